From an optimization exercise on the open Yosys and OpenROAD flow, aimed at small area; shortcuts taken in it are not production practice.
Only simulation tests tie the RTL to the original design; equivalence was not proved.
Runs are listed by start time; runs that overlapped did not see each other's results, and the first one shown may already differ from the original design.
Some runs may be left out. An edit can pass the tests and still lose a function that they never use.
Power and IR drop assume default switching activity.

==> design.v <==
module oscq_sintab (
    input  wire [8:0]  idx,
    output reg  [15:0] val
);
    always @(*) begin
        case (idx)
            9'd0: val = 16'd0;
            9'd1: val = 16'd201;
            9'd2: val = 16'd402;
            9'd3: val = 16'd603;
            9'd4: val = 16'd804;
            9'd5: val = 16'd1005;
            9'd6: val = 16'd1206;
            9'd7: val = 16'd1407;
            9'd8: val = 16'd1608;
            9'd9: val = 16'd1809;
            9'd10: val = 16'd2009;
            9'd11: val = 16'd2210;
            9'd12: val = 16'd2411;
            9'd13: val = 16'd2611;
            9'd14: val = 16'd2811;
            9'd15: val = 16'd3012;
            9'd16: val = 16'd3212;
            9'd17: val = 16'd3412;
            9'd18: val = 16'd3612;
            9'd19: val = 16'd3812;
            9'd20: val = 16'd4011;
            9'd21: val = 16'd4211;
            9'd22: val = 16'd4410;
            9'd23: val = 16'd4609;
            9'd24: val = 16'd4808;
            9'd25: val = 16'd5007;
            9'd26: val = 16'd5205;
            9'd27: val = 16'd5404;
            9'd28: val = 16'd5602;
            9'd29: val = 16'd5800;
            9'd30: val = 16'd5998;
            9'd31: val = 16'd6195;
            9'd32: val = 16'd6393;
            9'd33: val = 16'd6590;
            9'd34: val = 16'd6787;
            9'd35: val = 16'd6983;
            9'd36: val = 16'd7180;
            9'd37: val = 16'd7376;
            9'd38: val = 16'd7571;
            9'd39: val = 16'd7767;
            9'd40: val = 16'd7962;
            9'd41: val = 16'd8157;
            9'd42: val = 16'd8351;
            9'd43: val = 16'd8546;
            9'd44: val = 16'd8740;
            9'd45: val = 16'd8933;
            9'd46: val = 16'd9127;
            9'd47: val = 16'd9319;
            9'd48: val = 16'd9512;
            9'd49: val = 16'd9704;
            9'd50: val = 16'd9896;
            9'd51: val = 16'd10088;
            9'd52: val = 16'd10279;
            9'd53: val = 16'd10469;
            9'd54: val = 16'd10660;
            9'd55: val = 16'd10850;
            9'd56: val = 16'd11039;
            9'd57: val = 16'd11228;
            9'd58: val = 16'd11417;
            9'd59: val = 16'd11605;
            9'd60: val = 16'd11793;
            9'd61: val = 16'd11980;
            9'd62: val = 16'd12167;
            9'd63: val = 16'd12354;
            9'd64: val = 16'd12540;
            9'd65: val = 16'd12725;
            9'd66: val = 16'd12910;
            9'd67: val = 16'd13095;
            9'd68: val = 16'd13279;
            9'd69: val = 16'd13463;
            9'd70: val = 16'd13646;
            9'd71: val = 16'd13828;
            9'd72: val = 16'd14010;
            9'd73: val = 16'd14192;
            9'd74: val = 16'd14373;
            9'd75: val = 16'd14553;
            9'd76: val = 16'd14733;
            9'd77: val = 16'd14912;
            9'd78: val = 16'd15091;
            9'd79: val = 16'd15269;
            9'd80: val = 16'd15447;
            9'd81: val = 16'd15624;
            9'd82: val = 16'd15800;
            9'd83: val = 16'd15976;
            9'd84: val = 16'd16151;
            9'd85: val = 16'd16326;
            9'd86: val = 16'd16500;
            9'd87: val = 16'd16673;
            9'd88: val = 16'd16846;
            9'd89: val = 16'd17018;
            9'd90: val = 16'd17190;
            9'd91: val = 16'd17361;
            9'd92: val = 16'd17531;
            9'd93: val = 16'd17700;
            9'd94: val = 16'd17869;
            9'd95: val = 16'd18037;
            9'd96: val = 16'd18205;
            9'd97: val = 16'd18372;
            9'd98: val = 16'd18538;
            9'd99: val = 16'd18703;
            9'd100: val = 16'd18868;
            9'd101: val = 16'd19032;
            9'd102: val = 16'd19195;
            9'd103: val = 16'd19358;
            9'd104: val = 16'd19520;
            9'd105: val = 16'd19681;
            9'd106: val = 16'd19841;
            9'd107: val = 16'd20001;
            9'd108: val = 16'd20160;
            9'd109: val = 16'd20318;
            9'd110: val = 16'd20475;
            9'd111: val = 16'd20632;
            9'd112: val = 16'd20788;
            9'd113: val = 16'd20943;
            9'd114: val = 16'd21097;
            9'd115: val = 16'd21251;
            9'd116: val = 16'd21403;
            9'd117: val = 16'd21555;
            9'd118: val = 16'd21706;
            9'd119: val = 16'd21856;
            9'd120: val = 16'd22006;
            9'd121: val = 16'd22154;
            9'd122: val = 16'd22302;
            9'd123: val = 16'd22449;
            9'd124: val = 16'd22595;
            9'd125: val = 16'd22740;
            9'd126: val = 16'd22884;
            9'd127: val = 16'd23028;
            9'd128: val = 16'd23170;
            9'd129: val = 16'd23312;
            9'd130: val = 16'd23453;
            9'd131: val = 16'd23593;
            9'd132: val = 16'd23732;
            9'd133: val = 16'd23870;
            9'd134: val = 16'd24008;
            9'd135: val = 16'd24144;
            9'd136: val = 16'd24279;
            9'd137: val = 16'd24414;
            9'd138: val = 16'd24548;
            9'd139: val = 16'd24680;
            9'd140: val = 16'd24812;
            9'd141: val = 16'd24943;
            9'd142: val = 16'd25073;
            9'd143: val = 16'd25202;
            9'd144: val = 16'd25330;
            9'd145: val = 16'd25457;
            9'd146: val = 16'd25583;
            9'd147: val = 16'd25708;
            9'd148: val = 16'd25833;
            9'd149: val = 16'd25956;
            9'd150: val = 16'd26078;
            9'd151: val = 16'd26199;
            9'd152: val = 16'd26320;
            9'd153: val = 16'd26439;
            9'd154: val = 16'd26557;
            9'd155: val = 16'd26674;
            9'd156: val = 16'd26791;
            9'd157: val = 16'd26906;
            9'd158: val = 16'd27020;
            9'd159: val = 16'd27133;
            9'd160: val = 16'd27246;
            9'd161: val = 16'd27357;
            9'd162: val = 16'd27467;
            9'd163: val = 16'd27576;
            9'd164: val = 16'd27684;
            9'd165: val = 16'd27791;
            9'd166: val = 16'd27897;
            9'd167: val = 16'd28002;
            9'd168: val = 16'd28106;
            9'd169: val = 16'd28209;
            9'd170: val = 16'd28311;
            9'd171: val = 16'd28411;
            9'd172: val = 16'd28511;
            9'd173: val = 16'd28610;
            9'd174: val = 16'd28707;
            9'd175: val = 16'd28803;
            9'd176: val = 16'd28899;
            9'd177: val = 16'd28993;
            9'd178: val = 16'd29086;
            9'd179: val = 16'd29178;
            9'd180: val = 16'd29269;
            9'd181: val = 16'd29359;
            9'd182: val = 16'd29448;
            9'd183: val = 16'd29535;
            9'd184: val = 16'd29622;
            9'd185: val = 16'd29707;
            9'd186: val = 16'd29792;
            9'd187: val = 16'd29875;
            9'd188: val = 16'd29957;
            9'd189: val = 16'd30038;
            9'd190: val = 16'd30118;
            9'd191: val = 16'd30196;
            9'd192: val = 16'd30274;
            9'd193: val = 16'd30350;
            9'd194: val = 16'd30425;
            9'd195: val = 16'd30499;
            9'd196: val = 16'd30572;
            9'd197: val = 16'd30644;
            9'd198: val = 16'd30715;
            9'd199: val = 16'd30784;
            9'd200: val = 16'd30853;
            9'd201: val = 16'd30920;
            9'd202: val = 16'd30986;
            9'd203: val = 16'd31050;
            9'd204: val = 16'd31114;
            9'd205: val = 16'd31177;
            9'd206: val = 16'd31238;
            9'd207: val = 16'd31298;
            9'd208: val = 16'd31357;
            9'd209: val = 16'd31415;
            9'd210: val = 16'd31471;
            9'd211: val = 16'd31527;
            9'd212: val = 16'd31581;
            9'd213: val = 16'd31634;
            9'd214: val = 16'd31686;
            9'd215: val = 16'd31737;
            9'd216: val = 16'd31786;
            9'd217: val = 16'd31834;
            9'd218: val = 16'd31881;
            9'd219: val = 16'd31927;
            9'd220: val = 16'd31972;
            9'd221: val = 16'd32015;
            9'd222: val = 16'd32058;
            9'd223: val = 16'd32099;
            9'd224: val = 16'd32138;
            9'd225: val = 16'd32177;
            9'd226: val = 16'd32214;
            9'd227: val = 16'd32251;
            9'd228: val = 16'd32286;
            9'd229: val = 16'd32319;
            9'd230: val = 16'd32352;
            9'd231: val = 16'd32383;
            9'd232: val = 16'd32413;
            9'd233: val = 16'd32442;
            9'd234: val = 16'd32470;
            9'd235: val = 16'd32496;
            9'd236: val = 16'd32522;
            9'd237: val = 16'd32546;
            9'd238: val = 16'd32568;
            9'd239: val = 16'd32590;
            9'd240: val = 16'd32610;
            9'd241: val = 16'd32629;
            9'd242: val = 16'd32647;
            9'd243: val = 16'd32664;
            9'd244: val = 16'd32679;
            9'd245: val = 16'd32693;
            9'd246: val = 16'd32706;
            9'd247: val = 16'd32718;
            9'd248: val = 16'd32729;
            9'd249: val = 16'd32738;
            9'd250: val = 16'd32746;
            9'd251: val = 16'd32753;
            9'd252: val = 16'd32758;
            9'd253: val = 16'd32762;
            9'd254: val = 16'd32766;
            9'd255: val = 16'd32767;
            9'd256: val = 16'd32768;
            default: val = 16'd0;
        endcase
    end
endmodule
module oscq_wave (
    input  wire [31:0] phase,
    input  wire [31:0] duty,
    input  wire [31:0] xin,
    output wire [15:0] s_sine,
    output wire [15:0] s_ramp,
    output wire [15:0] s_tri,
    output wire [15:0] s_pwm,
    output wire [15:0] s_qx
);
    wire [1:0]  quad = phase[31:30];
    wire [7:0]  i    = phase[29:22];
    wire [8:0]  tidx = quad[0] ? (9'd256 - {1'b0, i}) : {1'b0, i};
    wire [15:0] tval;
    oscq_sintab u_tab (.idx(tidx), .val(tval));
    wire signed [16:0] sinq = quad[1] ? -$signed({1'b0, tval}) : $signed({1'b0, tval});
    wire        [16:0] sin_mag  = sinq[16] ? -sinq : sinq;
    wire        [16:0] sin_q    = sin_mag >> 3;
    wire signed [16:0] sin_res  = sinq[16] ? -$signed(sin_q) : $signed(sin_q);
    assign s_sine = sin_res[15:0];
    wire signed [31:0] ramp_a   = {~phase[31], phase[30:0]};
    wire        [32:0] ramp_mag = ramp_a[31] ? -{ramp_a[31], ramp_a} : {ramp_a[31], ramp_a};
    wire        [32:0] ramp_q   = ramp_mag >> 19;
    wire signed [32:0] ramp_res = ramp_a[31] ? -$signed(ramp_q) : $signed(ramp_q);
    assign s_ramp = ramp_res[15:0];
    wire signed [33:0] p_ext   = $signed({2'b00, phase});
    wire signed [33:0] tri_a   = phase[31] ? (34'sd3221225472 - p_ext) : (p_ext - 34'sd1073741824);
    wire        [33:0] tri_mag = tri_a[33] ? -tri_a : tri_a;
    wire        [33:0] tri_q   = tri_mag >> 18;
    wire signed [33:0] tri_res = tri_a[33] ? -$signed(tri_q) : $signed(tri_q);
    assign s_tri = tri_res[15:0];
    assign s_pwm = (phase > duty) ? 16'h1000 : 16'hF000;
    wire signed [32:0] x_ext = {xin[31], xin};
    wire        [32:0] x_mag = x_ext[32] ? -x_ext : x_ext;
    wire        [32:0] x_q   = x_mag >> 12;
    wire signed [32:0] x_res = x_ext[32] ? -$signed(x_q) : $signed(x_q);
    assign s_qx = x_res[15:0];
endmodule
module oscq (
    input  wire        clk,
    input  wire        rst,         
    input  wire        tx_valid,
    input  wire        tx_rw,       
    input  wire [3:0]  tx_idx,
    input  wire [31:0] tx_data,
    output reg         rd_valid,
    output reg  [31:0] rd_data,
    output reg         smp_valid,
    output wire [15:0] smp_data,
    output wire        done
);
    localparam [3:0] IDX_FREQ   = 4'd0,
                     IDX_PHASE  = 4'd1,
                     IDX_DUTY   = 4'd2,
                     IDX_COUNT  = 4'd3,
                     IDX_XIN    = 4'd4,
                     IDX_CMD    = 4'd5,
                     IDX_SAMPLE = 4'd6,
                     IDX_STATUS = 4'd7;
    localparam [7:0] OP_NOP   = 8'h00,
                     OP_SINE  = 8'h01,
                     OP_RAMP  = 8'h02,
                     OP_TRI   = 8'h03,
                     OP_PWM   = 8'h04,
                     OP_QX    = 8'h05,
                     OP_PASS  = 8'h06,
                     OP_RESET = 8'h07;
    reg [31:0] freq_r;
    reg [31:0] phase_r;
    reg [31:0] duty_r;
    reg [31:0] count_r;
    reg [31:0] xin_r;
    reg [15:0] sample_r;
    reg        err_overrun;
    reg        err_illcmd;
    reg        err_addr;
    assign done     = (count_r == 32'd0);
    assign smp_data = sample_r;
    wire       is_rd   = tx_valid & ~tx_rw;
    wire       is_wr   = tx_valid &  tx_rw;
    wire [7:0] op      = tx_data[7:0];
    wire [7:0] zero    = tx_data[15:8];
    wire [15:0] imm16  = tx_data[31:16];
    wire rd_legal = (tx_idx <= 4'd4) || (tx_idx == IDX_SAMPLE) || (tx_idx == IDX_STATUS);
    wire wr_reg   = is_wr && (tx_idx <= 4'd4);
    wire wr_cmd   = is_wr && (tx_idx == IDX_CMD);
    wire addr_err = (is_rd && !rd_legal) || (is_wr && (tx_idx >= 4'd6));
    wire cmd_legal = (zero == 8'd0) && (op <= 8'h07) && ((op == OP_PASS) || (imm16 == 16'd0));
    wire cmd_ok    = wr_cmd && cmd_legal;
    wire ill_cmd   = wr_cmd && !cmd_legal;
    wire is_osc    = cmd_ok && ((op == OP_SINE) || (op == OP_RAMP) ||
                                (op == OP_TRI)  || (op == OP_PWM));
    wire overrun   = is_osc && (count_r == 32'd0);
    wire osc_go    = is_osc && (count_r != 32'd0);
    wire do_qx     = cmd_ok && (op == OP_QX);
    wire do_pass   = cmd_ok && (op == OP_PASS);
    wire do_reset  = cmd_ok && (op == OP_RESET);
    wire emit      = osc_go || do_qx || do_pass;
    wire [15:0] s_sine, s_ramp, s_tri, s_pwm, s_qx;
    oscq_wave u_wave (
        .phase (phase_r),
        .duty  (duty_r),
        .xin   (xin_r),
        .s_sine(s_sine),
        .s_ramp(s_ramp),
        .s_tri (s_tri),
        .s_pwm (s_pwm),
        .s_qx  (s_qx)
    );
    reg [15:0] new_sample;
    always @(*) begin
        case (op)
            OP_SINE: new_sample = s_sine;
            OP_RAMP: new_sample = s_ramp;
            OP_TRI:  new_sample = s_tri;
            OP_PWM:  new_sample = s_pwm;
            OP_QX:   new_sample = s_qx;
            default: new_sample = imm16;    
        endcase
    end
    reg [31:0] rd_mux;
    always @(*) begin
        case (tx_idx)
            IDX_FREQ:   rd_mux = freq_r;
            IDX_PHASE:  rd_mux = phase_r;
            IDX_DUTY:   rd_mux = duty_r;
            IDX_COUNT:  rd_mux = count_r;
            IDX_XIN:    rd_mux = xin_r;
            IDX_SAMPLE: rd_mux = {{16{sample_r[15]}}, sample_r};
            IDX_STATUS: rd_mux = {28'd0, err_addr, err_illcmd, err_overrun, done};
            default:    rd_mux = 32'd0;
        endcase
    end
    always @(posedge clk) begin
        if (rst || do_reset) begin
            freq_r      <= 32'd0;
            phase_r     <= 32'd0;
            duty_r      <= 32'd0;
            count_r     <= 32'd0;
            xin_r       <= 32'd0;
            sample_r    <= 16'd0;
            err_overrun <= 1'b0;
            err_illcmd  <= 1'b0;
            err_addr    <= 1'b0;
        end else begin
            if (wr_reg) begin
                case (tx_idx)
                    IDX_FREQ:  freq_r  <= tx_data;
                    IDX_PHASE: phase_r <= tx_data;
                    IDX_DUTY:  duty_r  <= tx_data;
                    IDX_COUNT: count_r <= tx_data;
                    default:   xin_r   <= tx_data;
                endcase
            end
            if (osc_go) begin
                phase_r <= phase_r + freq_r;
                count_r <= count_r - 32'd1;
            end
            if (emit)     sample_r    <= new_sample;
            if (overrun)  err_overrun <= 1'b1;
            if (ill_cmd)  err_illcmd  <= 1'b1;
            if (addr_err) err_addr    <= 1'b1;
        end
    end
    always @(posedge clk) begin
        if (rst) begin
            rd_valid  <= 1'b0;
            smp_valid <= 1'b0;
            rd_data   <= 32'd0;
        end else begin
            rd_valid  <= is_rd;
            smp_valid <= emit;
            if (is_rd) rd_data <= rd_legal ? rd_mux : 32'd0;
        end
    end
endmodule
==> run.sh <==
#!/bin/bash
# synth_recipe.tcl (not shown) runs the flow's synth.tcl, then flattens the netlist and writes it again
# the make line also repeats each setting of config.mk as NAME=value (left out here)
make -C /OpenROAD-flow-scripts/flow DESIGN_CONFIG=/design/flow/config.mk WORK_HOME=/design/flow/orfs CLKGATE_MAP_FILE= SYNTH_SCRIPT=/design/flow/synth_recipe.tcl finish
==> config.mk <==
export PLATFORM = sky130hd
export DESIGN_NAME = oscq
export DESIGN_NICKNAME = oscq
export VERILOG_FILES = /design/flow/design.v
export SDC_FILE = /design/flow/constraint.sdc
export NUM_CORES = 4
export LEC_CHECK = 0
export CAP_MARGIN = 20
export CORE_MARGIN = 2
export CORE_UTILIZATION = 40
export SLEW_MARGIN = 20
export SYNTH_MEMORY_MAX_BITS = 16384
==> constraint.sdc <==
create_clock -name core_clock -period 10.0 [get_ports {clk}]
set_input_delay 2.0000 -clock core_clock [delete_from_list [all_inputs] [get_ports {clk}]]
set_output_delay 2.0000 -clock core_clock [all_outputs]
set_load 0.01 [all_outputs]
==> results.sh, run 1 <==
export IMPL_status="complete, no violations"
export IMPL_worstSkewPairLatency_ns=0.55
export IMPL_drc=0
export IMPL_dieArea_um2=55530
export IMPL_hp_start="xin_r[29]$_SDFFE_PP0P_"
export IMPL_cts_sinks=213
export IMPL_synth_distinct_cells=113
export IMPL_area_growth_pct=10.45
export IMPL_rsz0062_at_grt="false"
export IMPL_dieWidth_um=235.7
export IMPL_cts_buffers_inserted=25
export IMPL_layout_min_cycle_time_ns=8.090
export IMPL_antenna_found_initial=4
export IMPL_synth_warnings=2
export IMPL_dp_slack_ns=2.131
export IMPL_fmax_mhz=123.6
export IMPL_clkTransAtPathRegs_ns=0.06
export IMPL_yosysTopAreaCell="dfxtp_1"
export IMPL_p_int_mw=1.661
export IMPL_clkPwrFrac=0.430
export IMPL_combPwrFrac=0.205
export IMPL_ant_nets=0
export IMPL_wl_met3_um=10930
export IMPL_powerDensity_nw_per_um2=100.2
export IMPL_max_stage_delay_ns=0.77
export IMPL_grt_pass1_vias=23290
export IMPL_rows=84
export IMPL_ys_seq_elements=213
export IMPL_wl_um=108400
export IMPL_hpwl_um=79920
export IMPL_root_buffer="clkbuf_16"
export IMPL_end_kind="flip-flop"
export IMPL_slew_headroom=0.1767
export IMPL_dr_wl_met2_um=48010
export IMPL_cp_required_ns=10.39
export IMPL_sequentialPowerShare=0.365
export IMPL_dr_total_vias=25590
export IMPL_fin_skew_ns=0.01685
export IMPL_htree_levels=1
export IMPL_finalWorstSetupSlack_ns=1.910
export IMPL_min_to="xin_r[29]$_SDFFE_PP0P_"
export IMPL_ys_seq_area_frac=0.1986
export IMPL_die_h_um=235.7
export IMPL_core_um2=52760
export IMPL_timing_rr_start="phase_r[23]$_SDFFE_PP0P_"
export IMPL_rrSetupSlack_ns=1.91
export IMPL_max_vdd_ir_drop_uv=116.3
export IMPL_worstMarginPinSlew_ns=1.235
export IMPL_power_leakage_nw=8.131
export IMPL_setup_viol=0
export IMPL_r2r_end="sample_r[14]$_SDFFE_PP0P_"
export IMPL_synthCells=3071
export IMPL_startpoint_type="flip-flop"
export IMPL_ios=91
export IMPL_synth_top_area_share=0.1986
export IMPL_cts_tree="done"
export IMPL_hp_class="reg2reg"
export IMPL_switchingPower_mw=0.7158
export IMPL_cts_setup_buffers=0
export IMPL_finalSetupTns_ns=0
export IMPL_avgViaCountPerCell=6.894
export IMPL_drv_slew=0
export IMPL_grt_usage=0.3725
export IMPL_path_class="reg2reg"
export IMPL_worstPathMaxFanout=18
export IMPL_fin_crit_sh=0.8090
export IMPL_cp_common_cell="ha_1"
export IMPL_max_cap_viol_count=0
export IMPL_finalNetCount=3137
export IMPL_r2r_cells=28
export IMPL_avgSynthCellArea_um2=6.990
export IMPL_cp_arrival_ns=8.48
export IMPL_portBuffers=90
export IMPL_slowest_stage="ha_1"
export IMPL_initial_core_util=0.4068
export IMPL_synthArstFlopShare=0
export IMPL_ys_flop_type="dfxtp_1"
export IMPL_synth_most_common_cell="nand2_1"
export IMPL_drt_iter0_markers=3462
export IMPL_overflow=0
export IMPL_ctsHoldBuffers=0
export IMPL_routed_top_layer="met5"
export IMPL_synth_top_cells_by_count="nand2_1, a21oi_1, nor2_1"
export IMPL_drt_pass1_iter_count=8
export IMPL_drive_gt1_frac=0.07046
export IMPL_clock_path_buffers=3
export IMPL_synth_top_cells_by_area="dfxtp_1, a21oi_1, nand2_1"
export IMPL_grt_pass1_wl_um=158500
export IMPL_synth_cell_area_um2=21470
export IMPL_switching_share=0.3012
export IMPL_wire_per_inst_um=29.20
export IMPL_min_path_cells=2
export IMPL_synth_edf_count=0
export IMPL_route_layer_met1_wl_um=43830
export IMPL_hold_viol_final=0
export IMPL_postCtsResizedCells=0
export IMPL_grt_max_degree=91
export IMPL_gp_congestion=1.019
routing by layer:
layer / track usage / up-vias
li1: - / 11360
met1: 0.4921 / 12370
met2: 0.5922 / 1545
met3: 0.06426 / 311
met4: 0.1693 / 4
met5: 0 / -
state kept, by name, summed over array words and instances, names as in the netlist:
| name | flops |
|---|---|
| count_r | 32 |
| phase_r | 32 |
| err_addr | 1 |
| err_overrun | 1 |
| xin_r | 32 |
| smp_valid | 1 |
| rd_valid | 1 |
| sample_r | 16 |
| rd_data | 32 |
| duty_r | 32 |
| err_illcmd | 1 |
| freq_r | 32 |
placed cells by master (no fill, tap or decap), drive strengths merged, types with 41 or more instances in the layout:
cell           Yosys  routed
nand2            418     418
xnor2            104     104
nor2             234     234
o211ai            53      53
inv               74      75
nand3             92      92
a211oi            59      59
o21ai            172     172
buf               95      77
dfxtp            213     213
a22oi             92      92
ha                91      91
nor4              45      45
clkdlybuf4s50      0      90
a21oi            329     329
nor2b             44      44
nor3             101     101
nand2b            42      42
a221oi            41      41
layout make-up:
cell class                      count  area, µm²
Fill cell                        5457      29050
Antenna cell                        1      2.502
Inverter                           78      292.8
Sequential cell                   213       4269
Timing Repair Buffer              167       1491
Clock inverter                     11      190.2
Clock buffer                       34      719.4
Multi-Input combinational cell   2520      15880
Tap cell                          688      860.8
through the flow:
stage               utilization  power (mW)  hold WS [ns]  cell area [µm²]  instances
floorplan                     -       1.202        0.4313            21470       3071
global placement         0.4321       1.352        0.4465            22800       3666
detailed placement       0.4321       1.357        0.4569            22800       3666
CTS                      0.4493       2.367        0.4651            23710       3711
global route             0.4493       2.447        0.4825            23710       3711
finish                   0.4494       2.376        0.4723            23710       3712
cell families (layout without fill, tap and decap cells):
group | after synthesis | after routing | share of synthesized area
compound gates | 1078 | 1078 | 0.3373
xor+xnor | 139 | 139 | 0.05864
fa+ha+maj | 92 | 92 | 0.05398
buf+inv | 338 | 290 | 0.06598
flops | 213 | 213 | 0.1986
mux | 47 | 47 | 0.02372
other cells | 0 | 1 | 0
simple gates | 1164 | 1164 | 0.2618
power by group through the flow:
stage	Sequential, mW	Clock, mW	Combinational [mW]
final	0.867	1.02	0.487
after detailed placement	0.885	0	0.472
after CTS	0.866	1.03	0.474
after global routing	0.867	1.06	0.519
after global placement	0.885	0	0.467
after floorplan	0.883	0	0.319
critical path: cells and delay by family (launching register included):
| family | cells | cell delay (ns) |
|---|---|---|
| multiplexers | 1 | 0.49 |
| buffers and inverters | 5 | 1.04 |
| AO/OA/AOI/OAI | 8 | 2.34 |
| AND/OR/NAND/NOR | 9 | 1.83 |
| flip-flops | 1 | 0.34 |
| adder cells (fa/ha/maj) | 4 | 1.70 |
| XOR/XNOR | 1 | 0.18 |
worst max path at each step:
stage / slack [ns] / end / start
2_1_floorplan: 3.12 / sample_r[12]$_SDFFE_PP0P_ / phase_r[22]$_SDFFE_PP0P_
3_3_place_gp: 2.39 / sample_r[12]$_SDFFE_PP0P_ / phase_r[23]$_SDFFE_PP0P_
3_5_place_dp: 2.13 / sample_r[14]$_SDFFE_PP0P_ / phase_r[23]$_SDFFE_PP0P_
4_1_cts: 2.09 / sample_r[12]$_SDFFE_PP0P_ / phase_r[23]$_SDFFE_PP0P_
5_1_grt: 1.44 / sample_r[14]$_SDFFE_PP0P_ / phase_r[23]$_SDFFE_PP0P_
6_report: 1.91 / sample_r[14]$_SDFFE_PP0P_ / phase_r[23]$_SDFFE_PP0P_
==> run 2, diff against run 1 <==
==> design.v (replaced) <==
module oscq_sintab (
    input  wire [8:0]  idx,
    output reg  [12:0] val
);
    always @(*) begin
        case (idx)
            9'd0: val = 13'd0;
            9'd1: val = 13'd25;
            9'd2: val = 13'd50;
            9'd3: val = 13'd75;
            9'd4: val = 13'd100;
            9'd5: val = 13'd125;
            9'd6: val = 13'd150;
            9'd7: val = 13'd175;
            9'd8: val = 13'd201;
            9'd9: val = 13'd226;
            9'd10: val = 13'd251;
            9'd11: val = 13'd276;
            9'd12: val = 13'd301;
            9'd13: val = 13'd326;
            9'd14: val = 13'd351;
            9'd15: val = 13'd376;
            9'd16: val = 13'd401;
            9'd17: val = 13'd426;
            9'd18: val = 13'd451;
            9'd19: val = 13'd476;
            9'd20: val = 13'd501;
            9'd21: val = 13'd526;
            9'd22: val = 13'd551;
            9'd23: val = 13'd576;
            9'd24: val = 13'd601;
            9'd25: val = 13'd625;
            9'd26: val = 13'd650;
            9'd27: val = 13'd675;
            9'd28: val = 13'd700;
            9'd29: val = 13'd725;
            9'd30: val = 13'd749;
            9'd31: val = 13'd774;
            9'd32: val = 13'd799;
            9'd33: val = 13'd823;
            9'd34: val = 13'd848;
            9'd35: val = 13'd872;
            9'd36: val = 13'd897;
            9'd37: val = 13'd922;
            9'd38: val = 13'd946;
            9'd39: val = 13'd970;
            9'd40: val = 13'd995;
            9'd41: val = 13'd1019;
            9'd42: val = 13'd1043;
            9'd43: val = 13'd1068;
            9'd44: val = 13'd1092;
            9'd45: val = 13'd1116;
            9'd46: val = 13'd1140;
            9'd47: val = 13'd1164;
            9'd48: val = 13'd1189;
            9'd49: val = 13'd1213;
            9'd50: val = 13'd1237;
            9'd51: val = 13'd1261;
            9'd52: val = 13'd1284;
            9'd53: val = 13'd1308;
            9'd54: val = 13'd1332;
            9'd55: val = 13'd1356;
            9'd56: val = 13'd1379;
            9'd57: val = 13'd1403;
            9'd58: val = 13'd1427;
            9'd59: val = 13'd1450;
            9'd60: val = 13'd1474;
            9'd61: val = 13'd1497;
            9'd62: val = 13'd1520;
            9'd63: val = 13'd1544;
            9'd64: val = 13'd1567;
            9'd65: val = 13'd1590;
            9'd66: val = 13'd1613;
            9'd67: val = 13'd1636;
            9'd68: val = 13'd1659;
            9'd69: val = 13'd1682;
            9'd70: val = 13'd1705;
            9'd71: val = 13'd1728;
            9'd72: val = 13'd1751;
            9'd73: val = 13'd1774;
            9'd74: val = 13'd1796;
            9'd75: val = 13'd1819;
            9'd76: val = 13'd1841;
            9'd77: val = 13'd1864;
            9'd78: val = 13'd1886;
            9'd79: val = 13'd1908;
            9'd80: val = 13'd1930;
            9'd81: val = 13'd1953;
            9'd82: val = 13'd1975;
            9'd83: val = 13'd1997;
            9'd84: val = 13'd2018;
            9'd85: val = 13'd2040;
            9'd86: val = 13'd2062;
            9'd87: val = 13'd2084;
            9'd88: val = 13'd2105;
            9'd89: val = 13'd2127;
            9'd90: val = 13'd2148;
            9'd91: val = 13'd2170;
            9'd92: val = 13'd2191;
            9'd93: val = 13'd2212;
            9'd94: val = 13'd2233;
            9'd95: val = 13'd2254;
            9'd96: val = 13'd2275;
            9'd97: val = 13'd2296;
            9'd98: val = 13'd2317;
            9'd99: val = 13'd2337;
            9'd100: val = 13'd2358;
            9'd101: val = 13'd2379;
            9'd102: val = 13'd2399;
            9'd103: val = 13'd2419;
            9'd104: val = 13'd2440;
            9'd105: val = 13'd2460;
            9'd106: val = 13'd2480;
            9'd107: val = 13'd2500;
            9'd108: val = 13'd2520;
            9'd109: val = 13'd2539;
            9'd110: val = 13'd2559;
            9'd111: val = 13'd2579;
            9'd112: val = 13'd2598;
            9'd113: val = 13'd2617;
            9'd114: val = 13'd2637;
            9'd115: val = 13'd2656;
            9'd116: val = 13'd2675;
            9'd117: val = 13'd2694;
            9'd118: val = 13'd2713;
            9'd119: val = 13'd2732;
            9'd120: val = 13'd2750;
            9'd121: val = 13'd2769;
            9'd122: val = 13'd2787;
            9'd123: val = 13'd2806;
            9'd124: val = 13'd2824;
            9'd125: val = 13'd2842;
            9'd126: val = 13'd2860;
            9'd127: val = 13'd2878;
            9'd128: val = 13'd2896;
            9'd129: val = 13'd2914;
            9'd130: val = 13'd2931;
            9'd131: val = 13'd2949;
            9'd132: val = 13'd2966;
            9'd133: val = 13'd2983;
            9'd134: val = 13'd3001;
            9'd135: val = 13'd3018;
            9'd136: val = 13'd3034;
            9'd137: val = 13'd3051;
            9'd138: val = 13'd3068;
            9'd139: val = 13'd3085;
            9'd140: val = 13'd3101;
            9'd141: val = 13'd3117;
            9'd142: val = 13'd3134;
            9'd143: val = 13'd3150;
            9'd144: val = 13'd3166;
            9'd145: val = 13'd3182;
            9'd146: val = 13'd3197;
            9'd147: val = 13'd3213;
            9'd148: val = 13'd3229;
            9'd149: val = 13'd3244;
            9'd150: val = 13'd3259;
            9'd151: val = 13'd3274;
            9'd152: val = 13'd3290;
            9'd153: val = 13'd3304;
            9'd154: val = 13'd3319;
            9'd155: val = 13'd3334;
            9'd156: val = 13'd3348;
            9'd157: val = 13'd3363;
            9'd158: val = 13'd3377;
            9'd159: val = 13'd3391;
            9'd160: val = 13'd3405;
            9'd161: val = 13'd3419;
            9'd162: val = 13'd3433;
            9'd163: val = 13'd3447;
            9'd164: val = 13'd3460;
            9'd165: val = 13'd3473;
            9'd166: val = 13'd3487;
            9'd167: val = 13'd3500;
            9'd168: val = 13'd3513;
            9'd169: val = 13'd3526;
            9'd170: val = 13'd3538;
            9'd171: val = 13'd3551;
            9'd172: val = 13'd3563;
            9'd173: val = 13'd3576;
            9'd174: val = 13'd3588;
            9'd175: val = 13'd3600;
            9'd176: val = 13'd3612;
            9'd177: val = 13'd3624;
            9'd178: val = 13'd3635;
            9'd179: val = 13'd3647;
            9'd180: val = 13'd3658;
            9'd181: val = 13'd3669;
            9'd182: val = 13'd3681;
            9'd183: val = 13'd3691;
            9'd184: val = 13'd3702;
            9'd185: val = 13'd3713;
            9'd186: val = 13'd3724;
            9'd187: val = 13'd3734;
            9'd188: val = 13'd3744;
            9'd189: val = 13'd3754;
            9'd190: val = 13'd3764;
            9'd191: val = 13'd3774;
            9'd192: val = 13'd3784;
            9'd193: val = 13'd3793;
            9'd194: val = 13'd3803;
            9'd195: val = 13'd3812;
            9'd196: val = 13'd3821;
            9'd197: val = 13'd3830;
            9'd198: val = 13'd3839;
            9'd199: val = 13'd3848;
            9'd200: val = 13'd3856;
            9'd201: val = 13'd3865;
            9'd202: val = 13'd3873;
            9'd203: val = 13'd3881;
            9'd204: val = 13'd3889;
            9'd205: val = 13'd3897;
            9'd206: val = 13'd3904;
            9'd207: val = 13'd3912;
            9'd208: val = 13'd3919;
            9'd209: val = 13'd3926;
            9'd210: val = 13'd3933;
            9'd211: val = 13'd3940;
            9'd212: val = 13'd3947;
            9'd213: val = 13'd3954;
            9'd214: val = 13'd3960;
            9'd215: val = 13'd3967;
            9'd216: val = 13'd3973;
            9'd217: val = 13'd3979;
            9'd218: val = 13'd3985;
            9'd219: val = 13'd3990;
            9'd220: val = 13'd3996;
            9'd221: val = 13'd4001;
            9'd222: val = 13'd4007;
            9'd223: val = 13'd4012;
            9'd224: val = 13'd4017;
            9'd225: val = 13'd4022;
            9'd226: val = 13'd4026;
            9'd227: val = 13'd4031;
            9'd228: val = 13'd4035;
            9'd229: val = 13'd4039;
            9'd230: val = 13'd4044;
            9'd231: val = 13'd4047;
            9'd232: val = 13'd4051;
            9'd233: val = 13'd4055;
            9'd234: val = 13'd4058;
            9'd235: val = 13'd4062;
            9'd236: val = 13'd4065;
            9'd237: val = 13'd4068;
            9'd238: val = 13'd4071;
            9'd239: val = 13'd4073;
            9'd240: val = 13'd4076;
            9'd241: val = 13'd4078;
            9'd242: val = 13'd4080;
            9'd243: val = 13'd4083;
            9'd244: val = 13'd4084;
            9'd245: val = 13'd4086;
            9'd246: val = 13'd4088;
            9'd247: val = 13'd4089;
            9'd248: val = 13'd4091;
            9'd249: val = 13'd4092;
            9'd250: val = 13'd4093;
            9'd251: val = 13'd4094;
            9'd252: val = 13'd4094;
            9'd253: val = 13'd4095;
            9'd254: val = 13'd4095;
            9'd255: val = 13'd4095;
            9'd256: val = 13'd4096;
            default: val = 13'd0;
        endcase
    end
endmodule
module oscq_wave (
    input  wire [2:0]  op,       
    input  wire [31:0] phase,
    input  wire [31:0] duty,
    input  wire [31:0] xin,
    input  wire [15:0] imm16,
    output wire [15:0] sample
);
    wire p31 = phase[31];
    wire [8:0]  tidx = phase[30] ? (9'd256 - {1'b0, phase[29:22]}) : {1'b0, phase[29:22]};
    wire [12:0] smag;
    oscq_sintab u_tab (.idx(tidx), .val(smag));
    wire [15:0] sin_b = {3'b000, smag} ^ {16{p31}};
    wire [15:0] ramp_b = {{4{~p31}}, phase[30:19]};
    wire        ramp_c = ~p31 & (|phase[18:0]);
    wire [15:0] tri_t  = {{4{~phase[30]}}, phase[29:18]};
    wire        tri_tc = ~phase[30] & (|phase[17:0]);
    wire [15:0] tri_b  = tri_t ^ {16{p31}};
    wire        tri_c  = tri_tc ^ p31;
    wire [15:0] pwm_b = (phase > duty) ? 16'h1000 : 16'hF000;
    wire [15:0] qx_b = xin[27:12];
    wire        qx_c = xin[31] & (|xin[11:0]);
    reg [15:0] base;
    reg        cin;
    always @(*) begin
        case (op)
            3'd1:    begin base = sin_b;  cin = p31;    end
            3'd2:    begin base = ramp_b; cin = ramp_c; end
            3'd3:    begin base = tri_b;  cin = tri_c;  end
            3'd4:    begin base = pwm_b;  cin = 1'b0;   end
            3'd5:    begin base = qx_b;   cin = qx_c;   end
            default: begin base = imm16;  cin = 1'b0;   end
        endcase
    end
    assign sample = base + {15'd0, cin};
endmodule
module oscq (
    input  wire        clk,
    input  wire        rst,         
    input  wire        tx_valid,
    input  wire        tx_rw,       
    input  wire [3:0]  tx_idx,
    input  wire [31:0] tx_data,
    output reg         rd_valid,
    output reg  [31:0] rd_data,
    output reg         smp_valid,
    output wire [15:0] smp_data,
    output wire        done
);
    reg [31:0] freq_r;
    reg [31:0] phase_r;
    reg [31:0] duty_r;
    reg [31:0] count_r;
    reg [31:0] xin_r;
    reg [15:0] sample_r;
    reg        err_overrun;
    reg        err_illcmd;
    reg        err_addr;
    reg [2:0]  rd_sel;
    assign done     = (count_r == 32'd0);
    assign smp_data = sample_r;
    wire       is_rd   = tx_valid & ~tx_rw;
    wire       is_wr   = tx_valid &  tx_rw;
    wire [7:0] op      = tx_data[7:0];
    wire [15:0] imm16  = tx_data[31:16];
    wire lo_slot  = ~tx_idx[3] & (~tx_idx[2] | (tx_idx[1:0] == 2'b00));    
    wire wr_reg   = is_wr & lo_slot;
    wire wr_cmd   = is_wr & (tx_idx == 4'd5);
    wire addr_err = (is_rd & (tx_idx[3] | (tx_idx[2:0] == 3'd5))) |
                    (is_wr & (tx_idx[3] | (tx_idx[2:1] == 2'b11)));
    wire cmd_legal = (tx_data[15:3] == 13'd0) & ((op[2:0] == 3'd6) | (imm16 == 16'd0));
    wire cmd_ok    = wr_cmd & cmd_legal;
    wire ill_cmd   = wr_cmd & ~cmd_legal;
    wire is_osc    = cmd_ok & (op[2:0] != 3'd0) & ~op[2] | cmd_ok & (op[2:0] == 3'd4);
    wire overrun   = is_osc & done;
    wire osc_go    = is_osc & ~done;
    wire do_xp     = cmd_ok & op[2] & ~op[1] & op[0] | cmd_ok & (op[2:0] == 3'd6);
    wire do_reset  = cmd_ok & (op[2:0] == 3'd7);
    wire emit      = osc_go | do_xp;
    wire clr       = rst | do_reset;
    wire [15:0] new_sample;
    oscq_wave u_wave (
        .op    (op[2:0]),
        .phase (phase_r),
        .duty  (duty_r),
        .xin   (xin_r),
        .imm16 (imm16),
        .sample(new_sample)
    );
    always @(*) begin
        case (rd_sel)
            3'd0:    rd_data = freq_r;
            3'd1:    rd_data = phase_r;
            3'd2:    rd_data = duty_r;
            3'd3:    rd_data = count_r;
            3'd4:    rd_data = xin_r;
            3'd6:    rd_data = {{16{sample_r[15]}}, sample_r};
            3'd7:    rd_data = {28'd0, err_addr, err_illcmd, err_overrun, done};
            default: rd_data = 32'd0;
        endcase
    end
    always @(posedge clk) begin
        if (clr) begin
            freq_r      <= 32'd0;
            phase_r     <= 32'd0;
            duty_r      <= 32'd0;
            count_r     <= 32'd0;
            xin_r       <= 32'd0;
            sample_r    <= 16'd0;
            err_overrun <= 1'b0;
            err_illcmd  <= 1'b0;
            err_addr    <= 1'b0;
        end else begin
            if (wr_reg) begin
                case (tx_idx[2:0])
                    3'd0:    freq_r  <= tx_data;
                    3'd1:    phase_r <= tx_data;
                    3'd2:    duty_r  <= tx_data;
                    3'd3:    count_r <= tx_data;
                    default: xin_r   <= tx_data;
                endcase
            end
            if (osc_go) begin
                phase_r <= phase_r + freq_r;
                count_r <= count_r - 32'd1;
            end
            if (emit)     sample_r    <= new_sample;
            if (overrun)  err_overrun <= 1'b1;
            if (ill_cmd)  err_illcmd  <= 1'b1;
            if (addr_err) err_addr    <= 1'b1;
        end
    end
    always @(posedge clk) begin
        rd_valid  <= ~rst & is_rd;
        smp_valid <= ~rst & emit;
        rd_sel    <= tx_idx[3] ? 3'd5 : tx_idx[2:0];
    end
endmodule
==> results.sh, run 2 <==
export IMPL_fin_skew_ns=0.01975
export IMPL_die_h_um=208.2
export IMPL_layout_min_cycle_time_ns=7.022
export IMPL_synth_distinct_cells=111
export IMPL_max_stage_delay_ns=0.69
export IMPL_fmax_mhz=142.4
export IMPL_synth_warnings=3
export IMPL_final_common_cell="nand2_1"
export IMPL_path_class="reg2reg"
export IMPL_path_cells="clkinv_1 > ha_1 > mux2_2 > clkinv_1 > ha_1 > or2_2 > mux2i_1 > nor3_1 > a211oi_1 > a211oi_1 > a311oi_1 > nor3_1 > o21ai_0 > xnor2_1 > nor2_1 > o32a_1 > ha_1 > ha_1 > and4_1 > and3_1 > xnor2_1 > a211oi_2"
export IMPL_grt_pass1_vias=17750
export IMPL_drt_pass1_iter_count=6
export IMPL_clkTransAtPathRegs_ns=0.07
export IMPL_synth_top_cells_by_area="dfxtp_1, a21oi_1, nand2_1"
export IMPL_use_met1=0.4361
export IMPL_grt_max_degree=83
export IMPL_postCtsResizedCells=0
export IMPL_path_delay_family="adder cells"
export IMPL_grt_busiest_layer="met2"
export IMPL_setup_viol=0
export IMPL_dieWidth_um=208.2
export IMPL_cts_buffers_inserted=17
export IMPL_slew_headroom=0.2414
export IMPL_ctsHoldBuffers=0
export IMPL_startpoint_type="flip-flop"
export IMPL_cts_tree="done"
export IMPL_antenna_found_initial=3
export IMPL_ys_seq_area_frac=0.2209
export IMPL_drt_iter0_markers=2726
export IMPL_grt_usage=0.3330
export IMPL_drc=0
export IMPL_synth_cell_area_um2=16670
export IMPL_worstPathMaxFanout=19
export IMPL_drv_slew=0
export IMPL_area_growth_pct=10.12
export IMPL_drive_gt1_frac=0.06894
export IMPL_ys_flop_type="dfxtp_1"
export IMPL_hp_class="reg2reg"
export IMPL_grt_use_met3=0.05811
export IMPL_cp_required_ns=10.38
export IMPL_cp_common_cell="ha_1"
export IMPL_crit_buf_inv=2
export IMPL_portBuffers=90
export IMPL_slowest_stage="ha_1"
export IMPL_finalSetupTns_ns=0
export IMPL_overflow=0
export IMPL_hpwl_um=51900
export IMPL_finalNetCount=2403
export IMPL_end_kind="flip-flop"
export IMPL_ant_nets=0
export IMPL_ios=91
export IMPL_grt_met2_usage=0.5304
export IMPL_ys_seq_elements=184
export IMPL_clock_path_buffers=2
export IMPL_worstSkewPairLatency_ns=0.48
export IMPL_power_leakage_nw=6.596
export IMPL_cts_sinks=184
export IMPL_wl_um=74930
export IMPL_max_cap_viol_count=0
export IMPL_avgViaCountPerCell=6.761
export IMPL_synth_edf_count=0
export IMPL_cts_setup_buffers=0
export IMPL_hold_viol_final=0
export IMPL_status="complete, no violations"
export IMPL_core_um2=41020
export IMPL_rows=74
export IMPL_powerDensity_nw_per_um2=94.63
export IMPL_avgSynthCellArea_um2=7.141
export IMPL_synth_top_area_share=0.2209
export IMPL_yosysTopAreaCell="dfxtp_1"
export IMPL_fin_crit_sh=0.7022
export IMPL_max_vdd_ir_drop_uv=125.7
export IMPL_synthCells=2335
export IMPL_gp_congestion=1.027
export IMPL_synthArstFlopShare=0
export IMPL_dieArea_um2=43340
export IMPL_htree_levels=4
export IMPL_dr_total_vias=19100
export IMPL_nFillCells=4208
export IMPL_wire_per_inst_um=26.52
export IMPL_worstMarginPinSlew_ns=1.135
export IMPL_grt_pass1_wl_um=112000
export IMPL_rsz0062_at_grt="false"
export IMPL_root_buffer="clkbuf_16"
export IMPL_synth_top_cells_by_count="nand2_1, a21oi_1, dfxtp_1"
export IMPL_utilization=0.4477
export IMPL_initial_core_util=0.4065
export IMPL_synth_most_common_cell="nand2_1"
export IMPL_cp_arrival_ns=7.41
export IMPL_layout_common_cells="nand2_1, a21oi_1, dfxtp_1"
[run 2: per-stage QoR]
| step | setup WS (ns) | instances | cell area (µm²) | power, mW | hold WS (ns) |
|---|---|---|---|---|---|
| floorplan | 4.326 | 2335 | 16670 | 0.8915 | 0.4360 |
| global placement | 3.392 | 2792 | 17720 | 0.9806 | 0.4428 |
| detailed placement | 3.232 | 2792 | 17720 | 0.9815 | 0.4469 |
| CTS | 3.176 | 2824 | 18360 | 1.732 | 0.4571 |
| global route | 2.797 | 2824 | 18360 | 1.781 | 0.4804 |
| finish | 2.978 | 2825 | 18360 | 1.738 | 0.4613 |
[run 2: worst reg2reg max path, stage by stage (launching register included)]
cell	delay, ns
dfxtp_1	0.35
clkinv_1	0.53
ha_1	0.64
mux2_2	0.52
clkinv_1	0.54
ha_1	0.69
or2_2	0.43
mux2i_1	0.37
nor3_1	0.12
a211oi_1	0.24
a211oi_1	0.08
a311oi_1	0.30
nor3_1	0.08
o21ai_0	0.34
xnor2_1	0.17
nor2_1	0.07
o32a_1	0.30
ha_1	0.20
ha_1	0.23
and4_1	0.21
and3_1	0.21
xnor2_1	0.13
a211oi_2	0.21
[run 2: cell type report]
type | count | area [µm²] | area share
Tap cell | 532 | 665.6 | 0.03625
Clock buffer | 18 | 429.2 | 0.02337
Timing Repair Buffer | 137 | 1249 | 0.06800
Multi-Input combinational cell | 1869 | 11860 | 0.6458
Sequential cell | 184 | 3686 | 0.2007
Antenna cell | 1 | 2.502 | 0.0001363
Inverter | 70 | 265.3 | 0.01445
Clock inverter | 14 | 206.4 | 0.01124
[run 2: power breakdown]
| part | switching, mW | internal (mW) |
|---|---|---|
| Combinational | 0.155 | 0.0714 |
| Clock | 0.338 | 0.426 |
| Sequential | 0.00947 | 0.738 |
| Total | 0.503 | 1.23 |
[run 2: kinds of logic (layout without fill, tap and decap cells)]
group / count (synthesis) / in the layout / synth area share
multiplexers: 38 / 38 / 0.02514
buffers and inverters: 282 / 239 / 0.07188
AND/OR/NAND/NOR: 852 / 852 / 0.2436
other: 0 / 1 / 0
flip-flops: 184 / 184 / 0.2209
XOR/XNOR: 62 / 62 / 0.03497
AO/OA/AOI/OAI: 833 / 833 / 0.3401
adder cells (fa/ha/maj): 84 / 84 / 0.06348
[run 2: layer usage]
metal  share of wire  routed length [µm]
met5         0.00017                  13
met4           0.049                3639
met3           0.086                6425
met2            0.45               33740
met1            0.42               31110
[run 2: final timing paths]
check	startpoint	to	slack, ns	depth (start not counted)
max	phase_r[22]$_SDFFE_PP0P_	sample_r[10]$_SDFFE_PP0N_	2.98	22
min	xin_r[28]$_SDFFE_PP0P_	xin_r[28]$_SDFFE_PP0P_	0.46	2
max reg2reg	phase_r[22]$_SDFFE_PP0P_	sample_r[10]$_SDFFE_PP0N_	2.98	22
min reg2reg	xin_r[28]$_SDFFE_PP0P_	xin_r[28]$_SDFFE_PP0P_	0.46	2
==> run 3, diff against run 2 <==
==> design.v (replaced) <==
module oscq_sine (
    input  wire        q0,
    input  wire [7:0]  i,
    output wire [12:0] val
);
    wire [8:0] k = q0 ? (9'd256 - {1'b0, i}) : {1'b0, i};
    wire [4:0] h = k[8:4];
    wire [3:0] l = k[3:0];
    reg  [12:0] a;
    reg  [4:0]  b;
    reg  [3:0]  r;
    always @(*) begin
        case (h)
            5'd0: begin a = 13'd0; b = 5'd25; end
            5'd1: begin a = 13'd399; b = 5'd25; end
            5'd2: begin a = 13'd799; b = 5'd24; end
            5'd3: begin a = 13'd1184; b = 5'd24; end
            5'd4: begin a = 13'd1563; b = 5'd23; end
            5'd5: begin a = 13'd1924; b = 5'd22; end
            5'd6: begin a = 13'd2275; b = 5'd20; end
            5'd7: begin a = 13'd2593; b = 5'd19; end
            5'd8: begin a = 13'd2895; b = 5'd17; end
            5'd9: begin a = 13'd3166; b = 5'd15; end
            5'd10: begin a = 13'd3405; b = 5'd13; end
            5'd11: begin a = 13'd3609; b = 5'd11; end
            5'd12: begin a = 13'd3777; b = 5'd9; end
            5'd13: begin a = 13'd3919; b = 5'd6; end
            5'd14: begin a = 13'd4013; b = 5'd4; end
            5'd15: begin a = 13'd4076; b = 5'd1; end
            5'd16: begin a = 13'd4096; b = 5'd0; end
            default: begin a = 13'd0; b = 5'd0; end
        endcase
    end
    always @(*) begin
        case (k)
            9'd0: r = 4'd0;
            9'd1: r = 4'd0;
            9'd2: r = 4'd0;
            9'd3: r = 4'd0;
            9'd4: r = 4'd0;
            9'd5: r = 4'd0;
            9'd6: r = 4'd0;
            9'd7: r = 4'd0;
            9'd8: r = 4'd1;
            9'd9: r = 4'd1;
            9'd10: r = 4'd1;
            9'd11: r = 4'd1;
            9'd12: r = 4'd1;
            9'd13: r = 4'd1;
            9'd14: r = 4'd1;
            9'd15: r = 4'd1;
            9'd16: r = 4'd2;
            9'd17: r = 4'd2;
            9'd18: r = 4'd2;
            9'd19: r = 4'd2;
            9'd20: r = 4'd2;
            9'd21: r = 4'd2;
            9'd22: r = 4'd2;
            9'd23: r = 4'd2;
            9'd24: r = 4'd2;
            9'd25: r = 4'd1;
            9'd26: r = 4'd1;
            9'd27: r = 4'd1;
            9'd28: r = 4'd1;
            9'd29: r = 4'd1;
            9'd30: r = 4'd0;
            9'd31: r = 4'd0;
            9'd32: r = 4'd0;
            9'd33: r = 4'd0;
            9'd34: r = 4'd1;
            9'd35: r = 4'd1;
            9'd36: r = 4'd2;
            9'd37: r = 4'd3;
            9'd38: r = 4'd3;
            9'd39: r = 4'd3;
            9'd40: r = 4'd4;
            9'd41: r = 4'd4;
            9'd42: r = 4'd4;
            9'd43: r = 4'd5;
            9'd44: r = 4'd5;
            9'd45: r = 4'd5;
            9'd46: r = 4'd5;
            9'd47: r = 4'd5;
            9'd48: r = 4'd5;
            9'd49: r = 4'd5;
            9'd50: r = 4'd5;
            9'd51: r = 4'd5;
            9'd52: r = 4'd4;
            9'd53: r = 4'd4;
            9'd54: r = 4'd4;
            9'd55: r = 4'd4;
            9'd56: r = 4'd3;
            9'd57: r = 4'd3;
            9'd58: r = 4'd3;
            9'd59: r = 4'd2;
            9'd60: r = 4'd2;
            9'd61: r = 4'd1;
            9'd62: r = 4'd0;
            9'd63: r = 4'd0;
            9'd64: r = 4'd4;
            9'd65: r = 4'd4;
            9'd66: r = 4'd4;
            9'd67: r = 4'd4;
            9'd68: r = 4'd4;
            9'd69: r = 4'd4;
            9'd70: r = 4'd4;
            9'd71: r = 4'd4;
            9'd72: r = 4'd4;
            9'd73: r = 4'd4;
            9'd74: r = 4'd3;
            9'd75: r = 4'd3;
            9'd76: r = 4'd2;
            9'd77: r = 4'd2;
            9'd78: r = 4'd1;
            9'd79: r = 4'd0;
            9'd80: r = 4'd6;
            9'd81: r = 4'd7;
            9'd82: r = 4'd7;
            9'd83: r = 4'd7;
            9'd84: r = 4'd6;
            9'd85: r = 4'd6;
            9'd86: r = 4'd6;
            9'd87: r = 4'd6;
            9'd88: r = 4'd5;
            9'd89: r = 4'd5;
            9'd90: r = 4'd4;
            9'd91: r = 4'd4;
            9'd92: r = 4'd3;
            9'd93: r = 4'd2;
            9'd94: r = 4'd1;
            9'd95: r = 4'd0;
            9'd96: r = 4'd0;
            9'd97: r = 4'd1;
            9'd98: r = 4'd2;
            9'd99: r = 4'd2;
            9'd100: r = 4'd3;
            9'd101: r = 4'd4;
            9'd102: r = 4'd4;
            9'd103: r = 4'd4;
            9'd104: r = 4'd5;
            9'd105: r = 4'd5;
            9'd106: r = 4'd5;
            9'd107: r = 4'd5;
            9'd108: r = 4'd5;
            9'd109: r = 4'd4;
            9'd110: r = 4'd4;
            9'd111: r = 4'd4;
            9'd112: r = 4'd5;
            9'd113: r = 4'd5;
            9'd114: r = 4'd6;
            9'd115: r = 4'd6;
            9'd116: r = 4'd6;
            9'd117: r = 4'd6;
            9'd118: r = 4'd6;
            9'd119: r = 4'd6;
            9'd120: r = 4'd5;
            9'd121: r = 4'd5;
            9'd122: r = 4'd4;
            9'd123: r = 4'd4;
            9'd124: r = 4'd3;
            9'd125: r = 4'd2;
            9'd126: r = 4'd1;
            9'd127: r = 4'd0;
            9'd128: r = 4'd1;
            9'd129: r = 4'd2;
            9'd130: r = 4'd2;
            9'd131: r = 4'd3;
            9'd132: r = 4'd3;
            9'd133: r = 4'd3;
            9'd134: r = 4'd4;
            9'd135: r = 4'd4;
            9'd136: r = 4'd3;
            9'd137: r = 4'd3;
            9'd138: r = 4'd3;
            9'd139: r = 4'd3;
            9'd140: r = 4'd2;
            9'd141: r = 4'd1;
            9'd142: r = 4'd1;
            9'd143: r = 4'd0;
            9'd144: r = 4'd0;
            9'd145: r = 4'd1;
            9'd146: r = 4'd1;
            9'd147: r = 4'd2;
            9'd148: r = 4'd3;
            9'd149: r = 4'd3;
            9'd150: r = 4'd3;
            9'd151: r = 4'd3;
            9'd152: r = 4'd4;
            9'd153: r = 4'd3;
            9'd154: r = 4'd3;
            9'd155: r = 4'd3;
            9'd156: r = 4'd2;
            9'd157: r = 4'd2;
            9'd158: r = 4'd1;
            9'd159: r = 4'd0;
            9'd160: r = 4'd0;
            9'd161: r = 4'd1;
            9'd162: r = 4'd2;
            9'd163: r = 4'd3;
            9'd164: r = 4'd3;
            9'd165: r = 4'd3;
            9'd166: r = 4'd4;
            9'd167: r = 4'd4;
            9'd168: r = 4'd4;
            9'd169: r = 4'd4;
            9'd170: r = 4'd3;
            9'd171: r = 4'd3;
            9'd172: r = 4'd2;
            9'd173: r = 4'd2;
            9'd174: r = 4'd1;
            9'd175: r = 4'd0;
            9'd176: r = 4'd3;
            9'd177: r = 4'd4;
            9'd178: r = 4'd4;
            9'd179: r = 4'd5;
            9'd180: r = 4'd5;
            9'd181: r = 4'd5;
            9'd182: r = 4'd6;
            9'd183: r = 4'd5;
            9'd184: r = 4'd5;
            9'd185: r = 4'd5;
            9'd186: r = 4'd5;
            9'd187: r = 4'd4;
            9'd188: r = 4'd3;
            9'd189: r = 4'd2;
            9'd190: r = 4'd1;
            9'd191: r = 4'd0;
            9'd192: r = 4'd7;
            9'd193: r = 4'd7;
            9'd194: r = 4'd8;
            9'd195: r = 4'd8;
            9'd196: r = 4'd8;
            9'd197: r = 4'd8;
            9'd198: r = 4'd8;
            9'd199: r = 4'd8;
            9'd200: r = 4'd7;
            9'd201: r = 4'd7;
            9'd202: r = 4'd6;
            9'd203: r = 4'd5;
            9'd204: r = 4'd4;
            9'd205: r = 4'd3;
            9'd206: r = 4'd1;
            9'd207: r = 4'd0;
            9'd208: r = 4'd0;
            9'd209: r = 4'd1;
            9'd210: r = 4'd2;
            9'd211: r = 4'd3;
            9'd212: r = 4'd4;
            9'd213: r = 4'd5;
            9'd214: r = 4'd5;
            9'd215: r = 4'd6;
            9'd216: r = 4'd6;
            9'd217: r = 4'd6;
            9'd218: r = 4'd6;
            9'd219: r = 4'd5;
            9'd220: r = 4'd5;
            9'd221: r = 4'd4;
            9'd222: r = 4'd4;
            9'd223: r = 4'd3;
            9'd224: r = 4'd4;
            9'd225: r = 4'd5;
            9'd226: r = 4'd5;
            9'd227: r = 4'd6;
            9'd228: r = 4'd6;
            9'd229: r = 4'd6;
            9'd230: r = 4'd7;
            9'd231: r = 4'd6;
            9'd232: r = 4'd6;
            9'd233: r = 4'd6;
            9'd234: r = 4'd5;
            9'd235: r = 4'd5;
            9'd236: r = 4'd4;
            9'd237: r = 4'd3;
            9'd238: r = 4'd2;
            9'd239: r = 4'd0;
            9'd240: r = 4'd0;
            9'd241: r = 4'd1;
            9'd242: r = 4'd2;
            9'd243: r = 4'd4;
            9'd244: r = 4'd4;
            9'd245: r = 4'd5;
            9'd246: r = 4'd6;
            9'd247: r = 4'd6;
            9'd248: r = 4'd7;
            9'd249: r = 4'd7;
            9'd250: r = 4'd7;
            9'd251: r = 4'd7;
            9'd252: r = 4'd6;
            9'd253: r = 4'd6;
            9'd254: r = 4'd5;
            9'd255: r = 4'd4;
            9'd256: r = 4'd0;
            default: r = 4'd0;
        endcase
    end
    assign val = a + b * l + r;
endmodule
module oscq_wave (
    input  wire [2:0]  op,       
    input  wire [31:0] phase,
    input  wire [31:0] duty,
    input  wire [31:0] xin,
    input  wire [15:0] imm16,
    output wire [15:0] sample
);
    wire p31 = phase[31];
    wire [12:0] smag;
    oscq_sine u_sine (.q0(phase[30]), .i(phase[29:22]), .val(smag));
    wire [15:0] sin_b = {3'b000, smag} ^ {16{p31}};
    wire [15:0] ramp_b = {{4{~p31}}, phase[30:19]};
    wire        ramp_c = ~p31 & (|phase[18:0]);
    wire [15:0] tri_t  = {{4{~phase[30]}}, phase[29:18]};
    wire        tri_tc = ~phase[30] & (|phase[17:0]);
    wire [15:0] tri_b  = tri_t ^ {16{p31}};
    wire        tri_c  = tri_tc ^ p31;
    wire gt;
    oscq_cmp32 u_cmp (.a(phase), .b(duty), .gt(gt));
    wire [15:0] pwm_b = {~gt, ~gt, ~gt, 1'b1, 12'd0};
    wire [15:0] qx_b = xin[27:12];
    wire        qx_c = xin[31] & (|xin[11:0]);
    reg [15:0] base;
    reg        cin;
    always @(*) begin
        case (op)
            3'd1:    begin base = sin_b;  cin = p31;    end
            3'd2:    begin base = ramp_b; cin = ramp_c; end
            3'd3:    begin base = tri_b;  cin = tri_c;  end
            3'd4:    begin base = pwm_b;  cin = 1'b0;   end
            3'd5:    begin base = qx_b;   cin = qx_c;   end
            default: begin base = imm16;  cin = 1'b0;   end
        endcase
    end
    oscq_inc16 u_inc (.a(base), .ci(cin), .s(sample));
endmodule
module oscq_inc16 (input wire [15:0] a, input wire ci, output wire [15:0] s);
    wire [16:0] c;
    assign c[0] = ci;
    genvar i;
    generate
        for (i = 0; i < 16; i = i + 1) begin : g_i
            oscq_ha u_h (.a(a[i]), .b(c[i]), .s(s[i]), .co(c[i+1]));
        end
    endgenerate
endmodule
module oscq_gtc (input wire a, input wire bn, input wire ci, output wire co);
    assign co = (a & bn) | (ci & (a | bn));
endmodule
module oscq_cmp32 (input wire [31:0] a, input wire [31:0] b, output wire gt);
    wire [31:0] bn = ~b;
    wire [16:0] cl;
    wire [16:0] c0;
    wire [16:0] c1;
    assign cl[0] = 1'b0;
    assign c0[0] = 1'b0;
    assign c1[0] = 1'b1;
    genvar i;
    generate
        for (i = 0; i < 16; i = i + 1) begin : g_c
            oscq_gtc u_l  (.a(a[i]),      .bn(bn[i]),      .ci(cl[i]), .co(cl[i+1]));
            oscq_gtc u_h0 (.a(a[16 + i]), .bn(bn[16 + i]), .ci(c0[i]), .co(c0[i+1]));
            oscq_gtc u_h1 (.a(a[16 + i]), .bn(bn[16 + i]), .ci(c1[i]), .co(c1[i+1]));
        end
    endgenerate
    assign gt = cl[16] ? c1[16] : c0[16];
endmodule
module oscq (
    input  wire        clk,
    input  wire        rst,         
    input  wire        tx_valid,
    input  wire        tx_rw,       
    input  wire [3:0]  tx_idx,
    input  wire [31:0] tx_data,
    output reg         rd_valid,
    output wire [31:0] rd_data,
    output reg         smp_valid,
    output wire [15:0] smp_data,
    output wire        done
);
    reg [31:0] freq_r;
    reg [31:0] phase_r;
    reg [31:0] duty_r;
    reg [31:0] count_r;
    reg [31:0] xin_r;
    reg [15:0] sample_r;
    reg        err_overrun;
    reg        err_illcmd;
    reg        err_addr;
    reg [2:0]  rd_sel;
    assign done     = ~|count_r;
    assign smp_data = sample_r;
    wire       is_rd   = tx_valid & ~tx_rw;
    wire       is_wr   = tx_valid &  tx_rw;
    wire [2:0] op      = tx_data[2:0];
    wire [15:0] imm16  = tx_data[31:16];
    wire lo_slot  = ~tx_idx[3] & (~tx_idx[2] | (tx_idx[1:0] == 2'b00));    
    wire wr_reg   = is_wr & lo_slot;
    wire wr_cmd   = is_wr & (tx_idx == 4'd5);
    wire addr_err = (is_rd & (tx_idx[3] | (tx_idx[2:0] == 3'd5))) |
                    (is_wr & (tx_idx[3] | (tx_idx[2:1] == 2'b11)));
    wire cmd_legal = (tx_data[15:3] == 13'd0) & ((op == 3'd6) | (imm16 == 16'd0));
    wire cmd_ok    = wr_cmd & cmd_legal;
    wire ill_cmd   = wr_cmd & ~cmd_legal;
    wire is_osc    = cmd_ok & ((op != 3'd0) & ~op[2] | (op == 3'd4));
    wire overrun   = is_osc & done;
    wire osc_go    = is_osc & ~done;
    wire do_xp     = cmd_ok & ((op == 3'd5) | (op == 3'd6));
    wire do_reset  = cmd_ok & (op == 3'd7);
    wire emit      = osc_go | do_xp;
    wire clr       = rst | do_reset;
    wire [31:0] phase_sum;
    wire [31:0] count_dec;       
    oscq_add32 u_add (.a(phase_r), .b(freq_r), .s(phase_sum));
    oscq_dec32 u_dec (.a(count_r), .g(osc_go), .s(count_dec));
    wire [15:0] new_sample;
    oscq_wave u_wave (
        .op    (op),
        .phase (phase_r),
        .duty  (duty_r),
        .xin   (xin_r),
        .imm16 (imm16),
        .sample(new_sample)
    );
    wire [7:0] rs;      
    assign rs[0] = (rd_sel == 3'd0);
    assign rs[1] = (rd_sel == 3'd1);
    assign rs[2] = (rd_sel == 3'd2);
    assign rs[3] = (rd_sel == 3'd3);
    assign rs[4] = (rd_sel == 3'd4);
    assign rs[5] = 1'b0;
    assign rs[6] = (rd_sel == 3'd6);
    assign rs[7] = (rd_sel == 3'd7);
    wire [31:0] smp_ext = {{16{sample_r[15]}}, sample_r};
    wire [3:0]  status  = {err_addr, err_illcmd, err_overrun, done};
    genvar gi;
    generate
        for (gi = 0; gi < 32; gi = gi + 1) begin : g_rd
            if (gi < 4) begin : g_st
                oscq_rd7 u_rd (.s(rs), .f(freq_r[gi]), .p(phase_r[gi]), .d(duty_r[gi]), .c(count_r[gi]),
                               .x(xin_r[gi]), .m(smp_ext[gi]), .t(status[gi]), .y(rd_data[gi]));
            end else begin : g_no
                oscq_rd6 u_rd (.s(rs), .f(freq_r[gi]), .p(phase_r[gi]), .d(duty_r[gi]), .c(count_r[gi]),
                               .x(xin_r[gi]), .m(smp_ext[gi]), .y(rd_data[gi]));
            end
        end
    endgenerate
    wire wr_freq  = wr_reg & (tx_idx[2:0] == 3'd0);
    wire wr_phase = wr_reg & (tx_idx[2:0] == 3'd1);
    wire wr_duty  = wr_reg & (tx_idx[2:0] == 3'd2);
    wire wr_count = wr_reg & (tx_idx[2:0] == 3'd3);
    wire wr_xin   = wr_reg & tx_idx[2];
    wire w_freq  = wr_freq  & ~rst,  h_freq  = ~(wr_freq  | clr);
    wire w_duty  = wr_duty  & ~rst,  h_duty  = ~(wr_duty  | clr);
    wire w_xin   = wr_xin   & ~rst,  h_xin   = ~(wr_xin   | clr);
    wire w_phase = wr_phase & ~rst,  g_phase = osc_go & ~rst,  h_phase = ~(wr_phase | osc_go | clr);
    wire w_count = wr_count & ~rst,  h_count = ~(wr_count | clr);
    wire w_smp   = emit & ~rst,      h_smp   = ~(emit | clr);
    wire [31:0] freq_nx, duty_nx, xin_nx, phase_nx, count_nx;
    wire [15:0] sample_nx;
    generate
        for (gi = 0; gi < 32; gi = gi + 1) begin : g_up
            oscq_upd2 u_f (.w(w_freq),  .d(tx_data[gi]), .h(h_freq),  .q(freq_r[gi]),  .y(freq_nx[gi]));
            oscq_upd2 u_d (.w(w_duty),  .d(tx_data[gi]), .h(h_duty),  .q(duty_r[gi]),  .y(duty_nx[gi]));
            oscq_upd2 u_x (.w(w_xin),   .d(tx_data[gi]), .h(h_xin),   .q(xin_r[gi]),   .y(xin_nx[gi]));
            oscq_upd2 u_c (.w(w_count), .d(tx_data[gi]), .h(h_count), .q(count_dec[gi]), .y(count_nx[gi]));
            oscq_upd3 u_p (.w(w_phase), .d(tx_data[gi]), .g(g_phase), .u(phase_sum[gi]),
                           .h(h_phase), .q(phase_r[gi]), .y(phase_nx[gi]));
        end
        for (gi = 0; gi < 16; gi = gi + 1) begin : g_us
            oscq_upd2 u_s (.w(w_smp), .d(new_sample[gi]), .h(h_smp), .q(sample_r[gi]), .y(sample_nx[gi]));
        end
    endgenerate
    always @(posedge clk) begin
        freq_r   <= freq_nx;
        phase_r  <= phase_nx;
        duty_r   <= duty_nx;
        count_r  <= count_nx;
        xin_r    <= xin_nx;
        sample_r <= sample_nx;
        if (clr) begin
            err_overrun <= 1'b0;
            err_illcmd  <= 1'b0;
            err_addr    <= 1'b0;
        end else begin
            if (overrun)  err_overrun <= 1'b1;
            if (ill_cmd)  err_illcmd  <= 1'b1;
            if (addr_err) err_addr    <= 1'b1;
        end
    end
    always @(posedge clk) begin
        rd_valid  <= ~rst & is_rd;
        smp_valid <= ~rst & emit;
        rd_sel    <= tx_idx[3] ? 3'd5 : tx_idx[2:0];
    end
endmodule
module oscq_fa (input wire a, input wire b, input wire c, output wire s, output wire co);
    assign s  = a ^ b ^ c;
    assign co = (a & b) | (c & (a ^ b));
endmodule
module oscq_ha (input wire a, input wire b, output wire s, output wire co);
    assign s  = a ^ b;
    assign co = a & b;
endmodule
module oscq_zc_n (input wire z, input wire a, output wire zn);
    assign zn = ~(z & ~a);
endmodule
module oscq_zc_p (input wire zn, input wire a, output wire z);
    assign z = ~(zn | a);
endmodule
module oscq_add32 (input wire [31:0] a, input wire [31:0] b, output wire [31:0] s);
    wire [16:0] cl;
    wire [16:0] ch;
    wire [15:0] h0;
    oscq_ha u_l0 (.a(a[0]),  .b(b[0]),  .s(s[0]), .co(cl[1]));
    oscq_ha u_h0 (.a(a[16]), .b(b[16]), .s(h0[0]), .co(ch[1]));
    genvar i;
    generate
        for (i = 1; i < 16; i = i + 1) begin : g_rc
            oscq_fa u_l (.a(a[i]),      .b(b[i]),      .c(cl[i]), .s(s[i]),  .co(cl[i+1]));
            oscq_fa u_h (.a(a[16 + i]), .b(b[16 + i]), .c(ch[i]), .s(h0[i]), .co(ch[i+1]));
        end
    endgenerate
    wire [15:0] p;
    assign p[0] = 1'b1;
    generate
        for (i = 1; i < 16; i = i + 1) begin : g_p
            assign p[i] = p[i-1] & h0[i-1];
        end
    endgenerate
    assign s[31:16] = h0 ^ (p & {16{cl[16]}});
endmodule
module oscq_dec32 (input wire [31:0] a, input wire g, output wire [31:0] s);
    wire [32:0] z;    
    assign z[0] = g;
    genvar i;
    generate
        for (i = 0; i < 32; i = i + 2) begin : g_d
            oscq_zc_n u_n (.z(z[i]),     .a(a[i]),   .zn(z[i+1]));
            oscq_zc_p u_p (.zn(z[i+1]),  .a(a[i+1]), .z(z[i+2]));
            assign s[i]   = a[i] ^ z[i];
            assign s[i+1] = ~(a[i+1] ^ z[i+1]);
        end
    endgenerate
endmodule
module oscq_upd2 (input wire w, input wire d, input wire h, input wire q, output wire y);
    assign y = (w & d) | (h & q);
endmodule
module oscq_upd3 (input wire w, input wire d, input wire g, input wire u,
                  input wire h, input wire q, output wire y);
    assign y = (w & d) | (g & u) | (h & q);
endmodule
module oscq_rd6 (input wire [7:0] s, input wire f, input wire p, input wire d, input wire c,
                 input wire x, input wire m, output wire y);
    assign y = (s[0] & f) | (s[1] & p) | (s[2] & d) | (s[3] & c) | (s[4] & x) | (s[6] & m);
endmodule
module oscq_rd7 (input wire [7:0] s, input wire f, input wire p, input wire d, input wire c,
                 input wire x, input wire m, input wire t, output wire y);
    assign y = (s[0] & f) | (s[1] & p) | (s[2] & d) | (s[3] & c) | (s[4] & x) | (s[6] & m) | (s[7] & t);
endmodule
--- a/config.mk
+++ b/config.mk
@@ -11,2 +11,3 @@
 export SLEW_MARGIN = 20
+export SYNTH_HIERARCHICAL = 1
 export SYNTH_MEMORY_MAX_BITS = 16384
==> results.sh, run 3 <==
export IMPL_dieArea_um2=33880
export IMPL_slew_headroom=0.2165
export IMPL_startpoint_type="flip-flop"
export IMPL_grt_pass1_wl_um=70430
export IMPL_die_h_um=184.1
export IMPL_antenna_found_initial=2
export IMPL_finalSetupTns_ns=0
export IMPL_finalNetCount=1642
export IMPL_worstMarginPinSlew_ns=1.173
export IMPL_drc=0
export IMPL_wire_per_inst_um=23.46
export IMPL_clkTransAtPathRegs_ns=0.07
export IMPL_grt_usage=0.2677
export IMPL_overflow=0
export IMPL_drv_slew=0
export IMPL_wl_um=45190
export IMPL_dieWidth_um=184.1
export IMPL_setup_viol=0
export IMPL_cts_sinks=184
export IMPL_avgViaCountPerCell=6.413
export IMPL_drt_iter0_markers=1560
export IMPL_hold_viol_final=0
export IMPL_powerDensity_nw_per_um2=106.6
export IMPL_layout_common_cells="dfxtp_1, a22o_1, inv_1"
export IMPL_fin_skew_ns=0.01454
export IMPL_max_cap_viol_count=0
export IMPL_path_class="reg2reg"
export IMPL_cp_required_ns=10.32
export IMPL_clock_path_buffers=2
export IMPL_cp_arrival_ns=8.95
export IMPL_cts_setup_buffers=0
export IMPL_cp_common_cell="ha_1"
export IMPL_ctsHoldBuffers=0
export IMPL_synthCells=1416
export IMPL_end_kind="flip-flop"
export IMPL_ios=91
export IMPL_p_total_mw=1.609
export IMPL_max_stage_delay_ns=0.59
export IMPL_slowest_stage="fa_1"
export IMPL_grt_pass1_vias=11820
export IMPL_fmax_mhz=115.9
export IMPL_fin_crit_sh=0.8630
export IMPL_max_vdd_ir_drop_uv=114.1
export IMPL_final_common_cell="dfxtp_1"
export IMPL_dr_total_vias=12350
export IMPL_ant_nets=0
export IMPL_cts_tree="done"
export IMPL_nFillCells=3057
export IMPL_postCtsResizedCells=0
export IMPL_initial_core_util=0.4089
export IMPL_hp_class="reg2reg"
export IMPL_drive_gt1_frac=0.1116
export IMPL_cts_buffers_inserted=17
export IMPL_htree_levels=4
export IMPL_root_buffer="clkbuf_16"
export IMPL_drt_pass1_iter_count=6
export IMPL_hpwl_um=31080
export IMPL_grt_max_degree=40
export IMPL_synth_warnings=9
export IMPL_status="complete, no violations"
export IMPL_area_growth_pct=16.41
export IMPL_gp_congestion=0.9272
export IMPL_core_um2=31720
export IMPL_power_leakage_nw=6.192
export IMPL_rows=65
export IMPL_avgSynthCellArea_um2=9.159
export IMPL_worstPathMaxFanout=18
export IMPL_rsz0062_at_grt="false"
export IMPL_portBuffers=90
export IMPL_synth_cell_area_um2=12970
export IMPL_worstSkewPairLatency_ns=0.44
export IMPL_layout_min_cycle_time_ns=8.630
## run 3: area by class of cell
type,count,area [µm²],area share
Clock buffer,20,446.7,0.02959
Sequential cell,184,3684,0.2440
Timing Repair Buffer,130,1216,0.08056
Multi-Input combinational cell,1075,8735,0.5786
Tap cell,402,503.0,0.03332
Antenna cell,1,2.502,0.0001658
Inverter,102,385.4,0.02553
Clock inverter,12,125.1,0.008288
## run 3: path summary, 6_finish.rpt
path	from	end	slack (ns)	cells past startpoint
worst max-delay path	phase_r[23]$_DFF_P_	sample_r[15]$_DFF_P_	1.37	34
worst min-delay path	xin_r[28]$_DFF_P_	xin_r[28]$_DFF_P_	0.47	1
worst max register to register	phase_r[23]$_DFF_P_	sample_r[15]$_DFF_P_	1.37	34
worst min register to register	xin_r[28]$_DFF_P_	xin_r[28]$_DFF_P_	0.47	1
## run 3: metal layers
layer,vias to the layer above,GRT usage,share of wire
met5,-,0,0.00024
met4,2,0.07552,0.021
met3,73,0.04675,0.073
met2,533,0.4270,0.46
met1,6098,0.3713,0.45
li1,5645,-,-
## run 3: critical path, delay by kind of cell, from the launching register on
family	cells	cell delay [ns]
mux	1	0.38
flops	1	0.31
fa+ha+maj	19	4.70
simple gates	2	0.36
compound gates	7	1.70
buf+inv	4	0.84
xor+xnor	1	0.22
## run 3: through the flow
stage | worst slack (ns) | util | hold WS [ns] | instance area, µm² | cells
finish | 1.370 | 0.4760 | 0.4736 | 15100 | 1926
global placement | 1.469 | 0.4568 | 0.4525 | 14490 | 1891
detailed placement | 1.304 | 0.4570 | 0.4592 | 14500 | 1892
global route | 0.9717 | 0.4759 | 0.4973 | 15090 | 1925
CTS | 1.468 | 0.4750 | 0.4754 | 15070 | 1924
floorplan | 1.358 | - | 0.4374 | 12970 | 1417
## run 3: report_power, final
group	switching, mW	internal (mW)	total, mW	leakage [nW]
Combinational	0.116	0.0744	0.190	4.43
Sequential	0.00803	0.738	0.746	1.48
Clock	0.299	0.374	0.673	0.276
Total	0.422	1.19	1.61	6.19
==> run 4, diff against run 3 <==
==> design.v (replaced) <==
module oscq_sine (
    input  wire        q0,
    input  wire [7:0]  i,
    output wire [12:0] val
);
    wire [8:0] k = q0 ? (9'd256 - {1'b0, i}) : {1'b0, i};
    wire [5:0] h = k[8:3];
    wire [2:0] l = k[2:0];
    wire [12:0] a;
    wire [4:0] b;
    wire [1:0] r;
    oscq_sine_ab u_ab (.h(h), .a(a), .b(b));
    oscq_sine_r  u_r  (.k(k), .r(r));
    wire [4:0] pp [0:2];
    assign pp[0] = b & {5{l[0]}};
    assign pp[1] = b & {5{l[1]}};
    assign pp[2] = b & {5{l[2]}};
    wire w1;
    wire w2;
    oscq_fa u_w1 (.a(a[0]), .b(r[0]), .c(pp[0][0]), .s(w1), .co(w2));
    wire w3;
    wire w4;
    oscq_fa u_w3 (.a(a[1]), .b(r[1]), .c(pp[0][1]), .s(w3), .co(w4));
    wire w5;
    wire w6;
    oscq_fa u_w5 (.a(a[2]), .b(pp[0][2]), .c(pp[1][1]), .s(w5), .co(w6));
    wire w7;
    wire w8;
    oscq_fa u_w7 (.a(a[3]), .b(pp[0][3]), .c(pp[1][2]), .s(w7), .co(w8));
    wire w9;
    wire w10;
    oscq_fa u_w9 (.a(a[4]), .b(pp[0][4]), .c(pp[1][3]), .s(w9), .co(w10));
    wire w11;
    wire w12;
    oscq_fa u_w11 (.a(a[5]), .b(pp[1][4]), .c(pp[2][3]), .s(w11), .co(w12));
    wire w13;
    wire w14;
    oscq_fa u_w13 (.a(w2), .b(w3), .c(pp[1][0]), .s(w13), .co(w14));
    wire w15;
    wire w16;
    oscq_fa u_w15 (.a(w4), .b(w5), .c(pp[2][0]), .s(w15), .co(w16));
    wire w17;
    wire w18;
    oscq_fa u_w17 (.a(w6), .b(w7), .c(pp[2][1]), .s(w17), .co(w18));
    wire w19;
    wire w20;
    oscq_fa u_w19 (.a(w8), .b(w9), .c(pp[2][2]), .s(w19), .co(w20));
    wire w21;
    wire w22;
    oscq_fa u_w21 (.a(w12), .b(a[6]), .c(pp[2][4]), .s(w21), .co(w22));
    wire w23;
    wire w24;
    oscq_fa u_w23 (.a(w20), .b(w10), .c(w11), .s(w23), .co(w24));
    wire w25;
    wire w26;
    oscq_ha u_w25 (.a(w14), .b(w15), .s(w25), .co(w26));
    wire w27;
    wire w28;
    oscq_fa u_w27 (.a(w16), .b(w17), .c(w26), .s(w27), .co(w28));
    wire w29;
    wire w30;
    oscq_fa u_w29 (.a(w18), .b(w19), .c(w28), .s(w29), .co(w30));
    wire w31;
    wire w32;
    oscq_ha u_w31 (.a(w23), .b(w30), .s(w31), .co(w32));
    wire w33;
    wire w34;
    oscq_fa u_w33 (.a(w24), .b(w21), .c(w32), .s(w33), .co(w34));
    wire w35;
    wire w36;
    oscq_fa u_w35 (.a(w22), .b(a[7]), .c(w34), .s(w35), .co(w36));
    wire w37;
    wire w38;
    oscq_ha u_w37 (.a(a[8]), .b(w36), .s(w37), .co(w38));
    wire w39;
    wire w40;
    oscq_ha u_w39 (.a(a[9]), .b(w38), .s(w39), .co(w40));
    wire w41;
    wire w42;
    oscq_ha u_w41 (.a(a[10]), .b(w40), .s(w41), .co(w42));
    wire w43;
    wire w44;
    oscq_ha u_w43 (.a(a[11]), .b(w42), .s(w43), .co(w44));
    wire w45;
    wire w46;
    oscq_ha u_w45 (.a(a[12]), .b(w44), .s(w45), .co(w46));
    assign val = {w45, w43, w41, w39, w37, w35, w33, w31, w29, w27, w25, w13, w1};
endmodule
module oscq_sine_ab (input wire [5:0] h, output reg [12:0] a, output reg [4:0] b);
    always @(*) begin
        case (h)
            6'd0: begin a = 13'd0; b = 5'd25; end
            6'd1: begin a = 13'd201; b = 5'd25; end
            6'd2: begin a = 13'd401; b = 5'd25; end
            6'd3: begin a = 13'd599; b = 5'd25; end
            6'd4: begin a = 13'd799; b = 5'd24; end
            6'd5: begin a = 13'd995; b = 5'd24; end
            6'd6: begin a = 13'd1188; b = 5'd24; end
            6'd7: begin a = 13'd1376; b = 5'd24; end
            6'd8: begin a = 13'd1567; b = 5'd23; end
            6'd9: begin a = 13'd1751; b = 5'd22; end
            6'd10: begin a = 13'd1930; b = 5'd22; end
            6'd11: begin a = 13'd2105; b = 5'd21; end
            6'd12: begin a = 13'd2272; b = 5'd21; end
            6'd13: begin a = 13'd2439; b = 5'd20; end
            6'd14: begin a = 13'd2598; b = 5'd19; end
            6'd15: begin a = 13'd2750; b = 5'd18; end
            6'd16: begin a = 13'd2896; b = 5'd17; end
            6'd17: begin a = 13'd3031; b = 5'd17; end
            6'd18: begin a = 13'd3166; b = 5'd15; end
            6'd19: begin a = 13'd3290; b = 5'd14; end
            6'd20: begin a = 13'd3402; b = 5'd14; end
            6'd21: begin a = 13'd3513; b = 5'd12; end
            6'd22: begin a = 13'd3612; b = 5'd11; end
            6'd23: begin a = 13'd3702; b = 5'd10; end
            6'd24: begin a = 13'd3784; b = 5'd9; end
            6'd25: begin a = 13'd3856; b = 5'd8; end
            6'd26: begin a = 13'd3918; b = 5'd7; end
            6'd27: begin a = 13'd3970; b = 5'd6; end
            6'd28: begin a = 13'd4017; b = 5'd4; end
            6'd29: begin a = 13'd4051; b = 5'd3; end
            6'd30: begin a = 13'd4075; b = 5'd2; end
            6'd31: begin a = 13'd4088; b = 5'd1; end
            6'd32: begin a = 13'd4096; b = 5'd0; end
            default: begin a = 13'd0; b = 5'd0; end
        endcase
    end
endmodule
module oscq_sine_r (input wire [8:0] k, output reg [1:0] r);
    always @(*) begin
        case (k)
            9'd0: r = 2'd0;
            9'd1: r = 2'd0;
            9'd2: r = 2'd0;
            9'd3: r = 2'd0;
            9'd4: r = 2'd0;
            9'd5: r = 2'd0;
            9'd6: r = 2'd0;
            9'd7: r = 2'd0;
            9'd8: r = 2'd0;
            9'd9: r = 2'd0;
            9'd10: r = 2'd0;
            9'd11: r = 2'd0;
            9'd12: r = 2'd0;
            9'd13: r = 2'd0;
            9'd14: r = 2'd0;
            9'd15: r = 2'd0;
            9'd16: r = 2'd0;
            9'd17: r = 2'd0;
            9'd18: r = 2'd0;
            9'd19: r = 2'd0;
            9'd20: r = 2'd0;
            9'd21: r = 2'd0;
            9'd22: r = 2'd0;
            9'd23: r = 2'd0;
            9'd24: r = 2'd2;
            9'd25: r = 2'd1;
            9'd26: r = 2'd1;
            9'd27: r = 2'd1;
            9'd28: r = 2'd1;
            9'd29: r = 2'd1;
            9'd30: r = 2'd0;
            9'd31: r = 2'd0;
            9'd32: r = 2'd0;
            9'd33: r = 2'd0;
            9'd34: r = 2'd1;
            9'd35: r = 2'd1;
            9'd36: r = 2'd2;
            9'd37: r = 2'd3;
            9'd38: r = 2'd3;
            9'd39: r = 2'd3;
            9'd40: r = 2'd0;
            9'd41: r = 2'd0;
            9'd42: r = 2'd0;
            9'd43: r = 2'd1;
            9'd44: r = 2'd1;
            9'd45: r = 2'd1;
            9'd46: r = 2'd1;
            9'd47: r = 2'd1;
            9'd48: r = 2'd1;
            9'd49: r = 2'd1;
            9'd50: r = 2'd1;
            9'd51: r = 2'd1;
            9'd52: r = 2'd0;
            9'd53: r = 2'd0;
            9'd54: r = 2'd0;
            9'd55: r = 2'd0;
            9'd56: r = 2'd3;
            9'd57: r = 2'd3;
            9'd58: r = 2'd3;
            9'd59: r = 2'd2;
            9'd60: r = 2'd2;
            9'd61: r = 2'd1;
            9'd62: r = 2'd0;
            9'd63: r = 2'd0;
            9'd64: r = 2'd0;
            9'd65: r = 2'd0;
            9'd66: r = 2'd0;
            9'd67: r = 2'd0;
            9'd68: r = 2'd0;
            9'd69: r = 2'd0;
            9'd70: r = 2'd0;
            9'd71: r = 2'd0;
            9'd72: r = 2'd0;
            9'd73: r = 2'd1;
            9'd74: r = 2'd1;
            9'd75: r = 2'd2;
            9'd76: r = 2'd2;
            9'd77: r = 2'd3;
            9'd78: r = 2'd3;
            9'd79: r = 2'd3;
            9'd80: r = 2'd0;
            9'd81: r = 2'd1;
            9'd82: r = 2'd1;
            9'd83: r = 2'd1;
            9'd84: r = 2'd0;
            9'd85: r = 2'd0;
            9'd86: r = 2'd0;
            9'd87: r = 2'd0;
            9'd88: r = 2'd0;
            9'd89: r = 2'd1;
            9'd90: r = 2'd1;
            9'd91: r = 2'd2;
            9'd92: r = 2'd2;
            9'd93: r = 2'd2;
            9'd94: r = 2'd2;
            9'd95: r = 2'd2;
            9'd96: r = 2'd3;
            9'd97: r = 2'd3;
            9'd98: r = 2'd3;
            9'd99: r = 2'd2;
            9'd100: r = 2'd2;
            9'd101: r = 2'd2;
            9'd102: r = 2'd1;
            9'd103: r = 2'd0;
            9'd104: r = 2'd1;
            9'd105: r = 2'd1;
            9'd106: r = 2'd1;
            9'd107: r = 2'd1;
            9'd108: r = 2'd1;
            9'd109: r = 2'd0;
            9'd110: r = 2'd0;
            9'd111: r = 2'd0;
            9'd112: r = 2'd0;
            9'd113: r = 2'd0;
            9'd114: r = 2'd1;
            9'd115: r = 2'd1;
            9'd116: r = 2'd1;
            9'd117: r = 2'd1;
            9'd118: r = 2'd1;
            9'd119: r = 2'd1;
            9'd120: r = 2'd0;
            9'd121: r = 2'd1;
            9'd122: r = 2'd1;
            9'd123: r = 2'd2;
            9'd124: r = 2'd2;
            9'd125: r = 2'd2;
            9'd126: r = 2'd2;
            9'd127: r = 2'd2;
            9'd128: r = 2'd0;
            9'd129: r = 2'd1;
            9'd130: r = 2'd1;
            9'd131: r = 2'd2;
            9'd132: r = 2'd2;
            9'd133: r = 2'd2;
            9'd134: r = 2'd3;
            9'd135: r = 2'd3;
            9'd136: r = 2'd3;
            9'd137: r = 2'd3;
            9'd138: r = 2'd3;
            9'd139: r = 2'd3;
            9'd140: r = 2'd2;
            9'd141: r = 2'd1;
            9'd142: r = 2'd1;
            9'd143: r = 2'd0;
            9'd144: r = 2'd0;
            9'd145: r = 2'd1;
            9'd146: r = 2'd1;
            9'd147: r = 2'd2;
            9'd148: r = 2'd3;
            9'd149: r = 2'd3;
            9'd150: r = 2'd3;
            9'd151: r = 2'd3;
            9'd152: r = 2'd0;
            9'd153: r = 2'd0;
            9'd154: r = 2'd1;
            9'd155: r = 2'd2;
            9'd156: r = 2'd2;
            9'd157: r = 2'd3;
            9'd158: r = 2'd3;
            9'd159: r = 2'd3;
            9'd160: r = 2'd3;
            9'd161: r = 2'd3;
            9'd162: r = 2'd3;
            9'd163: r = 2'd3;
            9'd164: r = 2'd2;
            9'd165: r = 2'd1;
            9'd166: r = 2'd1;
            9'd167: r = 2'd0;
            9'd168: r = 2'd0;
            9'd169: r = 2'd1;
            9'd170: r = 2'd1;
            9'd171: r = 2'd2;
            9'd172: r = 2'd2;
            9'd173: r = 2'd3;
            9'd174: r = 2'd3;
            9'd175: r = 2'd3;
            9'd176: r = 2'd0;
            9'd177: r = 2'd1;
            9'd178: r = 2'd1;
            9'd179: r = 2'd2;
            9'd180: r = 2'd2;
            9'd181: r = 2'd2;
            9'd182: r = 2'd3;
            9'd183: r = 2'd2;
            9'd184: r = 2'd0;
            9'd185: r = 2'd1;
            9'd186: r = 2'd2;
            9'd187: r = 2'd2;
            9'd188: r = 2'd2;
            9'd189: r = 2'd2;
            9'd190: r = 2'd2;
            9'd191: r = 2'd2;
            9'd192: r = 2'd0;
            9'd193: r = 2'd0;
            9'd194: r = 2'd1;
            9'd195: r = 2'd1;
            9'd196: r = 2'd1;
            9'd197: r = 2'd1;
            9'd198: r = 2'd1;
            9'd199: r = 2'd1;
            9'd200: r = 2'd0;
            9'd201: r = 2'd1;
            9'd202: r = 2'd1;
            9'd203: r = 2'd1;
            9'd204: r = 2'd1;
            9'd205: r = 2'd1;
            9'd206: r = 2'd0;
            9'd207: r = 2'd0;
            9'd208: r = 2'd1;
            9'd209: r = 2'd1;
            9'd210: r = 2'd1;
            9'd211: r = 2'd1;
            9'd212: r = 2'd1;
            9'd213: r = 2'd1;
            9'd214: r = 2'd0;
            9'd215: r = 2'd0;
            9'd216: r = 2'd3;
            9'd217: r = 2'd3;
            9'd218: r = 2'd3;
            9'd219: r = 2'd2;
            9'd220: r = 2'd2;
            9'd221: r = 2'd1;
            9'd222: r = 2'd1;
            9'd223: r = 2'd0;
            9'd224: r = 2'd0;
            9'd225: r = 2'd1;
            9'd226: r = 2'd1;
            9'd227: r = 2'd2;
            9'd228: r = 2'd2;
            9'd229: r = 2'd2;
            9'd230: r = 2'd3;
            9'd231: r = 2'd2;
            9'd232: r = 2'd0;
            9'd233: r = 2'd1;
            9'd234: r = 2'd1;
            9'd235: r = 2'd2;
            9'd236: r = 2'd2;
            9'd237: r = 2'd2;
            9'd238: r = 2'd2;
            9'd239: r = 2'd1;
            9'd240: r = 2'd1;
            9'd241: r = 2'd1;
            9'd242: r = 2'd1;
            9'd243: r = 2'd2;
            9'd244: r = 2'd1;
            9'd245: r = 2'd1;
            9'd246: r = 2'd1;
            9'd247: r = 2'd0;
            9'd248: r = 2'd3;
            9'd249: r = 2'd3;
            9'd250: r = 2'd3;
            9'd251: r = 2'd3;
            9'd252: r = 2'd2;
            9'd253: r = 2'd2;
            9'd254: r = 2'd1;
            9'd255: r = 2'd0;
            9'd256: r = 2'd0;
            default: r = 2'd0;
        endcase
    end
endmodule
module oscq_wave (
    input  wire [2:0]  op,       
    input  wire [31:0] phase,
    input  wire [31:0] duty,
    input  wire [31:0] xin,
    input  wire [15:0] imm16,
    output wire [15:0] sample
);
    wire p31 = phase[31];
    wire s_sin = (op == 3'd1);
    wire s_rmp = (op == 3'd2);
    wire s_tri = (op == 3'd3);
    wire s_pwm = (op == 3'd4);
    wire s_qx  = (op == 3'd5);
    wire s_imm = op[2] & op[1];       
    wire [12:0] smag;
    oscq_sine u_sine (.q0(phase[30]), .i(phase[29:22]), .val(smag));
    wire [15:0] sin_m = {3'b000, smag};
    wire [15:0] ramp_b = {{4{~p31}}, phase[30:19]};
    wire        ramp_c = ~p31 & (|phase[18:0]);
    wire [15:0] tri_t  = {{4{~phase[30]}}, phase[29:18]};
    wire        tri_tc = ~phase[30] & (|phase[17:0]);
    wire gt;
    oscq_cmp32 u_cmp (.a(phase), .b(duty), .gt(gt));
    wire [15:0] pwm_b = {~gt, ~gt, ~gt, 1'b1, 12'd0};
    wire [15:0] qx_b = xin[27:12];
    wire        qx_c = xin[31] & (|xin[11:0]);
    wire neg = p31 & (s_sin | s_tri);
    wire [15:0] base;
    genvar j;
    generate
        for (j = 0; j < 16; j = j + 1) begin : g_b
            oscq_wsel u_s (.s1(s_sin), .v1(sin_m[j]), .s2(s_tri), .v2(tri_t[j]), .s3(s_rmp), .v3(ramp_b[j]),
                           .s4(s_pwm), .v4(pwm_b[j]), .s5(s_qx), .v5(qx_b[j]), .s6(s_imm), .v6(imm16[j]),
                           .x(neg), .y(base[j]));
        end
    endgenerate
    wire cin = neg ^ ((s_tri & tri_tc) | (s_rmp & ramp_c) | (s_qx & qx_c));
    oscq_inc16 u_inc (.a(base), .ci(cin), .s(sample));
endmodule
module oscq_inc16 (input wire [15:0] a, input wire ci, output wire [15:0] s);
    wire [16:0] c;
    assign c[0] = ci;
    genvar i;
    generate
        for (i = 0; i < 16; i = i + 1) begin : g_i
            oscq_ha u_h (.a(a[i]), .b(c[i]), .s(s[i]), .co(c[i+1]));
        end
    endgenerate
endmodule
module oscq_gtc (input wire a, input wire bn, input wire ci, output wire co);
    assign co = (a & bn) | (ci & (a | bn));
endmodule
module oscq_cmp32 (input wire [31:0] a, input wire [31:0] b, output wire gt);
    wire [31:0] bn = ~b;
    wire [16:0] cl;
    wire [16:0] c0;
    wire [16:0] c1;
    assign cl[0] = 1'b0;
    assign c0[0] = 1'b0;
    assign c1[0] = 1'b1;
    genvar i;
    generate
        for (i = 0; i < 16; i = i + 1) begin : g_c
            oscq_gtc u_l  (.a(a[i]),      .bn(bn[i]),      .ci(cl[i]), .co(cl[i+1]));
            oscq_gtc u_h0 (.a(a[16 + i]), .bn(bn[16 + i]), .ci(c0[i]), .co(c0[i+1]));
            oscq_gtc u_h1 (.a(a[16 + i]), .bn(bn[16 + i]), .ci(c1[i]), .co(c1[i+1]));
        end
    endgenerate
    assign gt = cl[16] ? c1[16] : c0[16];
endmodule
module oscq_wsel (input wire s1, input wire v1, input wire s2, input wire v2, input wire s3, input wire v3,
                  input wire s4, input wire v4, input wire s5, input wire v5, input wire s6, input wire v6,
                  input wire x, output wire y);
    assign y = x ^ ((s1 & v1) | (s2 & v2) | (s3 & v3) | (s4 & v4) | (s5 & v5) | (s6 & v6));
endmodule
module oscq (
    input  wire        clk,
    input  wire        rst,         
    input  wire        tx_valid,
    input  wire        tx_rw,       
    input  wire [3:0]  tx_idx,
    input  wire [31:0] tx_data,
    output reg         rd_valid,
    output wire [31:0] rd_data,
    output reg         smp_valid,
    output wire [15:0] smp_data,
    output wire        done
);
    reg [31:0] freq_r;
    reg [31:0] phase_r;
    reg [31:0] duty_r;
    reg [31:0] count_r;
    reg [31:0] xin_r;
    reg [15:0] sample_r;
    reg        err_overrun;
    reg        err_illcmd;
    reg        err_addr;
    reg [2:0]  rd_sel;
    assign done     = ~|count_r;
    assign smp_data = sample_r;
    wire       is_rd   = tx_valid & ~tx_rw;
    wire       is_wr   = tx_valid &  tx_rw;
    wire [2:0] op      = tx_data[2:0];
    wire [15:0] imm16  = tx_data[31:16];
    wire lo_slot  = ~tx_idx[3] & (~tx_idx[2] | (tx_idx[1:0] == 2'b00));    
    wire wr_reg   = is_wr & lo_slot;
    wire wr_cmd   = is_wr & (tx_idx == 4'd5);
    wire addr_err = (is_rd & (tx_idx[3] | (tx_idx[2:0] == 3'd5))) |
                    (is_wr & (tx_idx[3] | (tx_idx[2:1] == 2'b11)));
    wire cmd_legal = (tx_data[15:3] == 13'd0) & ((op == 3'd6) | (imm16 == 16'd0));
    wire cmd_ok    = wr_cmd & cmd_legal;
    wire ill_cmd   = wr_cmd & ~cmd_legal;
    wire is_osc    = cmd_ok & ((op != 3'd0) & ~op[2] | (op == 3'd4));
    wire overrun   = is_osc & done;
    wire osc_go    = is_osc & ~done;
    wire do_xp     = cmd_ok & ((op == 3'd5) | (op == 3'd6));
    wire do_reset  = cmd_ok & (op == 3'd7);
    wire emit      = osc_go | do_xp;
    wire clr       = rst | do_reset;
    wire [31:0] phase_sum;
    wire [31:0] count_dec;       
    oscq_add32 u_add (.a(phase_r), .b(freq_r), .s(phase_sum));
    oscq_dec32 u_dec (.a(count_r), .g(osc_go), .s(count_dec));
    wire [15:0] new_sample;
    oscq_wave u_wave (
        .op    (op),
        .phase (phase_r),
        .duty  (duty_r),
        .xin   (xin_r),
        .imm16 (imm16),
        .sample(new_sample)
    );
    wire [7:0] rs;      
    assign rs[0] = (rd_sel == 3'd0);
    assign rs[1] = (rd_sel == 3'd1);
    assign rs[2] = (rd_sel == 3'd2);
    assign rs[3] = (rd_sel == 3'd3);
    assign rs[4] = (rd_sel == 3'd4);
    assign rs[5] = 1'b0;
    assign rs[6] = (rd_sel == 3'd6);
    assign rs[7] = (rd_sel == 3'd7);
    wire [31:0] smp_ext = {{16{sample_r[15]}}, sample_r};
    wire [3:0]  status  = {err_addr, err_illcmd, err_overrun, done};
    genvar gi;
    generate
        for (gi = 0; gi < 32; gi = gi + 1) begin : g_rd
            if (gi < 4) begin : g_st
                oscq_rd7 u_rd (.s(rs), .f(freq_r[gi]), .p(phase_r[gi]), .d(duty_r[gi]), .c(count_r[gi]),
                               .x(xin_r[gi]), .m(smp_ext[gi]), .t(status[gi]), .y(rd_data[gi]));
            end else begin : g_no
                oscq_rd6 u_rd (.s(rs), .f(freq_r[gi]), .p(phase_r[gi]), .d(duty_r[gi]), .c(count_r[gi]),
                               .x(xin_r[gi]), .m(smp_ext[gi]), .y(rd_data[gi]));
            end
        end
    endgenerate
    wire wr_freq  = wr_reg & (tx_idx[2:0] == 3'd0);
    wire wr_phase = wr_reg & (tx_idx[2:0] == 3'd1);
    wire wr_duty  = wr_reg & (tx_idx[2:0] == 3'd2);
    wire wr_count = wr_reg & (tx_idx[2:0] == 3'd3);
    wire wr_xin   = wr_reg & tx_idx[2];
    wire w_freq  = wr_freq  & ~rst,  h_freq  = ~(wr_freq  | clr);
    wire w_duty  = wr_duty  & ~rst,  h_duty  = ~(wr_duty  | clr);
    wire w_xin   = wr_xin   & ~rst,  h_xin   = ~(wr_xin   | clr);
    wire w_phase = wr_phase & ~rst,  g_phase = osc_go & ~rst,  h_phase = ~(wr_phase | osc_go | clr);
    wire w_count = wr_count & ~rst,  h_count = ~(wr_count | clr);
    wire w_smp   = emit & ~rst,      h_smp   = ~(emit | clr);
    wire [31:0] freq_nx, duty_nx, xin_nx, phase_nx, count_nx;
    wire [15:0] sample_nx;
    generate
        for (gi = 0; gi < 32; gi = gi + 1) begin : g_up
            oscq_upd2 u_f (.w(w_freq),  .d(tx_data[gi]), .h(h_freq),  .q(freq_r[gi]),  .y(freq_nx[gi]));
            oscq_upd2 u_d (.w(w_duty),  .d(tx_data[gi]), .h(h_duty),  .q(duty_r[gi]),  .y(duty_nx[gi]));
            oscq_upd2 u_x (.w(w_xin),   .d(tx_data[gi]), .h(h_xin),   .q(xin_r[gi]),   .y(xin_nx[gi]));
            oscq_upd2 u_c (.w(w_count), .d(tx_data[gi]), .h(h_count), .q(count_dec[gi]), .y(count_nx[gi]));
            oscq_upd3 u_p (.w(w_phase), .d(tx_data[gi]), .g(g_phase), .u(phase_sum[gi]),
                           .h(h_phase), .q(phase_r[gi]), .y(phase_nx[gi]));
        end
        for (gi = 0; gi < 16; gi = gi + 1) begin : g_us
            oscq_upd2 u_s (.w(w_smp), .d(new_sample[gi]), .h(h_smp), .q(sample_r[gi]), .y(sample_nx[gi]));
        end
    endgenerate
    always @(posedge clk) begin
        freq_r   <= freq_nx;
        phase_r  <= phase_nx;
        duty_r   <= duty_nx;
        count_r  <= count_nx;
        xin_r    <= xin_nx;
        sample_r <= sample_nx;
        if (clr) begin
            err_overrun <= 1'b0;
            err_illcmd  <= 1'b0;
            err_addr    <= 1'b0;
        end else begin
            if (overrun)  err_overrun <= 1'b1;
            if (ill_cmd)  err_illcmd  <= 1'b1;
            if (addr_err) err_addr    <= 1'b1;
        end
    end
    always @(posedge clk) begin
        rd_valid  <= ~rst & is_rd;
        smp_valid <= ~rst & emit;
        rd_sel    <= tx_idx[3] ? 3'd5 : tx_idx[2:0];
    end
endmodule
module oscq_fa (input wire a, input wire b, input wire c, output wire s, output wire co);
    assign s  = a ^ b ^ c;
    assign co = (a & b) | (c & (a ^ b));
endmodule
module oscq_ha (input wire a, input wire b, output wire s, output wire co);
    assign s  = a ^ b;
    assign co = a & b;
endmodule
module oscq_zc_n (input wire z, input wire a, output wire zn);
    assign zn = ~(z & ~a);
endmodule
module oscq_zc_p (input wire zn, input wire a, output wire z);
    assign z = ~(zn | a);
endmodule
module oscq_add32 (input wire [31:0] a, input wire [31:0] b, output wire [31:0] s);
    wire [16:0] cl;
    wire [16:0] ch;
    wire [15:0] h0;
    oscq_ha u_l0 (.a(a[0]),  .b(b[0]),  .s(s[0]), .co(cl[1]));
    oscq_ha u_h0 (.a(a[16]), .b(b[16]), .s(h0[0]), .co(ch[1]));
    genvar i;
    generate
        for (i = 1; i < 16; i = i + 1) begin : g_rc
            oscq_fa u_l (.a(a[i]),      .b(b[i]),      .c(cl[i]), .s(s[i]),  .co(cl[i+1]));
            oscq_fa u_h (.a(a[16 + i]), .b(b[16 + i]), .c(ch[i]), .s(h0[i]), .co(ch[i+1]));
        end
    endgenerate
    wire [15:0] p;
    assign p[0] = 1'b1;
    generate
        for (i = 1; i < 16; i = i + 1) begin : g_p
            assign p[i] = p[i-1] & h0[i-1];
        end
    endgenerate
    assign s[31:16] = h0 ^ (p & {16{cl[16]}});
endmodule
module oscq_dec32 (input wire [31:0] a, input wire g, output wire [31:0] s);
    wire [32:0] z;    
    assign z[0] = g;
    genvar i;
    generate
        for (i = 0; i < 32; i = i + 2) begin : g_d
            oscq_zc_n u_n (.z(z[i]),     .a(a[i]),   .zn(z[i+1]));
            oscq_zc_p u_p (.zn(z[i+1]),  .a(a[i+1]), .z(z[i+2]));
            assign s[i]   = a[i] ^ z[i];
            assign s[i+1] = ~(a[i+1] ^ z[i+1]);
        end
    endgenerate
endmodule
module oscq_upd2 (input wire w, input wire d, input wire h, input wire q, output wire y);
    assign y = (w & d) | (h & q);
endmodule
module oscq_upd3 (input wire w, input wire d, input wire g, input wire u,
                  input wire h, input wire q, output wire y);
    assign y = (w & d) | (g & u) | (h & q);
endmodule
module oscq_rd6 (input wire [7:0] s, input wire f, input wire p, input wire d, input wire c,
                 input wire x, input wire m, output wire y);
    wire n1, n2;
    oscq_aoi222 u_1 (.a(s[0]), .b(f), .c(s[1]), .d(p), .e(s[2]), .f(d), .y(n1));
    oscq_aoi222 u_2 (.a(s[3]), .b(c), .c(s[4]), .d(x), .e(s[6]), .f(m), .y(n2));
    assign y = ~(n1 & n2);
endmodule
module oscq_rd7 (input wire [7:0] s, input wire f, input wire p, input wire d, input wire c,
                 input wire x, input wire m, input wire t, output wire y);
    wire n1, n2;
    oscq_aoi222 u_1 (.a(s[0]), .b(f), .c(s[1]), .d(p), .e(s[2]), .f(d), .y(n1));
    oscq_aoi222 u_2 (.a(s[3]), .b(c), .c(s[4]), .d(x), .e(s[6]), .f(m), .y(n2));
    assign y = ~(n1 & n2 & ~(s[7] & t));
endmodule
module oscq_aoi222 (input wire a, input wire b, input wire c, input wire d, input wire e, input wire f,
                    output wire y);
    assign y = ~((a & b) | (c & d) | (e & f));
endmodule
==> results.sh, run 4 <==
export IMPL_status="complete, no violations"
export IMPL_antenna_found_initial=0
export IMPL_grt_pass1_wl_um=62830
export IMPL_worstMarginPinSlew_ns=1.110
export IMPL_final_common_cell="dfxtp_1"
export IMPL_clock_path_buffers=2
export IMPL_path_delay_family="adder cells"
export IMPL_power_leakage_nw=6.032
export IMPL_drt_iter0_markers=1335
export IMPL_hp_class="reg2reg"
export IMPL_clkTransAtPathRegs_ns=0.07
export IMPL_crit_buf_inv=2
export IMPL_utilization=0.4741
export IMPL_initial_core_util=0.4030
export IMPL_portBuffers=90
export IMPL_timing_rr_start="phase_r[22]$_DFF_P_"
export IMPL_synth_cell_area_um2=12260
export IMPL_drt_pass1_iter_count=10
export IMPL_end_kind="flip-flop"
export IMPL_layout_common_cells="dfxtp_1, a22o_1, a222oi_1"
export IMPL_cp_common_cell="ha_1"
export IMPL_powerDensity_nw_per_um2=112.7
export IMPL_fin_skew_ns=0.008665
export IMPL_slew_headroom=0.2598
export IMPL_cts_setup_buffers=0
export IMPL_worstPathMaxFanout=54
export IMPL_grt_max_degree=55
export IMPL_drc=0
export IMPL_area_growth_pct=17.64
export IMPL_dieArea_um2=32080
export IMPL_hp_start="xin_r[30]$_DFF_P_"
export IMPL_htree_levels=4
export IMPL_ios=91
export IMPL_slowest_stage="fa_1"
export IMPL_cts_sinks=184
export IMPL_drv_slew=0
export IMPL_insertedDiodeCount=0
export IMPL_fmax_mhz=114.4
export IMPL_max_cap_viol_count=0
export IMPL_wl_um=40100
export IMPL_avgSynthCellArea_um2=9.923
export IMPL_ctsHoldBuffers=0
export IMPL_grt_usage=0.2534
export IMPL_dieWidth_um=179.1
export IMPL_hpwl_um=27610
export IMPL_p_total_mw=1.626
export IMPL_postCtsResizedCells=0
export IMPL_cts_buffers_inserted=17
export IMPL_overflow=0
export IMPL_avgViaCountPerCell=6.300
export IMPL_startpoint_type="flip-flop"
export IMPL_rsz0062_at_grt="false"
export IMPL_grt_pass1_vias=10740
export IMPL_finalSetupTns_ns=0
export IMPL_die_h_um=179.1
export IMPL_cp_required_ns=10.33
export IMPL_core_um2=30430
export IMPL_wire_per_inst_um=22.73
export IMPL_cp_arrival_ns=9.07
export IMPL_nFillCells=2895
export IMPL_rrSetupSlack_ns=1.26
export IMPL_max_stage_delay_ns=0.48
export IMPL_drive_gt1_frac=0.1360
export IMPL_layout_min_cycle_time_ns=8.740
export IMPL_fin_crit_sh=0.8740
export IMPL_root_buffer="clkbuf_16"
export IMPL_cts_tree="done"
export IMPL_setup_viol=0
export IMPL_synth_warnings=10
export IMPL_hold_viol_final=0
export IMPL_rows=64
export IMPL_synthCells=1236
export IMPL_startpoint="phase_r[22]$_DFF_P_"
export IMPL_finalNetCount=1487
export IMPL_dr_total_vias=11110
export IMPL_gp_congestion=0.9022
export IMPL_worstSkewPairLatency_ns=0.44
export IMPL_seqCellArea_um2=3684
export IMPL_max_vdd_ir_drop_uv=117.8
export IMPL_multi_input_area_um2=8143
export IMPL_ant_nets=0
export IMPL_path_class="reg2reg"
-- run 4: where the power goes --
part	switching [mW]	leakage (nW)	internal, mW
sequential	0.00832	1.48	0.738
clock	0.300	0.293	0.407
combinational	0.103	4.25	0.0687
-- run 4: through the flow --
step | instance area [µm²] | hold slack [ns] | setup WS [ns] | std cells
2_1_floorplan | 12320 | 0.4366 | 1.478 | 1251
3_3_place_gp | 13790 | 0.4563 | 1.339 | 1731
3_5_place_dp | 13790 | 0.4539 | 1.216 | 1731
4_1_cts | 14400 | 0.4806 | 1.263 | 1763
5_1_grt | 14430 | 0.4979 | 0.6713 | 1764
6_report | 14430 | 0.4844 | 1.260 | 1764
-- run 4: worst paths after layout --
| check | endpoint | cells after the start |
|---|---|---|
| hold / removal | xin_r[30]$_DFF_P_ | 1 |
| setup reg to reg | sample_r[15]$_DFF_P_ | 31 |
| hold reg to reg | xin_r[30]$_DFF_P_ | 1 |
| setup / recovery | sample_r[15]$_DFF_P_ | 31 |
-- run 4: layout make-up --
type	count	area share
Multi-Input combinational cell	941	0.5644
Timing Repair Buffer	123	0.08100
Sequential cell	184	0.2553
Inverter	88	0.02289
Clock inverter	11	0.01015
Tap cell	396	0.03434
Clock buffer	21	0.03191
-- run 4: metal layers --
| layer | GRT usage | up-vias | part of all wire |
|---|---|---|---|
| met4 | 0.1052 | 0 | 0.034 |
| met2 | 0.3905 | 500 | 0.45 |
| li1 | - | 5082 | - |
| met1 | 0.3481 | 5454 | 0.44 |
| met5 | 0 | - | 0 |
| met3 | 0.04644 | 78 | 0.072 |
==> run 5, diff against run 4 <==
==> flow/run.sh (new file) <==
#!/bin/bash
# Own layout flow: the standard layout (standard.sh: ORFS synthesis unchanged,
# then floorplan to finish) with two layout options changed:
#  - ports are buffered with the small sky130_fd_sc_hd__buf_1 instead of the
#    buffer buffer_ports picks by itself (still one buffer on every input and
#    output port);
#  - after global routing, repair_timing's power recovery downsizes cells on
#    paths with positive slack (RECOVER_POWER, percent of such paths).
# Every tool's output goes to the ORFS logs under orfs/logs and, for the make
# run as a whole, to standard.log in this folder.
set -euo pipefail
export BUFFER_PORTS_ARGS="-buffer_cell sky130_fd_sc_hd__buf_1"
export RECOVER_POWER=100
bash standard.sh > standard.log 2>&1
==> standard.sh (new file) <==
#!/bin/bash
# synth_recipe.tcl (not shown) runs the flow's synth.tcl, then flattens the netlist and writes it again
# the make line also repeats each setting of config.mk as NAME=value (left out here)
make -C /OpenROAD-flow-scripts/flow DESIGN_CONFIG=/design/flow/config.mk WORK_HOME=/design/flow/orfs CLKGATE_MAP_FILE= SYNTH_SCRIPT=/design/flow/synth_recipe.tcl "${@:-finish}"
removed: run.sh
==> results.sh, run 5 <==
export IMPL_status="finished with violations"
export IMPL_violatedChecks="capacitance limit, slew limit"
export IMPL_finalNetCount=1483
export IMPL_initial_core_util=0.4030
export IMPL_grt_pass1_vias=10620
export IMPL_layout_min_cycle_time_ns=9.126
export IMPL_cts_buffers_inserted=17
export IMPL_grt_pass1_wl_um=62200
export IMPL_drv_slew=198
export IMPL_root_buffer="clkbuf_16"
export IMPL_cts_tree="done"
export IMPL_layout_common_cells="dfxtp_1, a22o_1, a222oi_1"
export IMPL_htree_levels=4
export IMPL_fmax_mhz=109.6
export IMPL_cp_arrival_ns=9.46
export IMPL_slowest_stage="xnor2_2"
export IMPL_drc=0
export IMPL_finalSetupTns_ns=0
export IMPL_startpoint="phase_r[22]$_DFF_P_"
export IMPL_worstMarginPinSlew_ns=3.329
export IMPL_ctsHoldBuffers=0
export IMPL_power_leakage_nw=5.746
export IMPL_finalInstanceArea_um2=13730
export IMPL_avgSynthCellArea_um2=9.923
export IMPL_ant_nets=0
export IMPL_core_um2=30430
export IMPL_drt_pass1_iter_count=7
export IMPL_hp_class="reg2reg"
export IMPL_grt_usage=0.2498
export IMPL_clock_path_buffers=2
export IMPL_cp_required_ns=10.33
export IMPL_startpoint_type="flip-flop"
export IMPL_wire_per_inst_um=22.50
export IMPL_r2r_cells=32
export IMPL_rsz0062_at_grt="false"
export IMPL_postCtsResizedCells=0
export IMPL_hold_viol_final=0
export IMPL_drive_gt1_frac=0.1232
export IMPL_drt_iter0_markers=1554
export IMPL_avgViaCountPerCell=6.294
export IMPL_rrSetupSlack_ns=0.87
export IMPL_hpwl_um=27370
export IMPL_worstPathMaxFanout=15
export IMPL_end_kind="flip-flop"
export IMPL_wl_um=39600
export IMPL_portBuffers=90
export IMPL_insertedDiodeCount=0
export IMPL_cts_setup_buffers=0
export IMPL_gp_congestion=0.8987
export IMPL_holdWs_ns=0.4709
export IMPL_final_common_cell="dfxtp_1"
export IMPL_die_h_um=179.1
export IMPL_clkTransAtPathRegs_ns=0.07
export IMPL_cts_sinks=184
export IMPL_worstSkewPairLatency_ns=0.44
export IMPL_fin_skew_ns=0.008979
export IMPL_dieWidth_um=179.1
export IMPL_rows=64
export IMPL_dieArea_um2=32080
export IMPL_setup_viol=0
export IMPL_timing_rr_start="phase_r[22]$_DFF_P_"
export IMPL_area_growth_pct=11.95
export IMPL_dr_total_vias=11080
export IMPL_max_stage_delay_ns=0.71
export IMPL_grt_max_degree=39
export IMPL_powerDensity_nw_per_um2=115.8
export IMPL_r2r_end="sample_r[15]$_DFF_P_"
export IMPL_antenna_found_initial=0
export IMPL_path_class="reg2reg"
export IMPL_max_cap_viol_count=6
export IMPL_endpoint="sample_r[15]$_DFF_P_"
export IMPL_overflow=0
export IMPL_synthCells=1236
export IMPL_max_vdd_ir_drop_uv=111.4
export IMPL_slew_headroom=-1.230
export IMPL_cp_common_cell="ha_1"
export IMPL_placed_cell_area_um2=13220
export IMPL_hp_start="xin_r[29]$_DFF_P_"
export IMPL_synth_warnings=10
export IMPL_ios=91
export IMPL_synth_cell_area_um2=12260
export IMPL_fin_crit_sh=0.9126
run 5: worst max-delay path, delay by kind of cell, from the launching register on:
kind	cells	cell delay (ns)
AOI/OAI and AO/OA	5	0.99
xor gates and xnor gates	2	0.87
adders and majority gates	19	5.43
buffers and inverters	3	0.53
DFF	1	0.63
and+or+nand+nor	3	0.53
run 5: how the worst min path moves through the flow:
| stage | to | slack [ns] | depth (start not counted) |
|---|---|---|---|
| final | xin_r[29]$_DFF_P_ | 0.47 | 1 |
| after global routing | xin_r[29]$_DFF_P_ | 0.50 | 1 |
| after CTS | xin_r[28]$_DFF_P_ | 0.48 | 1 |
| after detailed placement | xin_r[29]$_DFF_P_ | 0.45 | 1 |
| after global placement | xin_r[28]$_DFF_P_ | 0.45 | 1 |
| after floorplan | err_addr$_SDFFE_PP0P_ | 0.44 | 2 |
run 5: power by group:
| part | switching, mW | internal (mW) | leakage (nW) |
|---|---|---|---|
| Sequential | 0.00822 | 0.738 | 1.48 |
| Combinational | 0.100 | 0.0533 | 3.98 |
| Clock | 0.306 | 0.384 | 0.286 |
| Total | 0.415 | 1.18 | 5.75 |
run 5: area by class of cell:
cell class              count  area, µm²
clock buffers              19      452.9
clock inverters            13      145.1
fillers                  2985      16700
inverters                  88      330.3
multi-input cells         941       8085
flip-flops and latches    184       3684
well taps                 396      495.5
repair buffers            119      536.8
run 5: per-stage QoR:
step / total power, mW / util / std cells / setup WS (ns)
2_1_floorplan: 0.8521 / - / 1251 / 1.478
3_3_place_gp: 0.9161 / 0.4343 / 1728 / 1.212
3_5_place_dp: 0.9164 / 0.4343 / 1728 / 0.9910
4_1_cts: 1.604 / 0.4539 / 1760 / 0.9868
5_1_grt: 1.647 / 0.4512 / 1760 / 0.4524
6_report: 1.590 / 0.4512 / 1760 / 0.8743
run 5: layer usage:
metal  routed length [µm]  global-route usage  vias to the layer above  share of wire
li1                     -                   -                     5062              -
met1                17550              0.3477                     5502           0.44
met2                18220              0.3891                      450           0.46
met3                 2520             0.03520                       64          0.064
met4                 1300              0.1001                        0          0.033
met5                    0                   0                        -              0
==> run 6, diff against run 5 <==
==> flow/run.sh (replaced) <==
#!/bin/bash
# Own layout flow: the standard layout (standard.sh: ORFS synthesis unchanged,
# then floorplan to finish) with one layout option changed: ports are buffered
# with the small sky130_fd_sc_hd__buf_1 instead of the buffer that buffer_ports
# picks by itself (still one buffer on every input and output port).
# Every tool's output goes to the ORFS logs under orfs/logs and, for the make
# run as a whole, to standard.log in this folder.
set -euo pipefail
export BUFFER_PORTS_ARGS="-buffer_cell sky130_fd_sc_hd__buf_1"
bash standard.sh > standard.log 2>&1
==> results.sh, run 6 <==
export IMPL_status="complete, no violations"
export IMPL_dr_wl_met2_um=18070
export IMPL_slew_headroom=0.2690
export IMPL_slowest_stage="xnor2_2"
export IMPL_rows=64
export IMPL_route_layer_met1_wl_um=17420
export IMPL_max_cap_viol_count=0
export IMPL_cts_setup_buffers=0
export IMPL_dr_total_vias=11070
export IMPL_postCtsResizedCells=0
export IMPL_max_vdd_ir_drop_uv=112.5
export IMPL_r2r_cells=32
export IMPL_overflow=0
export IMPL_p_total_mw=1.594
export IMPL_clock_path_buffers=2
export IMPL_cp_common_cell="ha_1"
export IMPL_grt_pass1_vias=10620
export IMPL_drt_pass1_iter_count=7
export IMPL_drive_gt1_frac=0.1349
export IMPL_wire_per_inst_um=22.41
export IMPL_fmax_mhz=111.4
export IMPL_finalNetCount=1483
export IMPL_wl_met3_um=2589
export IMPL_portBuffers=90
export IMPL_cp_arrival_ns=9.31
export IMPL_routed_top_layer="met4"
export IMPL_ctsHoldBuffers=0
export IMPL_end_kind="flip-flop"
export IMPL_ant_nets=0
export IMPL_fin_crit_sh=0.8977
export IMPL_ios=91
export IMPL_initial_core_util=0.4030
export IMPL_htree_levels=4
export IMPL_worstPathMaxFanout=15
export IMPL_final_common_cell="dfxtp_1"
export IMPL_antenna_found_initial=0
export IMPL_min_path_cells=1
export IMPL_drv_slew=0
export IMPL_core_um2=30430
export IMPL_nFillCells=2962
export IMPL_root_buffer="clkbuf_16"
export IMPL_clkTransAtPathRegs_ns=0.07
export IMPL_startpoint_type="flip-flop"
export IMPL_hp_class="reg2reg"
export IMPL_insertedDiodeCount=0
export IMPL_cp_required_ns=10.34
export IMPL_gp_congestion=0.8987
export IMPL_worstMarginPinSlew_ns=1.096
export IMPL_layout_common_cells="dfxtp_1, a22o_1, a222oi_1"
export IMPL_layout_min_cycle_time_ns=8.977
export IMPL_powerDensity_nw_per_um2=115.4
export IMPL_worstSkewPairLatency_ns=0.45
export IMPL_max_stage_delay_ns=0.68
export IMPL_synth_cell_area_um2=12260
export IMPL_drc=0
export IMPL_cts_sinks=184
export IMPL_finalSetupTns_ns=0
export IMPL_power_leakage_nw=5.779
export IMPL_grt_max_degree=39
export IMPL_avgViaCountPerCell=6.287
export IMPL_synthCells=1236
export IMPL_rsz0062_at_grt="false"
export IMPL_dieArea_um2=32080
export IMPL_fin_skew_ns=0.01014
export IMPL_timing_rr_start="phase_r[22]$_DFF_P_"
export IMPL_grt_pass1_wl_um=62200
export IMPL_min_to="xin_r[29]$_DFF_P_"
export IMPL_dieWidth_um=179.1
export IMPL_die_h_um=179.1
export IMPL_hpwl_um=27370
export IMPL_hp_start="xin_r[29]$_DFF_P_"
export IMPL_wl_um=39440
export IMPL_grt_usage=0.2498
export IMPL_area_growth_pct=12.63
export IMPL_rrSetupSlack_ns=1.02
export IMPL_path_class="reg2reg"
export IMPL_hold_viol_final=0
export IMPL_avgSynthCellArea_um2=9.923
export IMPL_r2r_end="sample_r[15]$_DFF_P_"
export IMPL_cts_tree="done"
export IMPL_cts_buffers_inserted=17
export IMPL_drt_iter0_markers=1491
export IMPL_setup_viol=0
export IMPL_synth_warnings=10
==> run 6: routing by layer <==
metal | track usage | vias up
met2 | 0.3891 | 441
li1 | - | 5063
met1 | 0.3477 | 5494
met5 | 0 | -
met4 | 0.1001 | 0
met3 | 0.03520 | 67
==> run 6: final cells by class <==
cell class | count | area (µm²) | area share
Clock inverter | 13 | 145.1 | 0.01051
Inverter | 88 | 330.3 | 0.02391
Clock buffer | 19 | 452.9 | 0.03279
Timing Repair Buffer | 119 | 555.5 | 0.04022
Tap cell | 396 | 495.5 | 0.03587
Sequential cell | 184 | 3684 | 0.2667
Multi-Input combinational cell | 941 | 8150 | 0.5900
==> run 6: through the flow <==
| stage | instance area [µm²] | hold WS (ns) | setup slack, ns | cells | util |
|---|---|---|---|---|---|
| after global routing | 13810 | 0.4994 | 0.5436 | 1760 | 0.4539 |
| after global placement | 13220 | 0.4543 | 1.212 | 1728 | 0.4343 |
| final | 13810 | 0.4750 | 1.023 | 1760 | 0.4539 |
| after CTS | 13810 | 0.4764 | 0.9868 | 1760 | 0.4539 |
| after floorplan | 12320 | 0.4366 | 1.478 | 1251 | - |
| after detailed placement | 13220 | 0.4544 | 0.9910 | 1728 | 0.4343 |
==> run 6: how the worst max path moves through the flow <==
stage,from,endpoint,slack (ns),cells past startpoint
after CTS,phase_r[22]$_DFF_P_,sample_r[15]$_DFF_P_,0.99,32
after floorplan,phase_r[22]$_DFF_P_,sample_r[15]$_DFF_P_,1.48,34
final,phase_r[22]$_DFF_P_,sample_r[15]$_DFF_P_,1.02,32
after detailed placement,phase_r[22]$_DFF_P_,sample_r[15]$_DFF_P_,0.99,32
after global placement,phase_r[22]$_DFF_P_,sample_r[15]$_DFF_P_,1.21,32
after global routing,phase_r[22]$_DFF_P_,sample_r[15]$_DFF_P_,0.54,32
==> run 6: power breakdown <==
group          switching [mW]  internal (mW)  total, mW  leakage, nW
Combinational           0.101         0.0546      0.155         4.01
Sequential            0.00822          0.738      0.746         1.48
Clock                   0.308          0.384      0.692        0.286
==> run 6: worst max-delay path: cells and delay by family, from the launching register on <==
kind	cells	cell delay [ns]
fa+ha+maj	19	5.42
flops	1	0.63
buf+inv	3	0.52
xor+xnor	2	0.84
simple gates	3	0.50
compound gates	5	0.94
==> run 7, diff against run 6 <==
--- a/design.v
+++ b/design.v
@@ -446,6 +446,7 @@
 module oscq_cmp32 (input wire [31:0] a, input wire [31:0] b, output wire gt);
+    localparam L = 20, H = 32 - L;
     wire [31:0] bn = ~b;
-    wire [16:0] cl;
-    wire [16:0] c0;
-    wire [16:0] c1;
+    wire [L:0] cl;
+    wire [H:0] c0;
+    wire [H:0] c1;
     assign cl[0] = 1'b0;
@@ -455,9 +456,11 @@
     generate
-        for (i = 0; i < 16; i = i + 1) begin : g_c
-            oscq_gtc u_l  (.a(a[i]),      .bn(bn[i]),      .ci(cl[i]), .co(cl[i+1]));
-            oscq_gtc u_h0 (.a(a[16 + i]), .bn(bn[16 + i]), .ci(c0[i]), .co(c0[i+1]));
-            oscq_gtc u_h1 (.a(a[16 + i]), .bn(bn[16 + i]), .ci(c1[i]), .co(c1[i+1]));
+        for (i = 0; i < L; i = i + 1) begin : g_l
+            oscq_gtc u_l  (.a(a[i]), .bn(bn[i]), .ci(cl[i]), .co(cl[i+1]));
+        end
+        for (i = 0; i < H; i = i + 1) begin : g_h
+            oscq_gtc u_h0 (.a(a[L + i]), .bn(bn[L + i]), .ci(c0[i]), .co(c0[i+1]));
+            oscq_gtc u_h1 (.a(a[L + i]), .bn(bn[L + i]), .ci(c1[i]), .co(c1[i+1]));
         end
     endgenerate
-    assign gt = cl[16] ? c1[16] : c0[16];
+    assign gt = cl[L] ? c1[H] : c0[H];
 endmodule
@@ -466,3 +469,6 @@
                   input wire x, output wire y);
-    assign y = x ^ ((s1 & v1) | (s2 & v2) | (s3 & v3) | (s4 & v4) | (s5 & v5) | (s6 & v6));
+    wire n1, n2;
+    oscq_aoi222 u_1 (.a(s1), .b(v1), .c(s2), .d(v2), .e(s3), .f(v3), .y(n1));
+    oscq_aoi222 u_2 (.a(s4), .b(v4), .c(s5), .d(v5), .e(s6), .f(v6), .y(n2));
+    assign y = x ^ ~(n1 & n2);
 endmodule
@@ -612,18 +618,21 @@
 module oscq_add32 (input wire [31:0] a, input wire [31:0] b, output wire [31:0] s);
-    wire [16:0] cl;
-    wire [16:0] ch;
-    wire [15:0] h0;
-    oscq_ha u_l0 (.a(a[0]),  .b(b[0]),  .s(s[0]), .co(cl[1]));
-    oscq_ha u_h0 (.a(a[16]), .b(b[16]), .s(h0[0]), .co(ch[1]));
+    localparam L = 19, H = 32 - L;
+    wire [L:0]   cl;
+    wire [H:0]   ch;
+    wire [H-1:0] h0;
+    oscq_ha u_l0 (.a(a[0]), .b(b[0]), .s(s[0]),  .co(cl[1]));
+    oscq_ha u_h0 (.a(a[L]), .b(b[L]), .s(h0[0]), .co(ch[1]));
     genvar i;
     generate
-        for (i = 1; i < 16; i = i + 1) begin : g_rc
-            oscq_fa u_l (.a(a[i]),      .b(b[i]),      .c(cl[i]), .s(s[i]),  .co(cl[i+1]));
-            oscq_fa u_h (.a(a[16 + i]), .b(b[16 + i]), .c(ch[i]), .s(h0[i]), .co(ch[i+1]));
+        for (i = 1; i < L; i = i + 1) begin : g_rl
+            oscq_fa u_l (.a(a[i]), .b(b[i]), .c(cl[i]), .s(s[i]), .co(cl[i+1]));
+        end
+        for (i = 1; i < H; i = i + 1) begin : g_rh
+            oscq_fa u_h (.a(a[L + i]), .b(b[L + i]), .c(ch[i]), .s(h0[i]), .co(ch[i+1]));
         end
     endgenerate
-    wire [15:0] p;
+    wire [H-1:0] p;
     assign p[0] = 1'b1;
     generate
-        for (i = 1; i < 16; i = i + 1) begin : g_p
+        for (i = 1; i < H; i = i + 1) begin : g_p
             assign p[i] = p[i-1] & h0[i-1];
@@ -631,3 +640,3 @@
     endgenerate
-    assign s[31:16] = h0 ^ (p & {16{cl[16]}});
+    assign s[31:L] = h0 ^ (p & {H{cl[L]}});
 endmodule
==> run.sh (new file) <==
#!/bin/bash
# synth_recipe.tcl (not shown) runs the flow's synth.tcl, then flattens the netlist and writes it again
# the make line also repeats each setting of config.mk as NAME=value (left out here)
make -C /OpenROAD-flow-scripts/flow DESIGN_CONFIG=/design/flow/config.mk WORK_HOME=/design/flow/orfs CLKGATE_MAP_FILE= SYNTH_SCRIPT=/design/flow/synth_recipe.tcl finish
removed: flow/run.sh
removed: standard.sh
==> results.sh, run 7 <==
export IMPL_r2r_end="sample_r[15]$_DFF_P_"
export IMPL_cts_tree="done"
export IMPL_ant_nets=0
export IMPL_synth_cell_area_um2=12010
export IMPL_drt_iter0_markers=1577
export IMPL_rrSetupSlack_ns=0.99
export IMPL_seqCellArea_um2=3684
export IMPL_end_kind="flip-flop"
export IMPL_layout_common_cells="dfxtp_1, a22o_1, a222oi_1"
export IMPL_switchingPower_mw=0.4546
export IMPL_rsz0062_at_grt="false"
export IMPL_insertedDiodeCount=0
export IMPL_grt_max_degree=47
export IMPL_max_stage_delay_ns=0.48
export IMPL_sequentialPowerShare=0.468
export IMPL_r2r_cells=33
export IMPL_hpwl_um=27740
export IMPL_finalSetupTns_ns=0
export IMPL_grt_usage=0.2526
export IMPL_core_um2=29640
export IMPL_startpoint_type="flip-flop"
export IMPL_cts_buffers_inserted=17
export IMPL_clkTransAtPathRegs_ns=0.07
export IMPL_drv_slew=0
export IMPL_wire_per_inst_um=22.85
export IMPL_worstMarginPinSlew_ns=1.102
export IMPL_drive_gt1_frac=0.1289
export IMPL_finalNetCount=1462
export IMPL_cp_required_ns=10.33
export IMPL_dr_total_vias=10950
export IMPL_max_cap_viol_count=0
export IMPL_root_buffer="clkbuf_16"
export IMPL_antenna_found_initial=0
export IMPL_worstPathMaxFanout=28
export IMPL_multi_input_area_um2=7908
export IMPL_wl_um=39570
export IMPL_hold_viol_final=0
export IMPL_grt_pass1_vias=10460
export IMPL_fin_cells=1732
export IMPL_ctsHoldBuffers=0
export IMPL_slew_headroom=0.2654
export IMPL_ios=91
export IMPL_fin_crit_sh=0.9010
export IMPL_htree_levels=4
export IMPL_nFillCells=2843
export IMPL_status="complete, no violations"
export IMPL_cp_arrival_ns=9.34
export IMPL_power_leakage_nw=6.023
export IMPL_min_to="err_addr$_SDFFE_PP0P_"
export IMPL_cts_setup_buffers=0
export IMPL_powerDensity_nw_per_um2=112.4
export IMPL_slowest_stage="fa_1"
export IMPL_overflow=0
export IMPL_clkPwrFrac=0.429
export IMPL_max_vdd_ir_drop_uv=109.5
export IMPL_synthCells=1205
export IMPL_dieWidth_um=177.3
export IMPL_setup_viol=0
export IMPL_layout_min_cycle_time_ns=9.010
export IMPL_place_inst=1701
export IMPL_initial_core_util=0.4051
export IMPL_die_h_um=177.3
export IMPL_drc=0
export IMPL_switching_share=0.2852
export IMPL_hp_start="err_addr$_SDFFE_PP0P_"
export IMPL_drt_pass1_iter_count=9
export IMPL_worstSkewPairLatency_ns=0.45
export IMPL_grt_pass1_wl_um=61980
export IMPL_combPwrFrac=0.103
export IMPL_path_class="reg2reg"
export IMPL_portBuffers=90
export IMPL_postCtsResizedCells=0
export IMPL_hp_class="reg2reg"
export IMPL_timing_rr_start="phase_r[23]$_DFF_P_"
export IMPL_avgSynthCellArea_um2=9.965
export IMPL_gp_congestion=0.8658
export IMPL_rows=63
export IMPL_synth_warnings=10
export IMPL_cts_sinks=184
export IMPL_dieArea_um2=31420
export IMPL_p_int_mw=1.139
export IMPL_avgViaCountPerCell=6.322
export IMPL_cp_common_cell="ha_1"
export IMPL_min_path_cells=2
export IMPL_fmax_mhz=111.0
export IMPL_area_growth_pct=18.09
export IMPL_fin_skew_ns=0.01901
export IMPL_final_common_cell="dfxtp_1"
export IMPL_clock_path_buffers=2
==> run 7: cell count changes in the layout (fill, tap and decap cells not counted), moves of 9 or more <==
cell,before,now
a222oi_1,96,128
nand2_1,64,79
a22oi_2,16,0
buf_1,90,0
nand3_1,33,16
buf_4,29,38
a22oi_1,32,0
clkdlybuf4s50_1,0,90
==> run 7: power groups by stage <==
stage | Sequential (mW) | Clock [mW] | Combinational (mW)
after detailed placement | 0.763 | 0 | 0.162
after global routing | 0.747 | 0.720 | 0.176
final | 0.746 | 0.683 | 0.165
after global placement | 0.763 | 0 | 0.162
after floorplan | 0.760 | 0 | 0.0877
after CTS | 0.746 | 0.691 | 0.163
==> run 7: metrics by stage <==
step	area [µm²]	utilization	hold slack [ns]	total power, mW	worst slack, ns
after floorplan	12060	-	0.4366	0.8482	1.351
after global placement	13600	0.4587	0.4529	0.9247	1.048
after detailed placement	13600	0.4587	0.4616	0.9249	1.086
after CTS	14180	0.4784	0.4785	1.600	1.006
after global routing	14180	0.4784	0.4953	1.644	0.5025
final	14180	0.4784	0.4799	1.594	0.9900
==> run 7: worst max-delay path: cells and delay by family, from the launching register on <==
kind,cells,cell delay (ns)
compound gates,5,1.51
simple gates,3,0.56
fa+ha+maj,19,5.34
buf+inv,4,0.74
xor+xnor,2,0.32
flops,1,0.43
==> run 7: layout make-up <==
cell class	instances	share of cell area
Multi-Input combinational cell	911	0.5577
Inverter	88	0.02329
Timing Repair Buffer	128	0.08365
Tap cell	390	0.03441
Clock buffer	17	0.03000
Sequential cell	184	0.2598
Clock inverter	14	0.01121
==> run 7: worst max path at each step <==
stage / startpoint / endpoint / cells past startpoint
2_1_floorplan: phase_r[22]$_DFF_P_ / sample_r[15]$_DFF_P_ / 34
3_3_place_gp: phase_r[23]$_DFF_P_ / sample_r[15]$_DFF_P_ / 33
3_5_place_dp: phase_r[23]$_DFF_P_ / sample_r[15]$_DFF_P_ / 33
4_1_cts: phase_r[23]$_DFF_P_ / sample_r[15]$_DFF_P_ / 33
5_1_grt: phase_r[23]$_DFF_P_ / sample_r[15]$_DFF_P_ / 33
6_report: phase_r[23]$_DFF_P_ / sample_r[15]$_DFF_P_ / 33
==> run 7: per-layer routing <==
layer	wire, µm	vias to the layer above	GRT usage
met3	2424	39	0.03179
met2	18640	488	0.4167
li1	-	4996	-
met4	707	0	0.06182
met1	17800	5426	0.3506
met5	0	-	0
==> run 8, diff against run 7 <==
--- a/design.v
+++ b/design.v
@@ -424,5 +424,13 @@
         for (j = 0; j < 16; j = j + 1) begin : g_b
-            oscq_wsel u_s (.s1(s_sin), .v1(sin_m[j]), .s2(s_tri), .v2(tri_t[j]), .s3(s_rmp), .v3(ramp_b[j]),
-                           .s4(s_pwm), .v4(pwm_b[j]), .s5(s_qx), .v5(qx_b[j]), .s6(s_imm), .v6(imm16[j]),
-                           .x(neg), .y(base[j]));
+            if (j < 12) begin : g_lo           
+                oscq_wsel5 u_s (.s1(s_sin), .v1(sin_m[j]), .s2(s_tri), .v2(tri_t[j]), .s3(s_rmp), .v3(ramp_b[j]),
+                                .s4(s_qx), .v4(qx_b[j]), .s5(s_imm), .v5(imm16[j]), .x(neg), .y(base[j]));
+            end else if (j == 12) begin : g_mid
+                oscq_wsel u_s (.s1(s_sin), .v1(sin_m[j]), .s2(s_tri), .v2(tri_t[j]), .s3(s_rmp), .v3(ramp_b[j]),
+                               .s4(s_pwm), .v4(pwm_b[j]), .s5(s_qx), .v5(qx_b[j]), .s6(s_imm), .v6(imm16[j]),
+                               .x(neg), .y(base[j]));
+            end else begin : g_hi              
+                oscq_wsel5 u_s (.s1(s_tri), .v1(tri_t[j]), .s2(s_rmp), .v2(ramp_b[j]), .s3(s_pwm), .v3(pwm_b[j]),
+                                .s4(s_qx), .v4(qx_b[j]), .s5(s_imm), .v5(imm16[j]), .x(neg), .y(base[j]));
+            end
         end
@@ -448,14 +456,14 @@
     wire [31:0] bn = ~b;
-    wire [L:0] cl;
-    wire [H:0] c0;
-    wire [H:0] c1;
-    assign cl[0] = 1'b0;
-    assign c0[0] = 1'b0;
-    assign c1[0] = 1'b1;
+    wire [L:1] cl;
+    wire [H:1] c0;
+    wire [H:1] c1;
+    assign cl[1] = a[0] & bn[0];
+    assign c0[1] = a[L] & bn[L];
+    assign c1[1] = a[L] | bn[L];
     genvar i;
     generate
-        for (i = 0; i < L; i = i + 1) begin : g_l
+        for (i = 1; i < L; i = i + 1) begin : g_l
             oscq_gtc u_l  (.a(a[i]), .bn(bn[i]), .ci(cl[i]), .co(cl[i+1]));
         end
-        for (i = 0; i < H; i = i + 1) begin : g_h
+        for (i = 1; i < H; i = i + 1) begin : g_h
             oscq_gtc u_h0 (.a(a[L + i]), .bn(bn[L + i]), .ci(c0[i]), .co(c0[i+1]));
@@ -474,2 +482,8 @@
 endmodule
+module oscq_wsel5 (input wire s1, input wire v1, input wire s2, input wire v2, input wire s3, input wire v3,
+                   input wire s4, input wire v4, input wire s5, input wire v5, input wire x, output wire y);
+    wire n1;
+    oscq_aoi222 u_1 (.a(s1), .b(v1), .c(s2), .d(v2), .e(s3), .f(v3), .y(n1));
+    assign y = x ^ ~(n1 & ~((s4 & v4) | (s5 & v5)));
+endmodule
 module oscq (
==> flow/run.sh (new file) <==
#!/bin/bash
# Own layout flow: the standard layout (standard.sh: ORFS synthesis unchanged,
# then floorplan to finish) with two layout options changed:
#  - ports are buffered with the small sky130_fd_sc_hd__buf_1 instead of the
#    buffer that buffer_ports picks by itself (still one buffer on every input
#    and output port);
#  - clock tree synthesis builds the tree from sky130_fd_sc_hd__clkbuf_8 and
#    inserts no dummy loads.
# Every tool's output goes to the ORFS logs under orfs/logs and, for the make
# run as a whole, to standard.log in this folder.
set -euo pipefail
export BUFFER_PORTS_ARGS="-buffer_cell sky130_fd_sc_hd__buf_1"
export CTS_ARGS="-sink_clustering_enable -repair_clock_nets -dont_use_dummy_load -buf_list sky130_fd_sc_hd__clkbuf_8"
bash standard.sh > standard.log 2>&1
==> standard.sh (new file) <==
#!/bin/bash
# synth_recipe.tcl (not shown) runs the flow's synth.tcl, then flattens the netlist and writes it again
# the make line also repeats each setting of config.mk as NAME=value (left out here)
make -C /OpenROAD-flow-scripts/flow DESIGN_CONFIG=/design/flow/config.mk WORK_HOME=/design/flow/orfs CLKGATE_MAP_FILE= SYNTH_SCRIPT=/design/flow/synth_recipe.tcl "${@:-finish}"
removed: run.sh
==> results.sh, run 8 <==
export IMPL_status="complete, no violations"
export IMPL_clkTransAtPathRegs_ns=0.09
export IMPL_die_h_um=176.7
export IMPL_antenna_found_initial=0
export IMPL_cp_arrival_ns=9.24
export IMPL_placed_cell_area_um2=12830
export IMPL_drt_pass1_iter_count=9
export IMPL_ctsHoldBuffers=0
export IMPL_grt_usage=0.2433
export IMPL_switchingPower_mw=0.3360
export IMPL_nFillCells=2934
export IMPL_postCtsResizedCells=0
export IMPL_path_delay_family="adder cells"
export IMPL_grt_pass1_wl_um=59560
export IMPL_dieWidth_um=176.7
export IMPL_worstPathMaxFanout=7
export IMPL_insertedDiodeCount=0
export IMPL_max_stage_delay_ns=0.53
export IMPL_root_buffer="clkbuf_8"
export IMPL_portBuffers=90
export IMPL_ant_nets=0
export IMPL_cts_sinks=184
export IMPL_holdWs_ns=0.4818
export IMPL_end_kind="flip-flop"
export IMPL_grt_max_degree=40
export IMPL_layout_min_cycle_time_ns=8.896
export IMPL_startpoint_type="flip-flop"
export IMPL_crit_buf_inv=1
export IMPL_slowest_stage="fa_1"
export IMPL_fin_crit_sh=0.8896
export IMPL_drc=0
export IMPL_p_total_mw=1.268
export IMPL_path_class="reg2reg"
export IMPL_setup_viol=0
export IMPL_drv_slew=0
export IMPL_wl_um=37970
export IMPL_grt_pass1_vias=10380
export IMPL_wire_per_inst_um=22.48
export IMPL_cts_tree="done"
export IMPL_slew_headroom=0.2662
export IMPL_synth_warnings=10
export IMPL_drt_iter0_markers=1209
export IMPL_avgViaCountPerCell=6.285
export IMPL_synthCells=1200
export IMPL_rsz0062_at_grt="false"
export IMPL_hold_viol_final=0
export IMPL_clkPwrFrac=0.306
export IMPL_seqCellArea_um2=3684
export IMPL_dr_total_vias=10620
export IMPL_path_cells="ha_1 > fa_1 > fa_1 > fa_1 > fa_1 > fa_1 > fa_1 > fa_1 > fa_1 > fa_1 > fa_1 > fa_1 > fa_1 > fa_1 > fa_1 > fa_1 > fa_1 > fa_1 > fa_1 > nand4_4 > nor3_1 > xor2_1 > a222oi_1 > inv_1"
export IMPL_synth_cell_area_um2=11940
export IMPL_fmax_mhz=112.4
export IMPL_area_growth_pct=9.424
export IMPL_gp_congestion=0.8790
export IMPL_drive_gt1_frac=0.1116
export IMPL_dieArea_um2=31240
export IMPL_core_um2=29480
export IMPL_overflow=0
export IMPL_ios=91
export IMPL_hpwl_um=27160
export IMPL_initial_core_util=0.4049
export IMPL_worstMarginPinSlew_ns=1.101
export IMPL_multi_input_area_um2=7777
export IMPL_layout_common_cells="dfxtp_1, a22o_1, a222oi_1"
export IMPL_finalNetCount=1433
export IMPL_sequentialPowerShare=0.588
export IMPL_avgSynthCellArea_um2=9.947
export IMPL_fin_skew_ns=0.03459
export IMPL_clock_path_buffers=2
export IMPL_final_common_cell="dfxtp_1"
export IMPL_worstSkewPairLatency_ns=0.47
export IMPL_cp_required_ns=10.35
export IMPL_finalSetupTns_ns=0
export IMPL_hp_class="reg2reg"
export IMPL_max_vdd_ir_drop_uv=76.24
export IMPL_cts_setup_buffers=0
export IMPL_max_cap_viol_count=0
export IMPL_combPwrFrac=0.105
export IMPL_switching_share=0.2649
export IMPL_htree_levels=4
export IMPL_cp_common_cell="fa_1"
export IMPL_p_int_mw=0.9324
export IMPL_rows=63
export IMPL_power_leakage_nw=5.567
export IMPL_cts_buffers_inserted=17
export IMPL_powerDensity_nw_per_um2=97.11
export IMPL_finalInstanceArea_um2=13060
run 8: changes by cell type in the layout (fill, tap and decap cells not counted), moves of 3 or more:
cell             before  now
clkbuf_8              0   17
clkdlybuf4s50_1      90    0
buf_1                 0   90
buf_4                38   29
a222oi_1            128  113
a22oi_1               0   15
clkinv_8              3    0
maj3_2               44   41
clkinv_4              4    0
clkbuf_16            17    0
conb_1               19    1
inv_8                 4    0
run 8: path summary, 6_finish.rpt:
check	from	to	slack, ns	depth (start not counted)
setup / recovery	phase_r[0]$_DFF_P_	phase_r[28]$_DFF_P_	1.10	24
hold / removal	xin_r[28]$_DFF_P_	xin_r[28]$_DFF_P_	0.48	1
setup reg to reg	phase_r[0]$_DFF_P_	phase_r[28]$_DFF_P_	1.10	24
hold reg to reg	xin_r[28]$_DFF_P_	xin_r[28]$_DFF_P_	0.48	1
run 8: routing by layer:
layer,GRT usage,share of wire,vias to the layer above
met3,0.02964,0.066,51
li1,-,-,4898
met5,0,0,-
met4,0.07163,0.022,0
met2,0.4152,0.49,423
met1,0.3225,0.42,5244
run 8: layout make-up:
| class | instances | area share |
|---|---|---|
| well taps | 390 | 0.03736 |
| flip-flops and latches | 184 | 0.2820 |
| multi-input cells | 893 | 0.5955 |
| inverters | 86 | 0.02471 |
| repair buffers | 119 | 0.04253 |
| clock buffers | 17 | 0.01791 |
run 8: stage by stage:
| step | worst slack, ns | std cells | util |
|---|---|---|---|
| floorplan | 1.351 | 1200 | - |
| finish | 1.104 | 1689 | 0.4430 |
| CTS | 1.196 | 1689 | 0.4430 |
| detailed placement | 1.232 | 1672 | 0.4351 |
| global route | 0.6668 | 1689 | 0.4430 |
| global placement | 1.280 | 1672 | 0.4351 |
run 8: power groups by stage:
stage / logic [mW] / registers (mW) / clock network [mW]
after floorplan: 0.0749 / 0.760 / 0
after global placement: 0.131 / 0.763 / 0
after detailed placement: 0.132 / 0.763 / 0
after CTS: 0.132 / 0.746 / 0.398
after global routing: 0.144 / 0.747 / 0.423
final: 0.134 / 0.746 / 0.389
==> run 9, diff against run 8 <==
--- a/config.mk
+++ b/config.mk
@@ -9,3 +9,3 @@
 export CORE_MARGIN = 2
-export CORE_UTILIZATION = 40
+export CORE_UTILIZATION = 65
 export SLEW_MARGIN = 20
==> results.sh, run 9 <==
export IMPL_status="complete, no violations"
export IMPL_grt_max_degree=44
export IMPL_cts_sinks=184
export IMPL_finalWorstSetupSlack_ns=1.087
export IMPL_overflow=0
export IMPL_cp_common_cell="fa_1"
export IMPL_place_inst=1511
export IMPL_slowest_stage="fa_1"
export IMPL_powerDensity_nw_per_um2=98.73
export IMPL_sequentialPowerShare=0.588
export IMPL_postCtsResizedCells=0
export IMPL_rsz0062_at_grt="false"
export IMPL_ant_nets=0
export IMPL_grt_pass1_vias=10610
export IMPL_cts_setup_buffers=0
export IMPL_htree_levels=4
export IMPL_hpwl_um=25460
export IMPL_cp_required_ns=10.32
export IMPL_placed_cell_area_um2=12620
export IMPL_clock_path_buffers=2
export IMPL_avgSynthCellArea_um2=9.947
export IMPL_ios=91
export IMPL_worstMarginPinSlew_ns=0.9279
export IMPL_worstPathMaxFanout=5
export IMPL_ctsHoldBuffers=0
export IMPL_insertedDiodeCount=0
export IMPL_dr_total_vias=11010
export IMPL_drt_pass1_iter_count=8
export IMPL_p_int_mw=0.9327
export IMPL_startpoint_type="flip-flop"
export IMPL_layout_common_cells="dfxtp_1, a22o_1, a222oi_1"
export IMPL_clkTransAtPathRegs_ns=0.08
export IMPL_dp_slack_ns=1.272
export IMPL_hold_viol_final=0
export IMPL_hp_class="reg2reg"
export IMPL_drv_slew=0
export IMPL_final_common_cell="dfxtp_1"
export IMPL_drive_gt1_frac=0.1116
export IMPL_die_h_um=139.5
export IMPL_fin_crit_sh=0.8913
export IMPL_drt_iter0_markers=1561
export IMPL_initial_core_util=0.6645
export IMPL_dieArea_um2=19460
export IMPL_fin_skew_ns=0.05860
export IMPL_rows=49
export IMPL_worstSkewPairLatency_ns=0.49
export IMPL_clkPwrFrac=0.306
export IMPL_drc=0
export IMPL_root_buffer="clkbuf_8"
export IMPL_synthCells=1200
export IMPL_wire_per_inst_um=24.30
export IMPL_max_vdd_ir_drop_uv=87.61
export IMPL_cp_arrival_ns=9.23
export IMPL_end_kind="flip-flop"
export IMPL_slew_headroom=0.3757
export IMPL_crit_buf_inv=1
export IMPL_wl_um=37130
export IMPL_power_leakage_nw=5.566
export IMPL_synth_cell_area_um2=11940
export IMPL_gp_congestion=1.014
export IMPL_grt_pass1_wl_um=59280
export IMPL_max_stage_delay_ns=0.53
export IMPL_layout_min_cycle_time_ns=8.913
export IMPL_finalInstanceArea_um2=12850
export IMPL_grt_usage=0.3816
export IMPL_cts_buffers_inserted=17
export IMPL_path_delay_family="adder cells"
export IMPL_finalNetCount=1433
export IMPL_fin_cells=1528
export IMPL_path_cells="ha_1 > fa_1 > fa_1 > fa_1 > fa_1 > fa_1 > fa_1 > fa_1 > fa_1 > fa_1 > fa_1 > fa_1 > fa_1 > fa_1 > fa_1 > fa_1 > fa_1 > fa_1 > fa_1 > and4_2 > nand4_1 > xnor2_1 > a222oi_1 > inv_1"
export IMPL_finalSetupTns_ns=0
export IMPL_combPwrFrac=0.105
export IMPL_portBuffers=90
export IMPL_antenna_found_initial=0
export IMPL_switching_share=0.2649
export IMPL_path_class="reg2reg"
export IMPL_max_cap_viol_count=0
export IMPL_avgViaCountPerCell=7.204
export IMPL_core_um2=17960
export IMPL_dieWidth_um=139.5
export IMPL_setup_viol=0
export IMPL_fmax_mhz=112.2
export IMPL_switchingPower_mw=0.3361
export IMPL_synth_warnings=10
export IMPL_area_growth_pct=7.663
export IMPL_nFillCells=1442
export IMPL_cts_tree="done"
-- run 9: power by group through the flow --
stage / clock network (mW) / logic [mW] / registers [mW]
2_1_floorplan: 0 / 0.0749 / 0.760
4_1_cts: 0.391 / 0.130 / 0.746
6_report: 0.389 / 0.134 / 0.746
5_1_grt: 0.413 / 0.142 / 0.747
3_5_place_dp: 0 / 0.130 / 0.763
3_3_place_gp: 0 / 0.127 / 0.763
-- run 9: layout make-up --
type	count	area, µm²	area share
clock buffer	17	234.0	0.01821
inverter	86	322.8	0.02512
multi-input combinational	893	7769	0.6045
sequential	184	3684	0.2866
tap	229	286.5	0.02230
timing repair buffer	119	555.5	0.04323
-- run 9: per-layer routing --
| metal | global-route usage | vias to the layer above | part of all wire |
|---|---|---|---|
| met3 | 0.07777 | 88 | 0.11 |
| met5 | 0 | - | 0 |
| met4 | 0.1568 | 0 | 0.034 |
| met1 | 0.5236 | 5371 | 0.40 |
| met2 | 0.5916 | 662 | 0.46 |
| li1 | - | 4887 | - |
-- run 9: through the flow --
step	utilization	power (mW)	hold WS, ns
CTS	0.7154	1.267	0.4787
floorplan	-	0.8354	0.4366
finish	0.7154	1.269	0.4797
detailed placement	0.7024	0.8926	0.4592
global placement	0.7024	0.8902	0.4537
global route	0.7154	1.302	0.4898
-- run 9: final timing paths --
kind / from / to / slack, ns / cells after the start
worst min-delay path: xin_r[28]$_DFF_P_ / xin_r[28]$_DFF_P_ / 0.48 / 1
worst max-delay path: phase_r[0]$_DFF_P_ / phase_r[25]$_DFF_P_ / 1.09 / 24
worst max register to register: phase_r[0]$_DFF_P_ / phase_r[25]$_DFF_P_ / 1.09 / 24
worst min register to register: xin_r[28]$_DFF_P_ / xin_r[28]$_DFF_P_ / 0.48 / 1
==> run 10, diff against run 9 <==
--- a/design.v
+++ b/design.v
@@ -454,3 +454,3 @@
 module oscq_cmp32 (input wire [31:0] a, input wire [31:0] b, output wire gt);
-    localparam L = 20, H = 32 - L;
+    localparam L = 22, H = 32 - L;
     wire [31:0] bn = ~b;
@@ -632,3 +632,3 @@
 module oscq_add32 (input wire [31:0] a, input wire [31:0] b, output wire [31:0] s);
-    localparam L = 19, H = 32 - L;
+    localparam L = 21, H = 32 - L;
     wire [L:0]   cl;
--- a/config.mk
+++ b/config.mk
@@ -9,3 +9,3 @@
 export CORE_MARGIN = 2
-export CORE_UTILIZATION = 65
+export CORE_UTILIZATION = 40
 export SLEW_MARGIN = 20
==> results.sh, run 10 <==
export IMPL_cts_tree="done"
export IMPL_rsz0062_at_grt="false"
export IMPL_layout_min_cycle_time_ns=9.596
export IMPL_cts_buffers_inserted=17
export IMPL_r2r_end="phase_r[22]$_DFF_P_"
export IMPL_min_to="xin_r[28]$_DFF_P_"
export IMPL_grt_pass1_vias=10240
export IMPL_overflow=0
export IMPL_die_h_um=176.2
export IMPL_dieArea_um2=31030
export IMPL_fin_crit_sh=0.9596
export IMPL_hold_viol_final=0
export IMPL_startpoint_type="flip-flop"
export IMPL_insertedDiodeCount=0
export IMPL_end_kind="flip-flop"
export IMPL_rrSetupSlack_ns=0.40
export IMPL_timing_rr_start="phase_r[0]$_DFF_P_"
export IMPL_cts_setup_buffers=0
export IMPL_final_common_cell="dfxtp_1"
export IMPL_setup_viol=0
export IMPL_wl_um=37790
export IMPL_nFillCells=2848
export IMPL_startpoint="phase_r[0]$_DFF_P_"
export IMPL_rows=63
export IMPL_postCtsResizedCells=0
export IMPL_hp_start="xin_r[28]$_DFF_P_"
export IMPL_initial_core_util=0.4033
export IMPL_finalSetupTns_ns=0
export IMPL_area_growth_pct=9.835
export IMPL_synthCells=1192
export IMPL_worstMarginPinSlew_ns=1.168
export IMPL_htree_levels=4
export IMPL_grt_usage=0.2449
export IMPL_root_buffer="clkbuf_8"
export IMPL_grt_pass1_wl_um=59760
export IMPL_cp_required_ns=10.32
export IMPL_status="complete, no violations"
export IMPL_finalNetCount=1427
export IMPL_powerDensity_nw_per_um2=97.20
export IMPL_core_um2=29400
export IMPL_fmax_mhz=104.2
export IMPL_gp_congestion=0.8837
export IMPL_drt_pass1_iter_count=10
export IMPL_ios=91
export IMPL_cp_arrival_ns=9.91
export IMPL_avgSynthCellArea_um2=9.947
export IMPL_max_vdd_ir_drop_uv=62.38
export IMPL_portBuffers=90
export IMPL_antenna_found_initial=0
export IMPL_cts_sinks=184
export IMPL_synth_warnings=10
export IMPL_layout_common_cells="dfxtp_1, a22o_1, a222oi_1"
export IMPL_fin_skew_ns=0.04301
export IMPL_hpwl_um=26230
export IMPL_worstSkewPairLatency_ns=0.47
export IMPL_clkTransAtPathRegs_ns=0.09
export IMPL_dr_total_vias=10640
export IMPL_multi_input_area_um2=7707
export IMPL_drc=0
export IMPL_wire_per_inst_um=22.45
export IMPL_drt_iter0_markers=1885
export IMPL_worstPathMaxFanout=5
export IMPL_power_leakage_nw=5.548
export IMPL_ctsHoldBuffers=0
export IMPL_dieWidth_um=176.2
export IMPL_clock_path_buffers=2
export IMPL_drv_slew=0
export IMPL_hp_class="reg2reg"
export IMPL_r2r_cells=25
export IMPL_seqCellArea_um2=3684
export IMPL_path_class="reg2reg"
export IMPL_synth_cell_area_um2=11860
export IMPL_p_total_mw=1.266
export IMPL_slew_headroom=0.2182
export IMPL_ant_nets=0
export IMPL_max_cap_viol_count=0
export IMPL_avgViaCountPerCell=6.324
export IMPL_grt_max_degree=51
export IMPL_drive_gt1_frac=0.1121
export IMPL_min_path_cells=1
[run 10: worst max-delay path, cell delays in order, from the launching register on]
cell and delay, ns:
dfxtp_1 0.36, ha_1 0.23, fa_1 0.38, fa_1 0.39, fa_1 0.39, fa_1 0.41, fa_1 0.40, fa_1 0.39
fa_1 0.39, fa_1 0.41, fa_1 0.42, fa_1 0.41, fa_1 0.41, fa_1 0.42, fa_1 0.41, fa_1 0.41
fa_1 0.40, fa_1 0.40, fa_1 0.41, fa_1 0.41, fa_1 0.41, fa_1 0.51, ha_1 0.26, xor2_1 0.16
a222oi_1 0.22, inv_1 0.06
[run 10: worst max-delay path by stage]
stage | endpoint | slack, ns | depth (start not counted)
floorplan | phase_r[22]$_DFF_P_ | 1.03 | 25
global placement | phase_r[22]$_DFF_P_ | 0.54 | 25
detailed placement | phase_r[22]$_DFF_P_ | 0.56 | 25
CTS | phase_r[22]$_DFF_P_ | 0.47 | 25
global route | phase_r[22]$_DFF_P_ | 0.14 | 25
finish | phase_r[22]$_DFF_P_ | 0.40 | 25
[run 10: cell type report]
| type | instances | area share |
|---|---|---|
| multi-input cells | 886 | 0.5919 |
| repair buffers | 121 | 0.04535 |
| inverters | 85 | 0.02450 |
| well taps | 390 | 0.03747 |
| flip-flops and latches | 184 | 0.2829 |
| clock buffers | 17 | 0.01797 |
[run 10: through the flow]
stage | area [µm²] | hold slack, ns | utilization | worst slack, ns | std cells
5_1_grt | 13020 | 0.4922 | 0.4429 | 0.1356 | 1683
3_3_place_gp | 12750 | 0.4593 | 0.4338 | 0.5433 | 1665
3_5_place_dp | 12750 | 0.4587 | 0.4338 | 0.5605 | 1665
4_1_cts | 12990 | 0.4821 | 0.4418 | 0.4661 | 1682
2_1_floorplan | 11860 | 0.4366 | - | 1.031 | 1192
6_report | 13020 | 0.4811 | 0.4429 | 0.4044 | 1683
[run 10: report_power, final]
group / switching [mW] / internal [mW] / total, mW
clock network: 0.235 / 0.151 / 0.385
logic: 0.0901 / 0.0444 / 0.134
registers: 0.00772 / 0.738 / 0.746
total: 0.332 / 0.933 / 1.27
[run 10: metal layers]
metal | vias up | share of wire | track usage
met5 | - | 0 | 0
met4 | 0 | 0.021 | 0.06853
met3 | 57 | 0.068 | 0.03854
met2 | 463 | 0.46 | 0.3886
met1 | 5255 | 0.45 | 0.3454
li1 | 4868 | - | -
==> run 11, diff against run 10 <==
--- a/flow/run.sh
+++ b/flow/run.sh
@@ -12,3 +12,3 @@
 export BUFFER_PORTS_ARGS="-buffer_cell sky130_fd_sc_hd__buf_1"
-export CTS_ARGS="-sink_clustering_enable -repair_clock_nets -dont_use_dummy_load -buf_list sky130_fd_sc_hd__clkbuf_8"
+export CTS_ARGS="-sink_clustering_enable -repair_clock_nets -dont_use_dummy_load -sink_clustering_size 24 -sink_clustering_max_diameter 150 -buf_list sky130_fd_sc_hd__clkbuf_8"
 bash standard.sh > standard.log 2>&1
==> results.sh, run 11 <==
export IMPL_status="complete, no violations"
export IMPL_final_common_cell="dfxtp_1"
export IMPL_drc=0
export IMPL_synth_cell_area_um2=11860
export IMPL_slew_headroom=0.2182
export IMPL_drt_iter0_markers=1885
export IMPL_cp_arrival_ns=9.91
export IMPL_worstMarginPinSlew_ns=1.168
export IMPL_ctsHoldBuffers=0
export IMPL_wl_um=37790
export IMPL_clock_path_buffers=2
export IMPL_wire_per_inst_um=22.45
export IMPL_gp_congestion=0.8837
export IMPL_path_class="reg2reg"
export IMPL_synthCells=1192
export IMPL_worstPathMaxFanout=5
export IMPL_htree_levels=4
export IMPL_fmax_mhz=104.2
export IMPL_cts_setup_buffers=0
export IMPL_cts_sinks=184
export IMPL_hold_viol_final=0
export IMPL_multi_input_area_um2=7707
export IMPL_grt_usage=0.2449
export IMPL_max_cap_viol_count=0
export IMPL_initial_core_util=0.4033
export IMPL_utilization=0.4429
export IMPL_synth_warnings=10
export IMPL_overflow=0
export IMPL_antenna_found_initial=0
export IMPL_portBuffers=90
export IMPL_dieWidth_um=176.2
export IMPL_root_buffer="clkbuf_8"
export IMPL_end_kind="flip-flop"
export IMPL_drv_slew=0
export IMPL_fin_crit_sh=0.9596
export IMPL_finalSetupTns_ns=0
export IMPL_power_leakage_nw=5.548
export IMPL_grt_pass1_wl_um=59760
export IMPL_avgSynthCellArea_um2=9.947
export IMPL_insertedDiodeCount=0
export IMPL_powerDensity_nw_per_um2=97.20
export IMPL_fin_skew_ns=0.04301
export IMPL_setup_viol=0
export IMPL_seqCellArea_um2=3684
export IMPL_rows=63
export IMPL_startpoint_type="flip-flop"
export IMPL_ios=91
export IMPL_rsz0062_at_grt="false"
export IMPL_die_h_um=176.2
export IMPL_ant_nets=0
export IMPL_grt_pass1_vias=10240
export IMPL_grt_max_degree=51
export IMPL_avgViaCountPerCell=6.324
export IMPL_area_growth_pct=9.835
export IMPL_hpwl_um=26230
export IMPL_worstSkewPairLatency_ns=0.47
export IMPL_drive_gt1_frac=0.1121
export IMPL_dieArea_um2=31030
export IMPL_max_vdd_ir_drop_uv=62.38
export IMPL_cts_tree="done"
export IMPL_hp_class="reg2reg"
export IMPL_cp_required_ns=10.32
export IMPL_dr_total_vias=10640
export IMPL_core_um2=29400
export IMPL_clkTransAtPathRegs_ns=0.09
export IMPL_finalNetCount=1427
export IMPL_layout_common_cells="dfxtp_1, a22o_1, a222oi_1"
export IMPL_nFillCells=2848
export IMPL_postCtsResizedCells=0
export IMPL_drt_pass1_iter_count=10
export IMPL_layout_min_cycle_time_ns=9.596
export IMPL_cts_buffers_inserted=17
-- run 11: report_power, final --
group	total [mW]	switching (mW)	internal, mW
clock network	0.385	0.235	0.151
logic	0.134	0.0901	0.0444
registers	0.746	0.00772	0.738
total	1.27	0.332	0.933
-- run 11: worst max-delay path, cell delays in order (launching register included) --
cell      delay, ns
dfxtp_1        0.36
ha_1           0.23
fa_1           0.38
fa_1           0.39
fa_1           0.39
fa_1           0.41
fa_1           0.40
fa_1           0.39
fa_1           0.39
fa_1           0.41
fa_1           0.42
fa_1           0.41
fa_1           0.41
fa_1           0.42
fa_1           0.41
fa_1           0.41
fa_1           0.40
fa_1           0.40
fa_1           0.41
fa_1           0.41
fa_1           0.41
fa_1           0.51
ha_1           0.26
xor2_1         0.16
a222oi_1       0.22
inv_1          0.06
-- run 11: worst paths after layout --
kind / startpoint / endpoint / slack [ns] / depth (start not counted)
max: phase_r[0]$_DFF_P_ / phase_r[22]$_DFF_P_ / 0.40 / 25
min: xin_r[28]$_DFF_P_ / xin_r[28]$_DFF_P_ / 0.48 / 1
min reg2reg: xin_r[28]$_DFF_P_ / xin_r[28]$_DFF_P_ / 0.48 / 1
max reg2reg: phase_r[0]$_DFF_P_ / phase_r[22]$_DFF_P_ / 0.40 / 25
-- run 11: layout make-up --
type | instances | share of cell area
Inverter | 85 | 0.02450
Sequential cell | 184 | 0.2829
Multi-Input combinational cell | 886 | 0.5919
Timing Repair Buffer | 121 | 0.04535
Clock buffer | 17 | 0.01797
Tap cell | 390 | 0.03747
-- run 11: per-layer routing --
layer	track usage	routed length, µm	vias to the layer above
met2	0.3886	17340	463
li1	-	-	4868
met5	0	0	-
met3	0.03854	2555	57
met4	0.06853	792	0
met1	0.3454	17100	5255
-- run 11: through the flow --
| stage | hold WS (ns) | total power, mW | instance area, µm² | std cells | worst slack [ns] |
|---|---|---|---|---|---|
| 3_5_place_dp | 0.4587 | 0.8929 | 12750 | 1665 | 0.5605 |
| 5_1_grt | 0.4922 | 1.319 | 13020 | 1683 | 0.1356 |
| 4_1_cts | 0.4821 | 1.273 | 12990 | 1682 | 0.4661 |
| 2_1_floorplan | 0.4366 | 0.8349 | 11860 | 1192 | 1.031 |
| 6_report | 0.4811 | 1.266 | 13020 | 1683 | 0.4044 |
| 3_3_place_gp | 0.4593 | 0.8925 | 12750 | 1665 | 0.5433 |
==> run 12, diff against run 11 <==
--- a/flow/run.sh
+++ b/flow/run.sh
@@ -12,3 +12,3 @@
 export BUFFER_PORTS_ARGS="-buffer_cell sky130_fd_sc_hd__buf_1"
-export CTS_ARGS="-sink_clustering_enable -repair_clock_nets -dont_use_dummy_load -sink_clustering_size 24 -sink_clustering_max_diameter 150 -buf_list sky130_fd_sc_hd__clkbuf_8"
+export CTS_ARGS="-sink_clustering_enable -repair_clock_nets -dont_use_dummy_load -buf_list sky130_fd_sc_hd__clkbuf_8"
 bash standard.sh > standard.log 2>&1
--- a/config.mk
+++ b/config.mk
@@ -7,6 +7,6 @@
 export LEC_CHECK = 0
-export CAP_MARGIN = 20
+export CAP_MARGIN = 5
 export CORE_MARGIN = 2
 export CORE_UTILIZATION = 40
-export SLEW_MARGIN = 20
+export SLEW_MARGIN = 5
 export SYNTH_HIERARCHICAL = 1
==> results.sh, run 12 <==
export IMPL_status="complete, no violations"
export IMPL_htree_levels=4
export IMPL_cp_common_cell="fa_1"
export IMPL_gp_congestion=0.8837
export IMPL_slew_headroom=0.2096
export IMPL_ios=91
export IMPL_postCtsResizedCells=0
export IMPL_min_path_cells=1
export IMPL_switchingPower_mw=0.3336
export IMPL_powerDensity_nw_per_um2=97.44
export IMPL_wire_per_inst_um=22.54
export IMPL_hold_viol_final=0
export IMPL_ant_nets=0
export IMPL_synthCells=1192
export IMPL_grt_pass1_vias=10240
export IMPL_hp_class="reg2reg"
export IMPL_drive_gt1_frac=0.1115
export IMPL_avgSynthCellArea_um2=9.947
export IMPL_grt_usage=0.2449
export IMPL_timing_rr_start="phase_r[0]$_DFF_P_"
export IMPL_max_cap_viol_count=0
export IMPL_insertedDiodeCount=0
export IMPL_layout_common_cells="dfxtp_1, a22o_1, a222oi_1"
export IMPL_max_vdd_ir_drop_uv=63.06
export IMPL_cts_tree="done"
export IMPL_setup_viol=0
export IMPL_place_inst=1665
export IMPL_clock_path_buffers=2
export IMPL_drc=0
export IMPL_worstSkewPairLatency_ns=0.47
export IMPL_rrSetupSlack_ns=0.41
export IMPL_grt_pass1_wl_um=59760
export IMPL_hpwl_um=26230
export IMPL_cts_sinks=184
export IMPL_slowest_stage="fa_1"
export IMPL_combPwrFrac=0.105
export IMPL_layout_min_cycle_time_ns=9.593
export IMPL_clkTransAtPathRegs_ns=0.09
export IMPL_core_um2=29400
export IMPL_synth_warnings=10
export IMPL_p_int_mw=0.9321
export IMPL_clkPwrFrac=0.306
export IMPL_cp_arrival_ns=9.92
export IMPL_endpoint="phase_r[22]$_DFF_P_"
export IMPL_antenna_found_initial=0
export IMPL_switching_share=0.2636
export IMPL_initial_core_util=0.4033
export IMPL_hp_start="xin_r[28]$_DFF_P_"
export IMPL_ctsHoldBuffers=0
export IMPL_worstMarginPinSlew_ns=1.180
export IMPL_r2r_cells=25
export IMPL_cts_setup_buffers=0
export IMPL_fmax_mhz=104.2
export IMPL_avgViaCountPerCell=6.336
export IMPL_finalNetCount=1426
export IMPL_finalInstanceArea_um2=12990
export IMPL_nFillCells=2855
export IMPL_fin_skew_ns=0.04356
export IMPL_drt_iter0_markers=1791
export IMPL_drt_pass1_iter_count=9
export IMPL_path_class="reg2reg"
export IMPL_dieArea_um2=31030
export IMPL_cp_required_ns=10.32
export IMPL_startpoint="phase_r[0]$_DFF_P_"
export IMPL_end_kind="flip-flop"
export IMPL_root_buffer="clkbuf_8"
export IMPL_fin_cells=1682
export IMPL_synth_cell_area_um2=11860
export IMPL_portBuffers=90
export IMPL_rsz0062_at_grt="false"
export IMPL_grt_max_degree=51
export IMPL_power_leakage_nw=5.533
export IMPL_utilization=0.4418
export IMPL_dr_total_vias=10660
export IMPL_r2r_end="phase_r[22]$_DFF_P_"
export IMPL_max_stage_delay_ns=0.51
export IMPL_die_h_um=176.2
export IMPL_startpoint_type="flip-flop"
export IMPL_worstPathMaxFanout=5
export IMPL_final_common_cell="dfxtp_1"
export IMPL_rows=63
export IMPL_overflow=0
export IMPL_finalSetupTns_ns=0
export IMPL_drv_slew=0
export IMPL_area_growth_pct=9.550
export IMPL_dieWidth_um=176.2
export IMPL_placed_cell_area_um2=12750
export IMPL_sequentialPowerShare=0.589
export IMPL_cts_buffers_inserted=17
export IMPL_wl_um=37910
export IMPL_fin_crit_sh=0.9593
## run 12: how the worst min path moves through the flow
| stage | endpoint |
|---|---|
| floorplan | err_addr$_SDFFE_PP0P_ |
| global placement | err_illcmd$_SDFFE_PP0P_ |
| detailed placement | xin_r[28]$_DFF_P_ |
| CTS | xin_r[29]$_DFF_P_ |
| global route | xin_r[29]$_DFF_P_ |
| finish | xin_r[28]$_DFF_P_ |
## run 12: critical path, delay by kind of cell, from the launching register on
| kind | cells | cell delay, ns |
|---|---|---|
| fa+ha+maj | 22 | 8.66 |
| flops | 1 | 0.36 |
| compound gates | 1 | 0.22 |
| xor+xnor | 1 | 0.16 |
| buf+inv | 1 | 0.06 |
## run 12: metal layers
metal	vias to the layer above	wire length, µm	track usage
met5	-	0	0
met4	0	753	0.06853
met3	50	2644	0.03854
met2	465	17470	0.3886
met1	5278	17040	0.3454
li1	4864	-	-
## run 12: layout make-up
cell class / instances / area (µm²) / share of cell area
Inverter: 85 / 319.1 / 0.02456
Tap cell: 390 / 488.0 / 0.03757
Timing Repair Buffer: 120 / 563.0 / 0.04335
Sequential cell: 184 / 3684 / 0.2836
Clock buffer: 17 / 234.0 / 0.01801
Multi-Input combinational cell: 886 / 7701 / 0.5929
## run 12: power by group through the flow
| stage | logic (mW) | registers (mW) | clock network, mW |
|---|---|---|---|
| floorplan | 0.0744 | 0.760 | 0 |
| global placement | 0.130 | 0.763 | 0 |
| detailed placement | 0.130 | 0.763 | 0 |
| CTS | 0.131 | 0.746 | 0.397 |
| global route | 0.144 | 0.747 | 0.426 |
| finish | 0.133 | 0.746 | 0.387 |
## run 12: through the flow
step                      hold WS [ns]  power, mW  setup WS, ns
after floorplan                 0.4366     0.8349         1.031
after global placement          0.4593     0.8925        0.5433
after detailed placement        0.4587     0.8929        0.5605
after CTS                       0.4821      1.273        0.4661
after global routing            0.4922      1.317        0.1356
final                           0.4808      1.266        0.4069
==> run 13, diff against run 12 <==
==> run.sh (new file) <==
#!/bin/bash
# synth_recipe.tcl (not shown) runs the flow's synth.tcl, then flattens the netlist and writes it again
# the make line also repeats each setting of config.mk as NAME=value (left out here)
make -C /OpenROAD-flow-scripts/flow DESIGN_CONFIG=/design/flow/config.mk WORK_HOME=/design/flow/orfs CLKGATE_MAP_FILE= SYNTH_SCRIPT=/design/flow/synth_recipe.tcl finish
--- a/config.mk
+++ b/config.mk
@@ -10,2 +10,3 @@
 export CORE_UTILIZATION = 40
+export CTS_BUF_LIST = sky130_fd_sc_hd__clkbuf_8
 export SLEW_MARGIN = 5
removed: flow/run.sh
removed: standard.sh
==> results.sh, run 13 <==
export IMPL_setup_viol=0
export IMPL_initial_core_util=0.4033
export IMPL_clkPwrFrac=0.360
export IMPL_htree_levels=4
export IMPL_slew_headroom=0.2023
export IMPL_ant_nets=0
export IMPL_finalNetCount=1428
export IMPL_max_vdd_ir_drop_uv=74.27
export IMPL_root_buffer="clkbuf_8"
export IMPL_max_cap_viol_count=0
export IMPL_place_inst=1667
export IMPL_drc=0
export IMPL_ctsHoldBuffers=0
export IMPL_die_h_um=176.2
export IMPL_fin_cells=1699
export IMPL_cp_arrival_ns=10.04
export IMPL_overflow=0
export IMPL_combPwrFrac=0.105
export IMPL_antenna_found_initial=0
export IMPL_hpwl_um=26230
export IMPL_fin_skew_ns=0.02507
export IMPL_grt_pass1_vias=10490
export IMPL_clkTransAtPathRegs_ns=0.11
export IMPL_grt_usage=0.2469
export IMPL_synth_cell_area_um2=11860
export IMPL_worstSkewPairLatency_ns=0.48
export IMPL_final_common_cell="dfxtp_1"
export IMPL_powerDensity_nw_per_um2=101.5
export IMPL_dr_total_vias=10740
export IMPL_r2r_cells=26
export IMPL_avgSynthCellArea_um2=9.947
export IMPL_power_leakage_nw=5.829
export IMPL_portBuffers=90
export IMPL_cts_setup_buffers=0
export IMPL_gp_congestion=0.8558
export IMPL_ios=91
export IMPL_cts_buffers_inserted=17
export IMPL_layout_min_cycle_time_ns=9.657
export IMPL_sequentialPowerShare=0.535
export IMPL_cts_sinks=184
export IMPL_drt_iter0_markers=1505
export IMPL_path_class="reg2reg"
export IMPL_rsz0062_at_grt="false"
export IMPL_grt_pass1_wl_um=60310
export IMPL_drive_gt1_frac=0.1230
export IMPL_grt_max_degree=36
export IMPL_worstPathMaxFanout=5
export IMPL_hp_class="reg2reg"
export IMPL_drt_pass1_iter_count=9
export IMPL_synth_warnings=10
export IMPL_dieWidth_um=176.2
export IMPL_insertedDiodeCount=0
export IMPL_layout_common_cells="dfxtp_1, a22o_1, a222oi_1"
export IMPL_clock_path_buffers=2
export IMPL_switchingPower_mw=0.4137
export IMPL_wl_um=38320
export IMPL_status="complete, no violations"
export IMPL_startpoint_type="flip-flop"
export IMPL_avgViaCountPerCell=6.321
export IMPL_area_growth_pct=15.80
export IMPL_cts_tree="done"
export IMPL_wire_per_inst_um=22.55
export IMPL_core_um2=29400
export IMPL_min_path_cells=1
export IMPL_end_kind="flip-flop"
export IMPL_finalSetupTns_ns=0
export IMPL_cp_required_ns=10.38
export IMPL_rows=63
export IMPL_worstMarginPinSlew_ns=1.191
export IMPL_fmax_mhz=103.6
export IMPL_fin_crit_sh=0.9657
export IMPL_dieArea_um2=31030
export IMPL_switching_share=0.2967
export IMPL_synthCells=1192
export IMPL_drv_slew=0
export IMPL_postCtsResizedCells=0
export IMPL_hold_viol_final=0
export IMPL_p_int_mw=0.9804
-- run 13: path summary, 6_finish.rpt --
| kind | start | end | slack [ns] |
|---|---|---|---|
| setup / recovery | phase_r[0]$_DFF_P_ | phase_r[26]$_DFF_P_ | 0.34 |
| hold reg to reg | xin_r[30]$_DFF_P_ | xin_r[30]$_DFF_P_ | 0.48 |
| setup reg to reg | phase_r[0]$_DFF_P_ | phase_r[26]$_DFF_P_ | 0.34 |
| hold / removal | xin_r[30]$_DFF_P_ | xin_r[30]$_DFF_P_ | 0.48 |
-- run 13: through the flow --
step	setup WS [ns]	utilization	instance area [µm²]	total power, mW	hold WS (ns)
after floorplan	1.031	-	11860	0.8349	0.4366
after global placement	0.5260	0.4535	13330	0.9050	0.4600
after detailed placement	0.4696	0.4535	13330	0.9055	0.4607
after CTS	0.3995	0.4670	13730	1.402	0.4872
after global routing	0.02065	0.4670	13730	1.441	0.5105
final	0.3435	0.4670	13730	1.394	0.4830
-- run 13: layer usage --
layer	vias to the layer above	part of all wire	global-route usage
met1	5317	0.44	0.3422
met5	-	0	0
met3	49	0.071	0.03316
met4	0	0.019	0.07197
met2	493	0.47	0.4018
li1	4881	-	-
-- run 13: area by class of cell --
| type | count | area, µm² |
|---|---|---|
| clock buffers | 17 | 234.0 |
| clock inverters | 15 | 162.7 |
| fillers | 2777 | 15670 |
| inverters | 85 | 319.1 |
| multi-input cells | 886 | 7701 |
| flip-flops and latches | 184 | 3684 |
| well taps | 390 | 488.0 |
| repair buffers | 122 | 1141 |
-- run 13: power groups by stage --
stage | clock network, mW | logic [mW] | registers (mW)
floorplan | 0 | 0.0744 | 0.760
global placement | 0 | 0.142 | 0.763
detailed placement | 0 | 0.143 | 0.763
CTS | 0.512 | 0.144 | 0.746
global route | 0.538 | 0.155 | 0.747
finish | 0.502 | 0.146 | 0.746
-- run 13: critical path, cell delays in order (launching register included) --
cell and delay, ns:
dfxtp_1 0.38, ha_1 0.23, fa_1 0.38, fa_1 0.39, fa_1 0.41, fa_1 0.40
fa_1 0.40, fa_1 0.40, fa_1 0.41, fa_1 0.40, fa_1 0.42, fa_1 0.40
fa_1 0.40, fa_1 0.43, fa_1 0.41, fa_1 0.41, fa_1 0.41, fa_1 0.41
fa_1 0.42, fa_1 0.42, fa_1 0.41, fa_1 0.52, and4_2 0.25, nand3_1 0.10
xnor2_1 0.07, a222oi_1 0.22, inv_1 0.06
==> run 14, diff against run 13 <==
==> flow/run.sh (new file) <==
#!/bin/bash
# Own layout flow: the standard layout (standard.sh: ORFS synthesis unchanged,
# then floorplan to finish) with two layout options changed:
#  - ports are buffered with the small sky130_fd_sc_hd__buf_1 instead of the
#    buffer that buffer_ports picks by itself (still one buffer on every input
#    and output port);
#  - clock tree synthesis builds the tree from sky130_fd_sc_hd__clkbuf_8 and
#    inserts no dummy loads.
# Every tool's output goes to the ORFS logs under orfs/logs and, for the make
# run as a whole, to standard.log in this folder.
set -euo pipefail
export BUFFER_PORTS_ARGS="-buffer_cell sky130_fd_sc_hd__buf_1"
export CTS_ARGS="-sink_clustering_enable -repair_clock_nets -dont_use_dummy_load -buf_list sky130_fd_sc_hd__clkbuf_8"
bash standard.sh > standard.log 2>&1
==> standard.sh (new file) <==
#!/bin/bash
# synth_recipe.tcl (not shown) runs the flow's synth.tcl, then flattens the netlist and writes it again
# the make line also repeats each setting of config.mk as NAME=value (left out here)
make -C /OpenROAD-flow-scripts/flow DESIGN_CONFIG=/design/flow/config.mk WORK_HOME=/design/flow/orfs CLKGATE_MAP_FILE= SYNTH_SCRIPT=/design/flow/synth_recipe.tcl "${@:-finish}"
--- a/config.mk
+++ b/config.mk
@@ -10,3 +10,3 @@
 export CORE_UTILIZATION = 40
-export CTS_BUF_LIST = sky130_fd_sc_hd__clkbuf_8
+export GPL_TIMING_DRIVEN = 0
 export SLEW_MARGIN = 5
removed: run.sh
==> results.sh, run 14 <==
export IMPL_status="complete, no violations"
export IMPL_max_vdd_ir_drop_uv=73.29
export IMPL_multi_input_area_um2=7715
export IMPL_drive_gt1_frac=0.1318
export IMPL_max_cap_viol_count=0
export IMPL_use_met1=0.3268
export IMPL_end_kind="flip-flop"
export IMPL_worstPathMaxFanout=5
export IMPL_powerDensity_nw_per_um2=94.75
export IMPL_layout_min_cycle_time_ns=9.760
export IMPL_setup_viol=0
export IMPL_fin_crit_sh=0.9760
export IMPL_synthCells=1192
export IMPL_hold_viol_final=0
export IMPL_grt_use_met3=0.03122
export IMPL_htree_levels=4
export IMPL_avgSynthCellArea_um2=9.947
export IMPL_grt_usage=0.2464
export IMPL_clkTransAtPathRegs_ns=0.10
export IMPL_ctsHoldBuffers=0
export IMPL_crit_buf_inv=1
export IMPL_ios=91
export IMPL_grt_busiest_layer="met2"
export IMPL_cts_tree="done"
export IMPL_utilization=0.4557
export IMPL_wire_per_inst_um=22.42
export IMPL_overflow=0
export IMPL_path_class="reg2reg"
export IMPL_insertedDiodeCount=0
export IMPL_core_um2=29400
export IMPL_antenna_found_initial=0
export IMPL_cp_common_cell="fa_1"
export IMPL_postCtsResizedCells=0
export IMPL_final_common_cell="dfxtp_1"
export IMPL_gp_congestion=0.9350
export IMPL_max_stage_delay_ns=0.52
export IMPL_rsz0062_at_grt="false"
export IMPL_fin_skew_ns=0.03099
export IMPL_seqCellArea_um2=3684
export IMPL_hp_class="reg2reg"
export IMPL_slew_headroom=0.2716
export IMPL_cts_buffers_inserted=17
export IMPL_path_delay_family="adder cells"
export IMPL_cp_required_ns=10.35
export IMPL_power_leakage_nw=5.734
export IMPL_clock_path_buffers=2
export IMPL_finalWorstSetupSlack_ns=0.2396
export IMPL_drt_iter0_markers=1471
export IMPL_grt_pass1_wl_um=59750
export IMPL_wl_um=38520
export IMPL_slowest_stage="fa_1"
export IMPL_cp_arrival_ns=10.11
export IMPL_grt_pass1_vias=10550
export IMPL_drv_slew=0
export IMPL_dr_total_vias=10980
export IMPL_startpoint_type="flip-flop"
export IMPL_finalNetCount=1462
export IMPL_nFillCells=2848
export IMPL_ant_nets=0
export IMPL_dp_slack_ns=0.3181
export IMPL_drc=0
export IMPL_hpwl_um=28930
export IMPL_worstMarginPinSlew_ns=1.088
export IMPL_die_h_um=176.2
export IMPL_initial_core_util=0.4033
export IMPL_synth_cell_area_um2=11860
export IMPL_root_buffer="clkbuf_8"
export IMPL_grt_max_degree=33
export IMPL_cts_sinks=184
export IMPL_dieArea_um2=31030
export IMPL_rows=63
export IMPL_layout_common_cells="dfxtp_1, a22o_1, a222oi_1"
export IMPL_grt_met2_usage=0.4155
export IMPL_fmax_mhz=102.5
export IMPL_area_growth_pct=13.00
export IMPL_cts_setup_buffers=0
export IMPL_dieWidth_um=176.2
export IMPL_avgViaCountPerCell=6.389
export IMPL_worstSkewPairLatency_ns=0.46
export IMPL_portBuffers=89
export IMPL_drt_pass1_iter_count=12
export IMPL_synth_warnings=10
[run 14: worst paths after layout]
path | from | to | slack (ns) | cells after the start
worst min register to register | err_illcmd$_SDFFE_PP0P_ | err_illcmd$_SDFFE_PP0P_ | 0.48 | 1
worst max-delay path | phase_r[0]$_DFF_P_ | phase_r[27]$_DFF_P_ | 0.24 | 26
worst max register to register | phase_r[0]$_DFF_P_ | phase_r[27]$_DFF_P_ | 0.24 | 26
worst min-delay path | err_illcmd$_SDFFE_PP0P_ | err_illcmd$_SDFFE_PP0P_ | 0.48 | 1
[run 14: routing by layer]
layer | wire, µm | vias to the layer above
met4 | 1025 | 0
met2 | 18770 | 520
met5 | 0 | -
met3 | 2823 | 65
met1 | 15900 | 5436
li1 | - | 4956
[run 14: layout make-up]
type / instances / area share
Multi-Input combinational cell: 886 / 0.5758
Sequential cell: 184 / 0.2749
Timing Repair Buffer: 119 / 0.05118
Tap cell: 390 / 0.03642
Inverter: 85 / 0.02381
Buffer: 37 / 0.02036
Clock buffer: 17 / 0.01746
[run 14: power breakdown]
| part | switching, mW | internal, mW |
|---|---|---|
| clock network | 0.232 | 0.151 |
| logic | 0.0909 | 0.0500 |
| registers | 0.00784 | 0.738 |
| total | 0.331 | 0.939 |
[run 14: through the flow]
| stage | hold WS [ns] | setup TNS, ns | instances | total power [mW] | area [µm²] |
|---|---|---|---|---|---|
| 2_1_floorplan | 0.4366 | 0 | 1192 | 0.8349 | 11860 |
| 6_report | 0.4846 | 0 | 1718 | 1.269 | 13400 |
| 5_1_grt | 0.5033 | 0 | 1718 | 1.323 | 13400 |
| 4_1_cts | 0.4833 | 0 | 1713 | 1.279 | 13360 |
| 3_5_place_dp | 0.4669 | 0 | 1696 | 0.9020 | 13120 |
| 3_3_place_gp | 0.4622 | -0.4017 | 1671 | 0.8883 | 12680 |
==> run 15, diff against run 14 <==
--- a/config.mk
+++ b/config.mk
@@ -7,7 +7,6 @@
 export LEC_CHECK = 0
-export CAP_MARGIN = 5
+export CAP_MARGIN = 0
 export CORE_MARGIN = 2
 export CORE_UTILIZATION = 40
-export GPL_TIMING_DRIVEN = 0
-export SLEW_MARGIN = 5
+export SLEW_MARGIN = 0
 export SYNTH_HIERARCHICAL = 1
==> results.sh, run 15 <==
export IMPL_hp_class="reg2reg"
export IMPL_grt_max_degree=51
export IMPL_powerDensity_nw_per_um2=97.44
export IMPL_die_h_um=176.2
export IMPL_ctsHoldBuffers=0
export IMPL_power_leakage_nw=5.533
export IMPL_rrSetupSlack_ns=0.41
export IMPL_drive_gt1_frac=0.1115
export IMPL_cp_required_ns=10.32
export IMPL_wire_per_inst_um=22.54
export IMPL_route_layer_met1_wl_um=17040
export IMPL_fmax_mhz=104.2
export IMPL_end_kind="flip-flop"
export IMPL_initial_core_util=0.4033
export IMPL_status="complete, no violations"
export IMPL_clock_path_buffers=2
export IMPL_ant_nets=0
export IMPL_dr_total_vias=10660
export IMPL_core_um2=29400
export IMPL_max_cap_viol_count=0
export IMPL_startpoint_type="flip-flop"
export IMPL_ios=91
export IMPL_antenna_found_initial=0
export IMPL_worstPathMaxFanout=5
export IMPL_rows=63
export IMPL_max_stage_delay_ns=0.51
export IMPL_synthCells=1192
export IMPL_clkTransAtPathRegs_ns=0.09
export IMPL_final_common_cell="dfxtp_1"
export IMPL_cts_sinks=184
export IMPL_cts_setup_buffers=0
export IMPL_synth_warnings=10
export IMPL_portBuffers=90
export IMPL_utilization=0.4418
export IMPL_placed_cell_area_um2=12750
export IMPL_dr_wl_met2_um=17470
export IMPL_synth_cell_area_um2=11860
export IMPL_r2r_cells=25
export IMPL_combPwrFrac=0.105
export IMPL_finalSetupTns_ns=0
export IMPL_multi_input_area_um2=7701
export IMPL_htree_levels=4
export IMPL_fin_skew_ns=0.04356
export IMPL_layout_common_cells="dfxtp_1, a22o_1, a222oi_1"
export IMPL_grt_usage=0.2449
export IMPL_worstMarginPinSlew_ns=1.180
export IMPL_timing_rr_start="phase_r[0]$_DFF_P_"
export IMPL_max_vdd_ir_drop_uv=63.06
export IMPL_drt_pass1_iter_count=9
export IMPL_drv_slew=0
export IMPL_hold_viol_final=0
export IMPL_setup_viol=0
export IMPL_area_growth_pct=9.550
export IMPL_p_int_mw=0.9321
export IMPL_switchingPower_mw=0.3336
export IMPL_avgSynthCellArea_um2=9.947
export IMPL_grt_pass1_wl_um=59760
export IMPL_cp_common_cell="fa_1"
export IMPL_wl_um=37910
export IMPL_hpwl_um=26230
export IMPL_finalNetCount=1426
export IMPL_switching_share=0.2636
export IMPL_dieWidth_um=176.2
export IMPL_slowest_stage="fa_1"
export IMPL_seqCellArea_um2=3684
export IMPL_sequentialPowerShare=0.589
export IMPL_cts_buffers_inserted=17
export IMPL_insertedDiodeCount=0
export IMPL_routed_top_layer="met4"
export IMPL_fin_cells=1682
export IMPL_overflow=0
export IMPL_fin_crit_sh=0.9593
export IMPL_drc=0
export IMPL_nFillCells=2855
export IMPL_wl_met3_um=2644
export IMPL_drt_iter0_markers=1791
export IMPL_place_inst=1665
export IMPL_hp_start="xin_r[28]$_DFF_P_"
export IMPL_min_path_cells=1
export IMPL_grt_pass1_vias=10240
export IMPL_rsz0062_at_grt="false"
export IMPL_gp_congestion=0.8837
export IMPL_root_buffer="clkbuf_8"
export IMPL_path_class="reg2reg"
export IMPL_cts_tree="done"
export IMPL_cp_arrival_ns=9.92
export IMPL_finalInstanceArea_um2=12990
export IMPL_postCtsResizedCells=0
export IMPL_worstSkewPairLatency_ns=0.47
export IMPL_layout_min_cycle_time_ns=9.593
export IMPL_min_to="xin_r[28]$_DFF_P_"
export IMPL_avgViaCountPerCell=6.336
export IMPL_slew_headroom=0.2096
export IMPL_clkPwrFrac=0.306
export IMPL_dieArea_um2=31030
export IMPL_r2r_end="phase_r[22]$_DFF_P_"
==> run 15: cell count changes in the layout (fill, tap and decap cells not counted), moves of 3 or more <==
| cell | delta |
|---|---|
| a21oi_4 | -3 |
| clkbuf_1 | -6 |
| xnor2_2 | +3 |
| a21oi_2 | +3 |
| buf_2 | -5 |
| buf_6 | -11 |
| xnor2_1 | -3 |
| buf_16 | -4 |
| buf_8 | -3 |
| buf_4 | -6 |
==> run 15: layout make-up <==
type / instances / area share
inverters: 85 / 0.02456
repair buffers: 120 / 0.04335
flip-flops and latches: 184 / 0.2836
multi-input cells: 886 / 0.5929
clock buffers: 17 / 0.01801
well taps: 390 / 0.03757
==> run 15: worst max-delay path, delay by kind of cell (launching register included) <==
family                   cells  cell delay (ns)
AO/OA/AOI/OAI                1             0.22
XOR/XNOR                     1             0.16
adder cells (fa/ha/maj)     22             8.66
buffers and inverters        1             0.06
flip-flops                   1             0.36
==> run 15: routing by layer <==
| metal | GRT usage | up-vias |
|---|---|---|
| li1 | - | 4864 |
| met1 | 0.3454 | 5278 |
| met2 | 0.3886 | 465 |
| met3 | 0.03854 | 50 |
| met4 | 0.06853 | 0 |
| met5 | 0 | - |
==> run 15: stage by stage <==
step	worst slack [ns]	hold slack, ns	power, mW
2_1_floorplan	1.031	0.4366	0.8349
3_3_place_gp	0.5433	0.4593	0.8925
3_5_place_dp	0.5605	0.4587	0.8929
4_1_cts	0.4661	0.4821	1.273
5_1_grt	0.1356	0.4922	1.317
6_report	0.4069	0.4808	1.266
==> run 15: how the worst max path moves through the flow <==
stage | cells after the start | from | endpoint
after global routing | 25 | phase_r[0]$_DFF_P_ | phase_r[22]$_DFF_P_
final | 25 | phase_r[0]$_DFF_P_ | phase_r[22]$_DFF_P_
after global placement | 25 | phase_r[0]$_DFF_P_ | phase_r[22]$_DFF_P_
after CTS | 25 | phase_r[0]$_DFF_P_ | phase_r[22]$_DFF_P_
after floorplan | 25 | phase_r[0]$_DFF_P_ | phase_r[22]$_DFF_P_
after detailed placement | 25 | phase_r[0]$_DFF_P_ | phase_r[22]$_DFF_P_
==> run 15: power by group through the flow <==
stage          Sequential [mW]  Combinational, mW  Clock (mW)
2_1_floorplan            0.760             0.0744           0
3_3_place_gp             0.763              0.130           0
3_5_place_dp             0.763              0.130           0
4_1_cts                  0.746              0.131       0.397
5_1_grt                  0.747              0.144       0.426
6_report                 0.746              0.133       0.387

==> port drivers added, routing unchanged <==
The results above use ideal ports. As a check the final layouts listed here were re-extracted and re-timed, cells and wires unchanged.
Step 1 sets driving cells, clkbuf_16 on the clock port and buf_2 on the other inputs (assumed; they add their load-dependent delay and slew).
Step 2, shift: input delay + t, output delay - t, t = (earliest + latest rising clock arrival at the registers) / 2. This alone moves slack from input paths to output paths.
Three values: ideal ports, drivers, drivers and shift; two values: the first two.
run	t (ns)	setup WS [ns]	worst setup path after step 2	slew at the worst register clock pin (ns)
run 1	0.597	1.910 / 1.910 / 1.910	register to register	0.07 / 0.07
run 2	0.526	2.978 / 2.978 / 2.978	register to register	0.09 / 0.09
run 3	0.479	1.370 / 1.370 / 1.116	input to register	0.08 / 0.08
run 4	0.484	1.260 / 1.260 / 1.049	input to register	0.07 / 0.07
run 5	0.490	0.874 / 0.874 / 0.874	register to register	0.07 / 0.07
run 6	0.493	1.023 / 1.023 / 1.023	register to register	0.07 / 0.07
run 7	0.489	0.990 / 0.990 / 0.990	register to register	0.09 / 0.09
run 8	0.492	1.104 / 1.104 / 1.104	register to register	0.10 / 0.10
run 9	0.502	1.087 / 1.087 / 1.087	register to register	0.13 / 0.13
run 10	0.489	0.404 / 0.404 / 0.404	register to register	0.11 / 0.11
run 11	0.489	0.404 / 0.404 / 0.404	register to register	0.11 / 0.11
run 12	0.491	0.407 / 0.407 / 0.407	register to register	0.11 / 0.11
run 13	0.514	0.343 / 0.343 / 0.343	register to register	0.12 / 0.12
run 14	0.483	0.240 / 0.240 / 0.240	register to register	0.10 / 0.10
run 15	0.491	0.407 / 0.407 / 0.407	register to register	0.11 / 0.11
For run 3, which loses most, drivers alone change the setup slack by 0.000 ns; drivers and shift together by -0.254 ns.
